Source: an optimization exercise on an open RTL-to-GDS flow (aim: a short achievable clock period). Production flows keep margins and buffers that such runs may drop. RTL that was checked went through simulation tests only; none was proved equivalent to the original. Runs are listed by start time; runs that overlapped did not see each other's results, and the first one shown may already differ from the original design. The series may have gaps, and a smaller design here may also do less where the tests do not look. Only the layout flow was run in runs 9 and 11; the RTL was not checked for function there.

==> flow/design.v <==
module rd_dds_sine (
  input  wire [6:0] idx,
  output wire [6:0] amp
);
  function [6:0] sine_lookup;
    input [6:0] i;
    begin
      case (i)
      7'd0: sine_lookup = 7'd64;
      7'd1: sine_lookup = 7'd67;
      7'd2: sine_lookup = 7'd70;
      7'd3: sine_lookup = 7'd73;
      7'd4: sine_lookup = 7'd76;
      7'd5: sine_lookup = 7'd79;
      7'd6: sine_lookup = 7'd82;
      7'd7: sine_lookup = 7'd85;
      7'd8: sine_lookup = 7'd88;
      7'd9: sine_lookup = 7'd91;
      7'd10: sine_lookup = 7'd93;
      7'd11: sine_lookup = 7'd96;
      7'd12: sine_lookup = 7'd99;
      7'd13: sine_lookup = 7'd101;
      7'd14: sine_lookup = 7'd104;
      7'd15: sine_lookup = 7'd106;
      7'd16: sine_lookup = 7'd108;
      7'd17: sine_lookup = 7'd111;
      7'd18: sine_lookup = 7'd113;
      7'd19: sine_lookup = 7'd115;
      7'd20: sine_lookup = 7'd116;
      7'd21: sine_lookup = 7'd118;
      7'd22: sine_lookup = 7'd120;
      7'd23: sine_lookup = 7'd121;
      7'd24: sine_lookup = 7'd122;
      7'd25: sine_lookup = 7'd123;
      7'd26: sine_lookup = 7'd124;
      7'd27: sine_lookup = 7'd125;
      7'd28: sine_lookup = 7'd126;
      7'd29: sine_lookup = 7'd126;
      7'd30: sine_lookup = 7'd127;
      7'd31: sine_lookup = 7'd127;
      7'd32: sine_lookup = 7'd127;
      7'd33: sine_lookup = 7'd127;
      7'd34: sine_lookup = 7'd127;
      7'd35: sine_lookup = 7'd126;
      7'd36: sine_lookup = 7'd126;
      7'd37: sine_lookup = 7'd125;
      7'd38: sine_lookup = 7'd124;
      7'd39: sine_lookup = 7'd123;
      7'd40: sine_lookup = 7'd122;
      7'd41: sine_lookup = 7'd121;
      7'd42: sine_lookup = 7'd120;
      7'd43: sine_lookup = 7'd118;
      7'd44: sine_lookup = 7'd116;
      7'd45: sine_lookup = 7'd115;
      7'd46: sine_lookup = 7'd113;
      7'd47: sine_lookup = 7'd111;
      7'd48: sine_lookup = 7'd108;
      7'd49: sine_lookup = 7'd106;
      7'd50: sine_lookup = 7'd104;
      7'd51: sine_lookup = 7'd101;
      7'd52: sine_lookup = 7'd99;
      7'd53: sine_lookup = 7'd96;
      7'd54: sine_lookup = 7'd93;
      7'd55: sine_lookup = 7'd91;
      7'd56: sine_lookup = 7'd88;
      7'd57: sine_lookup = 7'd85;
      7'd58: sine_lookup = 7'd82;
      7'd59: sine_lookup = 7'd79;
      7'd60: sine_lookup = 7'd76;
      7'd61: sine_lookup = 7'd73;
      7'd62: sine_lookup = 7'd70;
      7'd63: sine_lookup = 7'd67;
      7'd64: sine_lookup = 7'd64;
      7'd65: sine_lookup = 7'd60;
      7'd66: sine_lookup = 7'd57;
      7'd67: sine_lookup = 7'd54;
      7'd68: sine_lookup = 7'd51;
      7'd69: sine_lookup = 7'd48;
      7'd70: sine_lookup = 7'd45;
      7'd71: sine_lookup = 7'd42;
      7'd72: sine_lookup = 7'd39;
      7'd73: sine_lookup = 7'd36;
      7'd74: sine_lookup = 7'd34;
      7'd75: sine_lookup = 7'd31;
      7'd76: sine_lookup = 7'd28;
      7'd77: sine_lookup = 7'd26;
      7'd78: sine_lookup = 7'd23;
      7'd79: sine_lookup = 7'd21;
      7'd80: sine_lookup = 7'd19;
      7'd81: sine_lookup = 7'd16;
      7'd82: sine_lookup = 7'd14;
      7'd83: sine_lookup = 7'd12;
      7'd84: sine_lookup = 7'd11;
      7'd85: sine_lookup = 7'd9;
      7'd86: sine_lookup = 7'd7;
      7'd87: sine_lookup = 7'd6;
      7'd88: sine_lookup = 7'd5;
      7'd89: sine_lookup = 7'd4;
      7'd90: sine_lookup = 7'd3;
      7'd91: sine_lookup = 7'd2;
      7'd92: sine_lookup = 7'd1;
      7'd93: sine_lookup = 7'd1;
      7'd94: sine_lookup = 7'd0;
      7'd95: sine_lookup = 7'd0;
      7'd96: sine_lookup = 7'd0;
      7'd97: sine_lookup = 7'd0;
      7'd98: sine_lookup = 7'd0;
      7'd99: sine_lookup = 7'd1;
      7'd100: sine_lookup = 7'd1;
      7'd101: sine_lookup = 7'd2;
      7'd102: sine_lookup = 7'd3;
      7'd103: sine_lookup = 7'd4;
      7'd104: sine_lookup = 7'd5;
      7'd105: sine_lookup = 7'd6;
      7'd106: sine_lookup = 7'd7;
      7'd107: sine_lookup = 7'd9;
      7'd108: sine_lookup = 7'd11;
      7'd109: sine_lookup = 7'd12;
      7'd110: sine_lookup = 7'd14;
      7'd111: sine_lookup = 7'd16;
      7'd112: sine_lookup = 7'd19;
      7'd113: sine_lookup = 7'd21;
      7'd114: sine_lookup = 7'd23;
      7'd115: sine_lookup = 7'd26;
      7'd116: sine_lookup = 7'd28;
      7'd117: sine_lookup = 7'd31;
      7'd118: sine_lookup = 7'd34;
      7'd119: sine_lookup = 7'd36;
      7'd120: sine_lookup = 7'd39;
      7'd121: sine_lookup = 7'd42;
      7'd122: sine_lookup = 7'd45;
      7'd123: sine_lookup = 7'd48;
      7'd124: sine_lookup = 7'd51;
      7'd125: sine_lookup = 7'd54;
      7'd126: sine_lookup = 7'd57;
      7'd127: sine_lookup = 7'd60;
      default: sine_lookup = 7'd0;
      endcase
    end
  endfunction
  assign amp = sine_lookup(idx);
endmodule
module rd_dds_notes #(
  parameter TICKS_PER_MS = 16
) (
  input  wire [4:0]  sym,        
  input  wire [15:0] dur,        
  input  wire [2:0]  from_idx,   
  output wire        playable,   
  output reg  [1:0]  len,        
  output reg         found,      
  output reg  [1:0]  idx,        
  output reg  [7:0]  step_a,
  output reg  [7:0]  step_b,
  output reg  [31:0] ticks       
);
  localparam [4:0] SYM_TUNE_ASC  = 5'd27;
  localparam [4:0] SYM_TUNE_DESC = 5'd28;
  reg [7:0] freq_a, freq_b;
  always @(*) begin
    case (sym)
      5'd0:  begin freq_a = 8'd86;  freq_b = 8'd60; end
      5'd1:  begin freq_a = 8'd77;  freq_b = 8'd45; end
      5'd2:  begin freq_a = 8'd86;  freq_b = 8'd45; end
      5'd3:  begin freq_a = 8'd95;  freq_b = 8'd45; end
      5'd4:  begin freq_a = 8'd77;  freq_b = 8'd49; end
      5'd5:  begin freq_a = 8'd86;  freq_b = 8'd49; end
      5'd6:  begin freq_a = 8'd95;  freq_b = 8'd49; end
      5'd7:  begin freq_a = 8'd77;  freq_b = 8'd55; end
      5'd8:  begin freq_a = 8'd86;  freq_b = 8'd55; end
      5'd9:  begin freq_a = 8'd95;  freq_b = 8'd55; end
      5'd10: begin freq_a = 8'd77;  freq_b = 8'd60; end   
      5'd11: begin freq_a = 8'd95;  freq_b = 8'd60; end   
      5'd12: begin freq_a = 8'd96;  freq_b = 8'd83; end   
      5'd13: begin freq_a = 8'd58;  freq_b = 8'd45; end   
      5'd14: begin freq_a = 8'd70;  freq_b = 8'd45; end   
      5'd15: begin freq_a = 8'd70;  freq_b = 8'd58; end   
      5'd16: begin freq_a = 8'd83;  freq_b = 8'd45; end   
      5'd17: begin freq_a = 8'd83;  freq_b = 8'd58; end   
      5'd18: begin freq_a = 8'd83;  freq_b = 8'd70; end   
      5'd19: begin freq_a = 8'd96;  freq_b = 8'd45; end   
      5'd20: begin freq_a = 8'd96;  freq_b = 8'd58; end   
      5'd21: begin freq_a = 8'd96;  freq_b = 8'd70; end   
      5'd22: begin freq_a = 8'd109; freq_b = 8'd70; end   
      5'd23: begin freq_a = 8'd109; freq_b = 8'd96; end   
      5'd24: begin freq_a = 8'd166; freq_b = 8'd0;  end   
      5'd25: begin freq_a = 8'd64;  freq_b = 8'd0;  end   
      5'd26: begin freq_a = 8'd32;  freq_b = 8'd0;  end   
      default: begin freq_a = 8'd0; freq_b = 8'd0;  end
    endcase
  end
  function [23:0] tune_note;    
    input [4:0] s;
    input [1:0] k;
    begin
      tune_note = 24'd0;
      if (s == SYM_TUNE_ASC) begin
        case (k)
          2'd0: tune_note = {8'd33, 16'd2};
          2'd1: tune_note = {8'd42, 16'd2};
          2'd2: tune_note = {8'd50, 16'd2};
          default: tune_note = 24'd0;
        endcase
      end else if (s == SYM_TUNE_DESC) begin
        case (k)
          2'd0: tune_note = {8'd50, 16'd2};
          2'd1: tune_note = {8'd33, 16'd2};
          default: tune_note = 24'd0;
        endcase
      end
    end
  endfunction
  wire is_tune  = (sym == SYM_TUNE_ASC) || (sym == SYM_TUNE_DESC);
  assign playable = (sym <= 5'd28);
  reg [7:0]  na [0:2];
  reg [7:0]  nb [0:2];
  reg [15:0] nms [0:2];
  reg [2:0]  nvalid;    
  integer k;
  always @(*) begin
    if (!playable)                 len = 2'd0;
    else if (sym == SYM_TUNE_ASC)  len = 2'd3;
    else if (sym == SYM_TUNE_DESC) len = 2'd2;
    else                           len = 2'd1;
    for (k = 0; k < 3; k = k + 1) begin
      if (is_tune) begin
        {na[k], nms[k]} = tune_note(sym, k[1:0]);
        nb[k] = 8'd0;
      end else if (k == 0) begin
        na[k]  = freq_a;
        nb[k]  = freq_b;
        nms[k] = dur;
      end else begin
        na[k]  = 8'd0;
        nb[k]  = 8'd0;
        nms[k] = 16'd0;
      end
      nvalid[k] = (k < len) && (nms[k] * TICKS_PER_MS != 0);
    end
  end
  always @(*) begin
    found  = 1'b0;
    idx    = 2'd0;
    step_a = 8'd0;
    step_b = 8'd0;
    ticks  = 32'd0;
    for (k = 2; k >= 0; k = k - 1) begin
      if (nvalid[k] && (k >= from_idx)) begin
        found  = 1'b1;
        idx    = k[1:0];
        step_a = na[k];
        step_b = nb[k];
        ticks  = nms[k] * TICKS_PER_MS;
      end
    end
  end
endmodule
module rd_dds_engine #(
  parameter PHASE_W      = 16,
  parameter TICKCNT_W    = 32,
  parameter TICKS_PER_MS = 16
) (
  input  wire        clk,
  input  wire        rst,
  input  wire [31:0] cmd,
  input  wire        cmd_valid,
  output wire        cmd_ready,
  input  wire        tick,
  output reg  [7:0]  sample,
  output reg         out_en,
  output reg         busy
);
  localparam [31:0] INIT_WORD = 32'h1000_0000;
  localparam [31:0] TONE_MASK = 32'hFFE0_0000;
  localparam [31:0] TONE_WORD = 32'h2000_0000;
  reg [PHASE_W-1:0]   phase_a, phase_b;
  reg [7:0]           step_a, step_b;
  reg [TICKCNT_W-1:0] tick_count, target;
  reg [4:0]           cur_sym;
  reg [15:0]          dur_arg;
  reg [1:0]           note_idx;
  assign cmd_ready = ~busy;
  wire        cmd_take  = cmd_valid && !busy;
  wire        cmd_init  = cmd_take && (cmd == INIT_WORD);
  wire        cmd_tone  = cmd_take && ((cmd & TONE_MASK) == TONE_WORD);
  wire [4:0]  tone_sym  = cmd[20:16];
  wire [15:0] tone_dur  = cmd[15:0];
  wire        start_playable, start_found;
  wire [1:0]  start_len, start_idx;
  wire [7:0]  start_step_a, start_step_b;
  wire [31:0] start_ticks;
  rd_dds_notes #(.TICKS_PER_MS(TICKS_PER_MS)) u_start_notes (
    .sym(tone_sym), .dur(tone_dur), .from_idx(3'd0),
    .playable(start_playable), .len(start_len), .found(start_found),
    .idx(start_idx), .step_a(start_step_a), .step_b(start_step_b),
    .ticks(start_ticks)
  );
  wire                do_tick   = tick && out_en;
  wire [PHASE_W-1:0]  phase_a_n = phase_a + step_a;
  wire [PHASE_W-1:0]  phase_b_n = phase_b + step_b;
  wire [PHASE_W-1:0]  round_a   = phase_a_n + 4;
  wire [PHASE_W-1:0]  round_b   = phase_b_n + 4;
  wire [6:0]          idx_a     = round_a[9:3];
  wire [6:0]          idx_b     = round_b[9:3];
  wire [6:0]          amp_a, amp_b;
  rd_dds_sine u_sine_a (.idx(idx_a), .amp(amp_a));
  rd_dds_sine u_sine_b (.idx(idx_b), .amp(amp_b));
  wire [6:0] sample_a = amp_a;
  wire [6:0] sample_b = (step_b == 8'd0) ? 7'd0 : amp_b;
  wire [7:0] mix      = {1'b0, sample_a} + ({1'b0, sample_b} - {3'b000, sample_b[6:2]});
  wire [TICKCNT_W-1:0] count_n  = tick_count + 1'b1;
  wire                 note_end = !(count_n < target);
  wire        next_playable, next_found;
  wire [1:0]  next_len, next_idx;
  wire [7:0]  next_step_a, next_step_b;
  wire [31:0] next_ticks;
  rd_dds_notes #(.TICKS_PER_MS(TICKS_PER_MS)) u_next_notes (
    .sym(cur_sym), .dur(dur_arg), .from_idx({1'b0, note_idx} + 3'd1),
    .playable(next_playable), .len(next_len), .found(next_found),
    .idx(next_idx), .step_a(next_step_a), .step_b(next_step_b),
    .ticks(next_ticks)
  );
  always @(posedge clk) begin
    if (rst) begin
      phase_a    <= {PHASE_W{1'b0}};
      phase_b    <= {PHASE_W{1'b0}};
      step_a     <= 8'd0;
      step_b     <= 8'd0;
      out_en     <= 1'b0;
      busy       <= 1'b0;
      tick_count <= {TICKCNT_W{1'b0}};
      target     <= {TICKCNT_W{1'b0}};
      cur_sym    <= 5'd31;
      dur_arg    <= 16'd0;
      note_idx   <= 2'd0;
    end else if (cmd_init) begin
      phase_a    <= {PHASE_W{1'b0}};
      phase_b    <= {PHASE_W{1'b0}};
      step_a     <= 8'd0;
      step_b     <= 8'd0;
      out_en     <= 1'b0;
      tick_count <= {TICKCNT_W{1'b0}};
      target     <= {TICKCNT_W{1'b0}};
      note_idx   <= 2'd0;
    end else if (cmd_tone && start_playable) begin
      cur_sym    <= tone_sym;
      dur_arg    <= tone_dur;
      tick_count <= {TICKCNT_W{1'b0}};
      if (start_found) begin
        step_a   <= start_step_a;
        step_b   <= start_step_b;
        target   <= start_ticks[TICKCNT_W-1:0];
        note_idx <= start_idx;
        out_en   <= 1'b1;
        busy     <= 1'b1;
      end else begin
        step_a   <= 8'd0;
        step_b   <= 8'd0;
        target   <= {TICKCNT_W{1'b0}};
        note_idx <= start_len;
      end
    end else if (do_tick) begin
      phase_a <= phase_a_n;
      phase_b <= phase_b_n;
      if (!note_end) begin
        tick_count <= count_n;
      end else if (next_found) begin
        step_a     <= next_step_a;
        step_b     <= next_step_b;
        tick_count <= {TICKCNT_W{1'b0}};
        target     <= next_ticks[TICKCNT_W-1:0];
        note_idx   <= next_idx;
      end else begin
        step_a     <= 8'd0;
        step_b     <= 8'd0;
        out_en     <= 1'b0;
        busy       <= 1'b0;
        tick_count <= count_n;
        note_idx   <= next_len;
      end
    end
  end
  always @(posedge clk) begin
    if (do_tick)
      sample <= mix;
  end
endmodule
module rd_dds_decoder (
  input  wire       clk,
  input  wire       rst,
  input  wire       dial_active,
  input  wire       pulse,
  input  wire       db_release,
  input  wire       sf_inhibit,
  input  wire [1:0] map_policy,
  output reg  [4:0] digit,
  output reg        digit_valid,
  output reg        sf_arm,
  output reg        sf_cancel
);
  localparam [4:0] SYM_OFF = 5'd31;
  reg       dialing;
  reg [7:0] pulse_count;
  reg       db_lock;
  reg       pulse_q;      
  function [4:0] classify;
    input [7:0] c;
    input [1:0] policy;
    begin
      if (c >= 8'd1 && c <= 8'd10) begin
        case (policy)
          2'd1:    classify = (c == 8'd10) ? 5'd0 : 5'd10 - c[4:0];   
          2'd2:    classify = c[4:0] - 5'd1;                           
          default: classify = (c == 8'd10) ? 5'd0 : c[4:0];            
        endcase
      end else begin
        classify = SYM_OFF;
      end
    end
  endfunction
  wire ev_dials = dial_active && !dialing;
  wire ev_diale = !dial_active && dialing;
  wire ev_pulse = pulse && !pulse_q;             
  reg       lock_1, dialing_1, cancel_1, arm_1, valid_1;
  reg [7:0] count_1;
  reg [4:0] digit_1, d;
  always @(*) begin
    lock_1    = db_lock;
    dialing_1 = dialing;
    count_1   = pulse_count;
    digit_1   = digit;
    arm_1     = 1'b0;
    cancel_1  = 1'b0;
    valid_1   = 1'b0;
    d         = SYM_OFF;
    if (db_release)
      lock_1 = 1'b0;
    if (ev_dials) begin
      dialing_1 = 1'b1;
      count_1   = 8'd0;
      arm_1     = 1'b1;
    end
    if (ev_pulse && !lock_1) begin
      lock_1 = 1'b1;
      if (dialing_1) begin
        cancel_1 = 1'b1;
        if (!sf_inhibit && count_1 != 8'd255)
          count_1 = count_1 + 8'd1;
      end
    end
    if (ev_diale) begin
      dialing_1 = 1'b0;
      d         = classify(count_1, map_policy);
      digit_1   = d;
      cancel_1  = 1'b1;
      valid_1   = (d != SYM_OFF);
    end
  end
  always @(posedge clk) begin
    if (rst) begin
      dialing     <= 1'b0;
      pulse_count <= 8'd0;
      digit       <= SYM_OFF;
      db_lock     <= 1'b0;
      pulse_q     <= 1'b1;
      digit_valid <= 1'b0;
      sf_arm      <= 1'b0;
      sf_cancel   <= 1'b0;
    end else begin
      dialing     <= dialing_1;
      pulse_count <= count_1;
      digit       <= digit_1;
      db_lock     <= lock_1;
      pulse_q     <= pulse;
      digit_valid <= valid_1;
      sf_arm      <= arm_1;
      sf_cancel   <= cancel_1;
    end
  end
endmodule
module rd_dds (
  input  wire        clk,
  input  wire        rst,           
  input  wire [31:0] cmd,
  input  wire        cmd_valid,
  output wire        cmd_ready,
  input  wire        tick,
  input  wire        dial_active,
  input  wire        pulse,
  input  wire        db_release,
  input  wire        sf_inhibit,
  input  wire [1:0]  map_policy,
  output wire [7:0]  sample,
  output wire        out_en,
  output wire        busy,
  output wire [4:0]  digit,
  output wire        digit_valid,
  output wire        sf_arm,
  output wire        sf_cancel
);
  rd_dds_engine u_engine (
    .clk(clk), .rst(rst),
    .cmd(cmd), .cmd_valid(cmd_valid), .cmd_ready(cmd_ready),
    .tick(tick),
    .sample(sample), .out_en(out_en), .busy(busy)
  );
  rd_dds_decoder u_decoder (
    .clk(clk), .rst(rst),
    .dial_active(dial_active), .pulse(pulse), .db_release(db_release),
    .sf_inhibit(sf_inhibit), .map_policy(map_policy),
    .digit(digit), .digit_valid(digit_valid),
    .sf_arm(sf_arm), .sf_cancel(sf_cancel)
  );
endmodule
==> flow/run.sh <==
#!/bin/bash
# synth_recipe.tcl (not shown) runs the flow's synth.tcl, then flattens the netlist and writes it again
# the make line also repeats each setting of config.mk as NAME=value (left out here)
make -C /OpenROAD-flow-scripts/flow DESIGN_CONFIG=/design/flow/config.mk WORK_HOME=/design/flow/orfs CLKGATE_MAP_FILE= SYNTH_SCRIPT=/design/flow/synth_recipe.tcl finish
==> flow/config.mk <==
export PLATFORM = sky130hd
export DESIGN_NAME = rd_dds
export DESIGN_NICKNAME = rd_dds
export VERILOG_FILES = /design/flow/design.v
export SDC_FILE = /design/flow/constraint.sdc
export NUM_CORES = 4
export LEC_CHECK = 0
export CAP_MARGIN = 20
export CORE_MARGIN = 2
export CORE_UTILIZATION = 40
export PLACE_DENSITY = 0.6
export SLEW_MARGIN = 20
==> flow/constraint.sdc <==
create_clock -name core_clock -period 7.0 [get_ports {clk}]
set_input_delay 1.4000 -clock core_clock [delete_from_list [all_inputs] [get_ports {clk}]]
set_output_delay 1.4000 -clock core_clock [all_outputs]
set_load 0.01 [all_outputs]
==> results.rst, run 1 <==
.. list-table::
   :header-rows: 1

   * - Metric
     - Value
   * - Result of the run
     - no timing/DRC/antenna violations
   * - Remaining antenna violation count
     - 0
   * - Maximum number of pins on one net before global-route repair
     - 42
   * - Initial standard-cell utilization of the core
     - 0.404
   * - Die Y-Extent
     - 163 um
   * - TritonCTS clock tree
     - built
   * - Post-synth EDFFs
     - 8
   * - Sum of net half-perimeters after detailed placement
     - 18200 um
   * - Worst Clk Skew
     - 0.0148 ns
   * - Sort of element at the end of the critical path
     - flip-flop
   * - IO Count
     - 61
   * - Largest fanout on the critical path
     - 9
   * - Minimum setup slack in the final design
     - 0.811 ns
   * - Total number of placement rows
     - 58
   * - Arrival time at the worst endpoint
     - 6.36 ns
   * - Filler Cell Count
     - 2568
   * - Worst slack at placement
     - 0.857 ns
   * - Final setup fails
     - 0
   * - Period utilisation layout
     - 0.884
   * - RSZ-0062 raised after global routing
     - false
   * - Max-capacitance violation count
     - 0
   * - Clk slew on worst S/H paths
     - 0.06 ns
   * - Vias after detailed routing
     - 9563
   * - Tightest Pin Transition
     - 1.08 ns
   * - Layout Nets
     - 1483
   * - Number of sinks on the clock net
     - 119
   * - Vias per inst
     - 5.64
   * - Area Growth Syn to Fin
     - 15.2%
   * - Antenna diode count
     - 0
   * - Flop-to-flop setup slack
     - 0.81 ns
   * - Share of async-settable or async-resettable flops after synthesis
     - 0
   * - Setup fix buffers added after clock tree synthesis
     - 0
   * - Largest stage delay, worst path
     - 0.51 ns
   * - Netlist Area Pre-Place
     - 10100 um2
   * - Syn. warnings
     - 7
   * - Seq/Total Area, Yosys
     - 0.244
   * - Vias in the first global route
     - 8868
   * - Final Max Tran Viols
     - 0
   * - Area of the core region
     - 25000 um2
   * - Average size of a mapped cell
     - 7.63 um2
   * - Number of instances in the placed design
     - 1662
   * - Number of buffers on the longest clock path
     - 2
   * - Clock H-tree levels
     - 4
   * - Layout Cells excl Fill
     - 1695
   * - Final hold violation count
     - 0
   * - Total wire length
     - 25300 um
   * - Leading cell types in the layout, fill and taps excluded
     - sky130_fd_sc_hd__nand2_1 (139), sky130_fd_sc_hd__nor2_1 (133), sky130_fd_sc_hd__dfxtp_1 (111)
   * - Detailed-route DRC error count
     - 0
   * - Number of violations reported at the end of detailed-routing iteration 0
     - 869
   * - Root cell of the clock tree
     - sky130_fd_sc_hd__clkbuf_16
   * - Worst hold slack after final layout
     - 0.460 ns
   * - Cell count after synthesis
     - 1321
   * - Global-route wire length before repair
     - 43200 um
   * - GR Util All Layers
     - 0.196
   * - Worst Path Required
     - 7.17 ns
   * - Clock period minus final worst setup slack
     - 6.19 ns
   * - Syn Nets
     - 1452
   * - Detailed-routing iteration count for the pre-antenna-repair pass
     - 5
   * - Clock network latency to the later pin of the worst-skew pair
     - 0.42 ns
   * - Initial antenna violation count
     - 0
   * - Most common cell after layout, fill and taps aside
     - sky130_fd_sc_hd__nand2_1
   * - Cell chain of the critical path
     - ha_1, fa_1, and3_1, or3_1, and2_1, xnor2_1, inv_1, ha_1, nor2_1, o21ai_0, a211oi_1, a41oi_1, a32o_1, nand3_1, fa_1, inv_1, ha_1, a21o_1, a21oi_1, o21bai_1, a21oi_1, o21bai_1, a21oi_1, xnor2_1
   * - Type of the worst setup path
     - reg -> reg
   * - Min-delay worst type
     - reg -> reg
   * - Routability cong.
     - 0.876
   * - Post-synthesis register bit count
     - 119
   * - Fraction of layout cells with a size suffix above 1
     - 0.0681
   * - F_max
     - 162 MHz
   * - X dimension of the die
     - 163 um
   * - Most frequently used flop master after synthesis
     - sky130_fd_sc_hd__dfxtp_1
   * - Footprint of the multi-input gates
     - 7090 um2
   * - Setup Total Neg Slack
     - 0 ns
   * - CP max-delay cell
     - sky130_fd_sc_hd__xnor2_1
   * - Synth unique cells
     - 90
   * - Element type at the critical path start
     - flip-flop
   * - Number of input and output port buffers inserted
     - 60
   * - # hold bufs at CTS
     - 0
   * - Inserted Clock Buffers
     - 17
   * - FF+latch area
     - 2460 um2
   * - Die Outline Area
     - 26500 um2
   * - Normalized max-slew margin
     - 0.276
   * - GRT overflow
     - 0
   * - Wire per inst
     - 14.9 um
   * - Cells resized by post-CTS repair
     - 0
==> cell families (layout without fill, tap and decap cells) <==
kind of cell / count (synthesis) / after routing / synth area share
flops: 119 / 119 / 0.244
simple gates: 497 / 497 / 0.244
xor+xnor: 72 / 72 / 0.0633
buf+inv: 136 / 180 / 0.0534
mux: 22 / 22 / 0.0240
compound gates: 386 / 386 / 0.256
fa+ha+maj: 89 / 89 / 0.116
==> final timing paths <==
path / startpoint / to / depth (start not counted)
worst min-delay path: u_engine.step_a[2] / u_engine.step_a[2] / 2
worst min register to register: u_engine.step_a[2] / u_engine.step_a[2] / 2
worst max-delay path: u_engine.step_b[0] / u_engine.sample[7] / 24
worst max register to register: u_engine.step_b[0] / u_engine.sample[7] / 24
==> final cells by class <==
cell class | instances | area share
Clock buffer | 17 | 0.0366
Timing Repair Buffer | 85 | 0.0679
Sequential cell | 119 | 0.212
Tap cell | 330 | 0.0356
Clock inverter | 15 | 0.0166
Inverter | 63 | 0.0204
Multi-Input combinational cell | 1066 | 0.611
==> per-stage QoR <==
step | util | instance area, um2
6_report | 0.465 | 11600
2_1_floorplan | - | 10100
4_1_cts | 0.465 | 11600
5_1_grt | 0.465 | 11600
3_5_place_dp | 0.440 | 11000
3_3_place_gp | 0.440 | 11000
==> synthesized netlist by cell type (all sizes together), types with 11 or more instances <==
cell / n / area share
a21o: 27 / 0.020
nand4: 23 / 0.015
nand2b: 17 / 0.011
nor4: 14 / 0.011
xnor2: 39 / 0.035
nand2: 139 / 0.052
or2: 11 / 0.0068
dfxtp: 111 / 0.22
o21ai: 96 / 0.048
inv: 61 / 0.023
nor2b: 24 / 0.015
nand3: 40 / 0.020
a21oi: 87 / 0.044
nor2: 134 / 0.050
o22ai: 11 / 0.0068
xor2: 33 / 0.029
buf: 24 / 0.012
and3: 12 / 0.0074
ha: 82 / 0.10
mux2i: 14 / 0.014
or3: 15 / 0.0098
and2: 11 / 0.0068
a22o: 17 / 0.015
clkbuf: 49 / 0.018
a211oi: 23 / 0.017
nor3: 30 / 0.015
==> state kept, by name (all words and copies together) (netlist names) <==
| signal | count |
|---|---|
| u_decoder.sf_cancel | 1 |
| u_decoder.pulse_count | 8 |
| u_engine.phase_a | 10 |
| u_engine.phase_b | 10 |
| u_engine.cur_sym | 5 |
| u_engine.step_a | 8 |
| u_decoder.dialing | 1 |
| u_engine.step_b | 7 |
| u_decoder.sf_arm | 1 |
| u_decoder.pulse_q | 1 |
| u_decoder.db_lock | 1 |
| u_engine.sample | 8 |
| u_engine.out_en | 1 |
| u_engine.busy | 1 |
| u_engine.target | 16 |
| u_engine.tick_count | 32 |
| u_engine.note_idx | 2 |
| u_decoder.digit_valid | 1 |
| u_decoder.digit | 5 |
==> metal layers <==
layer | vias up | wire length [um] | GRT usage | part of all wire
met4 | 0 | 395 | 0.0595 | 0.016
li1 | 4843 | - | - | -
met1 | 4420 | 12300 | 0.272 | 0.49
met2 | 269 | 11400 | 0.311 | 0.45
met3 | 31 | 1160 | 0.0326 | 0.046
met5 | - | 0 | 0 | 0
==> critical path: cells and delay by family, from the launching register on <==
family          cells  cell delay [ns]
compound gates     10             1.75
simple gates        5             1.21
flops               1             0.33
xor+xnor            2             0.59
fa+ha+maj           5             1.67
buf+inv             2             0.42
Power of run 1 is not shown: the default activity estimate is doubtful for this run.
==> inputs of run 2 (changes only) <==
==> flow/design.v (replaced) <==
module rd_dds_sine (
  input  wire [6:0] idx,
  output reg  [6:0] amp
);
  always @(*) begin
    case (idx)
      7'd0: amp = 7'd64;
      7'd1: amp = 7'd67;
      7'd2: amp = 7'd70;
      7'd3: amp = 7'd73;
      7'd4: amp = 7'd76;
      7'd5: amp = 7'd79;
      7'd6: amp = 7'd82;
      7'd7: amp = 7'd85;
      7'd8: amp = 7'd88;
      7'd9: amp = 7'd91;
      7'd10: amp = 7'd93;
      7'd11: amp = 7'd96;
      7'd12: amp = 7'd99;
      7'd13: amp = 7'd101;
      7'd14: amp = 7'd104;
      7'd15: amp = 7'd106;
      7'd16: amp = 7'd108;
      7'd17: amp = 7'd111;
      7'd18: amp = 7'd113;
      7'd19: amp = 7'd115;
      7'd20: amp = 7'd116;
      7'd21: amp = 7'd118;
      7'd22: amp = 7'd120;
      7'd23: amp = 7'd121;
      7'd24: amp = 7'd122;
      7'd25: amp = 7'd123;
      7'd26: amp = 7'd124;
      7'd27: amp = 7'd125;
      7'd28: amp = 7'd126;
      7'd29: amp = 7'd126;
      7'd30: amp = 7'd127;
      7'd31: amp = 7'd127;
      7'd32: amp = 7'd127;
      7'd33: amp = 7'd127;
      7'd34: amp = 7'd127;
      7'd35: amp = 7'd126;
      7'd36: amp = 7'd126;
      7'd37: amp = 7'd125;
      7'd38: amp = 7'd124;
      7'd39: amp = 7'd123;
      7'd40: amp = 7'd122;
      7'd41: amp = 7'd121;
      7'd42: amp = 7'd120;
      7'd43: amp = 7'd118;
      7'd44: amp = 7'd116;
      7'd45: amp = 7'd115;
      7'd46: amp = 7'd113;
      7'd47: amp = 7'd111;
      7'd48: amp = 7'd108;
      7'd49: amp = 7'd106;
      7'd50: amp = 7'd104;
      7'd51: amp = 7'd101;
      7'd52: amp = 7'd99;
      7'd53: amp = 7'd96;
      7'd54: amp = 7'd93;
      7'd55: amp = 7'd91;
      7'd56: amp = 7'd88;
      7'd57: amp = 7'd85;
      7'd58: amp = 7'd82;
      7'd59: amp = 7'd79;
      7'd60: amp = 7'd76;
      7'd61: amp = 7'd73;
      7'd62: amp = 7'd70;
      7'd63: amp = 7'd67;
      7'd64: amp = 7'd64;
      7'd65: amp = 7'd60;
      7'd66: amp = 7'd57;
      7'd67: amp = 7'd54;
      7'd68: amp = 7'd51;
      7'd69: amp = 7'd48;
      7'd70: amp = 7'd45;
      7'd71: amp = 7'd42;
      7'd72: amp = 7'd39;
      7'd73: amp = 7'd36;
      7'd74: amp = 7'd34;
      7'd75: amp = 7'd31;
      7'd76: amp = 7'd28;
      7'd77: amp = 7'd26;
      7'd78: amp = 7'd23;
      7'd79: amp = 7'd21;
      7'd80: amp = 7'd19;
      7'd81: amp = 7'd16;
      7'd82: amp = 7'd14;
      7'd83: amp = 7'd12;
      7'd84: amp = 7'd11;
      7'd85: amp = 7'd9;
      7'd86: amp = 7'd7;
      7'd87: amp = 7'd6;
      7'd88: amp = 7'd5;
      7'd89: amp = 7'd4;
      7'd90: amp = 7'd3;
      7'd91: amp = 7'd2;
      7'd92: amp = 7'd1;
      7'd93: amp = 7'd1;
      7'd94: amp = 7'd0;
      7'd95: amp = 7'd0;
      7'd96: amp = 7'd0;
      7'd97: amp = 7'd0;
      7'd98: amp = 7'd0;
      7'd99: amp = 7'd1;
      7'd100: amp = 7'd1;
      7'd101: amp = 7'd2;
      7'd102: amp = 7'd3;
      7'd103: amp = 7'd4;
      7'd104: amp = 7'd5;
      7'd105: amp = 7'd6;
      7'd106: amp = 7'd7;
      7'd107: amp = 7'd9;
      7'd108: amp = 7'd11;
      7'd109: amp = 7'd12;
      7'd110: amp = 7'd14;
      7'd111: amp = 7'd16;
      7'd112: amp = 7'd19;
      7'd113: amp = 7'd21;
      7'd114: amp = 7'd23;
      7'd115: amp = 7'd26;
      7'd116: amp = 7'd28;
      7'd117: amp = 7'd31;
      7'd118: amp = 7'd34;
      7'd119: amp = 7'd36;
      7'd120: amp = 7'd39;
      7'd121: amp = 7'd42;
      7'd122: amp = 7'd45;
      7'd123: amp = 7'd48;
      7'd124: amp = 7'd51;
      7'd125: amp = 7'd54;
      7'd126: amp = 7'd57;
      7'd127: amp = 7'd60;
      default: amp = 7'd0;
    endcase
  end
endmodule
module rd_dds_sine34 (
  input  wire [6:0] idx,
  output reg  [6:0] amp
);
  always @(*) begin
    case (idx)
      7'd0: amp = 7'd48;
      7'd1: amp = 7'd51;
      7'd2: amp = 7'd53;
      7'd3: amp = 7'd55;
      7'd4: amp = 7'd57;
      7'd5: amp = 7'd60;
      7'd6: amp = 7'd62;
      7'd7: amp = 7'd64;
      7'd8: amp = 7'd66;
      7'd9: amp = 7'd69;
      7'd10: amp = 7'd70;
      7'd11: amp = 7'd72;
      7'd12: amp = 7'd75;
      7'd13: amp = 7'd76;
      7'd14: amp = 7'd78;
      7'd15: amp = 7'd80;
      7'd16: amp = 7'd81;
      7'd17: amp = 7'd84;
      7'd18: amp = 7'd85;
      7'd19: amp = 7'd87;
      7'd20: amp = 7'd87;
      7'd21: amp = 7'd89;
      7'd22: amp = 7'd90;
      7'd23: amp = 7'd91;
      7'd24: amp = 7'd92;
      7'd25: amp = 7'd93;
      7'd26: amp = 7'd93;
      7'd27: amp = 7'd94;
      7'd28: amp = 7'd95;
      7'd29: amp = 7'd95;
      7'd30: amp = 7'd96;
      7'd31: amp = 7'd96;
      7'd32: amp = 7'd96;
      7'd33: amp = 7'd96;
      7'd34: amp = 7'd96;
      7'd35: amp = 7'd95;
      7'd36: amp = 7'd95;
      7'd37: amp = 7'd94;
      7'd38: amp = 7'd93;
      7'd39: amp = 7'd93;
      7'd40: amp = 7'd92;
      7'd41: amp = 7'd91;
      7'd42: amp = 7'd90;
      7'd43: amp = 7'd89;
      7'd44: amp = 7'd87;
      7'd45: amp = 7'd87;
      7'd46: amp = 7'd85;
      7'd47: amp = 7'd84;
      7'd48: amp = 7'd81;
      7'd49: amp = 7'd80;
      7'd50: amp = 7'd78;
      7'd51: amp = 7'd76;
      7'd52: amp = 7'd75;
      7'd53: amp = 7'd72;
      7'd54: amp = 7'd70;
      7'd55: amp = 7'd69;
      7'd56: amp = 7'd66;
      7'd57: amp = 7'd64;
      7'd58: amp = 7'd62;
      7'd59: amp = 7'd60;
      7'd60: amp = 7'd57;
      7'd61: amp = 7'd55;
      7'd62: amp = 7'd53;
      7'd63: amp = 7'd51;
      7'd64: amp = 7'd48;
      7'd65: amp = 7'd45;
      7'd66: amp = 7'd43;
      7'd67: amp = 7'd41;
      7'd68: amp = 7'd39;
      7'd69: amp = 7'd36;
      7'd70: amp = 7'd34;
      7'd71: amp = 7'd32;
      7'd72: amp = 7'd30;
      7'd73: amp = 7'd27;
      7'd74: amp = 7'd26;
      7'd75: amp = 7'd24;
      7'd76: amp = 7'd21;
      7'd77: amp = 7'd20;
      7'd78: amp = 7'd18;
      7'd79: amp = 7'd16;
      7'd80: amp = 7'd15;
      7'd81: amp = 7'd12;
      7'd82: amp = 7'd11;
      7'd83: amp = 7'd9;
      7'd84: amp = 7'd9;
      7'd85: amp = 7'd7;
      7'd86: amp = 7'd6;
      7'd87: amp = 7'd5;
      7'd88: amp = 7'd4;
      7'd89: amp = 7'd3;
      7'd90: amp = 7'd3;
      7'd91: amp = 7'd2;
      7'd92: amp = 7'd1;
      7'd93: amp = 7'd1;
      7'd94: amp = 7'd0;
      7'd95: amp = 7'd0;
      7'd96: amp = 7'd0;
      7'd97: amp = 7'd0;
      7'd98: amp = 7'd0;
      7'd99: amp = 7'd1;
      7'd100: amp = 7'd1;
      7'd101: amp = 7'd2;
      7'd102: amp = 7'd3;
      7'd103: amp = 7'd3;
      7'd104: amp = 7'd4;
      7'd105: amp = 7'd5;
      7'd106: amp = 7'd6;
      7'd107: amp = 7'd7;
      7'd108: amp = 7'd9;
      7'd109: amp = 7'd9;
      7'd110: amp = 7'd11;
      7'd111: amp = 7'd12;
      7'd112: amp = 7'd15;
      7'd113: amp = 7'd16;
      7'd114: amp = 7'd18;
      7'd115: amp = 7'd20;
      7'd116: amp = 7'd21;
      7'd117: amp = 7'd24;
      7'd118: amp = 7'd26;
      7'd119: amp = 7'd27;
      7'd120: amp = 7'd30;
      7'd121: amp = 7'd32;
      7'd122: amp = 7'd34;
      7'd123: amp = 7'd36;
      7'd124: amp = 7'd39;
      7'd125: amp = 7'd41;
      7'd126: amp = 7'd43;
      7'd127: amp = 7'd45;
      default: amp = 7'd0;
    endcase
  end
endmodule
module rd_dds_symtab (
  input  wire [4:0] sym,
  output reg  [7:0] step_a,
  output reg  [7:0] step_b,
  output reg  [12:0] sel_a,    
  output reg  [8:0] sel_b     
);
  always @(*) begin
    case (sym)
      5'd0: begin step_a = 8'd86; step_b = 8'd60; sel_a = 13'd1; sel_b = 9'd2; end
      5'd1: begin step_a = 8'd77; step_b = 8'd45; sel_a = 13'd2; sel_b = 9'd4; end
      5'd2: begin step_a = 8'd86; step_b = 8'd45; sel_a = 13'd1; sel_b = 9'd4; end
      5'd3: begin step_a = 8'd95; step_b = 8'd45; sel_a = 13'd4; sel_b = 9'd4; end
      5'd4: begin step_a = 8'd77; step_b = 8'd49; sel_a = 13'd2; sel_b = 9'd8; end
      5'd5: begin step_a = 8'd86; step_b = 8'd49; sel_a = 13'd1; sel_b = 9'd8; end
      5'd6: begin step_a = 8'd95; step_b = 8'd49; sel_a = 13'd4; sel_b = 9'd8; end
      5'd7: begin step_a = 8'd77; step_b = 8'd55; sel_a = 13'd2; sel_b = 9'd16; end
      5'd8: begin step_a = 8'd86; step_b = 8'd55; sel_a = 13'd1; sel_b = 9'd16; end
      5'd9: begin step_a = 8'd95; step_b = 8'd55; sel_a = 13'd4; sel_b = 9'd16; end
      5'd10: begin step_a = 8'd77; step_b = 8'd60; sel_a = 13'd2; sel_b = 9'd2; end
      5'd11: begin step_a = 8'd95; step_b = 8'd60; sel_a = 13'd4; sel_b = 9'd2; end
      5'd12: begin step_a = 8'd96; step_b = 8'd83; sel_a = 13'd8; sel_b = 9'd32; end
      5'd13: begin step_a = 8'd58; step_b = 8'd45; sel_a = 13'd16; sel_b = 9'd4; end
      5'd14: begin step_a = 8'd70; step_b = 8'd45; sel_a = 13'd32; sel_b = 9'd4; end
      5'd15: begin step_a = 8'd70; step_b = 8'd58; sel_a = 13'd32; sel_b = 9'd64; end
      5'd16: begin step_a = 8'd83; step_b = 8'd45; sel_a = 13'd64; sel_b = 9'd4; end
      5'd17: begin step_a = 8'd83; step_b = 8'd58; sel_a = 13'd64; sel_b = 9'd64; end
      5'd18: begin step_a = 8'd83; step_b = 8'd70; sel_a = 13'd64; sel_b = 9'd128; end
      5'd19: begin step_a = 8'd96; step_b = 8'd45; sel_a = 13'd8; sel_b = 9'd4; end
      5'd20: begin step_a = 8'd96; step_b = 8'd58; sel_a = 13'd8; sel_b = 9'd64; end
      5'd21: begin step_a = 8'd96; step_b = 8'd70; sel_a = 13'd8; sel_b = 9'd128; end
      5'd22: begin step_a = 8'd109; step_b = 8'd70; sel_a = 13'd128; sel_b = 9'd128; end
      5'd23: begin step_a = 8'd109; step_b = 8'd96; sel_a = 13'd128; sel_b = 9'd256; end
      5'd24: begin step_a = 8'd166; step_b = 8'd0; sel_a = 13'd256; sel_b = 9'd1; end
      5'd25: begin step_a = 8'd64; step_b = 8'd0; sel_a = 13'd512; sel_b = 9'd1; end
      5'd26: begin step_a = 8'd32; step_b = 8'd0; sel_a = 13'd1024; sel_b = 9'd1; end
      5'd27: begin step_a = 8'd33; step_b = 8'd0; sel_a = 13'd2048; sel_b = 9'd1; end
      5'd28: begin step_a = 8'd50; step_b = 8'd0; sel_a = 13'd4096; sel_b = 9'd1; end
      default: begin step_a = 8'd0; step_b = 8'd0; sel_a = 13'd0; sel_b = 9'd0; end
    endcase
  end
endmodule
module rd_dds_engine (
  input  wire        clk,
  input  wire        rst,
  input  wire [31:0] cmd,
  input  wire        cmd_valid,
  output wire        cmd_ready,
  input  wire        tick,
  output reg  [7:0]  sample,
  output wire        out_en,
  output wire        busy
);
  localparam NA = 13;
  localparam NB = 9;
  localparam [8*NA-1:0] KA = {8'd50, 8'd33, 8'd32, 8'd64, 8'd166, 8'd109, 8'd83,
                              8'd70, 8'd58, 8'd96, 8'd95, 8'd77, 8'd86};
  localparam [8*NB-1:0] KB = {8'd96, 8'd70, 8'd58, 8'd83, 8'd55, 8'd49, 8'd45,
                              8'd60, 8'd0};
  reg busy_q, oen_q, rdy_q;
  assign busy      = busy_q;
  assign out_en    = oen_q;
  assign cmd_ready = rdy_q;
  wire [4:0]  sym      = cmd[20:16];
  wire [15:0] dur      = cmd[15:0];
  wire        hdr_tone = (cmd[31:21] == 11'h100);
  wire        is_init  = (cmd == 32'h1000_0000);
  wire        sym_tune = (sym == 5'd27) || (sym == 5'd28);
  wire        sym_tone = (sym <= 5'd26);
  wire        start    = cmd_valid && hdr_tone && ((sym_tone && (dur != 16'd0)) || sym_tune);
  wire        init     = cmd_valid && !busy_q && is_init;
  wire [7:0]    tab_a, tab_b;
  wire [NA-1:0] sel_a;
  wire [NB-1:0] sel_b;
  rd_dds_symtab u_symtab (.sym(sym), .step_a(tab_a), .step_b(tab_b), .sel_a(sel_a), .sel_b(sel_b));
  reg [9:0]     na, nb;          
  reg [10*NA-1:0] ca;            
  reg [10*NB-1:0] cb;            
  reg [7:0]     st_a, st_b;      
  reg           st_b_nz;
  reg [7:0]     nxt_a1, nxt_a2;  
  reg [1:0]     more;            
  reg [3:0]     lo;              
  reg [15:0]    hi;              
  reg [15:0]    hi_m1;           
  reg           hi_is1;          
  reg           last_fin;        
  reg           last_chg;        
  wire do_tick = tick && busy_q;
  reg [9:0] ca_sel, cb_sel;
  integer k;
  always @(*) begin
    ca_sel = 10'd0;
    cb_sel = 10'd0;
    for (k = 0; k < NA; k = k + 1)
      ca_sel = ca_sel | ({10{sel_a[k]}} & ca[10*k +: 10]);
    for (k = 0; k < NB; k = k + 1)
      cb_sel = cb_sel | ({10{sel_b[k]}} & cb[10*k +: 10]);
  end
  wire [9:0] na_same = na + {2'b00, st_a};
  wire [9:0] na_chg  = na + {2'b00, nxt_a1};
  wire [9:0] nb_same = nb + {2'b00, st_b};
  wire [6:0] amp_a, amp_b;
  rd_dds_sine   u_sine_a (.idx(na[9:3]), .amp(amp_a));
  rd_dds_sine34 u_sine_b (.idx(nb[9:3]), .amp(amp_b));
  wire [7:0] mix = {1'b0, amp_a} + {1'b0, (st_b_nz ? amp_b : 7'd0)};
  wire busy_n = rst ? 1'b0 : (busy_q ? !(tick && last_fin) : start);
  always @(posedge clk) begin
    busy_q <= busy_n;
    oen_q  <= busy_n;
    rdy_q  <= !busy_n;
  end
  genvar g;
  generate
    for (g = 0; g < NA; g = g + 1) begin : g_ca
      always @(posedge clk) begin
        if (rst || init)
          ca[10*g +: 10] <= 10'd4 + {2'b00, KA[8*g +: 8]};
        else if (do_tick)
          ca[10*g +: 10] <= na + {2'b00, KA[8*g +: 8]};
      end
    end
    for (g = 0; g < NB; g = g + 1) begin : g_cb
      always @(posedge clk) begin
        if (rst || init)
          cb[10*g +: 10] <= 10'd4 + {2'b00, KB[8*g +: 8]};
        else if (do_tick)
          cb[10*g +: 10] <= nb + {2'b00, KB[8*g +: 8]};
      end
    end
  endgenerate
  always @(posedge clk) begin
    if (!busy_q) begin
      na      <= ca_sel;
      nb      <= cb_sel;
      st_a    <= tab_a;
      st_b    <= tab_b;
      st_b_nz <= (tab_b != 8'd0);
      nxt_a1  <= (sym == 5'd27) ? 8'd42 : 8'd33;
      nxt_a2  <= 8'd50;
      more    <= (sym == 5'd27) ? 2'd2 : (sym == 5'd28) ? 2'd1 : 2'd0;
      lo      <= 4'd15;
      hi      <= sym_tune ? 16'd2 : dur;
      last_fin <= 1'b0;
      last_chg <= 1'b0;
    end else if (tick) begin
      if (last_chg) begin
        na      <= na_chg;
        st_a    <= nxt_a1;
        nxt_a1  <= nxt_a2;
        more    <= more - 2'd1;
        lo      <= 4'd15;
        hi      <= 16'd2;
        last_fin <= 1'b0;
        last_chg <= 1'b0;
      end else begin
        na      <= na_same;
        lo      <= lo - 4'd1;
        if (lo == 4'd0)
          hi    <= hi_m1;
        last_fin <= (lo == 4'd1) && hi_is1 && (more == 2'd0);
        last_chg <= (lo == 4'd1) && hi_is1 && (more != 2'd0);
      end
      nb <= nb_same;
    end
  end
  always @(posedge clk) begin
    hi_m1  <= hi - 16'd1;
    hi_is1 <= (hi == 16'd1);
  end
  always @(posedge clk) begin
    if (do_tick)
      sample <= mix;
  end
endmodule
module rd_dds_decoder (
  input  wire       clk,
  input  wire       rst,
  input  wire       dial_active,
  input  wire       pulse,
  input  wire       db_release,
  input  wire       sf_inhibit,
  input  wire [1:0] map_policy,
  output reg  [4:0] digit,
  output reg        digit_valid,
  output reg        sf_arm,
  output reg        sf_cancel
);
  localparam [4:0] SYM_OFF = 5'd31;
  reg       dialing;
  reg [3:0] cnt;         
  reg       db_lock;
  reg       pulse_q;     
  function [4:0] classify;
    input [3:0] c;
    input [1:0] policy;
    begin
      if (c >= 4'd1 && c <= 4'd10) begin
        case (policy)
          2'd1:    classify = (c == 4'd10) ? 5'd0 : 5'd10 - {1'b0, c};   
          2'd2:    classify = {1'b0, c} - 5'd1;                           
          default: classify = (c == 4'd10) ? 5'd0 : {1'b0, c};            
        endcase
      end else begin
        classify = SYM_OFF;
      end
    end
  endfunction
  wire [3:0] cnt_inc = (cnt == 4'd11) ? 4'd11 : cnt + 4'd1;
  wire [4:0] d_same  = classify(cnt, map_policy);
  wire [4:0] d_inc   = classify(cnt_inc, map_policy);
  wire lock_1   = db_lock && !db_release;                
  wire ev_dials = dial_active && !dialing;               
  wire dialing1 = dialing || dial_active;
  wire ev_edge  = pulse && !pulse_q;
  wire ev_pulse = ev_edge && !lock_1;                    
  wire counted  = ev_pulse && dialing1 && !sf_inhibit;
  wire ev_diale = !dial_active && dialing;               
  wire [4:0] d  = counted ? d_inc : d_same;
  always @(posedge clk) begin
    if (rst) begin
      dialing     <= 1'b0;
      cnt         <= 4'd0;
      digit       <= SYM_OFF;
      db_lock     <= 1'b0;
      pulse_q     <= 1'b1;
      digit_valid <= 1'b0;
      sf_arm      <= 1'b0;
      sf_cancel   <= 1'b0;
    end else begin
      dialing     <= dial_active;
      if (ev_dials)
        cnt       <= counted ? 4'd1 : 4'd0;
      else if (counted)
        cnt       <= cnt_inc;
      if (ev_diale)
        digit     <= d;
      db_lock     <= lock_1 || ev_edge;
      pulse_q     <= pulse;
      digit_valid <= ev_diale && (d != SYM_OFF);
      sf_arm      <= ev_dials;
      sf_cancel   <= (ev_pulse && dialing1) || ev_diale;
    end
  end
endmodule
module rd_dds (
  input  wire        clk,
  input  wire        rst,           
  input  wire [31:0] cmd,
  input  wire        cmd_valid,
  output wire        cmd_ready,
  input  wire        tick,
  input  wire        dial_active,
  input  wire        pulse,
  input  wire        db_release,
  input  wire        sf_inhibit,
  input  wire [1:0]  map_policy,
  output wire [7:0]  sample,
  output wire        out_en,
  output wire        busy,
  output wire [4:0]  digit,
  output wire        digit_valid,
  output wire        sf_arm,
  output wire        sf_cancel
);
  rd_dds_engine u_engine (
    .clk(clk), .rst(rst),
    .cmd(cmd), .cmd_valid(cmd_valid), .cmd_ready(cmd_ready),
    .tick(tick),
    .sample(sample), .out_en(out_en), .busy(busy)
  );
  rd_dds_decoder u_decoder (
    .clk(clk), .rst(rst),
    .dial_active(dial_active), .pulse(pulse), .db_release(db_release),
    .sf_inhibit(sf_inhibit), .map_policy(map_policy),
    .digit(digit), .digit_valid(digit_valid),
    .sf_arm(sf_arm), .sf_cancel(sf_cancel)
  );
endmodule
==> run 2 against run 1 <==
Effect of this change:
- fmax rose by 8.1%
- synthesized area rose by 84%
- sequential share of layout area rose by 10 points
- via count rose by 76%
- critical path depth fell by 6
- global-route usage rose by 4.8 points
- routed wire length rose by 130%
- first-iteration DRC count rose by 89%
- clock skew fell by 0.0019 ns
- flip-flop and latch count rose by 170
- critical endpoint is now u_engine.amp_b[3]
==> results.rst, run 2 <==
.. list-table::
   :header-rows: 1

   * - Metric
     - Value
   * - Area Growth Syn to Fin
     - 11.2%
   * - Most flop-heavy register
     - u_engine.ca
   * - Cell count after synthesis
     - 2244 (+70%)
   * - GRT overflow
     - 0 (unchanged)
   * - Setup fix buffers added after clock tree synthesis
     - 0 (unchanged)
   * - Global-route wire length before repair
     - 91800 um (+110%)
   * - Post-synthesis register bit count
     - 289 (+140%)
   * - Normalized max-slew margin
     - 0.240 (-0.0363)
   * - Vias after detailed routing
     - 16800 (+76%)
   * - Top area cells in the synthesized netlist
     - sky130_fd_sc_hd__dfxtp_1 (24%), sky130_fd_sc_hd__edfxtp_1 (11%), sky130_fd_sc_hd__ha_1 (6.7%)
   * - Commonest cells in the synthesized netlist
     - sky130_fd_sc_hd__nand2_1 (291), sky130_fd_sc_hd__dfxtp_1 (223), sky130_fd_sc_hd__nor2_1 (215), sky130_fd_sc_hd__a21oi_1 (204), sky130_fd_sc_hd__xnor2_1 (115)
   * - Remaining antenna violation count
     - 0 (unchanged)
   * - Total wire length
     - 58700 um (+130%)
   * - Flip-flop count of the largest register, all copies and words added
     - 94 (+190%)
   * - Area of the core region
     - 45600 um2 (+83%)
   * - Worst Clk Skew
     - 0.0129 ns (-0.00189 ns)
   * - RR Startpoint
     - u_engine.last_chg
   * - Worst Path Required
     - 7.44 ns (+0.27 ns)
   * - GR Util All Layers
     - 0.244 (+0.0478)
   * - Layout Nets
     - 2357 (+59%)
   * - Number of buffers on the longest clock path
     - 3 (+1)
   * - Tightest Pin Transition
     - 1.14 ns (+0.0597 ns)
   * - Min-delay src
     - u_engine.ca[62]
   * - # hold bufs at CTS
     - 0 (unchanged)
   * - Arrival time at the worst endpoint
     - 6.16 ns (-0.20 ns)
   * - Length in cells of the worst reg-to-reg path
     - 16 (-33%)
   * - Syn Nets
     - 2389 (+65%)
   * - Element type at the critical path start
     - input port
   * - F_max
     - 175 MHz (+8.1%)
   * - Setup Total Neg Slack
     - 0 ns (unchanged)
   * - Routability cong.
     - 0.931 (+6.3%)
   * - X dimension of the die
     - 219 um (+35%)
   * - RSZ-0062 raised after global routing
     - false
   * - Final hold violation count
     - 0 (unchanged)
   * - Sum of net half-perimeters after detailed placement
     - 40700 um (+120%)
   * - Fraction of layout cells with a size suffix above 1
     - 0.0684 (+0.000233)
   * - Dominant cell by count in the synthesized netlist
     - sky130_fd_sc_hd__nand2_1
   * - Worst hold slack after final layout
     - 0.448 ns (-0.0119 ns)
   * - Sort of element at the end of the critical path
     - flip-flop
   * - Most common cell after layout, fill and taps aside
     - sky130_fd_sc_hd__nand2_1
   * - Most frequently used flop master after synthesis
     - sky130_fd_sc_hd__dfxtp_1
   * - Initial antenna violation count
     - 2 (+2)
   * - Number of sinks on the clock net
     - 289 (+140%)
   * - Clk slew on worst S/H paths
     - 0.06 ns (about the same)
   * - Number of violations reported at the end of detailed-routing iteration 0
     - 1641 (+89%)
   * - Inserted Clock Buffers
     - 36 (+19)
   * - Netlist Area Pre-Place
     - 18600 um2 (+84%)
   * - Largest regs
     - u_engine.ca (94), u_engine.cb (75)
   * - Result of the run
     - no timing/DRC/antenna violations
   * - Detailed-routing iteration count for the pre-antenna-repair pass
     - 5 (unchanged)
   * - Portion of synthesized cell area occupied by the leading cell type
     - 0.240 (+0.0200)
   * - Cells resized by post-CTS repair
     - 0 (unchanged)
   * - Post-synth EDFFs
     - 66 (+58)
   * - Period utilisation layout
     - 0.818 (-0.0660)
   * - Clock network latency to the later pin of the worst-skew pair
     - 0.56 ns (+0.14 ns)
   * - Leading area contributor after synthesis
     - sky130_fd_sc_hd__dfxtp_1
   * - Min-delay worst type
     - reg -> reg
   * - Number of instances on the worst hold path
     - 2 (unchanged)
   * - Largest fanout on the critical path
     - 13 (+4)
   * - Final setup fails
     - 0 (unchanged)
   * - Vias in the first global route
     - 16100 (+82%)
   * - Share of async-settable or async-resettable flops after synthesis
     - 0 (unchanged)
   * - Synth unique cells
     - 107 (+19%)
   * - Leading cell types in the layout, fill and taps excluded
     - sky130_fd_sc_hd__nand2_1 (290), sky130_fd_sc_hd__dfxtp_1 (222), sky130_fd_sc_hd__nor2_1 (211)
   * - Clock H-tree levels
     - 2 (-2)
   * - Initial standard-cell utilization of the core
     - 0.407 (+0.00366)
   * - Root cell of the clock tree
     - sky130_fd_sc_hd__clkbuf_16
   * - Die Outline Area
     - 48200 um2 (+82%)
   * - Wire per inst
     - 20.7 um (+39%)
   * - Type of the worst setup path
     - in -> reg
   * - Beginning of the critical path
     - cmd[17]
   * - Vias per inst
     - 5.92 (+4.9%)
   * - IO Count
     - 61 (unchanged)
   * - TritonCTS clock tree
     - built
   * - Final Max Tran Viols
     - 0 (unchanged)
   * - Detailed-route DRC error count
     - 0 (unchanged)
   * - Max-capacitance violation count
     - 0 (unchanged)
   * - Average size of a mapped cell
     - 8.28 um2 (+8.4%)
   * - Non-Filler Cell Area, Final
     - 20700 um2 (+78%)
   * - Clock period minus final worst setup slack
     - 5.73 ns (-0.462 ns)
   * - Total number of placement rows
     - 78 (+34%)
   * - Syn. warnings
     - 5 (-2)
   * - Die Y-Extent
     - 219 um (+35%)
   * - Seq/Total Area, Yosys
     - 0.347 (+0.103)
   * - Placement-stage cell area
     - 19500 um2 (+77%)
   * - Number of input and output port buffers inserted
     - 60 (unchanged)
   * - Maximum number of pins on one net before global-route repair
     - 82 (+95%)
   * - Filler Cell Count
     - 4435 (+73%)
-- run 2: cell count changes after synthesis, sizes merged, moves of 38 or more --
cell	change
a211oi	+38
a21oi	+119
clkbuf	+61
dfxtp	+112
edfxtp	+58
nand2	+152
nor2	+81
xnor2	+76
-- run 2: critical path: stages --
cell and delay, ns:
sky130_fd_sc_hd__clkdlybuf4s50_1 0.74, sky130_fd_sc_hd__inv_1 0.21, sky130_fd_sc_hd__ha_1 0.40, sky130_fd_sc_hd__buf_4 0.27, sky130_fd_sc_hd__mux2i_1 0.28, sky130_fd_sc_hd__a22o_1 0.42
sky130_fd_sc_hd__a22oi_1 0.17, sky130_fd_sc_hd__and3_1 0.21, sky130_fd_sc_hd__nor2_1 0.37, sky130_fd_sc_hd__inv_1 0.18, sky130_fd_sc_hd__ha_1 0.31, sky130_fd_sc_hd__inv_1 0.20
sky130_fd_sc_hd__ha_1 0.23, sky130_fd_sc_hd__inv_1 0.06, sky130_fd_sc_hd__mux2i_1 0.12, sky130_fd_sc_hd__o32ai_1 0.09, sky130_fd_sc_hd__a311o_1 0.36, sky130_fd_sc_hd__o311a_1 0.12
-- run 2: cell type report --
| type | count | area, um2 | area share |
|---|---|---|---|
| flip-flops and latches | 289 | 6450 | 0.312 |
| multi-input cells | 1708 | 11100 | 0.538 |
| diodes | 1 | 2.50 | 0.000121 |
| clock inverters | 13 | 148 | 0.00715 |
| clock buffers | 51 | 1020 | 0.0493 |
| inverters | 82 | 310 | 0.0150 |
| repair buffers | 95 | 861 | 0.0417 |
| well taps | 600 | 751 | 0.0364 |
-- run 2: worst paths after layout --
check                           slack [ns]           endpoint
worst max-delay path                  1.27  u_engine.amp_b[3]
worst min-delay path                  0.45    u_engine.ca[62]
worst max register to register        2.28  u_engine.amp_a[3]
worst min register to register        0.45    u_engine.ca[62]
-- run 2: routing by layer --
layer | part of all wire | up-vias | track usage
met1 | 0.44 | 8002 | 0.315
met4 | 0.046 | 2 | 0.117
met2 | 0.45 | 624 | 0.392
li1 | - | 8025 | -
met5 | 0.00022 | - | 0
met3 | 0.064 | 142 | 0.0449
-- run 2: logic make-up (layout without fill, tap and decap cells) --
group	count (synthesis)	count (layout)	share of synthesized area
simple gates	734	734	0.182
mux	32	32	0.0187
other cells	0	1	0
flops	289	289	0.347
fa+ha+maj	104	104	0.0711
buf+inv	247	241	0.0557
compound gates	685	685	0.253
xor+xnor	153	153	0.0722
-- run 2: through the flow --
stage | utilization | setup slack [ns] | cells
after global placement | 0.427 | 1.03 | 2774
after detailed placement | 0.427 | 0.812 | 2774
final | 0.453 | 1.27 | 2839
after floorplan | - | 1.98 | 2244
after global routing | 0.453 | 0.949 | 2839
after CTS | 0.453 | 1.41 | 2838
Power of run 2 is not shown: the default activity estimate is doubtful for this run.
==> inputs of run 3 (changes only) <==
--- a/flow/config.mk
+++ b/flow/config.mk
@@ -6,7 +6,9 @@
 export NUM_CORES = 4
 export LEC_CHECK = 0
+export ABC_CLOCK_PERIOD_IN_PS = 1500
 export CAP_MARGIN = 20
 export CORE_MARGIN = 2
 export CORE_UTILIZATION = 40
 export PLACE_DENSITY = 0.6
+export SETUP_SLACK_MARGIN = 5
 export SLEW_MARGIN = 20
==> run 3 against run 2 <==
Effect of this change:
- still clean on timing, DRC and antenna
- non-clock buffer count is 318 higher
- register-to-register slack better by 0.91 ns
- flip-flop and latch count stayed put
- synthesized cell count stayed put
- cell count is 12% higher
- fmax is 45% higher
- clock-buffer cell count is 3 lower
- clock skew is 0.0099 ns higher
- worst hold slack better by 0.0056 ns
- final area is 32% higher
- worst setup slack better by 1.8 ns
- via count is 16% higher
- critical endpoint unchanged
==> results.rst, run 3 <==
.. list-table::
   :header-rows: 1

   * - Metric
     - Value
   * - Initial standard-cell utilization of the core
     - 0.407 (unchanged)
   * - Worst Clk Skew
     - 0.0228 ns (+0.00990 ns)
   * - Die Y-Extent
     - 219 um (unchanged)
   * - Commonest cells in the synthesized netlist
     - sky130_fd_sc_hd__nand2_1 (291), sky130_fd_sc_hd__dfxtp_1 (223), sky130_fd_sc_hd__nor2_1 (215), sky130_fd_sc_hd__a21oi_1 (204), sky130_fd_sc_hd__xnor2_1 (115)
   * - Area of the core region
     - 45600 um2 (unchanged)
   * - Type of the worst setup path
     - in -> reg
   * - Syn Nets
     - 2389 (unchanged)
   * - Met3 global-route usage
     - 0.0627 (+0.0178)
   * - TritonCTS clock tree
     - built
   * - F_max
     - 253 MHz (+45%)
   * - Wire per inst
     - 24.5 um (+18%)
   * - Cell count after synthesis
     - 2244 (unchanged)
   * - Dominant cell by count in the synthesized netlist
     - sky130_fd_sc_hd__nand2_1
   * - Top area cells in the synthesized netlist
     - sky130_fd_sc_hd__dfxtp_1 (24%), sky130_fd_sc_hd__edfxtp_1 (11%), sky130_fd_sc_hd__ha_1 (6.7%)
   * - Synth unique cells
     - 107 (unchanged)
   * - Synthesized-area fraction occupied by and/or/nand/nor cells
     - 0.182 (unchanged)
   * - Setup Total Neg Slack
     - 0 ns (unchanged)
   * - Sum of net half-perimeters after detailed placement
     - 41800 um (+2.5%)
   * - Post-synthesis register bit count
     - 289 (unchanged)
   * - Detailed-routing iteration count for the pre-antenna-repair pass
     - 6 (+1)
   * - Sort of element at the end of the critical path
     - flip-flop
   * - Number of sinks on the clock net
     - 289 (unchanged)
   * - Beginning of the critical path
     - cmd[16]
   * - Normalized max-slew margin
     - 0.248 (+0.00850)
   * - Result of the run
     - no timing/DRC/antenna violations
   * - Inserted Clock Buffers
     - 35 (-2.8%)
   * - Leading cell types in the layout, fill and taps excluded
     - sky130_fd_sc_hd__nand2_1 (268), sky130_fd_sc_hd__dfxtp_1 (210), sky130_fd_sc_hd__nor2_1 (189)
   * - RR Startpoint
     - u_engine.last_chg
   * - Final setup fails
     - 0 (unchanged)
   * - Clock network latency to the later pin of the worst-skew pair
     - 0.56 ns (about the same)
   * - Period utilisation layout
     - 0.565 (-0.254)
   * - Post-synth EDFFs
     - 66 (unchanged)
   * - Filler Cell Count
     - 3635 (-18%)
   * - Max-capacitance violation count
     - 0 (unchanged)
   * - Leading area contributor after synthesis
     - sky130_fd_sc_hd__dfxtp_1
   * - Layout Nets
     - 2686 (+14%)
   * - Detailed-route DRC error count
     - 0 (unchanged)
   * - Fraction of layout cells with a size suffix above 1
     - 0.355 (+0.286)
   * - Post-synthesis compound-gate area fraction
     - 0.253 (unchanged)
   * - Portion of synthesized cell area occupied by the leading cell type
     - 0.240 (unchanged)
   * - Element type at the critical path start
     - input port
   * - Adder and majority gate portion of the synthesized area
     - 0.0711 (unchanged)
   * - Routability cong.
     - 0.908 (-2.5%)
   * - GRT overflow
     - 0 (unchanged)
   * - Most flop-heavy register
     - u_engine.ca
   * - Seq/Total Area, Yosys
     - 0.347 (unchanged)
   * - Total number of placement rows
     - 78 (unchanged)
   * - Arrival time at the worst endpoint
     - 4.40 ns (-1.76 ns)
   * - Die Outline Area
     - 48200 um2 (unchanged)
   * - Number of violations reported at the end of detailed-routing iteration 0
     - 2170 (+32%)
   * - Final hold violation count
     - 0 (unchanged)
   * - Met1 routing resource usage after global routing
     - 0.386 (+0.0714)
   * - Share of async-settable or async-resettable flops after synthesis
     - 0 (unchanged)
   * - Clock period minus final worst setup slack
     - 3.95 ns (-1.78 ns)
   * - Vias in the first global route
     - 18500 (+15%)
   * - Flip-flop count of the largest register, all copies and words added
     - 94 (unchanged)
   * - Tightest Pin Transition
     - 1.13 ns (-0.0128 ns)
   * - Remaining antenna violation count
     - 0 (unchanged)
   * - # hold bufs at CTS
     - 0 (unchanged)
   * - Final Max Tran Viols
     - 0 (unchanged)
   * - Largest regs
     - u_engine.ca (94), u_engine.cb (75)
   * - Dominant combinational cell family by area after synthesis
     - compound AO/OA/AOI/OAI gates
   * - Root cell of the clock tree
     - sky130_fd_sc_hd__clkbuf_16
   * - Netlist Area Pre-Place
     - 18600 um2 (unchanged)
   * - Top Usage Layer GRT
     - met2
   * - Most frequently used flop master after synthesis
     - sky130_fd_sc_hd__dfxtp_1
   * - Largest fanout on the critical path
     - 6 (-7)
   * - Syn. warnings
     - 5 (unchanged)
   * - Vias per inst
     - 6.16 (+4.1%)
   * - Clk slew on worst S/H paths
     - 0.07 ns (about the same)
   * - Met2 usage
     - 0.482 (+0.0903)
   * - Average size of a mapped cell
     - 8.28 um2 (unchanged)
   * - Maximum number of pins on one net before global-route repair
     - 84 (+2.4%)
   * - IO Count
     - 61 (unchanged)
   * - RSZ-0062 raised after global routing
     - true
   * - Min-delay src
     - u_engine.ca[62]
   * - Number of buffers on the longest clock path
     - 3 (unchanged)
   * - Min-delay worst type
     - reg -> reg
   * - Antenna diode count
     - 0 (-1)
   * - Total wire length
     - 77500 um (+32%)
   * - Most common cell after layout, fill and taps aside
     - sky130_fd_sc_hd__nand2_1
   * - Number of input and output port buffers inserted
     - 60 (unchanged)
   * - Worst Path Required
     - 7.45 ns (about the same)
   * - Mux cell area share after synthesis
     - 0.0187 (unchanged)
   * - Vias after detailed routing
     - 19500 (+16%)
   * - Initial antenna violation count
     - 2 (unchanged)
   * - Clock H-tree levels
     - 2 (unchanged)
   * - X dimension of the die
     - 219 um (unchanged)
   * - Area Growth Syn to Fin
     - 46.3%
   * - GR Util All Layers
     - 0.302 (+0.0584)
   * - Global-route wire length before repair
     - 112000 um (+22%)
   * - Share of the synthesized netlist area taken by xor and xnor gates
     - 0.0722 (unchanged)
[run 3: worst max-delay path: stages]
cell	delay [ns]
sky130_fd_sc_hd__buf_12	0.11
sky130_fd_sc_hd__inv_8	0.04
sky130_fd_sc_hd__ha_4	0.20
sky130_fd_sc_hd__buf_12	0.14
sky130_fd_sc_hd__buf_12	0.12
sky130_fd_sc_hd__mux2i_4	0.20
sky130_fd_sc_hd__o2bb2ai_4	0.15
sky130_fd_sc_hd__buf_8	0.18
sky130_fd_sc_hd__a22oi_2	0.22
sky130_fd_sc_hd__and4_4	0.31
sky130_fd_sc_hd__o31ai_4	0.08
sky130_fd_sc_hd__a21oi_4	0.26
sky130_fd_sc_hd__buf_6	0.17
sky130_fd_sc_hd__mux2i_1	0.25
sky130_fd_sc_hd__o32ai_1	0.14
sky130_fd_sc_hd__a311o_1	0.30
sky130_fd_sc_hd__o311a_1	0.11
[run 3: layout make-up]
| cell class | instances | area, um2 | share of cell area |
|---|---|---|---|
| repair inverters | 4 | 35.0 | 0.00129 |
| inverters | 82 | 395 | 0.0146 |
| repair buffers | 413 | 4790 | 0.176 |
| clock inverters | 14 | 169 | 0.00622 |
| clock buffers | 48 | 987 | 0.0363 |
| multi-input cells | 1716 | 13600 | 0.499 |
| well taps | 600 | 751 | 0.0276 |
| flip-flops and latches | 289 | 6470 | 0.238 |
[run 3: kinds of logic after synthesis]
| kind of cell | count (synthesis) |
|---|---|
| DFF | 289 |
| xor gates and xnor gates | 153 |
| buffers and inverters | 247 |
| adders and majority gates | 104 |
| muxes | 32 |
| and+or+nand+nor | 734 |
| AOI/OAI and AO/OA | 685 |
[run 3: through the flow]
stage | cell area, um2 | instances | util | worst slack [ns] | hold WS [ns]
final | 27200 | 3166 | 0.596 | 3.05 | 0.453
after global routing | 27200 | 3166 | 0.596 | 2.99 | 0.472
after CTS | 25300 | 3064 | 0.556 | 3.11 | 0.451
after detailed placement | 20300 | 2772 | 0.445 | 0.953 | 0.441
after global placement | 20300 | 2772 | 0.445 | 1.01 | 0.429
after floorplan | 20000 | 2244 | - | 2.72 | 0.419
[run 3: layer usage]
layer | part of all wire | up-vias | routed length, um
li1 | - | 8701 | -
met1 | 0.40 | 9433 | 30800
met2 | 0.45 | 1057 | 35100
met3 | 0.090 | 310 | 6960
met4 | 0.060 | 2 | 4640
met5 | 0.00017 | - | 13
[run 3: timing repair]
| item | CTS | global route |
|---|---|---|
| pin swaps | 118 | 127 |
| gates cloned | 32 | 10 |
| setup buffers | 198 | 92 |
| gates resized for setup | 498 | 226 |
| endpoints found under the setup margin | 346 | 310 |
[run 3: path summary, 6_finish.rpt]
path / depth (start not counted) / to / slack [ns]
setup / recovery: 17 / u_engine.amp_b[3] / 3.05
hold reg to reg: 2 / u_engine.ca[62] / 0.45
hold / removal: 2 / u_engine.ca[62] / 0.45
setup reg to reg: 16 / u_engine.amp_a[2] / 3.19
Power of run 3 is not shown: the default activity estimate is doubtful for this run.
==> inputs of run 4 (changes only) <==
--- a/flow/design.v
+++ b/flow/design.v
@@ -3,6 +3,7 @@
   output reg  [6:0] amp
 );
+  wire [6:0] f = {idx[6:5], idx[4:0] ^ {5{idx[5]}}};
   always @(*) begin
-    case (idx)
+    case (f)
       7'd0: amp = 7'd64;
       7'd1: amp = 7'd67;
@@ -37,36 +38,36 @@
       7'd30: amp = 7'd127;
       7'd31: amp = 7'd127;
-      7'd32: amp = 7'd127;
-      7'd33: amp = 7'd127;
-      7'd34: amp = 7'd127;
-      7'd35: amp = 7'd126;
-      7'd36: amp = 7'd126;
-      7'd37: amp = 7'd125;
-      7'd38: amp = 7'd124;
-      7'd39: amp = 7'd123;
-      7'd40: amp = 7'd122;
-      7'd41: amp = 7'd121;
-      7'd42: amp = 7'd120;
-      7'd43: amp = 7'd118;
-      7'd44: amp = 7'd116;
-      7'd45: amp = 7'd115;
-      7'd46: amp = 7'd113;
-      7'd47: amp = 7'd111;
-      7'd48: amp = 7'd108;
-      7'd49: amp = 7'd106;
-      7'd50: amp = 7'd104;
-      7'd51: amp = 7'd101;
-      7'd52: amp = 7'd99;
-      7'd53: amp = 7'd96;
-      7'd54: amp = 7'd93;
-      7'd55: amp = 7'd91;
-      7'd56: amp = 7'd88;
-      7'd57: amp = 7'd85;
-      7'd58: amp = 7'd82;
-      7'd59: amp = 7'd79;
-      7'd60: amp = 7'd76;
-      7'd61: amp = 7'd73;
-      7'd62: amp = 7'd70;
-      7'd63: amp = 7'd67;
+      7'd32: amp = 7'd67;
+      7'd33: amp = 7'd70;
+      7'd34: amp = 7'd73;
+      7'd35: amp = 7'd76;
+      7'd36: amp = 7'd79;
+      7'd37: amp = 7'd82;
+      7'd38: amp = 7'd85;
+      7'd39: amp = 7'd88;
+      7'd40: amp = 7'd91;
+      7'd41: amp = 7'd93;
+      7'd42: amp = 7'd96;
+      7'd43: amp = 7'd99;
+      7'd44: amp = 7'd101;
+      7'd45: amp = 7'd104;
+      7'd46: amp = 7'd106;
+      7'd47: amp = 7'd108;
+      7'd48: amp = 7'd111;
+      7'd49: amp = 7'd113;
+      7'd50: amp = 7'd115;
+      7'd51: amp = 7'd116;
+      7'd52: amp = 7'd118;
+      7'd53: amp = 7'd120;
+      7'd54: amp = 7'd121;
+      7'd55: amp = 7'd122;
+      7'd56: amp = 7'd123;
+      7'd57: amp = 7'd124;
+      7'd58: amp = 7'd125;
+      7'd59: amp = 7'd126;
+      7'd60: amp = 7'd126;
+      7'd61: amp = 7'd127;
+      7'd62: amp = 7'd127;
+      7'd63: amp = 7'd127;
       7'd64: amp = 7'd64;
       7'd65: amp = 7'd60;
@@ -101,36 +102,36 @@
       7'd94: amp = 7'd0;
       7'd95: amp = 7'd0;
-      7'd96: amp = 7'd0;
-      7'd97: amp = 7'd0;
-      7'd98: amp = 7'd0;
-      7'd99: amp = 7'd1;
-      7'd100: amp = 7'd1;
-      7'd101: amp = 7'd2;
-      7'd102: amp = 7'd3;
-      7'd103: amp = 7'd4;
-      7'd104: amp = 7'd5;
-      7'd105: amp = 7'd6;
-      7'd106: amp = 7'd7;
-      7'd107: amp = 7'd9;
-      7'd108: amp = 7'd11;
-      7'd109: amp = 7'd12;
-      7'd110: amp = 7'd14;
-      7'd111: amp = 7'd16;
-      7'd112: amp = 7'd19;
-      7'd113: amp = 7'd21;
-      7'd114: amp = 7'd23;
-      7'd115: amp = 7'd26;
-      7'd116: amp = 7'd28;
-      7'd117: amp = 7'd31;
-      7'd118: amp = 7'd34;
-      7'd119: amp = 7'd36;
-      7'd120: amp = 7'd39;
-      7'd121: amp = 7'd42;
-      7'd122: amp = 7'd45;
-      7'd123: amp = 7'd48;
-      7'd124: amp = 7'd51;
-      7'd125: amp = 7'd54;
-      7'd126: amp = 7'd57;
-      7'd127: amp = 7'd60;
+      7'd96: amp = 7'd60;
+      7'd97: amp = 7'd57;
+      7'd98: amp = 7'd54;
+      7'd99: amp = 7'd51;
+      7'd100: amp = 7'd48;
+      7'd101: amp = 7'd45;
+      7'd102: amp = 7'd42;
+      7'd103: amp = 7'd39;
+      7'd104: amp = 7'd36;
+      7'd105: amp = 7'd34;
+      7'd106: amp = 7'd31;
+      7'd107: amp = 7'd28;
+      7'd108: amp = 7'd26;
+      7'd109: amp = 7'd23;
+      7'd110: amp = 7'd21;
+      7'd111: amp = 7'd19;
+      7'd112: amp = 7'd16;
+      7'd113: amp = 7'd14;
+      7'd114: amp = 7'd12;
+      7'd115: amp = 7'd11;
+      7'd116: amp = 7'd9;
+      7'd117: amp = 7'd7;
+      7'd118: amp = 7'd6;
+      7'd119: amp = 7'd5;
+      7'd120: amp = 7'd4;
+      7'd121: amp = 7'd3;
+      7'd122: amp = 7'd2;
+      7'd123: amp = 7'd1;
+      7'd124: amp = 7'd1;
+      7'd125: amp = 7'd0;
+      7'd126: amp = 7'd0;
+      7'd127: amp = 7'd0;
       default: amp = 7'd0;
     endcase
@@ -141,6 +142,7 @@
   output reg  [6:0] amp
 );
+  wire [6:0] f = {idx[6:5], idx[4:0] ^ {5{idx[5]}}};
   always @(*) begin
-    case (idx)
+    case (f)
       7'd0: amp = 7'd48;
       7'd1: amp = 7'd51;
@@ -175,36 +177,36 @@
       7'd30: amp = 7'd96;
       7'd31: amp = 7'd96;
-      7'd32: amp = 7'd96;
-      7'd33: amp = 7'd96;
-      7'd34: amp = 7'd96;
-      7'd35: amp = 7'd95;
-      7'd36: amp = 7'd95;
-      7'd37: amp = 7'd94;
-      7'd38: amp = 7'd93;
-      7'd39: amp = 7'd93;
-      7'd40: amp = 7'd92;
-      7'd41: amp = 7'd91;
-      7'd42: amp = 7'd90;
-      7'd43: amp = 7'd89;
-      7'd44: amp = 7'd87;
-      7'd45: amp = 7'd87;
-      7'd46: amp = 7'd85;
-      7'd47: amp = 7'd84;
-      7'd48: amp = 7'd81;
-      7'd49: amp = 7'd80;
-      7'd50: amp = 7'd78;
-      7'd51: amp = 7'd76;
-      7'd52: amp = 7'd75;
-      7'd53: amp = 7'd72;
-      7'd54: amp = 7'd70;
-      7'd55: amp = 7'd69;
-      7'd56: amp = 7'd66;
-      7'd57: amp = 7'd64;
-      7'd58: amp = 7'd62;
-      7'd59: amp = 7'd60;
-      7'd60: amp = 7'd57;
-      7'd61: amp = 7'd55;
-      7'd62: amp = 7'd53;
-      7'd63: amp = 7'd51;
+      7'd32: amp = 7'd51;
+      7'd33: amp = 7'd53;
+      7'd34: amp = 7'd55;
+      7'd35: amp = 7'd57;
+      7'd36: amp = 7'd60;
+      7'd37: amp = 7'd62;
+      7'd38: amp = 7'd64;
+      7'd39: amp = 7'd66;
+      7'd40: amp = 7'd69;
+      7'd41: amp = 7'd70;
+      7'd42: amp = 7'd72;
+      7'd43: amp = 7'd75;
+      7'd44: amp = 7'd76;
+      7'd45: amp = 7'd78;
+      7'd46: amp = 7'd80;
+      7'd47: amp = 7'd81;
+      7'd48: amp = 7'd84;
+      7'd49: amp = 7'd85;
+      7'd50: amp = 7'd87;
+      7'd51: amp = 7'd87;
+      7'd52: amp = 7'd89;
+      7'd53: amp = 7'd90;
+      7'd54: amp = 7'd91;
+      7'd55: amp = 7'd92;
+      7'd56: amp = 7'd93;
+      7'd57: amp = 7'd93;
+      7'd58: amp = 7'd94;
+      7'd59: amp = 7'd95;
+      7'd60: amp = 7'd95;
+      7'd61: amp = 7'd96;
+      7'd62: amp = 7'd96;
+      7'd63: amp = 7'd96;
       7'd64: amp = 7'd48;
       7'd65: amp = 7'd45;
@@ -239,36 +241,36 @@
       7'd94: amp = 7'd0;
       7'd95: amp = 7'd0;
-      7'd96: amp = 7'd0;
-      7'd97: amp = 7'd0;
-      7'd98: amp = 7'd0;
-      7'd99: amp = 7'd1;
-      7'd100: amp = 7'd1;
-      7'd101: amp = 7'd2;
-      7'd102: amp = 7'd3;
-      7'd103: amp = 7'd3;
-      7'd104: amp = 7'd4;
-      7'd105: amp = 7'd5;
-      7'd106: amp = 7'd6;
-      7'd107: amp = 7'd7;
-      7'd108: amp = 7'd9;
-      7'd109: amp = 7'd9;
-      7'd110: amp = 7'd11;
-      7'd111: amp = 7'd12;
-      7'd112: amp = 7'd15;
-      7'd113: amp = 7'd16;
-      7'd114: amp = 7'd18;
-      7'd115: amp = 7'd20;
-      7'd116: amp = 7'd21;
-      7'd117: amp = 7'd24;
-      7'd118: amp = 7'd26;
-      7'd119: amp = 7'd27;
-      7'd120: amp = 7'd30;
-      7'd121: amp = 7'd32;
-      7'd122: amp = 7'd34;
-      7'd123: amp = 7'd36;
-      7'd124: amp = 7'd39;
-      7'd125: amp = 7'd41;
-      7'd126: amp = 7'd43;
-      7'd127: amp = 7'd45;
+      7'd96: amp = 7'd45;
+      7'd97: amp = 7'd43;
+      7'd98: amp = 7'd41;
+      7'd99: amp = 7'd39;
+      7'd100: amp = 7'd36;
+      7'd101: amp = 7'd34;
+      7'd102: amp = 7'd32;
+      7'd103: amp = 7'd30;
+      7'd104: amp = 7'd27;
+      7'd105: amp = 7'd26;
+      7'd106: amp = 7'd24;
+      7'd107: amp = 7'd21;
+      7'd108: amp = 7'd20;
+      7'd109: amp = 7'd18;
+      7'd110: amp = 7'd16;
+      7'd111: amp = 7'd15;
+      7'd112: amp = 7'd12;
+      7'd113: amp = 7'd11;
+      7'd114: amp = 7'd9;
+      7'd115: amp = 7'd9;
+      7'd116: amp = 7'd7;
+      7'd117: amp = 7'd6;
+      7'd118: amp = 7'd5;
+      7'd119: amp = 7'd4;
+      7'd120: amp = 7'd3;
+      7'd121: amp = 7'd3;
+      7'd122: amp = 7'd2;
+      7'd123: amp = 7'd1;
+      7'd124: amp = 7'd1;
+      7'd125: amp = 7'd0;
+      7'd126: amp = 7'd0;
+      7'd127: amp = 7'd0;
       default: amp = 7'd0;
     endcase
@@ -334,6 +336,16 @@
   localparam [8*NB-1:0] KB = {8'd96, 8'd70, 8'd58, 8'd83, 8'd55, 8'd49, 8'd45,
                               8'd60, 8'd0};
-  reg busy_q, oen_q, rdy_q;
-  assign busy      = busy_q;
+  localparam [4*29-1:0] SYM_A = {4'd12, 4'd11, 4'd10, 4'd9, 4'd8, 4'd7, 4'd7, 4'd3,
+                                 4'd3, 4'd3, 4'd6, 4'd6, 4'd6, 4'd5, 4'd5, 4'd4,
+                                 4'd3, 4'd2, 4'd1, 4'd2, 4'd0, 4'd1, 4'd2, 4'd0,
+                                 4'd1, 4'd2, 4'd0, 4'd1, 4'd0};
+  localparam [4*29-1:0] SYM_B = {4'd0, 4'd0, 4'd0, 4'd0, 4'd0, 4'd8, 4'd7, 4'd7,
+                                 4'd6, 4'd2, 4'd7, 4'd6, 4'd2, 4'd6, 4'd2, 4'd2,
+                                 4'd5, 4'd1, 4'd1, 4'd4, 4'd4, 4'd4, 4'd3, 4'd3,
+                                 4'd3, 4'd2, 4'd2, 4'd2, 4'd1};
+  function [7:0] ka; input integer i; begin ka = KA[8*i +: 8]; end endfunction
+  function [7:0] kb; input integer i; begin kb = KB[8*i +: 8]; end endfunction
+  reg busy_q, busy_o, oen_q, rdy_q;
+  assign busy      = busy_o;
   assign out_en    = oen_q;
   assign cmd_ready = rdy_q;
@@ -343,5 +355,5 @@
   wire        is_init  = (cmd == 32'h1000_0000);
   wire        sym_tune = (sym == 5'd27) || (sym == 5'd28);
-  wire        sym_tone = (sym <= 5'd26);
+  wire        sym_tone = !(sym[4] && sym[3] && (sym[2] || (sym[1] && sym[0])));   
   wire        start    = cmd_valid && hdr_tone && ((sym_tone && (dur != 16'd0)) || sym_tune);
   wire        init     = cmd_valid && !busy_q && is_init;
@@ -350,7 +362,17 @@
   wire [NB-1:0] sel_b;
   rd_dds_symtab u_symtab (.sym(sym), .step_a(tab_a), .step_b(tab_b), .sel_a(sel_a), .sel_b(sel_b));
+  reg           zph;             
+  reg           fresh;           
+  reg [28:0]    sym_q;           
+  reg [NA-1:0]  sel_a_q;         
+  reg [NB-1:0]  sel_b_q;
+  reg [9:0]     k1a, k2a, k3a;   
+  reg [9:0]     k1b, k2b, k3b;
+  reg [5:0]     dur6;            
+  reg [1:0]     tune_q;          
+  reg [9:0]     pa, pb;          
   reg [9:0]     na, nb;          
-  reg [10*NA-1:0] ca;            
-  reg [10*NB-1:0] cb;            
+  reg [9:0]     na2, nb2;        
+  reg [6:0]     ra, rb;          
   reg [7:0]     st_a, st_b;      
   reg           st_b_nz;
@@ -363,51 +385,65 @@
   reg           last_fin;        
   reg           last_chg;        
+  reg           chg2;            
+  reg [7*NA-1:0]  cra, cr2a;     
+  reg [7*NB-1:0]  crb, cr2b;
+  reg [8*29-1:0]  ss;            
   wire do_tick = tick && busy_q;
-  reg [9:0] ca_sel, cb_sel;
-  integer k;
-  always @(*) begin
-    ca_sel = 10'd0;
-    cb_sel = 10'd0;
-    for (k = 0; k < NA; k = k + 1)
-      ca_sel = ca_sel | ({10{sel_a[k]}} & ca[10*k +: 10]);
-    for (k = 0; k < NB; k = k + 1)
-      cb_sel = cb_sel | ({10{sel_b[k]}} & cb[10*k +: 10]);
-  end
-  wire [9:0] na_same = na + {2'b00, st_a};
-  wire [9:0] na_chg  = na + {2'b00, nxt_a1};
-  wire [9:0] nb_same = nb + {2'b00, st_b};
-  wire [6:0] amp_a, amp_b;
-  rd_dds_sine   u_sine_a (.idx(na[9:3]), .amp(amp_a));
-  rd_dds_sine34 u_sine_b (.idx(nb[9:3]), .amp(amp_b));
-  wire [7:0] mix = {1'b0, amp_a} + {1'b0, (st_b_nz ? amp_b : 7'd0)};
-  wire busy_n = rst ? 1'b0 : (busy_q ? !(tick && last_fin) : start);
-  always @(posedge clk) begin
-    busy_q <= busy_n;
-    oen_q  <= busy_n;
-    rdy_q  <= !busy_n;
-  end
+  function [9:0] kd; input [7:0] k; input [1:0] m;
+    begin kd = 10'd4 + m * {2'b00, k}; end
+  endfunction
+  wire [7*NA-1:0] zcra, zcr2a;
+  wire [7*NB-1:0] zcrb, zcr2b;
   genvar g;
   generate
-    for (g = 0; g < NA; g = g + 1) begin : g_ca
-      always @(posedge clk) begin
-        if (rst || init)
-          ca[10*g +: 10] <= 10'd4 + {2'b00, KA[8*g +: 8]};
-        else if (do_tick)
-          ca[10*g +: 10] <= na + {2'b00, KA[8*g +: 8]};
-      end
+    for (g = 0; g < NA; g = g + 1) begin : g_zra
+      rd_dds_sine u_z1 (.idx(kd(KA[8*g +: 8], 2'd1) >> 3), .amp(zcra[7*g +: 7]));
+      rd_dds_sine u_z2 (.idx(kd(KA[8*g +: 8], 2'd2) >> 3), .amp(zcr2a[7*g +: 7]));
     end
-    for (g = 0; g < NB; g = g + 1) begin : g_cb
-      always @(posedge clk) begin
-        if (rst || init)
-          cb[10*g +: 10] <= 10'd4 + {2'b00, KB[8*g +: 8]};
-        else if (do_tick)
-          cb[10*g +: 10] <= nb + {2'b00, KB[8*g +: 8]};
+    for (g = 0; g < NB; g = g + 1) begin : g_zrb
+      if (g == 0) begin : g_zero
+        assign zcrb[6:0]  = 7'd0;
+        assign zcr2b[6:0] = 7'd0;
+      end else begin : g_nz
+        rd_dds_sine34 u_z1 (.idx(kd(KB[8*g +: 8], 2'd1) >> 3), .amp(zcrb[7*g +: 7]));
+        rd_dds_sine34 u_z2 (.idx(kd(KB[8*g +: 8], 2'd2) >> 3), .amp(zcr2b[7*g +: 7]));
       end
     end
   endgenerate
+  wire busy_n   = rst ? 1'b0 : (busy_q ? !(tick && last_fin) : start);
+  wire busy_o_n = rst ? 1'b0 : (busy_o ? !(tick && last_fin) : start);
+  wire oen_n    = rst ? 1'b0 : (oen_q  ? !(tick && last_fin) : start);
+  wire rdy_n    = rst ? 1'b1 : (rdy_q  ? !start : (tick && last_fin));
+  always @(posedge clk) begin
+    busy_q <= busy_n;
+    busy_o <= busy_o_n;
+    oen_q  <= oen_n;
+    rdy_q  <= rdy_n;
+    fresh  <= !busy_q;
+  end
+  reg [9:0] k3a_t, k3b_t;
+  integer s3;
+  always @(*) begin
+    k3a_t = 10'd0;
+    k3b_t = 10'd0;
+    for (s3 = 0; s3 < 29; s3 = s3 + 1)
+      if (sym == s3) begin
+        k3a_t = 10'd3 * {2'b00, ka(SYM_A[4*s3 +: 4])};
+        k3b_t = 10'd3 * {2'b00, kb(SYM_B[4*s3 +: 4])};
+      end
+  end
   always @(posedge clk) begin
     if (!busy_q) begin
-      na      <= ca_sel;
-      nb      <= cb_sel;
+      sym_q   <= 29'd1 << sym;
+      sel_a_q <= sel_a;
+      sel_b_q <= sel_b;
+      k1a     <= {2'b00, tab_a};
+      k2a     <= {1'b0, tab_a, 1'b0};
+      k3a     <= k3a_t;
+      k1b     <= {2'b00, tab_b};
+      k2b     <= {1'b0, tab_b, 1'b0};
+      k3b     <= k3b_t;
+      dur6    <= dur[5:0];
+      tune_q  <= (sym == 5'd27) ? 2'd1 : (sym == 5'd28) ? 2'd2 : 2'd0;
       st_a    <= tab_a;
       st_b    <= tab_b;
@@ -420,7 +456,7 @@
       last_fin <= 1'b0;
       last_chg <= 1'b0;
+      chg2     <= 1'b0;
     end else if (tick) begin
       if (last_chg) begin
-        na      <= na_chg;
         st_a    <= nxt_a1;
         nxt_a1  <= nxt_a2;
@@ -430,6 +466,6 @@
         last_fin <= 1'b0;
         last_chg <= 1'b0;
+        chg2     <= 1'b0;
       end else begin
-        na      <= na_same;
         lo      <= lo - 4'd1;
         if (lo == 4'd0)
@@ -437,6 +473,6 @@
         last_fin <= (lo == 4'd1) && hi_is1 && (more == 2'd0);
         last_chg <= (lo == 4'd1) && hi_is1 && (more != 2'd0);
+        chg2     <= ((lo == 4'd1) || (lo == 4'd2)) && hi_is1 && (more != 2'd0);
       end
-      nb <= nb_same;
     end
   end
@@ -445,7 +481,163 @@
     hi_is1 <= (hi == 16'd1);
   end
+  reg        v1, v2, v3;
+  reg [7:0]  slot, wslot;
+  reg [5:0]  pa01, pa23, pa45, pb01, pb23, pb45;
+  reg [5:0]  qa, qa45, qb, qb45, ra_m, rb_m;
+  wire [5:0] ka6 = k1a[5:0];
+  wire [5:0] kb6 = k1b[5:0];
+  always @(posedge clk) begin
+    if (rst) begin
+      v1    <= 1'b0;
+      v2    <= 1'b0;
+      v3    <= 1'b0;
+      slot  <= 8'd0;
+      wslot <= 8'd0;
+    end else begin
+      v1    <= fresh && busy_q;
+      v2    <= v1;
+      v3    <= v2;
+      slot  <= {slot[6:0], v3};
+      wslot <= slot;
+    end
+  end
+  always @(posedge clk) begin
+    pa01 <= (dur6[0] ? ka6 : 6'd0) + (dur6[1] ? {ka6[4:0], 1'b0} : 6'd0);
+    pa23 <= (dur6[2] ? {ka6[3:0], 2'b0} : 6'd0) + (dur6[3] ? {ka6[2:0], 3'b0} : 6'd0);
+    pa45 <= (dur6[4] ? {ka6[1:0], 4'b0} : 6'd0) + (dur6[5] ? {ka6[0], 5'b0} : 6'd0);
+    pb01 <= (dur6[0] ? kb6 : 6'd0) + (dur6[1] ? {kb6[4:0], 1'b0} : 6'd0);
+    pb23 <= (dur6[2] ? {kb6[3:0], 2'b0} : 6'd0) + (dur6[3] ? {kb6[2:0], 3'b0} : 6'd0);
+    pb45 <= (dur6[4] ? {kb6[1:0], 4'b0} : 6'd0) + (dur6[5] ? {kb6[0], 5'b0} : 6'd0);
+    qa   <= pa01 + pa23;
+    qa45 <= pa45;
+    qb   <= pb01 + pb23;
+    qb45 <= pb45;
+    ra_m <= qa + qa45;
+    rb_m <= qb + qb45;
+  end
+  wire [9:0] adv_a = (tune_q == 2'd1) ? 10'd928 : (tune_q == 2'd2) ? 10'd608 : {ra_m, 4'b0000};
+  wire [9:0] adv_b = (tune_q != 2'd0) ? 10'd0 : {rb_m, 4'b0000};
+  always @(posedge clk) begin
+    if (rst || init) begin
+      pa <= 10'd4;
+      pb <= 10'd4;
+    end else if (v3) begin
+      pa <= pa + adv_a;
+      pb <= pb + adv_b;
+    end
+  end
+  always @(posedge clk) begin
+    if (rst || init)
+      zph <= 1'b1;
+    else if (fresh && busy_q)
+      zph <= 1'b0;
+  end
+  reg [9:0] ua0, ua1, ua2, ua3, ub0, ub1;
+  reg [9:0] ca0, ca1, ca2, ca3, cb0, cb1;
+  integer j;
+  always @(*) begin
+    ca0 = 10'd0; ca1 = 10'd0; ca2 = 10'd0; ca3 = 10'd0; cb0 = 10'd0; cb1 = 10'd0;
+    for (j = 0; j < 8; j = j + 1) begin
+      if (j < 7) begin
+        ca0 = ca0 | ({10{slot[j]}} & {2'b00, ka(j)});
+        ca2 = ca2 | ({10{slot[j]}} & {1'b0, ka(j), 1'b0});
+      end
+      if (j < 6) begin
+        ca1 = ca1 | ({10{slot[j]}} & {2'b00, ka(7 + j)});
+        ca3 = ca3 | ({10{slot[j]}} & {1'b0, ka(7 + j), 1'b0});
+      end
+      cb0 = cb0 | ({10{slot[j]}} & {2'b00, kb(1 + j)});
+      cb1 = cb1 | ({10{slot[j]}} & {1'b0, kb(1 + j), 1'b0});
+    end
+  end
+  always @(posedge clk) begin
+    ua0 <= pa + ca0;
+    ua1 <= pa + ca1;
+    ua2 <= pa + ca2;
+    ua3 <= pa + ca3;
+    ub0 <= pb + cb0;
+    ub1 <= pb + cb1;
+  end
+  wire [6:0] ta0, ta1, ta2, ta3, tb0, tb1;
+  rd_dds_sine   u_la0 (.idx(ua0[9:3]), .amp(ta0));
+  rd_dds_sine   u_la1 (.idx(ua1[9:3]), .amp(ta1));
+  rd_dds_sine   u_la2 (.idx(ua2[9:3]), .amp(ta2));
+  rd_dds_sine   u_la3 (.idx(ua3[9:3]), .amp(ta3));
+  rd_dds_sine34 u_lb0 (.idx(ub0[9:3]), .amp(tb0));
+  rd_dds_sine34 u_lb1 (.idx(ub1[9:3]), .amp(tb1));
+  always @(posedge clk) begin
+    for (j = 0; j < 8; j = j + 1) begin
+      if (wslot[j]) begin
+        if (j < 7) begin
+          cra[7*j +: 7]  <= ta0;
+          cr2a[7*j +: 7] <= ta2;
+        end
+        if (j < 6) begin
+          cra[7*(7+j) +: 7]  <= ta1;
+          cr2a[7*(7+j) +: 7] <= ta3;
+        end
+        crb[7*(1+j) +: 7]  <= tb0;
+        cr2b[7*(1+j) +: 7] <= tb1;
+      end
+    end
+    crb[6:0]  <= 7'd0;
+    cr2b[6:0] <= 7'd0;
+    for (j = 0; j < 29; j = j + 1)
+      ss[8*j +: 8] <= {1'b0, cra[7*SYM_A[4*j +: 4] +: 7]} + {1'b0, crb[7*SYM_B[4*j +: 4] +: 7]};
+  end
+  reg [6:0] sa_cr, sa_cr2, sb_cr, sb_cr2;
+  reg [7:0] s_first;
+  integer k;
+  always @(*) begin
+    sa_cr = 7'd0; sa_cr2 = 7'd0; sb_cr = 7'd0; sb_cr2 = 7'd0; s_first = 8'd0;
+    for (k = 0; k < NA; k = k + 1) begin
+      sa_cr  = sa_cr  | ({7{sel_a_q[k]}} & (zph ? zcra[7*k +: 7]  : cra[7*k +: 7]));
+      sa_cr2 = sa_cr2 | ({7{sel_a_q[k]}} & (zph ? zcr2a[7*k +: 7] : cr2a[7*k +: 7]));
+    end
+    for (k = 0; k < NB; k = k + 1) begin
+      sb_cr  = sb_cr  | ({7{sel_b_q[k]}} & (zph ? zcrb[7*k +: 7]  : crb[7*k +: 7]));
+      sb_cr2 = sb_cr2 | ({7{sel_b_q[k]}} & (zph ? zcr2b[7*k +: 7] : cr2b[7*k +: 7]));
+    end
+    for (k = 0; k < 29; k = k + 1)
+      s_first = s_first | ({8{sym_q[k]}} &
+        (zph ? ({1'b0, zcra[7*SYM_A[4*k +: 4] +: 7]} + {1'b0, zcrb[7*SYM_B[4*k +: 4] +: 7]})
+             : ss[8*k +: 8]));
+  end
+  wire [6:0] amp_a2, amp_b2;
+  rd_dds_sine   u_sine_a (.idx(na2[9:3]), .amp(amp_a2));
+  rd_dds_sine34 u_sine_b (.idx(nb2[9:3]), .amp(amp_b2));
+  wire [9:0] pa_k1 = pa + k1a, pa_k2 = pa + k2a, pa_k3 = pa + k3a;
+  wire [9:0] pb_k1 = pb + k1b, pb_k2 = pb + k2b, pb_k3 = pb + k3b;
+  wire [9:0] na2_n = na2 + {2'b00, (chg2 ? nxt_a1 : st_a)};
+  wire [9:0] nb2_n = nb2 + {2'b00, st_b};
+  always @(posedge clk) begin
+    if (fresh) begin
+      if (tick) begin
+        na  <= pa_k2;
+        na2 <= pa_k3;
+        ra  <= sa_cr2;
+        nb  <= pb_k2;
+        nb2 <= pb_k3;
+        rb  <= sb_cr2;
+      end else begin
+        na  <= pa_k1;
+        na2 <= pa_k2;
+        ra  <= sa_cr;
+        nb  <= pb_k1;
+        nb2 <= pb_k2;
+        rb  <= sb_cr;
+      end
+    end else if (tick) begin
+      na  <= na2;
+      na2 <= na2_n;
+      ra  <= amp_a2;
+      nb  <= nb2;
+      nb2 <= nb2_n;
+      rb  <= st_b_nz ? amp_b2 : 7'd0;
+    end
+  end
   always @(posedge clk) begin
     if (do_tick)
-      sample <= mix;
+      sample <= fresh ? s_first : ({1'b0, ra} + {1'b0, rb});
   end
 endmodule
--- a/flow/config.mk
+++ b/flow/config.mk
@@ -9,6 +9,6 @@
 export CAP_MARGIN = 20
 export CORE_MARGIN = 2
-export CORE_UTILIZATION = 40
-export PLACE_DENSITY = 0.6
-export SETUP_SLACK_MARGIN = 5
+export CORE_UTILIZATION = 35
+export PLACE_DENSITY = 0.55
+export SETUP_SLACK_MARGIN = 4.5
 export SLEW_MARGIN = 20
==> run 4 against run 3 <==
Effect of this change:
- die area increased to 2.9 times the previous value
- highest routed layer unchanged
- routed wire length grew 130%
- clock-buffer cell count increased by 76
==> results.rst, run 4 <==
.. list-table::
   :header-rows: 1

   * - Metric
     - Value
   * - Number of violations reported at the end of detailed-routing iteration 0
     - 4805 (+120%)
   * - Detailed-routing iteration count for the pre-antenna-repair pass
     - 9 (+3)
   * - Syn Nets
     - 5369 (+120%)
   * - Result of the run
     - no timing/DRC/antenna violations
   * - Min-delay src
     - u_engine.qb[0]
   * - Final hold violation count
     - 0 (unchanged)
   * - Area Growth Syn to Fin
     - 24.8%
   * - Post-synthesis compound-gate area fraction
     - 0.208 (-0.0452)
   * - Normalized max-slew margin
     - 0.301 (+0.0525)
   * - RR Startpoint
     - u_engine.ua3[8]
   * - Sort of element at the end of the critical path
     - primary output
   * - Dominant cell by count in the synthesized netlist
     - sky130_fd_sc_hd__edfxtp_1
   * - Clk slew on worst S/H paths
     - 0.06 ns (about the same)
   * - Min-delay worst type
     - reg -> reg
   * - Period utilisation layout
     - 0.379 (-0.186)
   * - Type of the worst setup path
     - reg -> out
   * - Flop-to-flop setup slack
     - 4.41 ns (+1.22 ns)
   * - Initial standard-cell utilization of the core
     - 0.353 (-0.0542)
   * - IO Count
     - 61 (unchanged)
   * - Element type at the critical path start
     - flip-flop
   * - Largest fanout on the critical path
     - 1 (-5)
   * - Clock H-tree levels
     - 3 (+1)
   * - Non-Filler Cell Area, Final
     - 60700 um2 (+120%)
   * - Share of async-settable or async-resettable flops after synthesis
     - 0 (unchanged)
   * - Number of sinks on the clock net
     - 845 (+190%)
   * - CP max-delay cell
     - sky130_fd_sc_hd__edfxtp_1
   * - Top area cells in the synthesized netlist
     - sky130_fd_sc_hd__edfxtp_1 (28%), sky130_fd_sc_hd__dfxtp_1 (16%), sky130_fd_sc_hd__ha_1 (9.5%)
   * - Cell chain of the critical path
     - buf_2
   * - Detailed-route DRC error count
     - 0 (unchanged)
   * - Die Y-Extent
     - 377 um (+72%)
   * - Vias per inst
     - 5.83 (-5.4%)
   * - Number of buffer and inverter stages on the critical path
     - 1 (-5)
   * - Wire per inst
     - 25.0 um (+2.0%)
   * - Final Max Tran Viols
     - 0 (unchanged)
   * - Most flop-heavy register
     - u_engine.ss
   * - Synthesized-area fraction occupied by and/or/nand/nor cells
     - 0.117 (-0.0655)
   * - Commonest cells in the synthesized netlist
     - sky130_fd_sc_hd__edfxtp_1 (455), sky130_fd_sc_hd__dfxtp_1 (390), sky130_fd_sc_hd__a21oi_1 (383), sky130_fd_sc_hd__ha_1 (371), sky130_fd_sc_hd__nor2_1 (339)
   * - Max-capacitance violation count
     - 0 (unchanged)
   * - Vias in the first global route
     - 38500 (+110%)
   * - GRT overflow
     - 0 (unchanged)
   * - Instance count on the critical path
     - 1 (-16)
   * - Total wire length
     - 176000 um (+130%)
   * - GR Util All Layers
     - 0.238 (-0.0637)
   * - Most common cell after layout, fill and taps aside
     - sky130_fd_sc_hd__edfxtp_1
   * - Share of the synthesized netlist area taken by xor and xnor gates
     - 0.0501 (-0.0221)
   * - Post-synthesis register bit count
     - 845 (+190%)
   * - Routability cong.
     - 0.942 (+3.8%)
   * - Portion of synthesized cell area occupied by the leading cell type
     - 0.281 (+0.0406)
   * - Number of instances on the worst hold path
     - 0 (-2)
   * - Hold EP
     - u_engine.rb_m[0]
   * - F_max
     - 377 MHz (+49%)
   * - Inserted Clock Buffers
     - 90 (+160%)
   * - TritonCTS clock tree
     - built
   * - Remaining antenna violation count
     - 0 (unchanged)
   * - Largest stage delay, worst path
     - 0.38 ns (+0.07 ns)
   * - Synth unique cells
     - 98 (-8.4%)
   * - Number of input and output port buffers inserted
     - 60 (unchanged)
   * - Total number of placement rows
     - 136 (+74%)
   * - Cell type group with the largest total delay on the critical path
     - flip-flops
   * - Leading cell types in the layout, fill and taps excluded
     - sky130_fd_sc_hd__edfxtp_1 (455), sky130_fd_sc_hd__dfxtp_1 (338), sky130_fd_sc_hd__a21oi_1 (335)
   * - Largest regs
     - u_engine.ss (227), u_engine.cr2a (91), u_engine.cra (91)
   * - Arrival time at the worst endpoint
     - 1.25 ns (-3.15 ns)
   * - Clock network latency to the later pin of the worst-skew pair
     - 0.73 ns (+0.17 ns)
   * - Tightest Pin Transition
     - 1.05 ns (-0.0802 ns)
   * - Leading area contributor after synthesis
     - sky130_fd_sc_hd__edfxtp_1
   * - Setup Total Neg Slack
     - 0 ns (unchanged)
   * - X dimension of the die
     - 377 um (+72%)
   * - Placement-stage cell area
     - 52100 um2 (+160%)
   * - Fraction of layout cells with a size suffix above 1
     - 0.217 (-0.137)
   * - Clock period minus final worst setup slack
     - 2.65 ns (-1.30 ns)
   * - Post-synth EDFFs
     - 455 (+590%)
   * - Syn. warnings
     - 5 (unchanged)
   * - Layout Nets
     - 5642 (+110%)
   * - Sum of net half-perimeters after detailed placement
     - 117000 um (+180%)
   * - Flip-flop count of the largest register, all copies and words added
     - 227 (+140%)
   * - Adder and majority gate portion of the synthesized area
     - 0.111 (+0.0395)
   * - Capturing point of the worst reg2reg path
     - u_engine.cr2a[64]
   * - Final setup fails
     - 0 (unchanged)
   * - Global-route wire length before repair
     - 255000 um (+130%)
   * - Cell count after synthesis
     - 4921 (+120%)
   * - Number of buffers on the longest clock path
     - 3 (unchanged)
   * - Maximum number of pins on one net before global-route repair
     - 60 (-29%)
   * - Worst Clk Skew
     - 0.0608 ns (+0.0379 ns)
   * - Seq/Total Area, Yosys
     - 0.442 (+0.0944)
   * - Die Outline Area
     - 142000 um2 (+190%)
   * - Netlist Area Pre-Place
     - 48600 um2 (+160%)
   * - Area of the core region
     - 138000 um2 (+200%)
   * - Average size of a mapped cell
     - 9.88 um2 (+19%)
   * - Length in cells of the worst reg-to-reg path
     - 13 (-3)
   * - Root cell of the clock tree
     - sky130_fd_sc_hd__clkbuf_16
   * - Mux cell area share after synthesis
     - 0.0261 (+0.00743)
   * - Most frequently used flop master after synthesis
     - sky130_fd_sc_hd__edfxtp_1
   * - RSZ-0062 raised after global routing
     - true
   * - Dominant combinational cell family by area after synthesis
     - compound AO/OA/AOI/OAI gates
   * - Vias after detailed routing
     - 41200 (+110%)
   * - Initial antenna violation count
     - 7 (+5)
   * - Worst Path Required
     - 5.60 ns (-1.85 ns)
==> run 4: cell count changes after synthesis, moves of 103 or more <==
cell                       previous run  this run
sky130_fd_sc_hd__dfxtp_1            223       390
sky130_fd_sc_hd__ha_1               100       371
sky130_fd_sc_hd__o21ai_0            106       301
sky130_fd_sc_hd__inv_1               72       274
sky130_fd_sc_hd__clkbuf_1           110       213
sky130_fd_sc_hd__edfxtp_1            66       455
sky130_fd_sc_hd__a21oi_1            204       383
sky130_fd_sc_hd__nor2_1             215       339
==> run 4: area by class of cell <==
class | count | area, um2
Multi-Input combinational cell | 3488 | 27900
Clock inverter | 46 | 583
Sequential cell | 845 | 21600
Tap cell | 1794 | 2240
Clock buffer | 124 | 2510
Timing Repair Buffer | 482 | 4720
Antenna cell | 1 | 2.50
Fill cell | 12800 | 77000
Inverter | 287 | 1180
==> run 4: worst max path at each step <==
stage	from	to	slack, ns
after floorplan	tick	u_engine.nb2[8]	3.67
after global placement	cmd[16]	u_engine.k3b[0]	2.52
after detailed placement	cmd[16]	u_engine.k3b[0]	2.52
after CTS	u_engine.sample[6]	sample[6]	4.29
after global routing	u_engine.nb2[5]	u_engine.rb[2]	4.27
final	u_engine.sample[6]	sample[6]	4.35
==> run 4: cells by family (layout without fill, tap and decap cells) <==
logic type	Yosys count	after routing
simple gates	1175	1175
xor+xnor	273	273
mux	103	103
fa+ha+maj	410	410
compound gates	1527	1527
flops	845	845
buf+inv	588	939
other cells	0	1
==> run 4: stage by stage <==
step / utilization / setup WS, ns / hold slack, ns / std cells
after detailed placement: 0.378 / 2.52 / 0.312 / 6560
after global routing: 0.441 / 4.27 / 0.327 / 7066
after global placement: 0.378 / 2.52 / 0.311 / 6559
after CTS: 0.423 / 4.29 / 0.324 / 6924
final: 0.441 / 4.35 / 0.320 / 7067
after floorplan: - / 3.67 / 0.310 / 4921
==> run 4: metal layers <==
layer  GRT usage  vias up  part of all wire
li1            -    18700                 -
met1       0.337    20200              0.44
met2       0.362     1937              0.43
met3      0.0387      404             0.081
met4      0.0962        4             0.048
met5           0        -           0.00011
==> run 4: repair_timing <==
action | in CTS | in global routing
setup endpoints to repair | 527 | 318
cloned | 9 | 9
setup buffers | 185 | 133
pin swaps | 91 | 152
gates resized for setup | 458 | 295
hold buffers | 0 | 0
Power of run 4 is not shown: the default activity estimate is doubtful for this run.
==> inputs of run 5 (changes only) <==
--- a/flow/design.v
+++ b/flow/design.v
@@ -1,279 +1,27 @@
 module rd_dds_sine (
   input  wire [6:0] idx,
-  output reg  [6:0] amp
+  output wire [6:0] amp
 );
-  wire [6:0] f = {idx[6:5], idx[4:0] ^ {5{idx[5]}}};
-  always @(*) begin
-    case (f)
-      7'd0: amp = 7'd64;
-      7'd1: amp = 7'd67;
-      7'd2: amp = 7'd70;
-      7'd3: amp = 7'd73;
-      7'd4: amp = 7'd76;
-      7'd5: amp = 7'd79;
-      7'd6: amp = 7'd82;
-      7'd7: amp = 7'd85;
-      7'd8: amp = 7'd88;
-      7'd9: amp = 7'd91;
-      7'd10: amp = 7'd93;
-      7'd11: amp = 7'd96;
-      7'd12: amp = 7'd99;
-      7'd13: amp = 7'd101;
-      7'd14: amp = 7'd104;
-      7'd15: amp = 7'd106;
-      7'd16: amp = 7'd108;
-      7'd17: amp = 7'd111;
-      7'd18: amp = 7'd113;
-      7'd19: amp = 7'd115;
-      7'd20: amp = 7'd116;
-      7'd21: amp = 7'd118;
-      7'd22: amp = 7'd120;
-      7'd23: amp = 7'd121;
-      7'd24: amp = 7'd122;
-      7'd25: amp = 7'd123;
-      7'd26: amp = 7'd124;
-      7'd27: amp = 7'd125;
-      7'd28: amp = 7'd126;
-      7'd29: amp = 7'd126;
-      7'd30: amp = 7'd127;
-      7'd31: amp = 7'd127;
-      7'd32: amp = 7'd67;
-      7'd33: amp = 7'd70;
-      7'd34: amp = 7'd73;
-      7'd35: amp = 7'd76;
-      7'd36: amp = 7'd79;
-      7'd37: amp = 7'd82;
-      7'd38: amp = 7'd85;
-      7'd39: amp = 7'd88;
-      7'd40: amp = 7'd91;
-      7'd41: amp = 7'd93;
-      7'd42: amp = 7'd96;
-      7'd43: amp = 7'd99;
-      7'd44: amp = 7'd101;
-      7'd45: amp = 7'd104;
-      7'd46: amp = 7'd106;
-      7'd47: amp = 7'd108;
-      7'd48: amp = 7'd111;
-      7'd49: amp = 7'd113;
-      7'd50: amp = 7'd115;
-      7'd51: amp = 7'd116;
-      7'd52: amp = 7'd118;
-      7'd53: amp = 7'd120;
-      7'd54: amp = 7'd121;
-      7'd55: amp = 7'd122;
-      7'd56: amp = 7'd123;
-      7'd57: amp = 7'd124;
-      7'd58: amp = 7'd125;
-      7'd59: amp = 7'd126;
-      7'd60: amp = 7'd126;
-      7'd61: amp = 7'd127;
-      7'd62: amp = 7'd127;
-      7'd63: amp = 7'd127;
-      7'd64: amp = 7'd64;
-      7'd65: amp = 7'd60;
-      7'd66: amp = 7'd57;
-      7'd67: amp = 7'd54;
-      7'd68: amp = 7'd51;
-      7'd69: amp = 7'd48;
-      7'd70: amp = 7'd45;
-      7'd71: amp = 7'd42;
-      7'd72: amp = 7'd39;
-      7'd73: amp = 7'd36;
-      7'd74: amp = 7'd34;
-      7'd75: amp = 7'd31;
-      7'd76: amp = 7'd28;
-      7'd77: amp = 7'd26;
-      7'd78: amp = 7'd23;
-      7'd79: amp = 7'd21;
-      7'd80: amp = 7'd19;
-      7'd81: amp = 7'd16;
-      7'd82: amp = 7'd14;
-      7'd83: amp = 7'd12;
-      7'd84: amp = 7'd11;
-      7'd85: amp = 7'd9;
-      7'd86: amp = 7'd7;
-      7'd87: amp = 7'd6;
-      7'd88: amp = 7'd5;
-      7'd89: amp = 7'd4;
-      7'd90: amp = 7'd3;
-      7'd91: amp = 7'd2;
-      7'd92: amp = 7'd1;
-      7'd93: amp = 7'd1;
-      7'd94: amp = 7'd0;
-      7'd95: amp = 7'd0;
-      7'd96: amp = 7'd60;
-      7'd97: amp = 7'd57;
-      7'd98: amp = 7'd54;
-      7'd99: amp = 7'd51;
-      7'd100: amp = 7'd48;
-      7'd101: amp = 7'd45;
-      7'd102: amp = 7'd42;
-      7'd103: amp = 7'd39;
-      7'd104: amp = 7'd36;
-      7'd105: amp = 7'd34;
-      7'd106: amp = 7'd31;
-      7'd107: amp = 7'd28;
-      7'd108: amp = 7'd26;
-      7'd109: amp = 7'd23;
-      7'd110: amp = 7'd21;
-      7'd111: amp = 7'd19;
-      7'd112: amp = 7'd16;
-      7'd113: amp = 7'd14;
-      7'd114: amp = 7'd12;
-      7'd115: amp = 7'd11;
-      7'd116: amp = 7'd9;
-      7'd117: amp = 7'd7;
-      7'd118: amp = 7'd6;
-      7'd119: amp = 7'd5;
-      7'd120: amp = 7'd4;
-      7'd121: amp = 7'd3;
-      7'd122: amp = 7'd2;
-      7'd123: amp = 7'd1;
-      7'd124: amp = 7'd1;
-      7'd125: amp = 7'd0;
-      7'd126: amp = 7'd0;
-      7'd127: amp = 7'd0;
-      default: amp = 7'd0;
-    endcase
-  end
+  wire [127:0] dec = 128'd1 << idx;
+  assign amp[0] = |(dec & 128'h55271d583571c954aad8e2a7ca8e36aa);
+  assign amp[1] = |(dec & 128'h336d56600cd56d98cc92a99ff32a9266);
+  assign amp[2] = |(dec & 128'ha5b6678003ccdb4a5a49987ffc3324b4);
+  assign amp[3] = |(dec & 128'hc6387800003c38c639c787ffffc3c738);
+  assign amp[4] = |(dec & 128'hf83f80000003f83e07c07ffffffc07c0);
+  assign amp[5] = |(dec & 128'hffc00000000007fe003ffffffffff800);
+  assign amp[6] = |(dec & 128'h0000000000000001ffffffffffffffff);
 endmodule
 module rd_dds_sine34 (
   input  wire [6:0] idx,
-  output reg  [6:0] amp
+  output wire [6:0] amp
 );
-  wire [6:0] f = {idx[6:5], idx[4:0] ^ {5{idx[5]}}};
-  always @(*) begin
-    case (f)
-      7'd0: amp = 7'd48;
-      7'd1: amp = 7'd51;
-      7'd2: amp = 7'd53;
-      7'd3: amp = 7'd55;
-      7'd4: amp = 7'd57;
-      7'd5: amp = 7'd60;
-      7'd6: amp = 7'd62;
-      7'd7: amp = 7'd64;
-      7'd8: amp = 7'd66;
-      7'd9: amp = 7'd69;
-      7'd10: amp = 7'd70;
-      7'd11: amp = 7'd72;
-      7'd12: amp = 7'd75;
-      7'd13: amp = 7'd76;
-      7'd14: amp = 7'd78;
-      7'd15: amp = 7'd80;
-      7'd16: amp = 7'd81;
-      7'd17: amp = 7'd84;
-      7'd18: amp = 7'd85;
-      7'd19: amp = 7'd87;
-      7'd20: amp = 7'd87;
-      7'd21: amp = 7'd89;
-      7'd22: amp = 7'd90;
-      7'd23: amp = 7'd91;
-      7'd24: amp = 7'd92;
-      7'd25: amp = 7'd93;
-      7'd26: amp = 7'd93;
-      7'd27: amp = 7'd94;
-      7'd28: amp = 7'd95;
-      7'd29: amp = 7'd95;
-      7'd30: amp = 7'd96;
-      7'd31: amp = 7'd96;
-      7'd32: amp = 7'd51;
-      7'd33: amp = 7'd53;
-      7'd34: amp = 7'd55;
-      7'd35: amp = 7'd57;
-      7'd36: amp = 7'd60;
-      7'd37: amp = 7'd62;
-      7'd38: amp = 7'd64;
-      7'd39: amp = 7'd66;
-      7'd40: amp = 7'd69;
-      7'd41: amp = 7'd70;
-      7'd42: amp = 7'd72;
-      7'd43: amp = 7'd75;
-      7'd44: amp = 7'd76;
-      7'd45: amp = 7'd78;
-      7'd46: amp = 7'd80;
-      7'd47: amp = 7'd81;
-      7'd48: amp = 7'd84;
-      7'd49: amp = 7'd85;
-      7'd50: amp = 7'd87;
-      7'd51: amp = 7'd87;
-      7'd52: amp = 7'd89;
-      7'd53: amp = 7'd90;
-      7'd54: amp = 7'd91;
-      7'd55: amp = 7'd92;
-      7'd56: amp = 7'd93;
-      7'd57: amp = 7'd93;
-      7'd58: amp = 7'd94;
-      7'd59: amp = 7'd95;
-      7'd60: amp = 7'd95;
-      7'd61: amp = 7'd96;
-      7'd62: amp = 7'd96;
-      7'd63: amp = 7'd96;
-      7'd64: amp = 7'd48;
-      7'd65: amp = 7'd45;
-      7'd66: amp = 7'd43;
-      7'd67: amp = 7'd41;
-      7'd68: amp = 7'd39;
-      7'd69: amp = 7'd36;
-      7'd70: amp = 7'd34;
-      7'd71: amp = 7'd32;
-      7'd72: amp = 7'd30;
-      7'd73: amp = 7'd27;
-      7'd74: amp = 7'd26;
-      7'd75: amp = 7'd24;
-      7'd76: amp = 7'd21;
-      7'd77: amp = 7'd20;
-      7'd78: amp = 7'd18;
-      7'd79: amp = 7'd16;
-      7'd80: amp = 7'd15;
-      7'd81: amp = 7'd12;
-      7'd82: amp = 7'd11;
-      7'd83: amp = 7'd9;
-      7'd84: amp = 7'd9;
-      7'd85: amp = 7'd7;
-      7'd86: amp = 7'd6;
-      7'd87: amp = 7'd5;
-      7'd88: amp = 7'd4;
-      7'd89: amp = 7'd3;
-      7'd90: amp = 7'd3;
-      7'd91: amp = 7'd2;
-      7'd92: amp = 7'd1;
-      7'd93: amp = 7'd1;
-      7'd94: amp = 7'd0;
-      7'd95: amp = 7'd0;
-      7'd96: amp = 7'd45;
-      7'd97: amp = 7'd43;
-      7'd98: amp = 7'd41;
-      7'd99: amp = 7'd39;
-      7'd100: amp = 7'd36;
-      7'd101: amp = 7'd34;
-      7'd102: amp = 7'd32;
-      7'd103: amp = 7'd30;
-      7'd104: amp = 7'd27;
-      7'd105: amp = 7'd26;
-      7'd106: amp = 7'd24;
-      7'd107: amp = 7'd21;
-      7'd108: amp = 7'd20;
-      7'd109: amp = 7'd18;
-      7'd110: amp = 7'd16;
-      7'd111: amp = 7'd15;
-      7'd112: amp = 7'd12;
-      7'd113: amp = 7'd11;
-      7'd114: amp = 7'd9;
-      7'd115: amp = 7'd9;
-      7'd116: amp = 7'd7;
-      7'd117: amp = 7'd6;
-      7'd118: amp = 7'd5;
-      7'd119: amp = 7'd4;
-      7'd120: amp = 7'd3;
-      7'd121: amp = 7'd3;
-      7'd122: amp = 7'd2;
-      7'd123: amp = 7'd1;
-      7'd124: amp = 7'd1;
-      7'd125: amp = 7'd0;
-      7'd126: amp = 7'd0;
-      7'd127: amp = 7'd0;
-      default: amp = 7'd0;
-    endcase
-  end
+  wire [127:0] dec = 128'd1 << idx;
+  assign amp[0] = |(dec & 128'hf0917ad836bd121ef0917ad836bd121e);
+  assign amp[1] = |(dec & 128'h55c54ce00e654754a554363838d8554a);
+  assign amp[2] = |(dec & 128'h99198f0001e331326cccf1f83f1e666c);
+  assign amp[3] = |(dec & 128'he1e1f000001f0f0e1c3c0ff83fe07870);
+  assign amp[4] = |(dec & 128'h01fe00000000ff01fc03fff83fff807f);
+  assign amp[5] = |(dec & 128'hfe000000000000fffc000007c000007f);
+  assign amp[6] = |(dec & 128'h000000000000000003ffffffffffff80);
 endmodule
 module rd_dds_symtab (
@@ -482,5 +230,5 @@
   end
   reg        v1, v2, v3;
-  reg [7:0]  slot, wslot;
+  reg [7:0]  slot, slot1, wslot;
   reg [5:0]  pa01, pa23, pa45, pb01, pb23, pb45;
   reg [5:0]  qa, qa45, qb, qb45, ra_m, rb_m;
@@ -493,4 +241,5 @@
       v3    <= 1'b0;
       slot  <= 8'd0;
+      slot1 <= 8'd0;
       wslot <= 8'd0;
     end else begin
@@ -499,5 +248,6 @@
       v3    <= v2;
       slot  <= {slot[6:0], v3};
-      wslot <= slot;
+      slot1 <= slot;
+      wslot <= slot1;
     end
   end
@@ -534,4 +284,5 @@
   end
   reg [9:0] ua0, ua1, ua2, ua3, ub0, ub1;
+  reg [9:0] cq0, cq1, cq2, cq3, cqb0, cqb1;
   reg [9:0] ca0, ca1, ca2, ca3, cb0, cb1;
   integer j;
@@ -552,10 +303,16 @@
   end
   always @(posedge clk) begin
-    ua0 <= pa + ca0;
-    ua1 <= pa + ca1;
-    ua2 <= pa + ca2;
-    ua3 <= pa + ca3;
-    ub0 <= pb + cb0;
-    ub1 <= pb + cb1;
+    cq0  <= ca0;
+    cq1  <= ca1;
+    cq2  <= ca2;
+    cq3  <= ca3;
+    cqb0 <= cb0;
+    cqb1 <= cb1;
+    ua0 <= pa + cq0;
+    ua1 <= pa + cq1;
+    ua2 <= pa + cq2;
+    ua3 <= pa + cq3;
+    ub0 <= pb + cqb0;
+    ub1 <= pb + cqb1;
   end
   wire [6:0] ta0, ta1, ta2, ta3, tb0, tb1;
@@ -583,61 +340,60 @@
     crb[6:0]  <= 7'd0;
     cr2b[6:0] <= 7'd0;
+    if (zph) begin
+      cr2a <= zcr2a;
+      cr2b <= zcr2b;
+    end
     for (j = 0; j < 29; j = j + 1)
-      ss[8*j +: 8] <= {1'b0, cra[7*SYM_A[4*j +: 4] +: 7]} + {1'b0, crb[7*SYM_B[4*j +: 4] +: 7]};
+      ss[8*j +: 8] <= zph ? ({1'b0, zcra[7*SYM_A[4*j +: 4] +: 7]} + {1'b0, zcrb[7*SYM_B[4*j +: 4] +: 7]})
+                          : ({1'b0, cra[7*SYM_A[4*j +: 4] +: 7]} + {1'b0, crb[7*SYM_B[4*j +: 4] +: 7]});
   end
-  reg [6:0] sa_cr, sa_cr2, sb_cr, sb_cr2;
+  reg [6:0] sa_cr2, sb_cr2;
   reg [7:0] s_first;
   integer k;
   always @(*) begin
-    sa_cr = 7'd0; sa_cr2 = 7'd0; sb_cr = 7'd0; sb_cr2 = 7'd0; s_first = 8'd0;
-    for (k = 0; k < NA; k = k + 1) begin
-      sa_cr  = sa_cr  | ({7{sel_a_q[k]}} & (zph ? zcra[7*k +: 7]  : cra[7*k +: 7]));
-      sa_cr2 = sa_cr2 | ({7{sel_a_q[k]}} & (zph ? zcr2a[7*k +: 7] : cr2a[7*k +: 7]));
-    end
-    for (k = 0; k < NB; k = k + 1) begin
-      sb_cr  = sb_cr  | ({7{sel_b_q[k]}} & (zph ? zcrb[7*k +: 7]  : crb[7*k +: 7]));
-      sb_cr2 = sb_cr2 | ({7{sel_b_q[k]}} & (zph ? zcr2b[7*k +: 7] : cr2b[7*k +: 7]));
-    end
+    sa_cr2 = 7'd0; sb_cr2 = 7'd0; s_first = 8'd0;
+    for (k = 0; k < NA; k = k + 1)
+      sa_cr2 = sa_cr2 | ({7{sel_a_q[k]}} & cr2a[7*k +: 7]);
+    for (k = 0; k < NB; k = k + 1)
+      sb_cr2 = sb_cr2 | ({7{sel_b_q[k]}} & cr2b[7*k +: 7]);
     for (k = 0; k < 29; k = k + 1)
-      s_first = s_first | ({8{sym_q[k]}} &
-        (zph ? ({1'b0, zcra[7*SYM_A[4*k +: 4] +: 7]} + {1'b0, zcrb[7*SYM_B[4*k +: 4] +: 7]})
-             : ss[8*k +: 8]));
+      s_first = s_first | ({8{sym_q[k]}} & ss[8*k +: 8]);
   end
   wire [6:0] amp_a2, amp_b2;
   rd_dds_sine   u_sine_a (.idx(na2[9:3]), .amp(amp_a2));
   rd_dds_sine34 u_sine_b (.idx(nb2[9:3]), .amp(amp_b2));
-  wire [9:0] pa_k1 = pa + k1a, pa_k2 = pa + k2a, pa_k3 = pa + k3a;
-  wire [9:0] pb_k1 = pb + k1b, pb_k2 = pb + k2b, pb_k3 = pb + k3b;
+  wire [9:0] pa_k2 = pa + k2a, pa_k3 = pa + k3a;
+  wire [9:0] pb_k2 = pb + k2b, pb_k3 = pb + k3b;
   wire [9:0] na2_n = na2 + {2'b00, (chg2 ? nxt_a1 : st_a)};
   wire [9:0] nb2_n = nb2 + {2'b00, st_b};
+  reg       ahead;
+  reg [7:0] pend;
   always @(posedge clk) begin
     if (fresh) begin
-      if (tick) begin
-        na  <= pa_k2;
-        na2 <= pa_k3;
-        ra  <= sa_cr2;
-        nb  <= pb_k2;
-        nb2 <= pb_k3;
-        rb  <= sb_cr2;
-      end else begin
-        na  <= pa_k1;
-        na2 <= pa_k2;
-        ra  <= sa_cr;
-        nb  <= pb_k1;
-        nb2 <= pb_k2;
-        rb  <= sb_cr;
-      end
+      na    <= pa_k2;
+      na2   <= pa_k3;
+      ra    <= sa_cr2;
+      nb    <= pb_k2;
+      nb2   <= pb_k3;
+      rb    <= sb_cr2;
+      pend  <= s_first;
+      ahead <= !tick;
     end else if (tick) begin
-      na  <= na2;
-      na2 <= na2_n;
-      ra  <= amp_a2;
-      nb  <= nb2;
-      nb2 <= nb2_n;
-      rb  <= st_b_nz ? amp_b2 : 7'd0;
+      if (!ahead) begin
+        na  <= na2;
+        na2 <= na2_n;
+        ra  <= amp_a2;
+        nb  <= nb2;
+        nb2 <= nb2_n;
+        rb  <= st_b_nz ? amp_b2 : 7'd0;
+      end
+      ahead <= 1'b0;
     end
   end
+  reg  [7:0] sample_q;
+  wire [7:0] sample_n = fresh ? s_first : ahead ? pend : ({1'b0, ra} + {1'b0, rb});
   always @(posedge clk) begin
-    if (do_tick)
-      sample <= fresh ? s_first : ({1'b0, ra} + {1'b0, rb});
+    sample_q <= do_tick ? sample_n : sample;
+    sample   <= do_tick ? sample_n : sample_q;
   end
 endmodule
@@ -656,26 +412,31 @@
 );
   localparam [4:0] SYM_OFF = 5'd31;
-  reg       dialing;
-  reg [3:0] cnt;         
-  reg       db_lock;
-  reg       pulse_q;     
-  function [4:0] classify;
-    input [3:0] c;
-    input [1:0] policy;
+  reg        dialing;
+  reg [11:0] cnt;        
+  reg        db_lock;
+  reg        pulse_q;    
+  reg  [4:0] digit_q;    
+  function [4:0] cls1h;
+    input [11:0] c;
+    input [1:0]  policy;
+    integer i;
     begin
-      if (c >= 4'd1 && c <= 4'd10) begin
-        case (policy)
-          2'd1:    classify = (c == 4'd10) ? 5'd0 : 5'd10 - {1'b0, c};   
-          2'd2:    classify = {1'b0, c} - 5'd1;                           
-          default: classify = (c == 4'd10) ? 5'd0 : {1'b0, c};            
-        endcase
-      end else begin
-        classify = SYM_OFF;
-      end
+      cls1h = 5'd0;
+      for (i = 1; i <= 10; i = i + 1)
+        if (c[i])
+          case (policy)
+            2'd1:    cls1h = cls1h | ((10 - i) % 10);    
+            2'd2:    cls1h = cls1h | (i - 1);            
+            default: cls1h = cls1h | (i % 10);           
+          endcase
+      if (c[0] || c[11])
+        cls1h = SYM_OFF;
     end
   endfunction
-  wire [3:0] cnt_inc = (cnt == 4'd11) ? 4'd11 : cnt + 4'd1;
-  wire [4:0] d_same  = classify(cnt, map_policy);
-  wire [4:0] d_inc   = classify(cnt_inc, map_policy);
+  wire [11:0] cnt_inc = {cnt[11] | cnt[10], cnt[9:0], 1'b0};
+  wire [4:0]  d_same  = cls1h(cnt, map_policy);
+  wire [4:0]  d_inc   = cls1h(cnt_inc, map_policy);
+  wire        v_same  = |cnt[10:1];
+  wire        v_inc   = |cnt[9:0];
   wire lock_1   = db_lock && !db_release;                
   wire ev_dials = dial_active && !dialing;               
@@ -685,10 +446,10 @@
   wire counted  = ev_pulse && dialing1 && !sf_inhibit;
   wire ev_diale = !dial_active && dialing;               
-  wire [4:0] d  = counted ? d_inc : d_same;
   always @(posedge clk) begin
     if (rst) begin
       dialing     <= 1'b0;
-      cnt         <= 4'd0;
+      cnt         <= 12'd1;
       digit       <= SYM_OFF;
+      digit_q     <= SYM_OFF;
       db_lock     <= 1'b0;
       pulse_q     <= 1'b1;
@@ -699,12 +460,12 @@
       dialing     <= dial_active;
       if (ev_dials)
-        cnt       <= counted ? 4'd1 : 4'd0;
+        cnt       <= counted ? 12'd2 : 12'd1;
       else if (counted)
         cnt       <= cnt_inc;
-      if (ev_diale)
-        digit     <= d;
+      digit       <= ev_diale ? (counted ? d_inc : d_same) : digit_q;
+      digit_q     <= ev_diale ? (counted ? d_inc : d_same) : digit;
       db_lock     <= lock_1 || ev_edge;
       pulse_q     <= pulse;
-      digit_valid <= ev_diale && (d != SYM_OFF);
+      digit_valid <= ev_diale && (counted ? v_inc : v_same);
       sf_arm      <= ev_dials;
       sf_cancel   <= (ev_pulse && dialing1) || ev_diale;
--- a/flow/config.mk
+++ b/flow/config.mk
@@ -10,4 +10,6 @@
 export CORE_MARGIN = 2
 export CORE_UTILIZATION = 35
+export CTS_CLUSTER_DIAMETER = 60
+export CTS_CLUSTER_SIZE = 24
 export PLACE_DENSITY = 0.55
 export SETUP_SLACK_MARGIN = 4.5
==> run 5 against run 4 <==
Effect of this change:
- non-clock buffer count down 71
- routed wire length up 16%
- cell count up 18%
==> results.rst, run 5 <==
.. list-table::
   :header-rows: 1

   * - Metric
     - Value
   * - Dominant cell by count in the synthesized netlist
     - sky130_fd_sc_hd__dfxtp_1
   * - Worst Clk Skew
     - 0.0278 ns (-0.0330 ns)
   * - Type of the worst setup path
     - reg -> out
   * - Portion of synthesized cell area occupied by the leading cell type
     - 0.217 (-0.0637)
   * - Largest stage delay, worst path
     - 0.38 ns (about the same)
   * - Worst Path Required
     - 5.60 ns (about the same)
   * - Period utilisation layout
     - 0.373 (-0.00554)
   * - Syn. warnings
     - 3 (-2)
   * - Clock H-tree levels
     - 3 (unchanged)
   * - Leading cell types in the layout, fill and taps excluded
     - sky130_fd_sc_hd__dfxtp_1 (533), sky130_fd_sc_hd__nor2_1 (531), sky130_fd_sc_hd__nand2_1 (428)
   * - Most flop-heavy register
     - u_engine.ss
   * - Cell count after synthesis
     - 6242 (+27%)
   * - Final Max Tran Viols
     - 0 (unchanged)
   * - Area of the core region
     - 154000 um2 (+12%)
   * - Routability cong.
     - 0.946 (+0.36%)
   * - IO Count
     - 61 (unchanged)
   * - Total wire length
     - 205000 um (+16%)
   * - Initial antenna violation count
     - 3 (-4)
   * - Most common cell after layout, fill and taps aside
     - sky130_fd_sc_hd__dfxtp_1
   * - Wire per inst
     - 24.5 um (-1.7%)
   * - Tightest Pin Transition
     - 1.14 ns (+0.0967 ns)
   * - Fraction of layout cells with a size suffix above 1
     - 0.164 (-0.0538)
   * - Vias per inst
     - 6.04 (+3.5%)
   * - Post-synth EDFFs
     - 308 (-32%)
   * - Share of async-settable or async-resettable flops after synthesis
     - 0 (unchanged)
   * - Sort of element at the end of the critical path
     - primary output
   * - Vias after detailed routing
     - 50500 (+23%)
   * - Element type at the critical path start
     - flip-flop
   * - Most frequently used flop master after synthesis
     - sky130_fd_sc_hd__dfxtp_1
   * - Total number of placement rows
     - 144 (+5.9%)
   * - Normalized max-slew margin
     - 0.236 (-0.0645)
   * - Detailed-route DRC error count
     - 0 (unchanged)
   * - Footprint of the multi-input gates
     - 32400 um2 (+16%)
   * - Max-capacitance violation count
     - 0 (unchanged)
   * - Vias in the first global route
     - 47500 (+23%)
   * - Min-delay worst type
     - reg -> reg
   * - Inserted Clock Buffers
     - 79 (-12%)
   * - Top area cells in the synthesized netlist
     - sky130_fd_sc_hd__dfxtp_1 (22%), sky130_fd_sc_hd__edfxtp_1 (17%), sky130_fd_sc_hd__ha_1 (6.4%)
   * - CP max-delay cell
     - sky130_fd_sc_hd__dfxtp_4
   * - Number of input and output port buffers inserted
     - 60 (unchanged)
   * - Remaining antenna violation count
     - 0 (unchanged)
   * - Commonest cells in the synthesized netlist
     - sky130_fd_sc_hd__dfxtp_1 (586), sky130_fd_sc_hd__nor2_1 (562), sky130_fd_sc_hd__nand2_1 (446), sky130_fd_sc_hd__a21oi_1 (433), sky130_fd_sc_hd__o21ai_0 (331)
   * - Maximum number of pins on one net before global-route repair
     - 127 (+110%)
   * - Number of sinks on the clock net
     - 894 (+5.8%)
   * - Synth unique cells
     - 98 (unchanged)
   * - Flip-flop count of the largest register, all copies and words added
     - 227 (unchanged)
   * - Sum of net half-perimeters after detailed placement
     - 137000 um (+17%)
   * - Average size of a mapped cell
     - 8.65 um2 (-12%)
   * - Leading area contributor after synthesis
     - sky130_fd_sc_hd__dfxtp_1
   * - Cell type group with the largest total delay on the critical path
     - flip-flops
   * - Post-synthesis register bit count
     - 894 (+5.8%)
   * - TritonCTS clock tree
     - built
   * - Arrival time at the worst endpoint
     - 1.21 ns (-0.04 ns)
   * - Final hold violation count
     - 0 (unchanged)
   * - Initial standard-cell utilization of the core
     - 0.351 (-0.00185)
   * - Setup Total Neg Slack
     - 0 ns (unchanged)
   * - Clk slew on worst S/H paths
     - 0.09 ns (+0.03 ns)
   * - FF+latch area
     - 21100 um2 (-2.2%)
   * - Netlist Area Pre-Place
     - 54000 um2 (+11%)
   * - Detailed-routing iteration count for the pre-antenna-repair pass
     - 8 (-1)
   * - GRT overflow
     - 0 (unchanged)
   * - Root cell of the clock tree
     - sky130_fd_sc_hd__clkbuf_16
   * - Number of buffer and inverter stages on the critical path
     - 1 (unchanged)
   * - Result of the run
     - no timing/DRC/antenna violations
   * - Area Growth Syn to Fin
     - 19.2%
   * - Filler Cell Count
     - 15100 (+18%)
   * - Number of violations reported at the end of detailed-routing iteration 0
     - 5842 (+22%)
   * - Number of buffers on the longest clock path
     - 3 (unchanged)
   * - Layout Nets
     - 6615 (+17%)
   * - Seq/Total Area, Yosys
     - 0.388 (-0.0530)
   * - Cell chain of the critical path
     - buf_6
   * - GR Util All Layers
     - 0.249 (+0.0103)
   * - Syn Nets
     - 6595 (+23%)
   * - X dimension of the die
     - 397 um (+5.3%)
   * - Largest regs
     - u_engine.ss (227), u_engine.cr2a (91), u_engine.cra (91)
   * - Die Y-Extent
     - 397 um (+5.3%)
   * - F_max
     - 383 MHz (+1.5%)
   * - Clock period minus final worst setup slack
     - 2.61 ns (-0.0388 ns)
   * - Largest fanout on the critical path
     - 2 (+1)
   * - Die Outline Area
     - 157000 um2 (+11%)
   * - RSZ-0062 raised after global routing
     - true
   * - Global-route wire length before repair
     - 304000 um (+19%)
   * - Clock network latency to the later pin of the worst-skew pair
     - 0.72 ns (about the same)
   * - Final setup fails
     - 0 (unchanged)
-- run 5: area by class of cell --
type / count / area share
inverter: 186 / 0.0129
clock buffer: 87 / 0.0321
antenna: 1 / 0.0000389
clock inverter: 61 / 0.0127
timing repair buffer: 411 / 0.0723
multi-input combinational: 4690 / 0.503
tap: 2044 / 0.0397
sequential: 894 / 0.328
-- run 5: cells by family after synthesis --
logic type / count (synthesis) / share of synthesized area
compound gates: 1864 / 0.230
mux: 42 / 0.00811
fa+ha+maj: 313 / 0.0773
simple gates: 2237 / 0.210
buf+inv: 659 / 0.0484
flops: 894 / 0.388
xor+xnor: 233 / 0.0378
-- run 5: stage by stage --
step / worst slack [ns] / utilization / hold slack, ns / instances / instance area (um2)
6_report: 4.39 / 0.419 / 0.327 / 8374 / 64400
5_1_grt: 4.33 / 0.419 / 0.332 / 8373 / 64400
4_1_cts: 4.34 / 0.405 / 0.330 / 8257 / 62200
3_5_place_dp: 2.64 / 0.367 / 0.312 / 7964 / 56400
3_3_place_gp: 2.63 / 0.367 / 0.311 / 7964 / 56400
2_1_floorplan: 3.91 / - / 0.310 / 6242 / 54700
-- run 5: final timing paths --
kind / from / endpoint / slack, ns / cells after the start
max reg2reg: u_engine.na2[4] / u_engine.ra[3] / 4.39 / 10
max: u_engine.sample[5] / sample[5] / 4.39 / 1
min reg2reg: u_engine.pb45[4] / u_engine.qb45[4] / 0.33 / 0
min: u_engine.pb45[4] / u_engine.qb45[4] / 0.33 / 0
-- run 5: timing repair --
item,CTS,global route
gates resized for setup,486,304
setup buffers,135,103
setup endpoints to repair,513,378
cloned,10,13
hold buffers,0,0
pin swaps,61,81
-- run 5: metal layers --
layer | routed length, um | GRT usage
met5 | 0 | 0
met4 | 8380 | 0.0853
met3 | 15600 | 0.0317
met2 | 91800 | 0.390
met1 | 89700 | 0.350
Power of run 5 is not shown: the default activity estimate is doubtful for this run.
==> inputs of run 6 (changes only) <==
--- a/flow/config.mk
+++ b/flow/config.mk
@@ -10,6 +10,4 @@
 export CORE_MARGIN = 2
 export CORE_UTILIZATION = 35
-export CTS_CLUSTER_DIAMETER = 60
-export CTS_CLUSTER_SIZE = 24
 export PLACE_DENSITY = 0.55
 export SETUP_SLACK_MARGIN = 4.5
==> run 6 against run 5 <==
Effect of this change:
- still clean
- register-to-register slack improved by 0.07 ns
- utilization increased by 0.15 points
- critical endpoint is now sample[4]
- sequential share of layout area decreased by 0.15 points
- cell count increased by 0.32%
==> results.rst, run 6 <==
.. list-table::
   :header-rows: 1

   * - Metric
     - Value
   * - Element type at the critical path start
     - flip-flop
   * - IO Count
     - 61 (unchanged)
   * - Most flop-heavy register
     - u_engine.ss
   * - Commonest cells in the synthesized netlist
     - sky130_fd_sc_hd__dfxtp_1 (586), sky130_fd_sc_hd__nor2_1 (562), sky130_fd_sc_hd__nand2_1 (446), sky130_fd_sc_hd__a21oi_1 (433), sky130_fd_sc_hd__o21ai_0 (331)
   * - Clock network latency to the later pin of the worst-skew pair
     - 0.73 ns (about the same)
   * - Dominant cell by count in the synthesized netlist
     - sky130_fd_sc_hd__dfxtp_1
   * - Largest stage delay, worst path
     - 0.37 ns (about the same)
   * - RSZ-0062 raised after global routing
     - true
   * - Leading area contributor after synthesis
     - sky130_fd_sc_hd__dfxtp_1
   * - Average size of a mapped cell
     - 8.65 um2 (unchanged)
   * - Portion of synthesized cell area occupied by the leading cell type
     - 0.217 (unchanged)
   * - Routability cong.
     - 0.946 (unchanged)
   * - Detailed-route DRC error count
     - 0 (unchanged)
   * - Initial antenna violation count
     - 5 (+2)
   * - Metal-1 WL
     - 90100 um (+0.41%)
   * - Netlist Area Pre-Place
     - 54000 um2 (unchanged)
   * - Share of async-settable or async-resettable flops after synthesis
     - 0 (unchanged)
   * - Clk slew on worst S/H paths
     - 0.07 ns (-0.02 ns)
   * - Largest fanout on the critical path
     - 2 (unchanged)
   * - Final setup fails
     - 0 (unchanged)
   * - Global-route wire length before repair
     - 303000 um (-0.34%)
   * - Die Outline Area
     - 157000 um2 (unchanged)
   * - Layout Nets
     - 6632 (+0.26%)
   * - CP max-delay cell
     - sky130_fd_sc_hd__dfxtp_4
   * - Number of violations reported at the end of detailed-routing iteration 0
     - 5919 (+1.3%)
   * - Routed wl met3
     - 15900 um (+2.0%)
   * - Worst Path Required
     - 5.60 ns (about the same)
   * - Setup Total Neg Slack
     - 0 ns (unchanged)
   * - Initial standard-cell utilization of the core
     - 0.351 (unchanged)
   * - Total number of placement rows
     - 144 (unchanged)
   * - Number of sinks on the clock net
     - 894 (unchanged)
   * - Wire per inst
     - 24.6 um (about the same)
   * - Maximum number of pins on one net before global-route repair
     - 127 (unchanged)
   * - Antenna diode count
     - 0 (-1)
   * - Sum of net half-perimeters after detailed placement
     - 137000 um (unchanged)
   * - Fraction of layout cells with a size suffix above 1
     - 0.161 (-0.00261)
   * - Post-synthesis register bit count
     - 894 (unchanged)
   * - Arrival time at the worst endpoint
     - 1.20 ns (about the same)
   * - Total wire length
     - 206000 um (+0.39%)
   * - Inserted Clock Buffers
     - 94 (+19%)
   * - X dimension of the die
     - 397 um (unchanged)
   * - Final Max Tran Viols
     - 0 (unchanged)
   * - Top sig layer
     - met5
   * - Largest regs
     - u_engine.ss (227), u_engine.cr2a (91), u_engine.cra (91)
   * - Period utilisation layout
     - 0.372 (-0.00136)
   * - Type of the worst setup path
     - reg -> out
   * - Number of input and output port buffers inserted
     - 60 (unchanged)
   * - Syn Nets
     - 6595 (unchanged)
   * - Min-delay worst type
     - reg -> reg
   * - Root cell of the clock tree
     - sky130_fd_sc_hd__clkbuf_16
   * - Worst Clk Skew
     - 0.0647 ns (+0.0369 ns)
   * - Clock H-tree levels
     - 3 (unchanged)
   * - Die Y-Extent
     - 397 um (unchanged)
   * - Seq/Total Area, Yosys
     - 0.388 (unchanged)
   * - Flop-to-flop setup slack
     - 4.46 ns (+0.07 ns)
   * - Number of buffers on the longest clock path
     - 3 (unchanged)
   * - GR Util All Layers
     - 0.248 (-0.000616)
   * - Vias in the first global route
     - 47300 (-0.33%)
   * - Number of buffer and inverter stages on the critical path
     - 1 (unchanged)
   * - Cell type group with the largest total delay on the critical path
     - flip-flops
   * - Filler Cell Count
     - 15100 (-0.33%)
   * - Most frequently used flop master after synthesis
     - sky130_fd_sc_hd__dfxtp_1
   * - Tightest Pin Transition
     - 1.14 ns (-0.00285 ns)
   * - Area Growth Syn to Fin
     - 19.7%
   * - F_max
     - 384 MHz (+0.36%)
   * - GRT overflow
     - 0 (unchanged)
   * - Total length of routed met2 wires
     - 92000 um (+0.25%)
   * - Leading cell types in the layout, fill and taps excluded
     - sky130_fd_sc_hd__dfxtp_1 (537), sky130_fd_sc_hd__nor2_1 (529), sky130_fd_sc_hd__nand2_1 (428)
   * - Sort of element at the end of the critical path
     - primary output
   * - Remaining antenna violation count
     - 0 (unchanged)
   * - Cell chain of the critical path
     - buf_6
   * - Syn. warnings
     - 3 (unchanged)
   * - Flip-flop count of the largest register, all copies and words added
     - 227 (unchanged)
   * - Post-synth EDFFs
     - 308 (unchanged)
   * - Normalized max-slew margin
     - 0.237 (+0.00138)
   * - # hold bufs at CTS
     - 0 (unchanged)
   * - Detailed-routing iteration count for the pre-antenna-repair pass
     - 7 (-1)
   * - Final hold violation count
     - 0 (unchanged)
   * - Max-capacitance violation count
     - 0 (unchanged)
   * - Vias after detailed routing
     - 50600 (+0.030%)
   * - Most common cell after layout, fill and taps aside
     - sky130_fd_sc_hd__dfxtp_1
   * - Cell count after synthesis
     - 6242 (unchanged)
   * - Synth unique cells
     - 98 (unchanged)
   * - Vias per inst
     - 6.02 (-0.29%)
   * - Area of the core region
     - 154000 um2 (unchanged)
   * - Result of the run
     - no timing/DRC/antenna violations
   * - Clock period minus final worst setup slack
     - 2.60 ns (-0.00951 ns)
   * - Top area cells in the synthesized netlist
     - sky130_fd_sc_hd__dfxtp_1 (22%), sky130_fd_sc_hd__edfxtp_1 (17%), sky130_fd_sc_hd__ha_1 (6.4%)
   * - TritonCTS clock tree
     - built
-- run 6: stage by stage --
stage | util | instances | hold WS [ns] | area, um2 | setup slack, ns
6_report | 0.420 | 8401 | 0.323 | 64600 | 4.40
4_1_cts | 0.404 | 8270 | 0.326 | 62100 | 4.35
5_1_grt | 0.420 | 8401 | 0.331 | 64600 | 4.36
3_5_place_dp | 0.367 | 7964 | 0.312 | 56400 | 2.64
3_3_place_gp | 0.367 | 7964 | 0.311 | 56400 | 2.63
2_1_floorplan | - | 6242 | 0.310 | 54700 | 3.91
-- run 6: layer usage --
metal  global-route usage  vias to the layer above
li1                     -                    23100
met1                0.350                    24400
met2                0.391                     2525
met3               0.0295                      506
met4               0.0826                        2
met5                    0                        -
-- run 6: cells by family (layout without fill, tap and decap cells) --
group	count (synthesis)	in the layout	share of synthesized area
flip-flops	894	894	0.388
multiplexers	42	42	0.00811
adder cells (fa/ha/maj)	313	313	0.0773
AO/OA/AOI/OAI	1864	1864	0.230
buffers and inverters	659	774	0.0484
AND/OR/NAND/NOR	2237	2237	0.210
XOR/XNOR	233	233	0.0378
-- run 6: layout make-up --
class | instances | area (um2) | area share
Clock buffer | 138 | 2730 | 0.0423
Clock inverter | 36 | 433 | 0.00670
Timing Repair Buffer | 414 | 4710 | 0.0729
Tap cell | 2044 | 2560 | 0.0396
Sequential cell | 894 | 21100 | 0.326
Multi-Input combinational cell | 4689 | 32300 | 0.500
Inverter | 186 | 831 | 0.0129
-- run 6: final timing paths --
| check | cells after the start | startpoint | endpoint |
|---|---|---|---|
| hold / removal | 0 | u_engine.qa[3] | u_engine.ra_m[3] |
| setup reg to reg | 11 | u_engine.chg2 | u_engine.na2[9] |
| setup / recovery | 1 | u_engine.sample[4] | sample[4] |
| hold reg to reg | 0 | u_engine.qa[3] | u_engine.ra_m[3] |
-- run 6: what timing repair did --
action | CTS | global route
hold endpoints to repair | 0 | 0
setup buffers | 124 | 115
pin swaps | 63 | 69
resized for setup | 449 | 312
setup endpoints to repair | 511 | 376
cloned | 8 | 16
Power of run 6 is not shown: the default activity estimate is doubtful for this run.
==> inputs of run 7 (changes only) <==
--- a/flow/config.mk
+++ b/flow/config.mk
@@ -9,6 +9,6 @@
 export CAP_MARGIN = 20
 export CORE_MARGIN = 2
-export CORE_UTILIZATION = 35
-export PLACE_DENSITY = 0.55
+export CORE_UTILIZATION = 45
+export PLACE_DENSITY = 0.65
 export SETUP_SLACK_MARGIN = 4.5
 export SLEW_MARGIN = 20
==> run 7 against run 6 <==
Effect of this change:
- worst hold slack lost 0.0077 ns
- register-to-register slack is essentially flat
- sequential share of layout area increased by 0.26 points
- fmax decreased by 0.75%
- utilization is 12 points higher
- largest cell class unchanged
- cell count decreased by 5.2%
- via count grew 1.2%
- non-clock buffer count down 13
- clock-buffer cell count rose by 6
- clock skew shrank 0.034 ns
==> results.rst, run 7 <==
.. list-table::
   :header-rows: 1

   * - Metric
     - Value
   * - Leading cell types in the layout, fill and taps excluded
     - sky130_fd_sc_hd__dfxtp_1 (544), sky130_fd_sc_hd__nor2_1 (528), sky130_fd_sc_hd__nand2_1 (422)
   * - Inserted Clock Buffers
     - 95 (+1.1%)
   * - Element type at the critical path start
     - input port
   * - Hold EP
     - u_engine.ra_m[2]
   * - Clock period minus final worst setup slack
     - 2.62 ns (+0.0197 ns)
   * - Sum of net half-perimeters after detailed placement
     - 130000 um (-5.7%)
   * - Global-route wire length before repair
     - 290000 um (-4.2%)
   * - Detailed-routing iteration count for the pre-antenna-repair pass
     - 14 (+7)
   * - Syn. warnings
     - 3 (unchanged)
   * - Average size of a mapped cell
     - 8.65 um2 (unchanged)
   * - Worst Path Required
     - 7.49 ns (+1.89 ns)
   * - Share of async-settable or async-resettable flops after synthesis
     - 0 (unchanged)
   * - Area of the core region
     - 119000 um2 (-22%)
   * - Most common cell after layout, fill and taps aside
     - sky130_fd_sc_hd__dfxtp_1
   * - Most flop-heavy register
     - u_engine.ss
   * - Worst Clk Skew
     - 0.0305 ns (-0.0343 ns)
   * - Detailed-route DRC error count
     - 0 (unchanged)
   * - Netlist Area Pre-Place
     - 54000 um2 (unchanged)
   * - Filler Cell Count
     - 10800 (-28%)
   * - Remaining antenna violation count
     - 0 (unchanged)
   * - TritonCTS clock tree
     - built
   * - Fraction of layout cells with a size suffix above 1
     - 0.160 (-0.00106)
   * - Clk slew on worst S/H paths
     - 0.06 ns (about the same)
   * - Commonest cells in the synthesized netlist
     - sky130_fd_sc_hd__dfxtp_1 (586), sky130_fd_sc_hd__nor2_1 (562), sky130_fd_sc_hd__nand2_1 (446), sky130_fd_sc_hd__a21oi_1 (433), sky130_fd_sc_hd__o21ai_0 (331)
   * - Min-delay worst type
     - reg -> reg
   * - Vias in the first global route
     - 47000 (-0.62%)
   * - Total number of placement rows
     - 127 (-12%)
   * - Number of sinks on the clock net
     - 894 (unchanged)
   * - Area Growth Syn to Fin
     - 18.6%
   * - Number of input and output port buffers inserted
     - 60 (unchanged)
   * - Placement-stage cell area
     - 55800 um2 (-1.0%)
   * - Arrival time at the worst endpoint
     - 3.11 ns (+1.91 ns)
   * - Type of the worst setup path
     - in -> reg
   * - F_max
     - 381 MHz (-0.75%)
   * - Portion of synthesized cell area occupied by the leading cell type
     - 0.217 (unchanged)
   * - Max-capacitance violation count
     - 0 (unchanged)
   * - Flip-flop count of the largest register, all copies and words added
     - 227 (unchanged)
   * - GR Util All Layers
     - 0.302 (+0.0544)
   * - Root cell of the clock tree
     - sky130_fd_sc_hd__clkbuf_16
   * - Post-synthesis register bit count
     - 894 (unchanged)
   * - Cell count after synthesis
     - 6242 (unchanged)
   * - Number of instances on the worst hold path
     - 0 (unchanged)
   * - Number of buffers on the longest clock path
     - 3 (unchanged)
   * - Routability cong.
     - 0.979 (+3.5%)
   * - Die Y-Extent
     - 350 um (-12%)
   * - Beginning of the critical path
     - cmd[17]
   * - RSZ-0062 raised after global routing
     - true
   * - Total wire length
     - 197000 um (-4.7%)
   * - Seq/Total Area, Yosys
     - 0.388 (unchanged)
   * - Most frequently used flop master after synthesis
     - sky130_fd_sc_hd__dfxtp_1
   * - Period utilisation layout
     - 0.375 (+0.00282)
   * - # hold bufs at CTS
     - 0 (unchanged)
   * - Syn Nets
     - 6595 (unchanged)
   * - IO Count
     - 61 (unchanged)
   * - Final hold violation count
     - 0 (unchanged)
   * - Largest fanout on the critical path
     - 6 (+4)
   * - Top area cells in the synthesized netlist
     - sky130_fd_sc_hd__dfxtp_1 (22%), sky130_fd_sc_hd__edfxtp_1 (17%), sky130_fd_sc_hd__ha_1 (6.4%)
   * - Clock H-tree levels
     - 3 (unchanged)
   * - Initial standard-cell utilization of the core
     - 0.452 (+0.101)
   * - Wire per inst
     - 24.7 um (+0.57%)
   * - Capturing point of the worst reg2reg path
     - u_engine.rb[5]
   * - Tightest Pin Transition
     - 1.08 ns (-0.0624 ns)
   * - RR Startpoint
     - u_engine.nb2[5]
   * - Setup Total Neg Slack
     - 0 ns (unchanged)
   * - Layout Nets
     - 6620 (-0.18%)
   * - Maximum number of pins on one net before global-route repair
     - 110 (-13%)
   * - Synth unique cells
     - 98 (unchanged)
   * - Sort of element at the end of the critical path
     - flip-flop
   * - Die Outline Area
     - 123000 um2 (-22%)
   * - Final Max Tran Viols
     - 0 (unchanged)
   * - Normalized max-slew margin
     - 0.279 (+0.0417)
   * - Flop-to-flop setup slack
     - 4.47 ns (about the same)
   * - Post-synth EDFFs
     - 308 (unchanged)
   * - GRT overflow
     - 0 (unchanged)
   * - Dominant cell by count in the synthesized netlist
     - sky130_fd_sc_hd__dfxtp_1
   * - Vias per inst
     - 6.43 (+6.8%)
   * - Vias after detailed routing
     - 51200 (+1.2%)
   * - Final setup fails
     - 0 (unchanged)
   * - Initial antenna violation count
     - 3 (-2)
   * - Largest regs
     - u_engine.ss (227), u_engine.cr2a (91), u_engine.cra (91)
   * - Number of violations reported at the end of detailed-routing iteration 0
     - 6899 (+17%)
   * - Leading area contributor after synthesis
     - sky130_fd_sc_hd__dfxtp_1
   * - Min-delay src
     - u_engine.qa[2]
   * - X dimension of the die
     - 350 um (-12%)
   * - Minimum setup slack in the final design
     - 4.38 ns (-0.0197 ns)
   * - Non-Filler Cell Area, Final
     - 64100 um2 (-0.84%)
   * - Length in cells of the worst reg-to-reg path
     - 10 (-1)
   * - Clock network latency to the later pin of the worst-skew pair
     - 0.69 ns (-0.04 ns)
   * - Worst slack at placement
     - 2.36 ns (-0.283 ns)
   * - Result of the run
     - no timing/DRC/antenna violations
## run 7: cell counts after synthesis
Identical to the previous run, type by type.
## run 7: logic make-up after synthesis
logic type                 synth area share
and+or+nand+nor                       0.210
AOI/OAI and AO/OA                     0.230
DFF                                   0.388
buffers and inverters                0.0484
adders and majority gates            0.0773
xor gates and xnor gates             0.0378
muxes                               0.00811
## run 7: cell type report
| type | instances | area, um2 | area share |
|---|---|---|---|
| clock buffer | 144 | 2890 | 0.0451 |
| timing repair buffer | 401 | 4610 | 0.0720 |
| clock inverter | 35 | 355 | 0.00555 |
| antenna | 1 | 2.50 | 0.0000391 |
| sequential | 894 | 21100 | 0.329 |
| tap | 1612 | 2020 | 0.0315 |
| multi-input combinational | 4689 | 32300 | 0.504 |
| inverter | 186 | 832 | 0.0130 |
## run 7: routing by layer
metal | share of wire | vias up | GRT usage
met5 | 0.00012 | - | 0
met4 | 0.047 | 4 | 0.113
met3 | 0.091 | 633 | 0.0412
met2 | 0.45 | 2953 | 0.482
met1 | 0.41 | 24600 | 0.417
li1 | - | 23000 | -
## run 7: per-stage QoR
stage | instances | hold slack [ns] | util
3_5_place_dp | 7530 | 0.312 | 0.467
4_1_cts | 7851 | 0.317 | 0.516
2_1_floorplan | 6242 | 0.310 | -
6_report | 7962 | 0.315 | 0.536
3_3_place_gp | 7530 | 0.311 | 0.467
5_1_grt | 7961 | 0.324 | 0.536
## run 7: what timing repair did
action,CTS,global route
setup buffers,135,94
endpoints found under the setup margin,571,393
cloned,7,16
resized for setup,444,328
pin swaps,58,90
## run 7: worst max path at each step
stage	end	slack, ns	cells after the start
detailed placement	u_engine.k3a[2]	2.36	7
floorplan	u_decoder.digit[0]	3.91	9
global placement	u_engine.k3a[2]	2.40	7
CTS	u_engine.ra[0]	4.41	9
global route	u_engine.busy_q	4.37	8
finish	u_engine.k3a[3]	4.38	11
## run 7: worst max-delay path, stage by stage
cell	delay [ns]
sky130_fd_sc_hd__buf_16	0.13
sky130_fd_sc_hd__buf_12	0.12
sky130_fd_sc_hd__ha_4	0.19
sky130_fd_sc_hd__buf_6	0.12
sky130_fd_sc_hd__nor2b_4	0.13
sky130_fd_sc_hd__a21oi_2	0.06
sky130_fd_sc_hd__nor2_1	0.11
sky130_fd_sc_hd__a21oi_1	0.06
sky130_fd_sc_hd__a211oi_2	0.38
sky130_fd_sc_hd__nor3_2	0.10
sky130_fd_sc_hd__nor4_2	0.29
Power of run 7 is not shown: the default activity estimate is doubtful for this run.
==> inputs of run 8 (changes only) <==
--- a/flow/config.mk
+++ b/flow/config.mk
@@ -9,6 +9,6 @@
 export CAP_MARGIN = 20
 export CORE_MARGIN = 2
-export CORE_UTILIZATION = 45
-export PLACE_DENSITY = 0.65
-export SETUP_SLACK_MARGIN = 4.5
+export CORE_UTILIZATION = 55
+export PLACE_DENSITY = 0.72
+export SETUP_SLACK_MARGIN = 4.6
 export SLEW_MARGIN = 20
==> run 8 against run 7 <==
Effect of this change:
- still clean
- final area increased by 3.8%
- routed wire length increased by 4.5%
- fmax decreased by 3.7%
- sequential share of layout area decreased by 1.1 points
- non-clock buffer count increased by 140
- worst setup slack got worse by 0.10 ns
- utilization increased by 15 points
- first-iteration DRC count increased by 30%
- die area decreased by 18%
- register-to-register slack got worse by 0.19 ns
- critical path type is now reg -> reg
- largest cell class unchanged
- highest routed layer unchanged
==> results.rst, run 8 <==
.. list-table::
   :header-rows: 1

   * - Metric
     - Value
   * - Result of the run
     - no timing/DRC/antenna violations
   * - Final Max Tran Viols
     - 0 (unchanged)
   * - Final hold violation count
     - 0 (unchanged)
   * - Max-capacitance violation count
     - 0 (unchanged)
   * - Largest fanout on the critical path
     - 7 (+1)
   * - Element type at the critical path start
     - flip-flop
   * - RR Startpoint
     - u_engine.ua2[3]
   * - Type of the worst setup path
     - reg -> reg
   * - Post-synthesis register bit count
     - 894 (unchanged)
   * - Vias in the first global route
     - 48200 (+2.6%)
   * - Worst Clk Skew
     - 0.0684 ns (+0.0379 ns)
   * - Largest regs
     - u_engine.ss (227), u_engine.cr2a (91), u_engine.cra (91)
   * - Dominant cell by count in the synthesized netlist
     - sky130_fd_sc_hd__dfxtp_1
   * - Number of input and output port buffers inserted
     - 60 (unchanged)
   * - Wire per inst
     - 26.4 um (+7.1%)
   * - Vias after detailed routing
     - 53400 (+4.4%)
   * - Root cell of the clock tree
     - sky130_fd_sc_hd__clkbuf_16
   * - Capturing element of the worst setup path
     - u_engine.cr2a[3]
   * - Top area cells in the synthesized netlist
     - sky130_fd_sc_hd__dfxtp_1 (22%), sky130_fd_sc_hd__edfxtp_1 (17%), sky130_fd_sc_hd__ha_1 (6.4%)
   * - Maximum number of pins on one net before global-route repair
     - 221 (+100%)
   * - X dimension of the die
     - 317 um (-9.4%)
   * - Period utilisation layout
     - 0.389 (+0.0143)
   * - Clock H-tree levels
     - 3 (unchanged)
   * - Minimum setup slack in the final design
     - 4.28 ns (-0.100 ns)
   * - Total number of placement rows
     - 114 (-10%)
   * - Seq/Total Area, Yosys
     - 0.388 (unchanged)
   * - Cell count after synthesis
     - 6242 (unchanged)
   * - Detailed-route DRC error count
     - 0 (unchanged)
   * - Beginning of the critical path
     - u_engine.ua2[3]
   * - Syn. warnings
     - 3 (unchanged)
   * - Most frequently used flop master after synthesis
     - sky130_fd_sc_hd__dfxtp_1
   * - Tightest Pin Transition
     - 1.07 ns (-0.00930 ns)
   * - Syn Nets
     - 6595 (unchanged)
   * - Sum of net half-perimeters after detailed placement
     - 129000 um (-0.53%)
   * - Area Growth Syn to Fin
     - 23.1%
   * - Synth unique cells
     - 98 (unchanged)
   * - Most common cell after layout, fill and taps aside
     - sky130_fd_sc_hd__dfxtp_1
   * - Global-route wire length before repair
     - 291000 um (+0.20%)
   * - Clock network latency to the later pin of the worst-skew pair
     - 0.71 ns (+0.02 ns)
   * - GRT overflow
     - 0 (unchanged)
   * - Worst slack at placement
     - 2.56 ns (+0.205 ns)
   * - Initial standard-cell utilization of the core
     - 0.557 (+0.105)
   * - Initial antenna violation count
     - 5 (+2)
   * - Flop-to-flop setup slack
     - 4.28 ns (-0.19 ns)
   * - Average size of a mapped cell
     - 8.65 um2 (unchanged)
   * - Normalized max-slew margin
     - 0.285 (+0.00621)
   * - GR Util All Layers
     - 0.372 (+0.0700)
   * - Arrival time at the worst endpoint
     - 3.29 ns (+0.18 ns)
   * - Post-synth EDFFs
     - 308 (unchanged)
   * - F_max
     - 367 MHz (-3.7%)
   * - Placement-stage cell area
     - 55400 um2 (-0.83%)
   * - Min-delay worst type
     - reg -> reg
   * - Number of violations reported at the end of detailed-routing iteration 0
     - 8966 (+30%)
   * - Netlist Area Pre-Place
     - 54000 um2 (unchanged)
   * - TritonCTS clock tree
     - built
   * - Layout Nets
     - 6761 (+2.1%)
   * - Final setup fails
     - 0 (unchanged)
   * - Vias per inst
     - 6.88 (+7.0%)
   * - Routability cong.
     - 0.987 (+0.78%)
   * - Flip-flop count of the largest register, all copies and words added
     - 227 (unchanged)
   * - Commonest cells in the synthesized netlist
     - sky130_fd_sc_hd__dfxtp_1 (586), sky130_fd_sc_hd__nor2_1 (562), sky130_fd_sc_hd__nand2_1 (446), sky130_fd_sc_hd__a21oi_1 (433), sky130_fd_sc_hd__o21ai_0 (331)
   * - Leading area contributor after synthesis
     - sky130_fd_sc_hd__dfxtp_1
   * - Total wire length
     - 205000 um (+4.5%)
   * - Clock period minus final worst setup slack
     - 2.72 ns (+0.100 ns)
   * - Most flop-heavy register
     - u_engine.ss
   * - Leading cell types in the layout, fill and taps excluded
     - sky130_fd_sc_hd__dfxtp_1 (527), sky130_fd_sc_hd__nor2_1 (514), sky130_fd_sc_hd__nand2_1 (416)
   * - Non-Filler Cell Area, Final
     - 66500 um2 (+3.8%)
   * - Capturing point of the worst reg2reg path
     - u_engine.cr2a[3]
   * - Detailed-routing iteration count for the pre-antenna-repair pass
     - 11 (-3)
   * - Portion of synthesized cell area occupied by the leading cell type
     - 0.217 (unchanged)
   * - RSZ-0062 raised after global routing
     - true
   * - Inserted Clock Buffers
     - 94 (-1.1%)
   * - Sort of element at the end of the critical path
     - flip-flop
   * - Die Y-Extent
     - 317 um (-9.4%)
   * - Area of the core region
     - 97000 um2 (-19%)
   * - Number of sinks on the clock net
     - 894 (unchanged)
   * - Fraction of layout cells with a size suffix above 1
     - 0.204 (+0.0437)
   * - Share of async-settable or async-resettable flops after synthesis
     - 0 (unchanged)
   * - Remaining antenna violation count
     - 0 (unchanged)
   * - Setup Total Neg Slack
     - 0 ns (unchanged)
   * - IO Count
     - 61 (unchanged)
   * - Worst Path Required
     - 7.57 ns (+0.08 ns)
   * - Clk slew on worst S/H paths
     - 0.06 ns (about the same)
   * - Die Outline Area
     - 101000 um2 (-18%)
   * - Length in cells of the worst reg-to-reg path
     - 10 (unchanged)
   * - Number of buffers on the longest clock path
     - 3 (unchanged)
[run 8: cell types whose count changed in the layout (fill, tap and decap cells not counted), sizes merged, moves of 5 or more]
cell	change
buf	+115
clkdlybuf4s50	-18
dlygate4sd2	+17
clkinvlp	+9
bufinv	+7
clkdlybuf4s15	+5
dlymetal6s2s	-5
[run 8: worst max-delay path, cell delays in order, from the launching register on]
cell                      delay (ns)
sky130_fd_sc_hd__dfxtp_4        0.42
sky130_fd_sc_hd__buf_12         0.19
sky130_fd_sc_hd__xnor2_4        0.28
sky130_fd_sc_hd__nor4_1         0.11
sky130_fd_sc_hd__nor3_1         0.28
sky130_fd_sc_hd__buf_4          0.23
sky130_fd_sc_hd__o21ai_0        0.18
sky130_fd_sc_hd__nor4_4         0.41
sky130_fd_sc_hd__buf_12         0.19
sky130_fd_sc_hd__a21oi_1        0.07
sky130_fd_sc_hd__or2_1          0.23
[run 8: final cells by class]
cell class,instances,area [um2]
multi-input cells,4690,33200
fillers,7451,30500
flip-flops and latches,894,21100
repair buffers,541,6410
clock buffers,124,2660
well taps,1276,1600
inverters,186,851
clock inverters,53,646
repair inverters,1,7.51
diodes,2,5.00
[run 8: repair_timing]
action                     in CTS  in global routing
pin swaps                     104                191
setup buffers                 201                149
hold buffers                    0                  0
setup endpoints to repair     564                393
gates cloned                   14                 39
gates resized for setup       616                456
[run 8: stage by stage]
| step | std cells | hold WS, ns | util |
|---|---|---|---|
| 3_3_place_gp | 7185 | 0.311 | 0.571 |
| 5_1_grt | 7765 | 0.328 | 0.685 |
| 3_5_place_dp | 7185 | 0.313 | 0.571 |
| 4_1_cts | 7577 | 0.325 | 0.646 |
| 2_1_floorplan | 6242 | 0.310 | - |
| 6_report | 7767 | 0.323 | 0.686 |
[run 8: worst min path at each step]
stage,start,to,slack [ns],cells after the start
CTS,u_engine.qb[2],u_engine.rb_m[2],0.32,0
floorplan,u_engine.pa45[4],u_engine.qa45[4],0.31,0
finish,u_engine.qa[2],u_engine.ra_m[2],0.32,0
detailed placement,u_engine.qb[2],u_engine.rb_m[2],0.31,0
global placement,u_engine.pb01[0],u_engine.qb[0],0.31,0
global route,u_engine.qb[2],u_engine.rb_m[2],0.33,0
[run 8: metal layers]
layer | share of wire | track usage
met5 | 0.00016 | 0
met4 | 0.058 | 0.152
met3 | 0.12 | 0.0742
met2 | 0.43 | 0.568
met1 | 0.39 | 0.518
[run 8: logic make-up (layout without fill, tap and decap cells)]
family,after synthesis,in the layout,synth area share
AOI/OAI and AO/OA,1864,1864,0.230
other,0,2,0
DFF,894,894,0.388
and+or+nand+nor,2237,2238,0.210
buffers and inverters,659,905,0.0484
adders and majority gates,313,313,0.0773
muxes,42,42,0.00811
xor gates and xnor gates,233,233,0.0378
Power of run 8 is not shown: the default activity estimate is doubtful for this run.
==> inputs of run 9 (changes only) <==
--- a/flow/design.v
+++ b/flow/design.v
@@ -122,4 +122,5 @@
   reg [9:0]     na, nb;          
   reg [9:0]     na2, nb2;        
+  reg [9:0]     na2c, nb2c;      
   reg [6:0]     ra, rb;          
   reg [7:0]     st_a, st_b;      
@@ -365,15 +366,22 @@
   wire [9:0] pa_k2 = pa + k2a, pa_k3 = pa + k3a;
   wire [9:0] pb_k2 = pb + k2b, pb_k3 = pb + k3b;
-  wire [9:0] na2_n = na2 + {2'b00, (chg2 ? nxt_a1 : st_a)};
-  wire [9:0] nb2_n = nb2 + {2'b00, st_b};
+  wire [9:0] na2_n;
+  wire [9:0] nb2_n;
+  assign na2_n = na2c + {2'b00, (chg2 ? nxt_a1 : st_a)};
+  assign nb2_n = nb2c + {2'b00, st_b};
   reg       ahead;
   reg [7:0] pend;
+  wire      shift = !fresh && tick && !ahead;
+  always @(posedge clk) begin
+    na2  <= fresh ? pa_k3 : shift ? na2_n : na2c;
+    na2c <= fresh ? pa_k3 : shift ? na2_n : na2;
+    nb2  <= fresh ? pb_k3 : shift ? nb2_n : nb2c;
+    nb2c <= fresh ? pb_k3 : shift ? nb2_n : nb2;
+  end
   always @(posedge clk) begin
     if (fresh) begin
       na    <= pa_k2;
-      na2   <= pa_k3;
       ra    <= sa_cr2;
       nb    <= pb_k2;
-      nb2   <= pb_k3;
       rb    <= sb_cr2;
       pend  <= s_first;
@@ -381,9 +389,7 @@
     end else if (tick) begin
       if (!ahead) begin
-        na  <= na2;
-        na2 <= na2_n;
+        na  <= na2c;
         ra  <= amp_a2;
-        nb  <= nb2;
-        nb2 <= nb2_n;
+        nb  <= nb2c;
         rb  <= st_b_nz ? amp_b2 : 7'd0;
       end
@@ -392,8 +398,11 @@
   end
   reg  [7:0] sample_q;
+  reg        busy_s;
   wire [7:0] sample_n = fresh ? s_first : ahead ? pend : ({1'b0, ra} + {1'b0, rb});
   always @(posedge clk) begin
-    sample_q <= do_tick ? sample_n : sample;
-    sample   <= do_tick ? sample_n : sample_q;
+    busy_s   <= rst ? 1'b0 : (busy_s ? !(tick && last_fin) : start);
+    if (do_tick)
+      sample_q <= sample_n;
+    sample   <= (tick && busy_s) ? sample_n : sample_q;
   end
 endmodule
--- a/flow/config.mk
+++ b/flow/config.mk
@@ -9,6 +9,6 @@
 export CAP_MARGIN = 20
 export CORE_MARGIN = 2
-export CORE_UTILIZATION = 55
-export PLACE_DENSITY = 0.72
-export SETUP_SLACK_MARGIN = 4.6
+export CORE_UTILIZATION = 35
+export PLACE_DENSITY = 0.55
+export SETUP_SLACK_MARGIN = 4.5
 export SLEW_MARGIN = 20
==> run 9 against run 8 <==
Effect of this change:
- critical path type unchanged
- still clean on timing, DRC and antenna
- highest routed layer is now met4
- global-route usage shrank 12 points
- fmax is 2.7% higher
- critical endpoint is now u_engine.cra[35]
- die area increased by 59%
- utilization shrank 26 points
- final area fell by 0.75%
- worst setup slack gained 0.071 ns
- clock-buffer cell count grew 17
- worst hold slack gained 0.0026 ns
- flip-flop and latch count grew 21
- via count down 3.2%
- synthesized area rose by 1.9%
==> results.rst, run 9 <==
.. list-table::
   :header-rows: 1

   * - Metric
     - Value
   * - Post-synthesis register bit count
     - 915 (+2.3%)
   * - Synth unique cells
     - 112 (+14%)
   * - Sort of element at the end of the critical path
     - flip-flop
   * - Cell count after synthesis
     - 6327 (+1.4%)
   * - Number of violations reported at the end of detailed-routing iteration 0
     - 6667 (-26%)
   * - Global-route wire length before repair
     - 310000 um (+6.4%)
   * - Clock period minus final worst setup slack
     - 2.65 ns (-0.0707 ns)
   * - Flip-flop count of the largest register, all copies and words added
     - 227 (unchanged)
   * - Die Outline Area
     - 160000 um2 (+59%)
   * - Length in cells of the worst reg-to-reg path
     - 7 (-3)
   * - Capturing element of the worst setup path
     - u_engine.cra[35]
   * - Largest regs
     - u_engine.ss (227), u_engine.cr2a (91), u_engine.cra (91)
   * - GR Util All Layers
     - 0.248 (-0.124)
   * - Maximum number of pins on one net before global-route repair
     - 171 (-23%)
   * - X dimension of the die
     - 401 um (+26%)
   * - Layout Nets
     - 6707 (-0.80%)
   * - Vias per inst
     - 6.09 (-11%)
   * - Element type at the critical path start
     - flip-flop
   * - Routability cong.
     - 0.921 (-6.6%)
   * - Most flop-heavy register
     - u_engine.ss
   * - Netlist Area Pre-Place
     - 55000 um2 (+1.9%)
   * - Syn Nets
     - 6680 (+1.3%)
   * - Final hold violation count
     - 0 (unchanged)
   * - Number of input and output port buffers inserted
     - 60 (unchanged)
   * - Max-capacitance violation count
     - 0 (unchanged)
   * - Share of async-settable or async-resettable flops after synthesis
     - 0 (unchanged)
   * - Commonest cells in the synthesized netlist
     - sky130_fd_sc_hd__nor2_1 (627), sky130_fd_sc_hd__dfxtp_1 (619), sky130_fd_sc_hd__nand2_1 (488), sky130_fd_sc_hd__a21oi_1 (408), sky130_fd_sc_hd__o21ai_0 (320)
   * - Capturing point of the worst reg2reg path
     - u_engine.cra[35]
   * - Post-synth EDFFs
     - 296 (-3.9%)
   * - TritonCTS clock tree
     - built
   * - Setup Total Neg Slack
     - 0 ns (unchanged)
   * - Vias after detailed routing
     - 51700 (-3.2%)
   * - Number of buffers on the longest clock path
     - 3 (unchanged)
   * - Leading cell types in the layout, fill and taps excluded
     - sky130_fd_sc_hd__nor2_1 (589), sky130_fd_sc_hd__dfxtp_1 (556), sky130_fd_sc_hd__nand2_1 (458)
   * - Wire per inst
     - 25.3 um (-4.4%)
   * - Syn. warnings
     - 3 (unchanged)
   * - Most common cell after layout, fill and taps aside
     - sky130_fd_sc_hd__nor2_1
   * - Initial standard-cell utilization of the core
     - 0.352 (-0.205)
   * - Clk slew on worst S/H paths
     - 0.06 ns (about the same)
   * - Final Max Tran Viols
     - 0 (unchanged)
   * - RR Startpoint
     - u_engine.ua0[4]
   * - Final setup fails
     - 0 (unchanged)
   * - Seq/Total Area, Yosys
     - 0.387 (-0.00178)
   * - Die Y-Extent
     - 401 um (+26%)
   * - Total number of placement rows
     - 145 (+27%)
   * - Portion of synthesized cell area occupied by the leading cell type
     - 0.225 (+0.00796)
   * - F_max
     - 377 MHz (+2.7%)
   * - Detailed-route DRC error count
     - 0 (unchanged)
   * - Sum of net half-perimeters after detailed placement
     - 142000 um (+9.9%)
   * - Leading area contributor after synthesis
     - sky130_fd_sc_hd__dfxtp_1
   * - Tightest Pin Transition
     - 1.06 ns (-0.0104 ns)
   * - GRT overflow
     - 0 (unchanged)
   * - Most frequently used flop master after synthesis
     - sky130_fd_sc_hd__dfxtp_1
   * - Clock H-tree levels
     - 3 (unchanged)
   * - Dominant cell by count in the synthesized netlist
     - sky130_fd_sc_hd__nor2_1
   * - Flop-to-flop setup slack
     - 4.35 ns (+0.07 ns)
   * - Initial antenna violation count
     - 3 (-2)
   * - Area of the core region
     - 156000 um2 (+61%)
   * - Top area cells in the synthesized netlist
     - sky130_fd_sc_hd__dfxtp_1 (23%), sky130_fd_sc_hd__edfxtp_1 (16%), sky130_fd_sc_hd__ha_1 (6.3%)
   * - Largest fanout on the critical path
     - 13 (+6)
   * - Average size of a mapped cell
     - 8.70 um2 (+0.53%)
   * - Min-delay worst type
     - reg -> reg
   * - Normalized max-slew margin
     - 0.294 (+0.00841)
   * - Vias in the first global route
     - 47500 (-1.5%)
   * - Root cell of the clock tree
     - sky130_fd_sc_hd__clkbuf_16
   * - Remaining antenna violation count
     - 0 (unchanged)
   * - IO Count
     - 61 (unchanged)
   * - Area Growth Syn to Fin
     - 19.9%
   * - Number of sinks on the clock net
     - 915 (+2.3%)
   * - Clock network latency to the later pin of the worst-skew pair
     - 0.72 ns (about the same)
   * - Period utilisation layout
     - 0.379 (-0.0101)
   * - Inserted Clock Buffers
     - 99 (+5.3%)
   * - Total wire length
     - 215000 um (+4.7%)
   * - # hold bufs at CTS
     - 0 (unchanged)
   * - Worst Clk Skew
     - 0.0274 ns (-0.0409 ns)
   * - Type of the worst setup path
     - reg -> reg
   * - RSZ-0062 raised after global routing
     - true
   * - Beginning of the critical path
     - u_engine.ua0[4]
   * - Result of the run
     - no timing/DRC/antenna violations
   * - Detailed-routing iteration count for the pre-antenna-repair pass
     - 8 (-3)
   * - Arrival time at the worst endpoint
     - 3.08 ns (-0.21 ns)
   * - Fraction of layout cells with a size suffix above 1
     - 0.171 (-0.0321)
   * - Worst Path Required
     - 7.42 ns (-0.15 ns)
run 9: cell count changes in the layout (fill, tap and decap cells not counted), sizes merged, moves of 16 or more:
cell           previous run  this run
nand2                   446       488
nor2                    562       627
nand2b                  205       141
clkdlybuf4s50             4        26
dfxtp                   586       619
dlygate4sd2              18         2
a21oi                   433       408
buf                     463       344
nand3                   164       145
run 9: through the flow:
step	util	std cells	setup WS [ns]	cell area (um2)	hold WS [ns]
after floorplan	-	6327	3.87	55500	0.310
after global placement	0.365	8043	2.20	56900	0.311
after detailed placement	0.365	8043	2.23	57000	0.312
after CTS	0.408	8397	4.36	63700	0.326
after global routing	0.422	8498	4.30	66000	0.332
final	0.422	8499	4.35	66000	0.326
run 9: worst min-delay path by stage:
stage / from / end / slack [ns] / cells after the start
after floorplan: u_engine.pa45[4] / u_engine.qa45[4] / 0.31 / 0
after global placement: u_engine.qb[2] / u_engine.rb_m[2] / 0.31 / 0
after detailed placement: u_engine.pa45[5] / u_engine.qa45[5] / 0.31 / 0
after CTS: u_engine.qb[0] / u_engine.rb_m[0] / 0.33 / 0
after global routing: u_engine.qa[3] / u_engine.ra_m[3] / 0.33 / 0
final: u_engine.qa[3] / u_engine.ra_m[3] / 0.33 / 0
run 9: per-layer routing:
| metal | up-vias | GRT usage | share of wire |
|---|---|---|---|
| met4 | 0 | 0.0843 | 0.037 |
| met2 | 2864 | 0.392 | 0.45 |
| met5 | - | 0 | 0 |
| li1 | 23300 | - | - |
| met3 | 491 | 0.0306 | 0.086 |
| met1 | 25000 | 0.349 | 0.43 |
run 9: cell type report:
cell class,instances,area (um2)
antenna,1,2.50
clock buffer,141,2960
clock inverter,46,571
fill,15100,90200
inverter,173,771
multi-input combinational,4755,32800
sequential,915,21400
tap,2058,2570
timing repair buffer,410,4920
run 9: worst max-delay path, cell delays in order (launching register included):
cell and delay [ns]:
sky130_fd_sc_hd__dfxtp_2 0.40, sky130_fd_sc_hd__buf_12 0.19, sky130_fd_sc_hd__inv_2 0.13, sky130_fd_sc_hd__a22o_1 0.23, sky130_fd_sc_hd__a222oi_1 0.29, sky130_fd_sc_hd__nor2_1 0.13
sky130_fd_sc_hd__or3_1 0.41, sky130_fd_sc_hd__or4_4 0.58
run 9: logic make-up (layout without fill, tap and decap cells):
family	count (synthesis)	in the layout	share of synthesized area
other	0	1	0
AO/OA/AOI/OAI	1859	1860	0.228
buffers and inverters	658	770	0.0500
multiplexers	58	58	0.0109
flip-flops	915	915	0.387
XOR/XNOR	234	234	0.0374
AND/OR/NAND/NOR	2288	2288	0.211
adder cells (fa/ha/maj)	315	315	0.0762
run 9: repair_timing:
item / CTS / global route
setup buffers: 156 / 76
cloned: 11 / 25
pin swaps: 59 / 94
endpoints found under the setup margin: 516 / 394
gates resized for setup: 526 / 320
Power of run 9 is not shown: the default activity estimate is doubtful for this run.
==> inputs of run 10 (changes only) <==
--- a/flow/design.v
+++ b/flow/design.v
@@ -122,5 +122,4 @@
   reg [9:0]     na, nb;          
   reg [9:0]     na2, nb2;        
-  reg [9:0]     na2c, nb2c;      
   reg [6:0]     ra, rb;          
   reg [7:0]     st_a, st_b;      
@@ -366,22 +365,15 @@
   wire [9:0] pa_k2 = pa + k2a, pa_k3 = pa + k3a;
   wire [9:0] pb_k2 = pb + k2b, pb_k3 = pb + k3b;
-  wire [9:0] na2_n;
-  wire [9:0] nb2_n;
-  assign na2_n = na2c + {2'b00, (chg2 ? nxt_a1 : st_a)};
-  assign nb2_n = nb2c + {2'b00, st_b};
+  wire [9:0] na2_n = na2 + {2'b00, (chg2 ? nxt_a1 : st_a)};
+  wire [9:0] nb2_n = nb2 + {2'b00, st_b};
   reg       ahead;
   reg [7:0] pend;
-  wire      shift = !fresh && tick && !ahead;
-  always @(posedge clk) begin
-    na2  <= fresh ? pa_k3 : shift ? na2_n : na2c;
-    na2c <= fresh ? pa_k3 : shift ? na2_n : na2;
-    nb2  <= fresh ? pb_k3 : shift ? nb2_n : nb2c;
-    nb2c <= fresh ? pb_k3 : shift ? nb2_n : nb2;
-  end
   always @(posedge clk) begin
     if (fresh) begin
       na    <= pa_k2;
+      na2   <= pa_k3;
       ra    <= sa_cr2;
       nb    <= pb_k2;
+      nb2   <= pb_k3;
       rb    <= sb_cr2;
       pend  <= s_first;
@@ -389,7 +381,9 @@
     end else if (tick) begin
       if (!ahead) begin
-        na  <= na2c;
+        na  <= na2;
+        na2 <= na2_n;
         ra  <= amp_a2;
-        nb  <= nb2c;
+        nb  <= nb2;
+        nb2 <= nb2_n;
         rb  <= st_b_nz ? amp_b2 : 7'd0;
       end
@@ -398,11 +392,8 @@
   end
   reg  [7:0] sample_q;
-  reg        busy_s;
   wire [7:0] sample_n = fresh ? s_first : ahead ? pend : ({1'b0, ra} + {1'b0, rb});
   always @(posedge clk) begin
-    busy_s   <= rst ? 1'b0 : (busy_s ? !(tick && last_fin) : start);
-    if (do_tick)
-      sample_q <= sample_n;
-    sample   <= (tick && busy_s) ? sample_n : sample_q;
+    sample_q <= do_tick ? sample_n : sample;
+    sample   <= do_tick ? sample_n : sample_q;
   end
 endmodule
--- a/flow/config.mk
+++ b/flow/config.mk
@@ -9,6 +9,6 @@
 export CAP_MARGIN = 20
 export CORE_MARGIN = 2
-export CORE_UTILIZATION = 35
-export PLACE_DENSITY = 0.55
-export SETUP_SLACK_MARGIN = 4.5
+export CORE_UTILIZATION = 30
+export PLACE_DENSITY = 0.5
+export SETUP_SLACK_MARGIN = 4.6
 export SLEW_MARGIN = 20
==> run 10 against run 9 <==
Effect of this change:
- still clean
- final area grew 4.5%
- cell count is 5.0% higher
- worst hold slack barely moved
- worst setup slack got worse by 0.0039 ns
- clock skew rose by 0.015 ns
- non-clock buffer count up 208
- routed wire length increased by 4.5%
- largest cell class unchanged
==> results.rst, run 10 <==
.. list-table::
   :header-rows: 1

   * - Metric
     - Value
   * - Clock H-tree levels
     - 3 (unchanged)
   * - Seq/Total Area, Yosys
     - 0.388 (+0.00178)
   * - Share of async-settable or async-resettable flops after synthesis
     - 0 (unchanged)
   * - Filler Cell Count
     - 17700 (+17%)
   * - Global-route wire length before repair
     - 318000 um (+2.8%)
   * - Leading area contributor after synthesis
     - sky130_fd_sc_hd__dfxtp_1
   * - Element type at the critical path start
     - flip-flop
   * - Final setup fails
     - 0 (unchanged)
   * - Inserted Clock Buffers
     - 94 (-5.1%)
   * - Average size of a mapped cell
     - 8.65 um2 (-0.53%)
   * - Maximum number of pins on one net before global-route repair
     - 89 (-48%)
   * - Initial antenna violation count
     - 3 (unchanged)
   * - Normalized max-slew margin
     - 0.308 (+0.0143)
   * - Worst hold slack after final layout
     - 0.326 ns (+0.000105 ns)
   * - Total wire length
     - 225000 um (+4.5%)
   * - Number of violations reported at the end of detailed-routing iteration 0
     - 6614 (-0.79%)
   * - Area of the core region
     - 179000 um2 (+14%)
   * - Result of the run
     - no timing/DRC/antenna violations
   * - Total number of placement rows
     - 155 (+6.9%)
   * - Die Outline Area
     - 183000 um2 (+14%)
   * - Period utilisation layout
     - 0.380 (+0.000553)
   * - Synth unique cells
     - 98 (-13%)
   * - Area Growth Syn to Fin
     - 27.7%
   * - Largest regs
     - u_engine.ss (227), u_engine.cr2a (91), u_engine.cra (91)
   * - Vias in the first global route
     - 47900 (+0.84%)
   * - Cell type group with the largest total delay on the critical path
     - flip-flops
   * - Clk slew on worst S/H paths
     - 0.07 ns (about the same)
   * - TritonCTS clock tree
     - built
   * - Leading cell types in the layout, fill and taps excluded
     - sky130_fd_sc_hd__nor2_1 (517), sky130_fd_sc_hd__dfxtp_1 (517), sky130_fd_sc_hd__nand2_1 (408)
   * - Detailed-route DRC error count
     - 0 (unchanged)
   * - Initial standard-cell utilization of the core
     - 0.302 (-0.0499)
   * - Arrival time at the worst endpoint
     - 1.26 ns (-1.82 ns)
   * - Worst Path Required
     - 5.60 ns (-1.82 ns)
   * - Non-Filler Cell Area, Final
     - 69000 um2 (+4.5%)
   * - FF+latch area
     - 21100 um2 (-1.4%)
   * - Layout Nets
     - 6839 (+2.0%)
   * - Post-synth EDFFs
     - 308 (+4.1%)
   * - Syn Nets
     - 6595 (-1.3%)
   * - Portion of synthesized cell area occupied by the leading cell type
     - 0.217 (-0.00796)
   * - Number of sinks on the clock net
     - 894 (-2.3%)
   * - Final Max Tran Viols
     - 0 (unchanged)
   * - Layout Cells excl Fill
     - 8922 (+5.0%)
   * - Top area cells in the synthesized netlist
     - sky130_fd_sc_hd__dfxtp_1 (22%), sky130_fd_sc_hd__edfxtp_1 (17%), sky130_fd_sc_hd__ha_1 (6.4%)
   * - Cell count after synthesis
     - 6242 (-1.3%)
   * - Sum of net half-perimeters after detailed placement
     - 145000 um (+2.2%)
   * - GR Util All Layers
     - 0.224 (-0.0239)
   * - Tightest Pin Transition
     - 1.04 ns (-0.0215 ns)
   * - Number of buffers on the longest clock path
     - 3 (unchanged)
   * - RSZ-0062 raised after global routing
     - true
   * - Die Y-Extent
     - 428 um (+6.9%)
   * - Clock network latency to the later pin of the worst-skew pair
     - 0.74 ns (+0.02 ns)
   * - Routability cong.
     - 0.938 (+1.8%)
   * - Vias per inst
     - 5.86 (-3.7%)
   * - Detailed-routing iteration count for the pre-antenna-repair pass
     - 9 (+1)
   * - Final hold violation count
     - 0 (unchanged)
   * - Number of instances in the placed design
     - 8281 (+3.0%)
   * - Largest stage delay, worst path
     - 0.40 ns (-0.18 ns)
   * - Most frequently used flop master after synthesis
     - sky130_fd_sc_hd__dfxtp_1
   * - # hold bufs at CTS
     - 0 (unchanged)
   * - Syn. warnings
     - 3 (unchanged)
   * - Setup Total Neg Slack
     - 0 ns (unchanged)
   * - Worst Clk Skew
     - 0.0420 ns (+0.0145 ns)
   * - GRT overflow
     - 0 (unchanged)
   * - Sort of element at the end of the critical path
     - primary output
   * - X dimension of the die
     - 428 um (+6.9%)
   * - IO Count
     - 61 (unchanged)
   * - Root cell of the clock tree
     - sky130_fd_sc_hd__clkbuf_16
   * - Wire per inst
     - 25.2 um (-0.43%)
   * - Max-capacitance violation count
     - 0 (unchanged)
   * - Post-synthesis register bit count
     - 894 (-2.3%)
   * - Clock period minus final worst setup slack
     - 2.66 ns (+0.00387 ns)
   * - Number of buffer and inverter stages on the critical path
     - 1 (-1)
   * - Number of input and output port buffers inserted
     - 60 (unchanged)
   * - F_max
     - 376 MHz (-0.15%)
   * - Min-delay worst type
     - reg -> reg
   * - Largest fanout on the critical path
     - 2 (-11)
   * - Flip-flop count of the largest register, all copies and words added
     - 227 (unchanged)
   * - Netlist Area Pre-Place
     - 54000 um2 (-1.9%)
   * - Type of the worst setup path
     - reg -> out
   * - Fraction of layout cells with a size suffix above 1
     - 0.224 (+0.0523)
   * - CP max-delay cell
     - sky130_fd_sc_hd__dfxtp_4
   * - Dominant cell by count in the synthesized netlist
     - sky130_fd_sc_hd__dfxtp_1
   * - Remaining antenna violation count
     - 0 (unchanged)
   * - Cell chain of the critical path
     - buf_6
   * - Most flop-heavy register
     - u_engine.ss
   * - Commonest cells in the synthesized netlist
     - sky130_fd_sc_hd__dfxtp_1 (586), sky130_fd_sc_hd__nor2_1 (562), sky130_fd_sc_hd__nand2_1 (446), sky130_fd_sc_hd__a21oi_1 (433), sky130_fd_sc_hd__o21ai_0 (331)
   * - Placement-stage cell area
     - 56900 um2 (-0.18%)
   * - Vias after detailed routing
     - 52300 (+1.1%)
   * - Footprint of the multi-input gates
     - 33500 um2 (+2.2%)
-- run 10: cell count changes after synthesis, moves of 25 or more --
cell                       before  now
sky130_fd_sc_hd__a21oi_1      408  433
sky130_fd_sc_hd__clkbuf_1     289  322
sky130_fd_sc_hd__dfxtp_1      619  586
sky130_fd_sc_hd__nand2_1      488  446
sky130_fd_sc_hd__nand2b_1     141  204
sky130_fd_sc_hd__buf_2        131   85
sky130_fd_sc_hd__nor2_1       627  562
-- run 10: cells by family after synthesis --
| kind of cell | after synthesis | synth area share |
|---|---|---|
| AND/OR/NAND/NOR | 2237 | 0.210 |
| AO/OA/AOI/OAI | 1864 | 0.230 |
| flip-flops | 894 | 0.388 |
| buffers and inverters | 659 | 0.0484 |
| adder cells (fa/ha/maj) | 313 | 0.0773 |
| XOR/XNOR | 233 | 0.0378 |
| multiplexers | 42 | 0.00811 |
-- run 10: per-layer routing --
| metal | vias to the layer above | routed length [um] | GRT usage | part of all wire |
|---|---|---|---|---|
| met5 | - | 13 | 0 | 0.000058 |
| met4 | 2 | 8610 | 0.0712 | 0.038 |
| met3 | 572 | 16300 | 0.0227 | 0.073 |
| met2 | 2751 | 102000 | 0.363 | 0.46 |
| met1 | 25500 | 97400 | 0.314 | 0.43 |
| li1 | 23500 | - | - | - |
-- run 10: final timing paths --
| check | startpoint | end | slack (ns) | cells after the start |
|---|---|---|---|---|
| hold / removal | u_engine.qb[0] | u_engine.rb_m[0] | 0.33 | 0 |
| setup / recovery | u_engine.sample[5] | sample[5] | 4.34 | 1 |
| setup reg to reg | u_engine.na2[4] | u_engine.ra[3] | 4.41 | 10 |
| hold reg to reg | u_engine.qb[0] | u_engine.rb_m[0] | 0.33 | 0 |
-- run 10: final cells by class --
cell class / count / area share
multi-input cells: 4691 / 0.486
flip-flops and latches: 894 / 0.307
repair buffers: 618 / 0.104
well taps: 2355 / 0.0427
clock buffers: 127 / 0.0392
inverters: 186 / 0.0123
clock inverters: 49 / 0.00985
repair inverters: 1 / 0.0000726
diodes: 1 / 0.0000363
-- run 10: what timing repair did --
item                       4_1_cts  5_1_grt
pin swaps                      131      210
setup buffers                  234      168
gates resized for setup        687      474
gates cloned                    24       38
setup endpoints to repair      612      450
-- run 10: metrics by stage --
stage / util / setup slack (ns)
detailed placement: 0.318 / 2.56
finish: 0.386 / 4.34
global route: 0.386 / 4.33
global placement: 0.318 / 2.43
floorplan: - / 3.91
CTS: 0.363 / 4.28
Power of run 10 is not shown: the default activity estimate is doubtful for this run.
==> inputs of run 11 (changes only) <==
--- a/flow/design.v
+++ b/flow/design.v
@@ -230,5 +230,5 @@
   end
   reg        v1, v2, v3;
-  reg [7:0]  slot, slot1, wslot;
+  reg [7:0]  slot, slot1, slot2, wslot;
   reg [5:0]  pa01, pa23, pa45, pb01, pb23, pb45;
   reg [5:0]  qa, qa45, qb, qb45, ra_m, rb_m;
@@ -242,4 +242,5 @@
       slot  <= 8'd0;
       slot1 <= 8'd0;
+      slot2 <= 8'd0;
       wslot <= 8'd0;
     end else begin
@@ -249,5 +250,6 @@
       slot  <= {slot[6:0], v3};
       slot1 <= slot;
-      wslot <= slot1;
+      slot2 <= slot1;
+      wslot <= slot2;
     end
   end
@@ -316,11 +318,20 @@
     ub1 <= pb + cqb1;
   end
-  wire [6:0] ta0, ta1, ta2, ta3, tb0, tb1;
-  rd_dds_sine   u_la0 (.idx(ua0[9:3]), .amp(ta0));
-  rd_dds_sine   u_la1 (.idx(ua1[9:3]), .amp(ta1));
-  rd_dds_sine   u_la2 (.idx(ua2[9:3]), .amp(ta2));
-  rd_dds_sine   u_la3 (.idx(ua3[9:3]), .amp(ta3));
-  rd_dds_sine34 u_lb0 (.idx(ub0[9:3]), .amp(tb0));
-  rd_dds_sine34 u_lb1 (.idx(ub1[9:3]), .amp(tb1));
+  wire [6:0] la0, la1, la2, la3, lb0, lb1;
+  reg  [6:0] ta0, ta1, ta2, ta3, tb0, tb1;
+  rd_dds_sine   u_la0 (.idx(ua0[9:3]), .amp(la0));
+  rd_dds_sine   u_la1 (.idx(ua1[9:3]), .amp(la1));
+  rd_dds_sine   u_la2 (.idx(ua2[9:3]), .amp(la2));
+  rd_dds_sine   u_la3 (.idx(ua3[9:3]), .amp(la3));
+  rd_dds_sine34 u_lb0 (.idx(ub0[9:3]), .amp(lb0));
+  rd_dds_sine34 u_lb1 (.idx(ub1[9:3]), .amp(lb1));
+  always @(posedge clk) begin
+    ta0 <= la0;
+    ta1 <= la1;
+    ta2 <= la2;
+    ta3 <= la3;
+    tb0 <= lb0;
+    tb1 <= lb1;
+  end
   always @(posedge clk) begin
     for (j = 0; j < 8; j = j + 1) begin
--- a/flow/config.mk
+++ b/flow/config.mk
@@ -9,6 +9,6 @@
 export CAP_MARGIN = 20
 export CORE_MARGIN = 2
-export CORE_UTILIZATION = 30
-export PLACE_DENSITY = 0.5
-export SETUP_SLACK_MARGIN = 4.6
+export CORE_UTILIZATION = 35
+export PLACE_DENSITY = 0.55
+export SETUP_SLACK_MARGIN = 4.5
 export SLEW_MARGIN = 20
==> run 11 against run 10 <==
Effect of this change:
- still clean on timing, DRC and antenna
- synthesized area increased by 0.49%
- routed wire length decreased by 15%
- cell count decreased by 7.9%
- worst setup slack improved by 0.010 ns
- worst hold slack got worse by 0.026 ns
- non-clock buffer count decreased by 297
- utilization increased by 2.5 points
- critical path depth increased by 10
- register-to-register slack about the same
- critical path type is now in -> reg
- largest cell class unchanged
==> results.rst, run 11 <==
.. list-table::
   :header-rows: 1

   * - Metric
     - Value
   * - Maximum number of pins on one net before global-route repair
     - 223 (+150%)
   * - Netlist Area Pre-Place
     - 54300 um2 (+0.49%)
   * - Average size of a mapped cell
     - 8.88 um2 (+2.6%)
   * - Largest fanout on the critical path
     - 5 (+3)
   * - Number of sinks on the clock net
     - 937 (+4.8%)
   * - X dimension of the die
     - 398 um (-7.1%)
   * - Most flop-heavy register
     - u_engine.ss
   * - Detailed-routing iteration count for the pre-antenna-repair pass
     - 8 (-1)
   * - Final hold violation count
     - 0 (unchanged)
   * - Initial standard-cell utilization of the core
     - 0.352 (+0.0499)
   * - TritonCTS clock tree
     - built
   * - Length in cells of the worst reg-to-reg path
     - 12 (+2)
   * - Placement-stage cell area
     - 56600 um2 (-0.42%)
   * - Area of the core region
     - 154000 um2 (-14%)
   * - Remaining antenna violation count
     - 0 (unchanged)
   * - Area Growth Syn to Fin
     - 16.6%
   * - Total wire length
     - 190000 um (-15%)
   * - Tightest Pin Transition
     - 1.06 ns (+0.0268 ns)
   * - Post-synth EDFFs
     - 308 (unchanged)
   * - Sum of net half-perimeters after detailed placement
     - 128000 um (-12%)
   * - Syn. warnings
     - 3 (unchanged)
   * - Number of input and output port buffers inserted
     - 60 (unchanged)
   * - Vias in the first global route
     - 44800 (-6.5%)
   * - Root cell of the clock tree
     - sky130_fd_sc_hd__clkbuf_16
   * - Top area cells in the synthesized netlist
     - sky130_fd_sc_hd__dfxtp_1 (23%), sky130_fd_sc_hd__edfxtp_1 (17%), sky130_fd_sc_hd__ha_1 (6.4%)
   * - Post-synthesis register bit count
     - 937 (+4.8%)
   * - Result of the run
     - no timing/DRC/antenna violations
   * - # hold bufs at CTS
     - 0 (unchanged)
   * - GRT overflow
     - 0 (unchanged)
   * - Cell count after synthesis
     - 6114 (-2.1%)
   * - GR Util All Layers
     - 0.229 (+0.00488)
   * - Die Y-Extent
     - 398 um (-7.1%)
   * - Largest regs
     - u_engine.ss (227), u_engine.cr2a (91), u_engine.cra (91)
   * - Min-delay worst type
     - reg -> reg
   * - Number of buffers on the longest clock path
     - 3 (unchanged)
   * - Portion of synthesized cell area occupied by the leading cell type
     - 0.232 (+0.0148)
   * - Commonest cells in the synthesized netlist
     - sky130_fd_sc_hd__dfxtp_1 (629), sky130_fd_sc_hd__nor2_1 (576), sky130_fd_sc_hd__nand2_1 (444), sky130_fd_sc_hd__a21oi_1 (384), sky130_fd_sc_hd__o21ai_0 (333)
   * - Clock period minus final worst setup slack
     - 2.65 ns (-0.0102 ns)
   * - Non-Filler Cell Area, Final
     - 63300 um2 (-8.2%)
   * - F_max
     - 378 MHz (+0.38%)
   * - Clk slew on worst S/H paths
     - 0.06 ns (about the same)
   * - Vias per inst
     - 5.88 (+0.26%)
   * - Setup Total Neg Slack
     - 0 ns (unchanged)
   * - Normalized max-slew margin
     - 0.290 (-0.0178)
   * - Inserted Clock Buffers
     - 101 (+7.4%)
   * - Max-capacitance violation count
     - 0 (unchanged)
   * - Wire per inst
     - 23.2 um (-8.0%)
   * - Total number of placement rows
     - 144 (-7.1%)
   * - Clock network latency to the later pin of the worst-skew pair
     - 0.74 ns (about the same)
   * - Final setup fails
     - 0 (unchanged)
   * - Synth unique cells
     - 96 (-2.0%)
   * - IO Count
     - 61 (unchanged)
   * - Final Max Tran Viols
     - 0 (unchanged)
   * - Seq/Total Area, Yosys
     - 0.402 (+0.0140)
   * - Detailed-route DRC error count
     - 0 (unchanged)
   * - Syn Nets
     - 6467 (-1.9%)
   * - Fraction of layout cells with a size suffix above 1
     - 0.137 (-0.0868)
   * - Worst Path Required
     - 7.42 ns (+1.82 ns)
   * - Share of async-settable or async-resettable flops after synthesis
     - 0 (unchanged)
   * - Global-route wire length before repair
     - 284000 um (-11%)
   * - Clock H-tree levels
     - 3 (unchanged)
   * - Dominant cell by count in the synthesized netlist
     - sky130_fd_sc_hd__dfxtp_1
   * - Layout Nets
     - 6436 (-5.9%)
   * - Element type at the critical path start
     - input port
   * - Number of instances on the worst hold path
     - 0 (unchanged)
   * - Sort of element at the end of the critical path
     - flip-flop
   * - Flip-flop count of the largest register, all copies and words added
     - 227 (unchanged)
   * - Leading cell types in the layout, fill and taps excluded
     - sky130_fd_sc_hd__dfxtp_1 (589), sky130_fd_sc_hd__nor2_1 (552), sky130_fd_sc_hd__nand2_1 (429)
   * - Die Outline Area
     - 158000 um2 (-14%)
   * - Routability cong.
     - 0.923 (-1.6%)
   * - Leading area contributor after synthesis
     - sky130_fd_sc_hd__dfxtp_1
   * - Initial antenna violation count
     - 4 (+1)
   * - Most frequently used flop master after synthesis
     - sky130_fd_sc_hd__dfxtp_1
   * - Period utilisation layout
     - 0.378 (-0.00145)
   * - Vias after detailed routing
     - 48300 (-7.7%)
   * - Type of the worst setup path
     - in -> reg
   * - Worst Clk Skew
     - 0.0748 ns (+0.0329 ns)
   * - Most common cell after layout, fill and taps aside
     - sky130_fd_sc_hd__dfxtp_1
   * - Arrival time at the worst endpoint
     - 3.07 ns (+1.81 ns)
   * - Flop-to-flop setup slack
     - 4.41 ns (about the same)
   * - Number of violations reported at the end of detailed-routing iteration 0
     - 5560 (-16%)
   * - RSZ-0062 raised after global routing
     - true
[run 11: routing by layer]
metal  track usage  share of wire
met2         0.356           0.45
met1         0.336           0.46
met3        0.0275          0.068
met5             0              0
met4        0.0580          0.026
[run 11: path summary, 6_finish.rpt]
check / startpoint / to
worst min-delay path: u_engine.qb[0] / u_engine.rb_m[0]
worst min register to register: u_engine.qb[0] / u_engine.rb_m[0]
worst max register to register: u_engine.chg2 / u_engine.na2[8]
worst max-delay path: cmd[16] / u_engine.k3a[7]
[run 11: kinds of logic (layout without fill, tap and decap cells)]
kind of cell / count (synthesis) / count (layout) / share of synthesized area
xor+xnor: 224 / 224 / 0.0361
mux: 105 / 105 / 0.0196
compound gates: 1835 / 1836 / 0.230
buf+inv: 635 / 692 / 0.0475
simple gates: 2063 / 2063 / 0.187
other cells: 0 / 1 / 0
flops: 937 / 937 / 0.402
fa+ha+maj: 315 / 315 / 0.0773
[run 11: metrics by stage]
step	hold WS [ns]	setup slack, ns	util	std cells
after global routing	0.310	4.35	0.411	8216
after floorplan	0.310	3.76	-	6114
after detailed placement	0.314	2.14	0.368	7850
after global placement	0.311	2.08	0.368	7850
final	0.300	4.35	0.411	8217
after CTS	0.301	4.34	0.401	8133
[run 11: cell type report]
cell class                 instances  area [um2]
inverter                         179         800
fill                           15200       90800
sequential                       937       21900
timing repair buffer             321        3190
clock buffer                     134        2850
antenna                            1        2.50
tap                             2044        2560
multi-input combinational       4543       31200
clock inverter                    58         759
[run 11: critical path, stage by stage]
cell and delay [ns]:
sky130_fd_sc_hd__buf_6 0.08, sky130_fd_sc_hd__buf_12 0.13, sky130_fd_sc_hd__inv_8 0.04, sky130_fd_sc_hd__ha_4 0.18, sky130_fd_sc_hd__or2_4 0.29, sky130_fd_sc_hd__buf_4 0.16
sky130_fd_sc_hd__o21ai_4 0.18, sky130_fd_sc_hd__o21ai_2 0.12, sky130_fd_sc_hd__nor2b_4 0.13, sky130_fd_sc_hd__a21oi_1 0.07, sky130_fd_sc_hd__o32a_1 0.28
[run 11: repair_timing]
action / 4_1_cts / 5_1_grt
resized for setup: 323 / 222
setup buffers: 89 / 78
pin swaps: 47 / 77
setup endpoints to repair: 280 / 173
cloned: 2 / 5
Power of run 11 is not shown: the default activity estimate is doubtful for this run.

re-timing with driven ports:
The flow's constraints put no driver on any port. The routed layouts listed below were extracted and timed again, unchanged, in two steps.
Step 1 (the two cells are an assumption about what drives the block):
set clk [get_ports {clk}]
set_driving_cell -lib_cell sky130_fd_sc_hd__clkbuf_16 $clk
set_driving_cell -lib_cell sky130_fd_sc_hd__buf_2 [delete_from_list [all_inputs] $clk]
Step 2 times the ports against the registers' clock, not the clock port: input delays grow and output delays shrink by t, the midpoint of the rising clock arrivals with the driver on.
Slacks: ideal ports / drivers / drivers and shift; pairs: ideal ports / drivers.
run | t (ns) | slack for setup (ns) | latest minus earliest clock arrival (ns) | worst slew at a driven data input, ns
run 1 | 0.466 | 0.811 / 0.811 / 0.811 | 0.015 / 0.015 | 0.04
run 2 | 0.612 | 1.273 / 1.238 / 0.626 | 0.014 / 0.014 | 0.09
run 3 | 0.613 | 3.048 / 2.976 / 2.363 | 0.024 / 0.024 | 0.27
run 4 | 0.772 | 4.347 / 4.273 / 3.527 | 0.062 / 0.062 | 0.20
run 5 | 0.793 | 4.386 / 4.298 / 3.646 | 0.031 / 0.030 | 0.14
run 6 | 0.792 | 4.396 / 4.307 / 3.641 | 0.073 / 0.073 | 0.15
run 7 | 0.755 | 4.376 / 4.374 / 3.632 | 0.033 / 0.032 | 0.09
run 8 | 0.744 | 4.276 / 4.276 / 3.678 | 0.068 / 0.069 | 0.10
run 9 | 0.774 | 4.346 / 4.329 / 3.714 | 0.036 / 0.035 | 0.08
run 10 | 0.806 | 4.342 / 4.252 / 3.624 | 0.043 / 0.042 | 0.16
run 11 | 0.783 | 4.353 / 4.273 / 3.490 | 0.087 / 0.086 | 0.17
After both steps every run listed still meets setup and hold. The setup slack of run 11, which loses most, moves by -0.080 ns with the drivers and by -0.863 ns with both steps.
